This design comes from an exercise in tuning for small area, a short achievable clock period and few clock cycles per item on the open sky130 flow, not from production work.
At most, simulation tests tie the RTL to the original design; equivalence was not proved.
Runs are listed by start time; runs that overlapped did not see each other's results, and the first one shown may already differ from the original design.
The series may have gaps, and a smaller design here may also do less where the tests do not look.
Only the layout flow was run in runs 3, 4, 6, 7, 9 to 15, 22 and 23; the RTL was not checked for function there.
Power and IR drop assume default switching activity.

### flow/run.sh
#!/bin/bash
# synth_recipe.tcl (not shown) runs the flow's synth.tcl, then flattens the netlist and writes it again
# the make line also repeats each setting of config.mk as NAME=value (left out here)
make -C /OpenROAD-flow-scripts/flow DESIGN_CONFIG=/design/flow/config.mk WORK_HOME=/design/flow/orfs CLKGATE_MAP_FILE= SYNTH_SCRIPT=/design/flow/synth_recipe.tcl finish
### flow/config.mk
export PLATFORM = sky130hd
export DESIGN_NAME = og_fadd
export DESIGN_NICKNAME = og_fadd
export VERILOG_FILES = /design/flow/design.v
export SDC_FILE = /design/flow/constraint.sdc
export NUM_CORES = 4
export LEC_CHECK = 0
export ABC_CLOCK_PERIOD_IN_PS = 12000
export CAP_MARGIN = 20
export CORE_MARGIN = 2
export CORE_UTILIZATION = 40
export SETUP_SLACK_MARGIN = 1.0
export SLEW_MARGIN = 20
### flow/constraint.sdc
create_clock -name core_clock -period 24.0 [get_ports {clk}]
set_input_delay 4.8000 -clock core_clock [delete_from_list [all_inputs] [get_ports {clk}]]
set_output_delay 4.8000 -clock core_clock [all_outputs]
set_load 0.01 [all_outputs]
### flow/design.v
module og_add_pfx #(parameter W = 57) (
    input  wire [W-1:0] a,
    input  wire [W-1:0] b,
    input  wire         ci,
    output wire [W-1:0] s
);
    localparam L = 6;    
    wire [W:0] g0 = {a & b, ci};
    wire [W:0] p0 = {a ^ b, 1'b0};
    wire [W:0] g [0:L];
    wire [W:0] p [0:L];
    assign g[0] = g0;
    assign p[0] = p0;
    genvar k, i;
    generate
        for (k = 0; k < L; k = k + 1) begin : lev
            for (i = 0; i <= W; i = i + 1) begin : bit_
                if (((i >> k) & 1) == 1) begin : comb
                    localparam integer J = ((i >> k) << k) - 1;
                    assign g[k+1][i] = g[k][i] | (p[k][i] & g[k][J]);
                    assign p[k+1][i] = p[k][i] & p[k][J];
                end else begin : pass
                    assign g[k+1][i] = g[k][i];
                    assign p[k+1][i] = p[k][i];
                end
            end
        end
    endgenerate
    assign s = p0[W:1] ^ g[L][W-1:0];
endmodule
module og_inc_pfx #(parameter W = 63) (
    input  wire [W-1:0] a,
    input  wire         ci,
    output wire [W-1:0] s
);
    localparam L = 6;    
    wire [W:0] p [0:L];
    assign p[0] = {a, ci};
    genvar k, i;
    generate
        for (k = 0; k < L; k = k + 1) begin : lev
            for (i = 0; i <= W; i = i + 1) begin : bit_
                if (((i >> k) & 1) == 1) begin : comb
                    localparam integer J = ((i >> k) << k) - 1;
                    assign p[k+1][i] = p[k][i] & p[k][J];
                end else begin : pass
                    assign p[k+1][i] = p[k][i];
                end
            end
        end
    endgenerate
    assign s = a ^ p[L][W-1:0];
endmodule
module og_lzc64 (
    input  wire [63:0] x,
    output wire [5:0]  z
);
    wire [63:0] v0 = x;
    wire [31:0] v1;  wire [31:0] c1;
    wire [15:0] v2;  wire [31:0] c2;
    wire [7:0]  v3;  wire [23:0] c3;
    wire [3:0]  v4;  wire [15:0] c4;
    wire [1:0]  v5;  wire [9:0]  c5;
    genvar i;
    generate
        for (i = 0; i < 32; i = i + 1) begin : l1
            assign v1[i] = v0[2*i+1] | v0[2*i];
            assign c1[i] = ~v0[2*i+1];
        end
        for (i = 0; i < 16; i = i + 1) begin : l2
            assign v2[i] = v1[2*i+1] | v1[2*i];
            assign c2[2*i+1:2*i] = v1[2*i+1] ? {1'b0, c1[2*i+1]} : {1'b1, c1[2*i]};
        end
        for (i = 0; i < 8; i = i + 1) begin : l3
            assign v3[i] = v2[2*i+1] | v2[2*i];
            assign c3[3*i+2:3*i] = v2[2*i+1] ? {1'b0, c2[4*i+3:4*i+2]} : {1'b1, c2[4*i+1:4*i]};
        end
        for (i = 0; i < 4; i = i + 1) begin : l4
            assign v4[i] = v3[2*i+1] | v3[2*i];
            assign c4[4*i+3:4*i] = v3[2*i+1] ? {1'b0, c3[6*i+5:6*i+3]} : {1'b1, c3[6*i+2:6*i]};
        end
        for (i = 0; i < 2; i = i + 1) begin : l5
            assign v5[i] = v4[2*i+1] | v4[2*i];
            assign c5[5*i+4:5*i] = v4[2*i+1] ? {1'b0, c4[8*i+7:8*i+4]} : {1'b1, c4[8*i+3:8*i]};
        end
    endgenerate
    assign z = v5[1] ? {1'b0, c5[9:5]} : {1'b1, c5[4:0]};
endmodule
module og_fadd (
    input  wire        clk,
    input  wire        rst,         
    input  wire        in_valid,
    input  wire [63:0] a,
    input  wire [63:0] b,
    output reg         out_valid,
    output reg  [63:0] y,
    output reg         nf
);
    reg        v0;
    reg [63:0] a0, b0;
    always @(posedge clk) begin
        if (rst) v0 <= 1'b0;
        else     v0 <= in_valid;
        a0 <= a;
        b0 <= b;
    end
    wire [10:0] ea = a0[62:52];
    wire [10:0] eb = b0[62:52];
    wire        ha = |ea;
    wire        hb = |eb;
    wire [10:0] ea1 = {ea[10:1], ea[0] | ~ha};
    wire [10:0] eb1 = {eb[10:1], eb[0] | ~hb};
    wire        swap = (b0[62:0] > a0[62:0]);
    wire        eq   = (b0[62:0] == a0[62:0]);
    wire        sub  = a0[63] ^ b0[63];
    wire        sl   = swap ? b0[63] : a0[63];
    wire [10:0] xl   = swap ? eb1 : ea1;
    wire [52:0] ml   = swap ? {hb, b0[51:0]} : {ha, a0[51:0]};
    wire [52:0] ms   = swap ? {ha, a0[51:0]} : {hb, b0[51:0]};
    wire [10:0] dab = ea1 - eb1;
    wire [10:0] dba = eb1 - ea1;
    wire [10:0] d   = swap ? dba : dab;
    wire [5:0]  sh  = d[5:0] | {6{|d[10:6]}};
    wire [55:0] x0 = {ms, 3'b000};
    wire [55:0] x1 = sh[5] ? {32'd0, x0[55:32]} : x0;
    wire        t1 = sh[5] & (|x0[31:0]);
    wire [55:0] x2 = sh[4] ? {16'd0, x1[55:16]} : x1;
    wire        t2 = t1 | (sh[4] & (|x1[15:0]));
    wire [55:0] x3 = sh[3] ? {8'd0, x2[55:8]} : x2;
    wire        t3 = t2 | (sh[3] & (|x2[7:0]));
    wire [55:0] x4 = sh[2] ? {4'd0, x3[55:4]} : x3;
    wire        t4 = t3 | (sh[2] & (|x3[3:0]));
    wire [55:0] x5 = sh[1] ? {2'd0, x4[55:2]} : x4;
    wire        t5 = t4 | (sh[1] & (|x4[1:0]));
    wire [55:0] x6 = sh[0] ? {1'd0, x5[55:1]} : x5;
    wire        t6 = t5 | (sh[0] & x5[0]);
    wire [55:0] al = {x6[55:1], x6[0] | t6};
    wire [56:0] s1;
    og_add_pfx #(.W(57)) u_add (
        .a  ({1'b0, ml, 3'b000}),
        .b  ({sub, al ^ {56{sub}}}),
        .ci (sub),
        .s  (s1)
    );
    wire sg1 = sl & ~(sub & eq);
    reg        v1;
    reg [56:0] s2;
    reg [10:0] x2r;
    reg        sg2;
    always @(posedge clk) begin
        if (rst) v1 <= 1'b0;
        else     v1 <= v0;
        s2  <= s1;
        x2r <= xl;
        sg2 <= sg1;
    end
    reg [56:0] stop;
    integer j;
    always @(*) begin
        for (j = 0; j < 57; j = j + 1)
            stop[j] = (x2r == 11'd56 - j[10:0]);
    end
    wire [5:0] lz;
    og_lzc64 u_lzc (.x({s2 | stop, 7'h7F}), .z(lz));
    wire [56:0] n1 = lz[5] ? {s2[24:0], 32'd0} : s2;
    wire [56:0] n2 = lz[4] ? {n1[40:0], 16'd0} : n1;
    wire [56:0] n3 = lz[3] ? {n2[48:0], 8'd0}  : n2;
    wire [56:0] n4 = lz[2] ? {n3[52:0], 4'd0}  : n3;
    wire [56:0] n5 = lz[1] ? {n4[54:0], 2'd0}  : n4;
    wire [56:0] n6 = lz[0] ? {n5[55:0], 1'd0}  : n5;
    wire [55:0] n  = {n6[56:2], n6[1] | n6[0]};
    wire [10:0] ex = x2r + 11'd1 - {5'd0, lz};
    wire        inc = n[2] & (n[1] | n[0] | n[3]);
    wire [62:0] rounded;
    og_inc_pfx #(.W(63)) u_inc (
        .a  ({ex & {11{n[55]}}, n[54:3]}),
        .ci (inc),
        .s  (rounded)
    );
    wire nf2 = (&rounded[62:52]) | (s2[56] & (x2r == 11'd2046));
    always @(posedge clk) begin
        if (rst) out_valid <= 1'b0;
        else     out_valid <= v1;
        y  <= {sg2, rounded};
        nf <= nf2;
    end
endmodule
==> reports/results.ini, run 1 <==
[finish]
drive_gt1_frac = 0.0680
final_common_cell = nand2_1
area_delta_synth_final_pct = 16.0
nets = 3415
layout_common_cells = nand2_1, dfxtp_1, nor2_1

[outcome]
status = timing/DRC/antenna clean

[route]
drc = 0
routed-via-count = 23400
drt_iter0_drc = 1855
firstDrtPassIters = 6
routed_wirelength_mm = 95.1
postRouteAntennaNets = 0
via_per_inst = 5.98
wire_per_inst_um = 24.3

[floorplan]
initial_core_util = 0.404
die_h_um = 245
ios = 197
num_rows = 88
fp.dieW_um = 245
die_area_um2 = 60200
core_um2 = 57700

[setup_path]
worstPathRequired_ps = 24510
cp.arrival_ps = 10970
crit_fanout = 60
crit_slowest_cell = or4_1
startpoint_type = flop
end_kind = flop
critPathMaxStageDelay_ps = 700
crit_top_cell = a21o_1
path_class = flop to flop

[timing]
fin_crit_ps = 10460
relSlewSlack = 0.185
fmaxAchievable_ghz = 0.0956
maxSlewViolCount = 0
fin_hold_ws_ps = 340
setup_viol = 0
tightest_slew_ps = 1210
clock_skew_ps = 30.8
hold_viol = 0
rsz0062_at_grt = false
setup-tns-final_ps = 0
finalCritPeriodShare = 0.436

[grt]
grt_overflow = 0
antenna_found_initial = 4
grt_max_degree = 88
grt_pass1_vias = 22400
grt.total_usage = 0.306
grt_pass1_wl_mm = 140

[yosys]
yosysUniqueCellTypes = 114
avgSynthCellArea_um2 = 7.70
synth-edff-count = 0
synth_ff_type = dfxtp_1
yosysWarnings = 3
synth_cells = 3026
synth_area_um2 = 23300
yosysSeqAreaShare = 0.228
ys_ff_latch = 265
synthArstFlopShare = 0

[job]
maxCapViolCount = 0

[clock_network]
cts.clk_slew.worst_paths_ps = 80
cts_buffers = 30
clkLatencyLatePin_ps = 610
cts_setup_buffers = 0
cts_tree = done
cts_hold_buf = 0
root_buffer = clkbuf_16
cts_buffer_depth = 3
numClockSinks = 265
htreeDepth = 1
post_cts_resized = 0

[power_and_ir_drop]
p_leak_nw = 11.1
finalPower_mw = 2.73
power_density_nw_per_um2 = 101
ir_drop_mv = 0.0747

[place]
port_buffers = 196
place_congestion = 0.994
place_hpwl_mm = 76.3

[min_path]
hp-class = flop to flop

-- synth_stat cells, types with 58 or more instances --
cell type  number  share of area
xnor2_1       137          0.051
nor3_1         58          0.012
mux2i_1       223          0.096
ha_1          153          0.082
nand2_1       340          0.055
nor2_1        244          0.039
clkbuf_1      103          0.017
a21oi_1       207          0.044
nand3_1        72          0.015
dfxtp_1       265           0.23
o21ai_0       240          0.052
inv_1         143          0.023
-- power breakdown --
group	internal, mW	leakage [nW]	switching [mW]
combinational	0.594	8.31	0.845
clock	0.332	0.561	0.199
sequential	0.565	2.23	0.196
-- state kept, by name (all words and copies together) (netlist names) --
| signal | cells |
|---|---|
| y | 64 |
| out_valid | 1 |
| b0 | 64 |
| nf | 1 |
| v1 | 1 |
| a0 | 64 |
| s2 | 57 |
| v0 | 1 |
| x2r | 11 |
| sg2 | 1 |
-- stage by stage --
| stage | setup WS [ps] | cells | utilization | cell area, µm² |
|---|---|---|---|---|
| global placement | 14100 | 3857 | 0.448 | 25900 |
| global route | 12850 | 3912 | 0.468 | 27000 |
| CTS | 13710 | 3912 | 0.468 | 27000 |
| finish | 13540 | 3913 | 0.468 | 27000 |
| floorplan | 15740 | 3026 | - | 23300 |
| detailed placement | 13760 | 3857 | 0.448 | 25900 |
-- worst max-delay path, delay by kind of cell, from the launching register on --
family	cells	cell delay, ps
flops	1	460
mux	2	350
compound gates	21	4160
buf+inv	2	790
simple gates	8	3540
fa+ha+maj	2	690
xor+xnor	2	310
-- path summary, 6_finish.rpt --
path,endpoint,cells after the start,slack [ps],startpoint
min,y[63],0,340,sg2
max reg2reg,s2[55],37,13540,a0[36]
min reg2reg,y[63],0,340,sg2
max,s2[55],37,13540,a0[36]
-- layout make-up --
type / count / area [µm²]
antenna: 1 / 2.50
clock buffer: 36 / 835
clock inverter: 19 / 312
fill: 5713 / 30700
inverter: 148 / 558
multi-input combinational: 2438 / 16800
sequential: 265 / 5310
tap: 765 / 957
timing repair buffer: 241 / 2300
-- kinds of logic (layout without fill, tap and decap cells) --
| group | after synthesis | count (layout) | share of synthesized area |
|---|---|---|---|
| buf+inv | 323 | 444 | 0.0572 |
| mux | 264 | 264 | 0.117 |
| fa+ha+maj | 160 | 160 | 0.0882 |
| other cells | 0 | 1 | 0 |
| xor+xnor | 173 | 173 | 0.0650 |
| flops | 265 | 265 | 0.228 |
| simple gates | 985 | 985 | 0.207 |
| compound gates | 856 | 856 | 0.238 |
-- routing by layer --
metal / routed length [µm] / track usage / up-vias
met1: 39000 / 0.364 / 11100
met5: 38 / 0 / -
li1: - / - / 11200
met4: 5960 / 0.173 / 6
met3: 4830 / 0.0384 / 258
met2: 45300 / 0.530 / 867
Testbench counts, summed over its fixed seeds: cycles 12,024, items 12,000.
==> run 2, diff against run 1 <==
==> flow/flow/run.sh (new file) <==
#!/bin/bash
# The standard ORFS flow with one change: timing repair aims for a larger
# setup margin, so the layout is optimised for a shorter achieved period.
# The clock, constraints and synthesis are the standard flow's own, unchanged.
set -euo pipefail
M=$(cat flow/margin.txt)
sed -E "s/SETUP_SLACK_MARGIN=[-0-9.]+/SETUP_SLACK_MARGIN=$M/" standard.sh > standard_margin.sh
bash standard_margin.sh > flow_make.log 2>&1
==> flow/flow/margin.txt (new file) <==
18
==> flow/standard.sh (new file) <==
#!/bin/bash
# synth_recipe.tcl (not shown) runs the flow's synth.tcl, then flattens the netlist and writes it again
# the make line also repeats each setting of config.mk as NAME=value (left out here)
make -C /OpenROAD-flow-scripts/flow DESIGN_CONFIG=/design/flow/config.mk WORK_HOME=/design/flow/orfs CLKGATE_MAP_FILE= SYNTH_SCRIPT=/design/flow/synth_recipe.tcl "${@:-finish}"
removed: flow/run.sh
==> run 2 against run 1 <==
Critical path depth grew 3. Sequential share of layout area fell by 3.4 points. Largest cell class unchanged. Worst hold slack worse by 12 ps. Design area increased by 22%. Non-clock buffer count increased by 331. Register-to-register slack gained 2500 ps. Combinational power increased by 28%. Global-route usage increased by 3.8 points. Sequential power grew 2%. Final cell count grew 8.7%. Routed wire length rose by 15%. Still clean on timing, DRC and antenna. Utilization grew 10 points.
==> reports/results.ini, run 2 <==
[yosys]
synth_largest_area_cell = dfxtp_1
synth.area.top_cells = dfxtp_1, mux2i_1, ha_1
yosysUniqueCellTypes = 114
ys_ff_latch = 265
yosysMostFrequentCell = nand2_1
avgSynthCellArea_um2 = 7.70
netlist_top_cells_count = nand2_1, dfxtp_1, nor2_1, o21ai_0, mux2i_1
synth_cells = 3026
synth_area_um2 = 23300
synthArstFlopShare = 0
yosysSeqAreaShare = 0.228
synth.top_cell.area_share = 0.228
synth-edff-count = 0
yosysWarnings = 3
synth_ff_type = dfxtp_1

[timing]
fin_crit_ps = 7950
relSlewSlack = 0.217
rsz0062_at_grt = true
clock_skew_ps = 31.6
fin_hold_ws_ps = 328
setup_ws_ps = 16050
setup_viol = 0
tightest_slew_ps = 1160
finalCritPeriodShare = 0.331
maxSlewViolCount = 0
fmaxAchievable_ghz = 0.126
hold_viol = 0
setup-tns-final_ps = 0

[min_path]
hp-start = sg2
hp-class = flop to flop

[clock_network]
cts_buffer_depth = 3
root_buffer = clkbuf_16
cts_buffers = 30
cts_tree = done
clkLatencyLatePin_ps = 610
numClockSinks = 265
cts_hold_buf = 0
htreeDepth = 1
cts.clk_slew.worst_paths_ps = 70

[setup_path]
path_class = flop to flop
crit_slowest_cell = nor4_4
crit_fanout = 81
critPathMaxStageDelay_ps = 400
cp-startpoint = a0[46]
worstPathRequired_ps = 24480
r2r-start = a0[46]
crit_top_cell = a21o_1
startpoint_type = flop
end_kind = flop
cp.arrival_ps = 8430

[grt]
grt_max_degree = 82
antenna_found_initial = 4
grt.total_usage = 0.344
grt_overflow = 0
grt_pass1_wl_mm = 158
grt_pass1_vias = 25300

[route]
drt_iter0_drc = 2117
routed-via-count = 26100
postRouteAntennaNets = 0
routed_wirelength_mm = 109
drc = 0
via_per_inst = 6.13
wire_per_inst_um = 25.7
firstDrtPassIters = 8

[finish]
final_cells = 4254
fillers = 5213
drive_gt1_frac = 0.267
area_delta_synth_final_pct = 41.7
reg_top3 = a0 x64, b0 x64, y x64
layout_common_cells = nand2_1, buf_4, dfxtp_1
nets = 3755
final_util = 0.572
final_common_cell = nand2_1

[floorplan]
fp.dieW_um = 245
core_um2 = 57700
ios = 197
initial_core_util = 0.404
die_h_um = 245
num_rows = 88
die_area_um2 = 60200

[power_and_ir_drop]
power_density_nw_per_um2 = 93.2
ir_drop_mv = 0.0688
p_leak_nw = 13.5

[job]
maxCapViolCount = 0

[place]
port_buffers = 196
place_hpwl_mm = 77.1
place_ws_ps = 13800
placed_cells = 3851
place_congestion = 0.990

[outcome]
status = timing/DRC/antenna clean

## run 2: timing repair
action / 4_1_cts / 5_1_grt
endpoints found under the hold margin: 0 / 0
endpoints found under the setup margin: 182 / 102
setup buffers: 214 / 101
resized for setup: 539 / 219
pin swaps: 148 / 140
cloned: 25 / 6
## run 2: cell families (layout without fill, tap and decap cells)
group                      after synthesis  in the layout  share of synthesized area
and+or+nand+nor                        985            992                      0.207
AOI/OAI and AO/OA                      856            858                      0.238
buffers and inverters                  323            776                     0.0572
DFF                                    265            265                      0.228
muxes                                  264            264                      0.117
xor gates and xnor gates               173            173                     0.0650
adders and majority gates              160            160                     0.0882
other                                    0              1                          0
## run 2: area by class of cell
class | count | area (µm²) | area share
multi-input cells | 2447 | 19300 | 0.585
repair buffers | 572 | 5800 | 0.176
flip-flops and latches | 265 | 5370 | 0.163
well taps | 765 | 957 | 0.0290
clock buffers | 44 | 883 | 0.0268
inverters | 148 | 577 | 0.0175
clock inverters | 12 | 111 | 0.00337
diodes | 1 | 2.50 | 0.0000758
## run 2: through the flow
stage / total power, mW / area, µm²
6_report: 3.08 / 33000
5_1_grt: 3.23 / 33000
4_1_cts: 2.89 / 31100
3_5_place_dp: 2.20 / 26100
3_3_place_gp: 2.18 / 26100
2_1_floorplan: 1.66 / 23700
## run 2: worst max-delay path: cells and delay by family (launching register included)
kind / cells / cell delay [ps]
and+or+nand+nor: 5 / 1060
adders and majority gates: 2 / 470
muxes: 3 / 670
buffers and inverters: 6 / 1310
xor gates and xnor gates: 2 / 260
DFF: 1 / 350
AOI/OAI and AO/OA: 22 / 3650
## run 2: per-layer routing
| layer | vias up | global-route usage | part of all wire |
|---|---|---|---|
| li1 | 11900 | - | - |
| met1 | 12400 | 0.395 | 0.38 |
| met2 | 1297 | 0.596 | 0.48 |
| met3 | 443 | 0.0499 | 0.064 |
| met4 | 8 | 0.221 | 0.081 |
| met5 | - | 0 | 0.00047 |
## run 2: worst paths after layout
check / to / slack, ps / depth (start not counted)
worst min-delay path: y[63] / 330 / 0
worst max register to register: s2[55] / 16050 / 40
worst min register to register: y[63] / 330 / 0
worst max-delay path: s2[55] / 16050 / 40
## run 2: where the power goes
| group | internal (mW) | leakage (nW) | switching (mW) | total [mW] |
|---|---|---|---|---|
| registers | 0.566 | 2.24 | 0.210 | 0.776 |
| logic | 0.817 | 10.8 | 1.03 | 1.84 |
| clock network | 0.266 | 0.496 | 0.192 | 0.457 |
==> run 3, diff against run 2 <==
--- a/flow/design.v
+++ b/flow/design.v
@@ -98,11 +98,13 @@
 );
     reg        v0;
     reg [63:0] a0, b0;
+    reg        swap0;           
     always @(posedge clk) begin
         if (rst) v0 <= 1'b0;
         else     v0 <= in_valid;
-        a0 <= a;
-        b0 <= b;
+        a0    <= a;
+        b0    <= b;
+        swap0 <= (b[62:52] > a[62:52]);
     end
     wire [10:0] ea = a0[62:52];
     wire [10:0] eb = b0[62:52];
@@ -110,17 +112,23 @@
     wire        hb = |eb;
     wire [10:0] ea1 = {ea[10:1], ea[0] | ~ha};
     wire [10:0] eb1 = {eb[10:1], eb[0] | ~hb};
-    wire        swap = (b0[62:0] > a0[62:0]);
-    wire        eq   = (b0[62:0] == a0[62:0]);
-    wire        sub  = a0[63] ^ b0[63];
-    wire        sl   = swap ? b0[63] : a0[63];
+    wire        swap = swap0;
     wire [10:0] xl   = swap ? eb1 : ea1;
     wire [52:0] ml   = swap ? {hb, b0[51:0]} : {ha, a0[51:0]};
     wire [52:0] ms   = swap ? {ha, a0[51:0]} : {hb, b0[51:0]};
-    wire [10:0] dab = ea1 - eb1;
-    wire [10:0] dba = eb1 - ea1;
-    wire [10:0] d   = swap ? dba : dab;
-    wire [5:0]  sh  = d[5:0] | {6{|d[10:6]}};
+    wire        sub  = a0[63] ^ b0[63];
+    wire [10:0] dab;
+    wire [10:0] dba;
+    og_add_pfx #(.W(11)) u_dab (.a(ea1), .b(~eb1), .ci(1'b1), .s(dab));
+    og_add_pfx #(.W(11)) u_dba (.a(eb1), .b(~ea1), .ci(1'b1), .s(dba));
+    wire [5:0]  shab = dab[5:0] | {6{|dab[10:6]}};
+    wire [5:0]  shba = dba[5:0] | {6{|dba[10:6]}};
+    wire [5:0]  sh   = swap ? shba : shab;
+    wire        ee  = (ea == eb);
+    wire        sgt = ee & (b0[51:0] > a0[51:0]);    
+    wire        rev = sub & sgt;
+    wire        eq  = ee & (b0[51:0] == a0[51:0]);
+    wire        sl  = (swap ? b0[63] : a0[63]) ^ rev;
     wire [55:0] x0 = {ms, 3'b000};
     wire [55:0] x1 = sh[5] ? {32'd0, x0[55:32]} : x0;
     wire        t1 = sh[5] & (|x0[31:0]);
@@ -137,28 +145,28 @@
     wire [55:0] al = {x6[55:1], x6[0] | t6};
     wire [56:0] s1;
     og_add_pfx #(.W(57)) u_add (
-        .a  ({1'b0, ml, 3'b000}),
-        .b  ({sub, al ^ {56{sub}}}),
+        .a  ({1'b0, ml, 3'b000} ^ {57{rev}}),
+        .b  ({1'b0, al} ^ {57{sub & ~rev}}),
         .ci (sub),
         .s  (s1)
     );
     wire sg1 = sl & ~(sub & eq);
     reg        v1;
     reg [56:0] s2;
-    reg [10:0] x2r;
+    reg [10:0] xp2;             
     reg        sg2;
     always @(posedge clk) begin
         if (rst) v1 <= 1'b0;
         else     v1 <= v0;
         s2  <= s1;
-        x2r <= xl;
+        xp2 <= xl + 11'd1;
         sg2 <= sg1;
     end
     reg [56:0] stop;
     integer j;
     always @(*) begin
         for (j = 0; j < 57; j = j + 1)
-            stop[j] = (x2r == 11'd56 - j[10:0]);
+            stop[j] = (xp2 == 11'd57 - j[10:0]);
     end
     wire [5:0] lz;
     og_lzc64 u_lzc (.x({s2 | stop, 7'h7F}), .z(lz));
@@ -169,7 +177,8 @@
     wire [56:0] n5 = lz[1] ? {n4[54:0], 2'd0}  : n4;
     wire [56:0] n6 = lz[0] ? {n5[55:0], 1'd0}  : n5;
     wire [55:0] n  = {n6[56:2], n6[1] | n6[0]};
-    wire [10:0] ex = x2r + 11'd1 - {5'd0, lz};
+    wire [10:0] ex;
+    og_add_pfx #(.W(11)) u_ex (.a(xp2), .b({5'h1F, ~lz}), .ci(1'b1), .s(ex));
     wire        inc = n[2] & (n[1] | n[0] | n[3]);
     wire [62:0] rounded;
     og_inc_pfx #(.W(63)) u_inc (
@@ -177,7 +186,7 @@
         .ci (inc),
         .s  (rounded)
     );
-    wire nf2 = (&rounded[62:52]) | (s2[56] & (x2r == 11'd2046));
+    wire nf2 = (&rounded[62:52]) | (s2[56] & (xp2 == 11'd2047));
     always @(posedge clk) begin
         if (rst) out_valid <= 1'b0;
         else     out_valid <= v1;
==> run 3 against run 2 <==
Clock power increased by 3%. Die area grew 3.9%. Largest cell class unchanged. Global-route usage fell by 4.7 points. Still clean on timing, DRC and antenna. Critical endpoint is now s2[46]. Synthesized area up 3.9%. Routed wire length is 8.7% lower. Largest power group unchanged. Maximum frequency rose by 4.5%. Non-clock buffer count down 102. First-iteration DRC count up 0.57%. Critical path type unchanged. Final cell count fell by 3.5%. Highest routed layer is now met4. Critical path depth fell by 4.
==> reports/results.ini, run 3 <==
[timing]
fin_crit_ps = 7610
tightest_slew_ps = 1120
setup_viol = 0
rsz0062_at_grt = true
fmaxAchievable_ghz = 0.131
finalCritPeriodShare = 0.317
fin_hold_ws_ps = 336
relSlewSlack = 0.233
setup-tns-final_ps = 0
clock_skew_ps = 10.6
hold_viol = 0
maxSlewViolCount = 0

[clock_network]
cts_buffer_depth = 3
cts_hold_buf = 0
cts_buffers = 29
clkLatencyLatePin_ps = 580
numClockSinks = 266
root_buffer = clkbuf_16
cts_tree = done
cts.clk_slew.worst_paths_ps = 60
htreeDepth = 1

[place]
place_hpwl_mm = 72.6
place_congestion = 0.991
port_buffers = 196
placed_cells = 3819

[route]
routed_wirelength_mm = 99.6
drt_iter0_drc = 2129
dr_wl_met2_mm = 46.7
wl_met1_mm = 42.0
top_layer_used = met4
via_per_inst = 6.10
postRouteAntennaNets = 0
drc = 0
firstDrtPassIters = 6
wire_per_inst_um = 24.3
routed-via-count = 25000
dr_wl_met3_mm = 5.44

[finish]
reg_top3 = a0 x64, b0 x64, y x64
final_common_cell = dfxtp_1
area_delta_synth_final_pct = 33.5
diodes = 0
layout_common_cells = dfxtp_1, mux2i_1, nor2_1
nets = 3594
drive_gt1_frac = 0.238
final_cells = 4103

[setup_path]
crit_fanout = 12
critPathMaxStageDelay_ps = 540
startpoint_type = flop
rr_endpoint = s2[46]
critPathTopFamily = compound AO/OA/AOI/OAI gates
cp.depth = 36
worstPathRequired_ps = 24450
worst-path-buf-inv = 0
path_class = flop to flop
crit_top_cell = a21oi_2
end_kind = flop
r2r_setup_slack_ps = 16390
cp-startpoint = a0[58]
endpoint = s2[46]
reg2reg_depth = 36
cp.arrival_ps = 8060
r2r-start = a0[58]
crit_slowest_cell = mux4_2

[outcome]
status = timing/DRC/antenna clean

[power_and_ir_drop]
ir_drop_mv = 0.0514
power_density_nw_per_um2 = 83.5
p_leak_nw = 13.2

[grt]
grt_overflow = 0
grt.total_usage = 0.296
grt_pass1_wl_mm = 145
grt_max_degree = 137
grt_pass1_vias = 23700
antenna_found_initial = 0

[yosys]
synth_ff_type = dfxtp_1
synth.area.top_cells = dfxtp_1, mux2i_1, ha_1
synth-edff-count = 0
yosysUniqueCellTypes = 109
synth_area_um2 = 24200
yosysWarnings = 4
yosysMostFrequentCell = dfxtp_1
ys_ff_latch = 266
netlist_top_cells_count = dfxtp_1, mux2i_1, nor2_1, nand2_1, a21oi_1
synth.top_cell.area_share = 0.220
synth_largest_area_cell = dfxtp_1
synthArstFlopShare = 0
avgSynthCellArea_um2 = 8.14
yosysSeqAreaShare = 0.220
synth_cells = 2977

[floorplan]
die_area_um2 = 62500
core_um2 = 60100
initial_core_util = 0.403
die_h_um = 250
ios = 197
fp.dieW_um = 250
num_rows = 90

[min_path]
hp-class = flop to flop

[job]
maxCapViolCount = 0

## run 3: timing repair
action,CTS,global route
resized for setup,438,162
gates cloned,15,12
pin swaps,142,88
setup buffers,128,76
setup endpoints to repair,181,83
## run 3: where the power goes
part / internal, mW / leakage (nW) / switching (mW) / total, mW
sequential: 0.563 / 2.25 / 0.158 / 0.721
combinational: 0.657 / 10.5 / 0.851 / 1.51
clock: 0.288 / 0.486 / 0.183 / 0.471
total: 1.51 / 13.2 / 1.19 / 2.70
## run 3: logic make-up after synthesis
logic type               count (synthesis)  synth area share
AND/OR/NAND/NOR                        870             0.181
AO/OA/AOI/OAI                          818             0.232
buffers and inverters                  329            0.0586
multiplexers                           303             0.138
flip-flops                             266             0.220
XOR/XNOR                               227            0.0821
adder cells (fa/ha/maj)                164            0.0887
## run 3: cell type report
type,count,area [µm²]
repair inverters,1,11.3
clock buffers,37,797
clock inverters,16,225
repair buffers,470,4800
fillers,5638,27800
multi-input cells,2385,19500
inverters,146,583
flip-flops and latches,266,5390
well taps,782,978
## run 3: metal layers
metal | global-route usage | up-vias
li1 | - | 11600
met1 | 0.382 | 12100
met2 | 0.499 | 1042
met3 | 0.0274 | 283
met4 | 0.141 | 0
met5 | 0 | -
## run 3: worst min-delay path by stage
stage	startpoint	end	slack [ps]	cells after the start
3_5_place_dp	sg2	y[63]	330	0
6_report	sg2	y[63]	340	0
5_1_grt	sg2	y[63]	350	0
2_1_floorplan	sg2	y[63]	310	0
3_3_place_gp	sg2	y[63]	320	0
4_1_cts	sg2	y[63]	340	0
## run 3: stage by stage
| step | total power [mW] | utilization | worst slack (ps) | area, µm² |
|---|---|---|---|---|
| floorplan | 1.56 | - | 16950 | 24600 |
| global placement | 2.02 | 0.449 | 15410 | 27000 |
| detailed placement | 2.03 | 0.449 | 15400 | 27000 |
| CTS | 2.59 | 0.511 | 16660 | 30800 |
| global route | 2.85 | 0.538 | 16050 | 32300 |
| finish | 2.70 | 0.538 | 16390 | 32300 |
==> run 4, diff against run 3 <==
==> flow/flow/run.sh (replaced) <==
#!/bin/bash
# The standard ORFS flow (standard.sh) with a few settings changed:
#  - timing repair aims for a larger setup margin (flow/margin.txt), so the
#    layout is optimised for a shorter achieved period;
#  - extra make settings from flow/extra.txt (one VAR=value per line).
# The clock, constraints and synthesis are the standard flow's own, unchanged.
set -euo pipefail
M=$(cat flow/margin.txt)
ARGS=()
if [[ -f flow/extra.txt ]]; then
  while IFS= read -r line; do [[ -n "$line" ]] && ARGS+=("$line"); done < flow/extra.txt
fi
# run standard.sh's make line with the changed margin and the extra settings
sed -E "s/SETUP_SLACK_MARGIN=[-0-9.]+/SETUP_SLACK_MARGIN=$M/" standard.sh > standard_mod.sh
bash standard_mod.sh "${ARGS[@]}" finish > flow_make.log 2>&1
==> flow/flow/extra.txt (new file) <==
BUFFER_PORTS_ARGS=-buffer_cell sky130_fd_sc_hd__buf_1
==> flow/flow/margin.txt (replaced) <==
17.5
--- a/flow/config.mk
+++ b/flow/config.mk
@@ -5,9 +5,11 @@
 export SDC_FILE = /design/flow/constraint.sdc
 export NUM_CORES = 4
 export LEC_CHECK = 0
+export ABC_AREA = 1
 export ABC_CLOCK_PERIOD_IN_PS = 12000
 export CAP_MARGIN = 20
 export CORE_MARGIN = 2
-export CORE_UTILIZATION = 40
+export CORE_UTILIZATION = 55
 export SETUP_SLACK_MARGIN = 1.0
 export SLEW_MARGIN = 20
+export SYNTH_HIERARCHICAL = 1
==> run 4 against run 3 <==
Sequential share of layout area is 2.3 points higher. Die area fell by 23%. Via count up 6.7%. Synthesized cell count is 42% higher. Highest routed layer unchanged. Clock skew rose by 28 ps. Non-clock buffer count decreased by 216. Critical path depth grew 5. Power fell by 1.2%. Sequential power down 9.4%. Setup slack improved by 1400 ps.
==> reports/results.ini, run 4 <==
[floorplan]
initial_core_util = 0.559
die_area_um2 = 48000
ios = 197
die_h_um = 219
core_um2 = 45600
num_rows = 78
fp.dieW_um = 219

[yosys]
synth-edff-count = 0
yosysUniqueCellTypes = 65
synth.area.top_cells = dfxtp_1, nand2_1, nand3_1
synth_ff_type = dfxtp_1
netlist_top_cells_count = nand2_1, nand3_1, inv_1, o21ai_0, nor2_1
yosysWarnings = 10
synth_cells = 4217
ys_ff_latch = 266
synth_area_um2 = 25500
yosysSeqAreaShare = 0.209
avgSynthCellArea_um2 = 6.04
synth_largest_area_cell = dfxtp_1
yosysMostFrequentCell = nand2_1
synthArstFlopShare = 0
synth.top_cell.area_share = 0.209

[place]
port_buffers = 196
place_hpwl_mm = 62.3
place_congestion = 1.03

[power_and_ir_drop]
power_density_nw_per_um2 = 94.7
p_leak_nw = 14.2
ir_drop_mv = 0.135

[clock_network]
cts_buffers = 29
htreeDepth = 1
cts.clk_slew.worst_paths_ps = 60
root_buffer = clkbuf_16
cts_tree = done
cts_hold_buf = 0
numClockSinks = 266
cts_buffer_depth = 3
clkLatencyLatePin_ps = 590

[finish]
layout_common_cells = nand2_1, nand3_1, inv_1
fillers = 4613
nets = 4642
multi_input_area_um2 = 17800
final_common_cell = nand2_1
reg_top3 = a0 x64, b0 x64, y x64
diodes = 0
seqCellArea_um2 = 5330
drive_gt1_frac = 0.0662
area_delta_synth_final_pct = 10.7

[timing]
fin_crit_ps = 6160
fin_hold_ws_ps = 338
rsz0062_at_grt = true
setup_viol = 0
hold_viol = 0
finalCritPeriodShare = 0.256
maxSlewViolCount = 0
clock_skew_ps = 38.8
fmaxAchievable_ghz = 0.162
setup-tns-final_ps = 0
relSlewSlack = 0.334
tightest_slew_ps = 989

[setup_path]
cp.arrival_ps = 6610
crit_top_cell = nand2_1
worstPathRequired_ps = 24450
critPathMaxStageDelay_ps = 450
crit_slowest_cell = fa_1
startpoint_type = flop
path_class = flop to flop
end_kind = flop
crit_fanout = 26

[route]
drt_iter0_drc = 2273
drc = 0
wire_per_inst_um = 16.3
firstDrtPassIters = 8
routed_wirelength_mm = 80.8
routed-via-count = 26700
via_per_inst = 5.38
postRouteAntennaNets = 0

[grt]
antenna_found_initial = 0
grt_pass1_vias = 23500
grt_max_degree = 119
grt_pass1_wl_mm = 124
grt_overflow = 0
grt.total_usage = 0.322

[outcome]
status = timing/DRC/antenna clean

[min_path]
hp-class = flop to flop

[job]
maxCapViolCount = 0

[run 4: cell count changes after synthesis, moves of 55 or more]
cell      change
xnor2_1      -95
mux2i_1     -197
a211oi_1     -55
o21ai_0     +188
nand3_1     +408
a21oi_1      -66
nand2_1    +1154
o21ai_1      +55
a21o_1       -60
inv_1       +314
[run 4: layout make-up]
| cell class | count | area share |
|---|---|---|
| clock buffer | 38 | 0.0291 |
| clock inverter | 15 | 0.00560 |
| inverter | 482 | 0.0668 |
| multi-input combinational | 3310 | 0.630 |
| sequential | 266 | 0.189 |
| tap | 600 | 0.0266 |
| timing repair buffer | 254 | 0.0518 |
| timing repair inverter | 2 | 0.000577 |
[run 4: report_power, final]
group,leakage (nW),switching [mW],total (mW),internal [mW]
Clock,0.471,0.186,0.449,0.263
Combinational,11.4,1.04,1.57,0.527
Sequential,2.24,0.0834,0.653,0.569
Total,14.2,1.31,2.67,1.36
[run 4: final timing paths]
| kind | start | endpoint | slack, ps | cells after the start |
|---|---|---|---|---|
| min reg2reg | sg2 | y[63] | 340 | 0 |
| min | sg2 | y[63] | 340 | 0 |
| max | b0[60] | s2[31] | 17840 | 41 |
| max reg2reg | b0[60] | s2[31] | 17840 | 41 |
[run 4: critical path, delay by kind of cell, from the launching register on]
family          cells  cell delay, ps
flops               1             350
buf+inv             7             620
compound gates      1             210
simple gates       29            3060
fa+ha+maj           4            1760
[run 4: per-stage QoR]
step	cell area (µm²)	std cells	power [mW]	setup slack [ps]	utilization
after global placement	26300	4867	2.14	16550	0.577
final	28200	4967	2.67	17840	0.618
after global routing	28200	4967	2.90	17440	0.618
after floorplan	25500	4234	1.77	17980	-
after CTS	27500	4928	2.62	17460	0.603
after detailed placement	26300	4867	2.15	16500	0.577
[run 4: logic make-up (layout without fill, tap and decap cells)]
family	after synthesis	after routing	share of synthesized area
AOI/OAI and AO/OA	614	617	0.133
xor gates and xnor gates	134	134	0.0483
adders and majority gates	166	166	0.0869
buffers and inverters	667	791	0.110
DFF	266	266	0.209
muxes	55	55	0.0216
other	1	18	0.000147
and+or+nand+nor	2314	2320	0.391
[run 4: routing by layer]
metal	up-vias	wire length, µm	GRT usage
li1	13800	-	-
met1	11700	35400	0.427
met2	968	35800	0.522
met3	260	5080	0.0383
met4	0	4570	0.149
met5	-	0	0
[run 4: timing repair]
item | CTS | global route
cloned | 5 | 13
setup endpoints to repair | 55 | 79
resized for setup | 36 | 64
setup buffers | 3 | 25
pin swaps | 4 | 16
[run 4: Yosys stat by module, one instance, submodules excluded, a selection]
module / copies in the design / area [µm²]
og_lzc64: 1 / 931
og_fadd: 1 / 18200
==> run 5, diff against run 4 <==
--- a/flow/design.v
+++ b/flow/design.v
@@ -96,39 +96,41 @@
     output reg  [63:0] y,
     output reg         nf
 );
-    reg        v0;
-    reg [63:0] a0, b0;
-    reg        swap0;           
-    always @(posedge clk) begin
-        if (rst) v0 <= 1'b0;
-        else     v0 <= in_valid;
-        a0    <= a;
-        b0    <= b;
-        swap0 <= (b[62:52] > a[62:52]);
-    end
-    wire [10:0] ea = a0[62:52];
-    wire [10:0] eb = b0[62:52];
+    wire [10:0] ea = a[62:52];
+    wire [10:0] eb = b[62:52];
     wire        ha = |ea;
     wire        hb = |eb;
     wire [10:0] ea1 = {ea[10:1], ea[0] | ~ha};
     wire [10:0] eb1 = {eb[10:1], eb[0] | ~hb};
-    wire        swap = swap0;
-    wire [10:0] xl   = swap ? eb1 : ea1;
-    wire [52:0] ml   = swap ? {hb, b0[51:0]} : {ha, a0[51:0]};
-    wire [52:0] ms   = swap ? {ha, a0[51:0]} : {hb, b0[51:0]};
-    wire        sub  = a0[63] ^ b0[63];
-    wire [10:0] dab;
-    wire [10:0] dba;
-    og_add_pfx #(.W(11)) u_dab (.a(ea1), .b(~eb1), .ci(1'b1), .s(dab));
-    og_add_pfx #(.W(11)) u_dba (.a(eb1), .b(~ea1), .ci(1'b1), .s(dba));
-    wire [5:0]  shab = dab[5:0] | {6{|dab[10:6]}};
-    wire [5:0]  shba = dba[5:0] | {6{|dba[10:6]}};
-    wire [5:0]  sh   = swap ? shba : shab;
-    wire        ee  = (ea == eb);
-    wire        sgt = ee & (b0[51:0] > a0[51:0]);    
+    wire        swap = (eb > ea);
+    wire [10:0] dab = ea1 - eb1;
+    wire [10:0] dba = eb1 - ea1;
+    wire [10:0] d   = swap ? dba : dab;
+    reg        v0;
+    reg [52:0] ml0, ms0;       
+    reg [10:0] xl0;            
+    reg [5:0]  sh0;            
+    reg        sub0, sl0;      
+    always @(posedge clk) begin
+        if (rst) v0 <= 1'b0;
+        else     v0 <= in_valid;
+        ml0  <= swap ? {hb, b[51:0]} : {ha, a[51:0]};
+        ms0  <= swap ? {ha, a[51:0]} : {hb, b[51:0]};
+        xl0  <= swap ? eb1 : ea1;
+        sh0  <= d[5:0] | {6{|d[10:6]}};
+        sub0 <= a[63] ^ b[63];
+        sl0  <= swap ? b[63] : a[63];
+    end
+    wire [52:0] ml  = ml0;
+    wire [52:0] ms  = ms0;
+    wire [5:0]  sh  = sh0;
+    wire [10:0] xl  = xl0;
+    wire        sub = sub0;
+    wire        ez  = (sh == 6'd0);            
+    wire        sgt = ez & (ms > ml);          
     wire        rev = sub & sgt;
-    wire        eq  = ee & (b0[51:0] == a0[51:0]);
-    wire        sl  = (swap ? b0[63] : a0[63]) ^ rev;
+    wire        eq  = ez & (ms == ml);
+    wire        sl  = sl0 ^ rev;
     wire [55:0] x0 = {ms, 3'b000};
     wire [55:0] x1 = sh[5] ? {32'd0, x0[55:32]} : x0;
     wire        t1 = sh[5] & (|x0[31:0]);
@@ -153,20 +155,20 @@
     wire sg1 = sl & ~(sub & eq);
     reg        v1;
     reg [56:0] s2;
-    reg [10:0] xp2;             
+    reg [10:0] x2r;
     reg        sg2;
     always @(posedge clk) begin
         if (rst) v1 <= 1'b0;
         else     v1 <= v0;
         s2  <= s1;
-        xp2 <= xl + 11'd1;
+        x2r <= xl;
         sg2 <= sg1;
     end
     reg [56:0] stop;
     integer j;
     always @(*) begin
         for (j = 0; j < 57; j = j + 1)
-            stop[j] = (xp2 == 11'd57 - j[10:0]);
+            stop[j] = (x2r == 11'd56 - j[10:0]);
     end
     wire [5:0] lz;
     og_lzc64 u_lzc (.x({s2 | stop, 7'h7F}), .z(lz));
@@ -177,8 +179,7 @@
     wire [56:0] n5 = lz[1] ? {n4[54:0], 2'd0}  : n4;
     wire [56:0] n6 = lz[0] ? {n5[55:0], 1'd0}  : n5;
     wire [55:0] n  = {n6[56:2], n6[1] | n6[0]};
-    wire [10:0] ex;
-    og_add_pfx #(.W(11)) u_ex (.a(xp2), .b({5'h1F, ~lz}), .ci(1'b1), .s(ex));
+    wire [10:0] ex = x2r + 11'd1 - {5'd0, lz};
     wire        inc = n[2] & (n[1] | n[0] | n[3]);
     wire [62:0] rounded;
     og_inc_pfx #(.W(63)) u_inc (
@@ -186,7 +187,7 @@
         .ci (inc),
         .s  (rounded)
     );
-    wire nf2 = (&rounded[62:52]) | (s2[56] & (xp2 == 11'd2047));
+    wire nf2 = (&rounded[62:52]) | (s2[56] & (x2r == 11'd2046));
     always @(posedge clk) begin
         if (rst) out_valid <= 1'b0;
         else     out_valid <= v1;
==> flow/flow/run.sh (replaced) <==
#!/bin/bash
# The standard ORFS flow with one change: timing repair aims for a larger
# setup margin, so the layout is optimised for a shorter achieved period.
# The clock, constraints and synthesis are the standard flow's own, unchanged.
set -euo pipefail
M=$(cat flow/margin.txt)
sed -E "s/SETUP_SLACK_MARGIN=[-0-9.]+/SETUP_SLACK_MARGIN=$M/" standard.sh > standard_margin.sh
bash standard_margin.sh > flow_make.log 2>&1
==> flow/flow/margin.txt (replaced) <==
18
==> flow/config.mk (replaced) <==
export PLATFORM = sky130hd
export DESIGN_NAME = og_fadd
export DESIGN_NICKNAME = og_fadd
export VERILOG_FILES = /design/flow/design.v
export SDC_FILE = /design/flow/constraint.sdc
export NUM_CORES = 4
export LEC_CHECK = 0
export ABC_CLOCK_PERIOD_IN_PS = 12000
export CAP_MARGIN = 20
export CORE_MARGIN = 2
export CORE_UTILIZATION = 40
export SETUP_SLACK_MARGIN = 1.0
export SLEW_MARGIN = 20
removed: flow/flow/extra.txt
==> run 5 against run 4 <==
Clock power increased by 11%. Sequential share of layout area down 1.6 points. Clock skew is 17 ps lower. Routed wire length is 9.8% higher. Still clean. Clock-buffer cell count rose by 4. Worst hold slack worse by 16 ps. Critical path depth is 21 lower. Setup slack worse by 1300 ps. Sequential power increased by 17%. Combinational power hardly changed. Final cell count decreased by 22%.
==> reports/results.ini, run 5 <==
[timing]
fmaxAchievable_ghz = 0.134
setup_viol = 0
setup_ws_ps = 16520
hold_viol = 0
rsz0062_at_grt = true
tightest_slew_ps = 1150
relSlewSlack = 0.232
setup-tns-final_ps = 0
fin_crit_ps = 7480
clock_skew_ps = 21.9
maxSlewViolCount = 0
finalCritPeriodShare = 0.312

[finish]
reg_top3 = y x64, s2 x57
layout_common_cells = dfxtp_1, nor2_1, mux2i_1
fillers = 5178
final_util = 0.541
nets = 3395
final_cells = 3882
regMostFlops = y
diodes = 0
multi_input_area_um2 = 18100
fin_area_um2 = 30600
final_common_cell = dfxtp_1
largest_reg_flops = 64
drive_gt1_frac = 0.238
area_delta_synth_final_pct = 33.4
seqCellArea_um2 = 5300

[clock_network]
root_buffer = clkbuf_16
cts_tree = done
clkLatencyLatePin_ps = 600
numClockSinks = 262
cts_buffers = 30
htreeDepth = 1
cts_buffer_depth = 3
cts.clk_slew.worst_paths_ps = 70

[yosys]
synth-edff-count = 0
synth_largest_area_cell = dfxtp_1
netlist_top_cells_count = dfxtp_1, nor2_1, nand2_1, mux2i_1, a21oi_1
synth_cells = 2803
ys_ff_latch = 262
synth_area_um2 = 23000
yosysMostFrequentCell = dfxtp_1
synth_ff_type = dfxtp_1
yosysWarnings = 3
yosysUniqueCellTypes = 106
synth.area.top_cells = dfxtp_1, ha_1, mux2i_1
synth.top_cell.area_share = 0.228
yosysSeqAreaShare = 0.228
synthArstFlopShare = 0
avgSynthCellArea_um2 = 8.19

[place]
place_congestion = 0.993
placed_cells = 3619
place_area_um2 = 25500
place_ws_ps = 14460
port_buffers = 196
place_hpwl_mm = 62.8

[grt]
busiest_layer = met2
grt_max_degree = 72
grt_pass1_vias = 22200
grt_pass1_wl_mm = 130
use_met3 = 0.0303
use_met2 = 0.492
grt_util_met1 = 0.335
grt.total_usage = 0.277
antenna_found_initial = 1
grt_overflow = 0

[route]
routed-via-count = 22900
wire_per_inst_um = 22.9
drt_iter0_drc = 1799
firstDrtPassIters = 6
drc = 0
routed_wirelength_mm = 88.8
via_per_inst = 5.91
postRouteAntennaNets = 0

[floorplan]
die_area_um2 = 59300
core_um2 = 56600
ios = 197
initial_core_util = 0.406
fp.dieW_um = 244
die_h_um = 244
num_rows = 87

[power_and_ir_drop]
share_seq_of_total_power = 0.271
power_frac_clock = 0.176
ir_drop_mv = 0.0696
p_sw_mw = 1.24
p_leak_nw = 13.4
combPwrFrac = 0.553
switching_share = 0.440
power.internal_mw = 1.58
power_density_nw_per_um2 = 92.0

[setup_path]
crit_slowest_cell = mux2_2
cp.arrival_ps = 7960
path_class = input port to flop
worstPathRequired_ps = 24480
cp.depth = 20
rr_endpoint = s2[56]
crit_top_cell = buf_6
critPathMaxStageDelay_ps = 340
worst-path-buf-inv = 10
r2r-start = ms0[38]
r2r_setup_slack_ps = 17750
startpoint_type = input port
end_kind = flop
cp-startpoint = b[56]
path_cells = buf_8 > ha_4 > a21o_1 > a21o_1 > a21oi_2 > a21boi_1 > o21a_1 > o21a_1 > o21a_4 > o22ai_4 > buf_6 > buf_6 > buf_6 > buf_6 > buf_6 > buf_16 > buf_8 > buf_12 > buf_16 > mux2_2
reg2reg_depth = 28
critPathTopFamily = compound AO/OA/AOI/OAI gates
crit_fanout = 7

[min_path]
hp-start = xl0[3]
worstHoldPathCells = 0
hp-class = flop to flop
holdPathEnd = x2r[3]

[outcome]
status = timing/DRC/antenna clean

[job]
maxCapViolCount = 0

==> run 5: cell types whose count changed after synthesis, sizes merged, moves of 50 or more <==
| cell | delta |
|---|---|
| nor2 | -105 |
| o21ai | -231 |
| mux2 | +143 |
| a21oi | +61 |
| nand2 | -1191 |
| clkbuf | +54 |
| buf | -69 |
| mux2i | +137 |
| nand3 | -416 |
| a21o | +50 |
| xnor2 | +68 |
| inv | -330 |
==> run 5: stage by stage <==
| stage | hold slack (ps) | total power, mW |
|---|---|---|
| 2_1_floorplan | 310 | 1.62 |
| 3_3_place_gp | 314 | 2.08 |
| 3_5_place_dp | 312 | 2.09 |
| 4_1_cts | 322 | 2.68 |
| 5_1_grt | 320 | 2.98 |
| 6_report | 323 | 2.82 |
==> run 5: power by group through the flow <==
stage | sequential [mW] | combinational [mW] | clock (mW)
6_report | 0.763 | 1.56 | 0.497
5_1_grt | 0.765 | 1.69 | 0.525
4_1_cts | 0.748 | 1.43 | 0.511
3_5_place_dp | 0.755 | 1.34 | 0
3_3_place_gp | 0.757 | 1.32 | 0
2_1_floorplan | 0.678 | 0.945 | 0
==> run 5: worst max-delay path by stage <==
| stage | to | slack, ps |
|---|---|---|
| floorplan | sh0[4] | 16290 |
| global placement | ml0[47] | 14500 |
| detailed placement | ml0[47] | 14460 |
| CTS | sh0[5] | 16590 |
| global route | sh0[4] | 16390 |
| finish | ms0[39] | 16520 |
==> run 5: final cells by class <==
class,instances,share of cell area
clock buffers,42,0.0280
inverters,149,0.0198
repair buffers,430,0.152
multi-input cells,2228,0.589
flip-flops and latches,262,0.173
well taps,756,0.0309
clock inverters,14,0.00690
repair inverters,1,0.000286
==> run 5: cells by family (layout without fill, tap and decap cells) <==
kind of cell	after synthesis	after routing	synth area share
and+or+nand+nor	790	793	0.173
muxes	349	349	0.168
AOI/OAI and AO/OA	711	714	0.204
xor gates and xnor gates	210	210	0.0801
adders and majority gates	162	162	0.0909
buffers and inverters	319	636	0.0564
DFF	262	262	0.228
==> run 5: timing repair <==
item                       CTS  global route
hold endpoints to repair     0             0
pin swaps                   72            85
setup endpoints to repair  289           169
cloned                      30             8
gates resized for setup    495           178
hold buffers                 0             0
setup buffers               81            88
==> run 5: metal layers <==
layer	share of wire	vias up	wire [µm]
li1	-	10800	-
met1	0.41	10900	36000
met2	0.48	888	43000
met3	0.049	286	4390
met4	0.061	0	5380
met5	0	-	0
Testbench counts for the RTL of run 5, summed over its fixed seeds: cycles 12,024, items 12,000.
==> run 6, diff against run 5 <==
--- a/flow/design.v
+++ b/flow/design.v
@@ -96,41 +96,46 @@
     output reg  [63:0] y,
     output reg         nf
 );
-    wire [10:0] ea = a[62:52];
-    wire [10:0] eb = b[62:52];
+    wire [10:0] ea_in = a[62:52];
+    wire [10:0] eb_in = b[62:52];
+    wire [10:0] dab  = ea_in - eb_in;
+    wire [10:0] dba  = eb_in - ea_in;
+    reg        v0;
+    reg [63:0] a0, b0;
+    reg        swap0;           
+    reg [5:0]  shab0, shba0;    
+    always @(posedge clk) begin
+        if (rst) v0 <= 1'b0;
+        else     v0 <= in_valid;
+        a0    <= a;
+        b0    <= b;
+        swap0 <= (b[62:52] > a[62:52]);
+        shab0 <= dab[5:0] | {6{|dab[10:6]}};
+        shba0 <= dba[5:0] | {6{|dba[10:6]}};
+    end
+    wire [10:0] ea = a0[62:52];
+    wire [10:0] eb = b0[62:52];
     wire        ha = |ea;
     wire        hb = |eb;
     wire [10:0] ea1 = {ea[10:1], ea[0] | ~ha};
     wire [10:0] eb1 = {eb[10:1], eb[0] | ~hb};
-    wire        swap = (eb > ea);
-    wire [10:0] dab = ea1 - eb1;
-    wire [10:0] dba = eb1 - ea1;
-    wire [10:0] d   = swap ? dba : dab;
-    reg        v0;
-    reg [52:0] ml0, ms0;       
-    reg [10:0] xl0;            
-    reg [5:0]  sh0;            
-    reg        sub0, sl0;      
-    always @(posedge clk) begin
-        if (rst) v0 <= 1'b0;
-        else     v0 <= in_valid;
-        ml0  <= swap ? {hb, b[51:0]} : {ha, a[51:0]};
-        ms0  <= swap ? {ha, a[51:0]} : {hb, b[51:0]};
-        xl0  <= swap ? eb1 : ea1;
-        sh0  <= d[5:0] | {6{|d[10:6]}};
-        sub0 <= a[63] ^ b[63];
-        sl0  <= swap ? b[63] : a[63];
-    end
-    wire [52:0] ml  = ml0;
-    wire [52:0] ms  = ms0;
-    wire [5:0]  sh  = sh0;
-    wire [10:0] xl  = xl0;
-    wire        sub = sub0;
-    wire        ez  = (sh == 6'd0);            
-    wire        sgt = ez & (ms > ml);          
+    wire        swap = swap0;
+    wire [10:0] xl   = swap ? eb1 : ea1;
+    wire [52:0] ml   = swap ? {hb, b0[51:0]} : {ha, a0[51:0]};
+    wire [52:0] ms   = swap ? {ha, a0[51:0]} : {hb, b0[51:0]};
+    wire        sub  = a0[63] ^ b0[63];
+    wire [10:0] eam1 = ea - 11'd1;
+    wire [10:0] ebm1 = eb - 11'd1;
+    wire [5:0]  cam1 = eam1[5:0] | {6{|eam1[10:6]}};
+    wire [5:0]  cbm1 = ebm1[5:0] | {6{|ebm1[10:6]}};
+    wire [5:0]  shab = hb ? shab0 : (ha ? cam1 : 6'd0);
+    wire [5:0]  shba = ha ? shba0 : (hb ? cbm1 : 6'd0);
+    wire [5:0]  sh   = swap ? shba : shab;
+    wire        ee  = (ea == eb);
+    wire        sgt = ee & (b0[51:0] > a0[51:0]);    
     wire        rev = sub & sgt;
-    wire        eq  = ez & (ms == ml);
-    wire        sl  = sl0 ^ rev;
+    wire        eq  = ee & (b0[51:0] == a0[51:0]);
+    wire        sl  = (swap ? b0[63] : a0[63]) ^ rev;
     wire [55:0] x0 = {ms, 3'b000};
     wire [55:0] x1 = sh[5] ? {32'd0, x0[55:32]} : x0;
     wire        t1 = sh[5] & (|x0[31:0]);
@@ -155,20 +160,20 @@
     wire sg1 = sl & ~(sub & eq);
     reg        v1;
     reg [56:0] s2;
-    reg [10:0] x2r;
+    reg [10:0] xp2;             
     reg        sg2;
     always @(posedge clk) begin
         if (rst) v1 <= 1'b0;
         else     v1 <= v0;
         s2  <= s1;
-        x2r <= xl;
+        xp2 <= xl + 11'd1;
         sg2 <= sg1;
     end
     reg [56:0] stop;
     integer j;
     always @(*) begin
         for (j = 0; j < 57; j = j + 1)
-            stop[j] = (x2r == 11'd56 - j[10:0]);
+            stop[j] = (xp2 == 11'd57 - j[10:0]);
     end
     wire [5:0] lz;
     og_lzc64 u_lzc (.x({s2 | stop, 7'h7F}), .z(lz));
@@ -179,7 +184,8 @@
     wire [56:0] n5 = lz[1] ? {n4[54:0], 2'd0}  : n4;
     wire [56:0] n6 = lz[0] ? {n5[55:0], 1'd0}  : n5;
     wire [55:0] n  = {n6[56:2], n6[1] | n6[0]};
-    wire [10:0] ex = x2r + 11'd1 - {5'd0, lz};
+    wire [10:0] ex;
+    og_add_pfx #(.W(11)) u_ex (.a(xp2), .b({5'h1F, ~lz}), .ci(1'b1), .s(ex));
     wire        inc = n[2] & (n[1] | n[0] | n[3]);
     wire [62:0] rounded;
     og_inc_pfx #(.W(63)) u_inc (
@@ -187,7 +193,7 @@
         .ci (inc),
         .s  (rounded)
     );
-    wire nf2 = (&rounded[62:52]) | (s2[56] & (x2r == 11'd2046));
+    wire nf2 = (&rounded[62:52]) | (s2[56] & (xp2 == 11'd2047));
     always @(posedge clk) begin
         if (rst) out_valid <= 1'b0;
         else     out_valid <= v1;
==> flow/flow/run.sh (replaced) <==
#!/bin/bash
# The standard ORFS flow (standard.sh) with a few settings changed:
#  - timing repair aims for a larger setup margin (flow/margin.txt), so the
#    layout is optimised for a shorter achieved period;
#  - extra make settings from flow/extra.txt (one VAR=value per line).
# The clock, constraints and synthesis are the standard flow's own, unchanged.
set -euo pipefail
M=$(cat flow/margin.txt)
ARGS=()
if [[ -f flow/extra.txt ]]; then
  while IFS= read -r line; do [[ -n "$line" ]] && ARGS+=("$line"); done < flow/extra.txt
fi
# run standard.sh's make line with the changed margin and the extra settings
sed -E "s/SETUP_SLACK_MARGIN=[-0-9.]+/SETUP_SLACK_MARGIN=$M/" standard.sh > standard_mod.sh
bash standard_mod.sh "${ARGS[@]}" finish > flow_make.log 2>&1
==> flow/flow/extra.txt (new file) <==
BUFFER_PORTS_ARGS=-buffer_cell sky130_fd_sc_hd__buf_1
--- a/flow/config.mk
+++ b/flow/config.mk
@@ -5,9 +5,11 @@
 export SDC_FILE = /design/flow/constraint.sdc
 export NUM_CORES = 4
 export LEC_CHECK = 0
+export ABC_AREA = 1
 export ABC_CLOCK_PERIOD_IN_PS = 12000
 export CAP_MARGIN = 20
 export CORE_MARGIN = 2
-export CORE_UTILIZATION = 40
+export CORE_UTILIZATION = 55
 export SETUP_SLACK_MARGIN = 1.0
 export SLEW_MARGIN = 20
+export SYNTH_HIERARCHICAL = 1
==> run 6 against run 5 <==
Utilization increased by 7.7 points. Synthesized cell count increased by 49%. Combinational power increased by 7%. Sequential power decreased by 11%. Global-route usage increased by 4.4 points.
==> reports/results.ini, run 6 <==
[outcome]
status = timing/DRC/antenna clean

[yosys]
yosysWarnings = 10
avgSynthCellArea_um2 = 6.08
synth_area_um2 = 25400
synth_largest_area_cell = dfxtp_1
yosysSeqAreaShare = 0.219
synth.area.top_cells = dfxtp_1, nand2_1, nand3_1
netlist_top_cells_count = nand2_1, nand3_1, inv_1, o21ai_0, dfxtp_1
synth_ff_type = dfxtp_1
yosysUniqueCellTypes = 67
synth-edff-count = 0
yosysMostFrequentCell = nand2_1
synthArstFlopShare = 0
synth_cells = 4180
synth.top_cell.area_share = 0.219
ys_ff_latch = 278

[route]
firstDrtPassIters = 6
postRouteAntennaNets = 0
wire_per_inst_um = 16.0
routed_wirelength_mm = 78.9
drc = 0
via_per_inst = 5.35
routed-via-count = 26400
drt_iter0_drc = 2325

[clock_network]
cts_tree = done
numClockSinks = 278
cts_hold_buf = 0
htreeDepth = 1
cts_buffer_depth = 3
root_buffer = clkbuf_16
cts.clk_slew.worst_paths_ps = 60
clkLatencyLatePin_ps = 580
cts_buffers = 29

[timing]
setup_ws_ps = 17540
hold_viol = 0
fin_crit_ps = 6460
setup-tns-final_ps = 0
relSlewSlack = 0.485
fin_hold_ws_ps = 336
clock_skew_ps = 24.2
tightest_slew_ps = 765
fmaxAchievable_ghz = 0.155
rsz0062_at_grt = true
setup_viol = 0
finalCritPeriodShare = 0.269
maxSlewViolCount = 0

[place]
place_area_um2 = 26500
place_congestion = 1.01
port_buffers = 196
place_ws_ps = 16690
placed_cells = 4835
place_hpwl_mm = 62.2

[setup_path]
crit_fanout = 6
end_kind = flop
worstPathRequired_ps = 24430
startpoint_type = input port
cp.arrival_ps = 6900
path_class = input port to flop

[power_and_ir_drop]
finalPower_mw = 2.80
ir_drop_mv = 0.0981
power_density_nw_per_um2 = 99.6
p_leak_nw = 13.9

[job]
maxCapViolCount = 0

[finish]
layout_common_cells = nand2_1, nand3_1, inv_1
final_util = 0.619
fin_area_um2 = 28100
final_common_cell = nand2_1
area_delta_synth_final_pct = 10.7
nets = 4595
reg_top3 = a0 x64, b0 x64, y x64
final_cells = 4932
diodes = 0
drive_gt1_frac = 0.0665

[min_path]
hp-class = flop to flop

[grt]
grt.total_usage = 0.322
grt_pass1_wl_mm = 124
grt_max_degree = 113
grt_overflow = 0
grt_pass1_vias = 23700
antenna_found_initial = 1

[floorplan]
fp.dieW_um = 219
ios = 197
initial_core_util = 0.559
die_h_um = 219
num_rows = 78
core_um2 = 45500
die_area_um2 = 47900

[run 6: cell types whose count changed after synthesis, moves of 51 or more]
cell and change:
nand2_1 +1078, nand3_1 +435, inv_1 +324, o21ai_0 +164, mux2_2 -141, mux2i_1 -115, xnor2_1 -70, a21oi_1 -58
nor2_1 +56, a21o_1 -53, o21ai_1 +51
[run 6: report_power, final]
| group | leakage (nW) | switching [mW] | internal (mW) |
|---|---|---|---|
| Clock | 0.474 | 0.193 | 0.260 |
| Combinational | 11.1 | 1.10 | 0.570 |
| Sequential | 2.34 | 0.0844 | 0.593 |
| Total | 13.9 | 1.38 | 1.42 |
[run 6: cell families (layout without fill, tap and decap cells)]
group                      Yosys count  after routing  share of synthesized area
AOI/OAI and AO/OA                  620            620                      0.135
xor gates and xnor gates           145            145                     0.0507
adders and majority gates          154            154                     0.0794
buffers and inverters              671            804                      0.107
DFF                                278            278                      0.219
muxes                               77             77                     0.0303
other                                1             16                   0.000148
and+or+nand+nor                   2234           2238                      0.378
[run 6: critical path, cell delays in order]
cell	delay [ps]
buf_12	80
inv_8	30
ha_4	150
fa_2	380
o21ai_2	140
nand2_1	80
nand2_2	80
inv_2	40
o221ai_2	140
nor2_1	70
or3b_4	410
nor4_4	360
nand3_1	130
[run 6: worst paths after layout]
| path | from | end | slack [ps] | cells after the start |
|---|---|---|---|---|
| setup reg to reg | xp2[10] | nf | 18120 | 29 |
| hold / removal | sg2 | y[63] | 340 | 0 |
| setup / recovery | a[52] | shab0[5] | 17540 | 13 |
| hold reg to reg | sg2 | y[63] | 340 | 0 |
[run 6: repair_timing]
item / CTS / global route
endpoints found under the setup margin: 114 / 103
pin swaps: 28 / 16
setup buffers: 30 / 9
cloned: 2 / 3
gates resized for setup: 47 / 55
[run 6: final cells by class]
| cell class | instances | area, µm² |
|---|---|---|
| Inverter | 487 | 1880 |
| Multi-Input combinational cell | 3250 | 17600 |
| Sequential cell | 278 | 5570 |
| Timing Repair inverter | 1 | 5.00 |
| Tap cell | 600 | 751 |
| Timing Repair Buffer | 263 | 1390 |
| Fill cell | 4523 | 17300 |
| Clock buffer | 38 | 810 |
| Clock inverter | 15 | 151 |
[run 6: Yosys stat by module, one instance, submodules excluded, a selection]
module | cells inside | copies in the design
og_fadd | 2977 | 1
og_lzc64 | 195 | 1
[run 6: per-layer routing]
| layer | vias to the layer above | share of wire | global-route usage |
|---|---|---|---|
| li1 | 13800 | - | - |
| met1 | 11700 | 0.45 | 0.429 |
| met2 | 809 | 0.45 | 0.532 |
| met3 | 175 | 0.056 | 0.0362 |
| met4 | 0 | 0.046 | 0.125 |
| met5 | - | 0 | 0 |
==> run 7, diff against run 6 <==
--- a/flow/config.mk
+++ b/flow/config.mk
@@ -10,6 +10,7 @@
 export CAP_MARGIN = 20
 export CORE_MARGIN = 2
 export CORE_UTILIZATION = 55
+export CTS_BUF_LIST = sky130_fd_sc_hd__clkbuf_8 sky130_fd_sc_hd__clkbuf_4
 export SETUP_SLACK_MARGIN = 1.0
 export SLEW_MARGIN = 20
 export SYNTH_HIERARCHICAL = 1
==> run 7 against run 6 <==
Worst hold slack worse by 3.5 ps. Combinational power hardly changed. Utilization is 0.13 points higher. Setup slack better by 6.8 ps. Clock power is 6.2% higher. Critical path depth stayed put. Power is 0.80% higher. Register-to-register slack better by 80 ps. Sequential share of layout area hardly changed. Largest power group unchanged.
==> reports/results.ini, run 7 <==
[outcome]
status = timing/DRC/antenna clean

[grt]
antenna_found_initial = 0
grt.total_usage = 0.322
grt_max_degree = 113
grt_overflow = 0
grt_pass1_wl_mm = 123
grt_pass1_vias = 23700

[timing]
setup-tns-final_ps = 0
tightest_slew_ps = 784
setup_ws_ps = 17540
fin_crit_ps = 6460
clock_skew_ps = 26.3
fmaxAchievable_ghz = 0.155
rsz0062_at_grt = true
relSlewSlack = 0.472
finalCritPeriodShare = 0.269
hold_viol = 0
setup_viol = 0
maxSlewViolCount = 0
fin_hold_ws_ps = 333

[setup_path]
reg2reg_depth = 36
r2r_setup_slack_ps = 18200
rr_endpoint = nf
end_kind = flop
path_class = input port to flop
startpoint_type = input port
worstPathRequired_ps = 24480
crit_fanout = 6
cp.arrival_ps = 6940
r2r-start = xp2[10]

[floorplan]
fp.dieW_um = 219
die_area_um2 = 47900
die_h_um = 219
num_rows = 78
initial_core_util = 0.559
core_um2 = 45500
ios = 197

[finish]
drive_gt1_frac = 0.0725
nets = 4608
final_cells = 4956
seqCellArea_um2 = 5570
reg_top3 = a0 x64, b0 x64, y x64
multi_input_area_um2 = 17600
fillers = 4519
area_delta_synth_final_pct = 11.0
diodes = 0
layout_common_cells = nand2_1, nand3_1, inv_1
final_common_cell = nand2_1

[yosys]
synth_largest_area_cell = dfxtp_1
synth-edff-count = 0
synth.top_cell.area_share = 0.219
yosysUniqueCellTypes = 67
avgSynthCellArea_um2 = 6.08
synth_comb_area_leader = simple AND/OR/NAND/NOR gates
synthSimpleGateAreaFrac = 0.378
synth_fa_ha_area_frac = 0.0794
yosysWarnings = 10
synth_cells = 4180
netlist_top_cells_count = nand2_1, nand3_1, inv_1, o21ai_0, dfxtp_1
ys_ff_latch = 278
muxShareOfSynthArea = 0.0303
synth_ff_type = dfxtp_1
synth.area.top_cells = dfxtp_1, nand2_1, nand3_1
synthXorXnorAreaFrac = 0.0507
synthArstFlopShare = 0
yosysMostFrequentCell = nand2_1
synth_area_um2 = 25400
synth_compound_gate_area_share = 0.135
yosysSeqAreaShare = 0.219

[power_and_ir_drop]
p_leak_nw = 14.0
share_seq_of_total_power = 0.240
power.internal_mw = 1.45
combPwrFrac = 0.589
p_sw_mw = 1.37
switching_share = 0.486
ir_drop_mv = 0.0875
power_frac_clock = 0.170
power_density_nw_per_um2 = 100

[clock_network]
cts_tree = done
numClockSinks = 278
cts_buffers = 46
htreeDepth = 2
clkLatencyLatePin_ps = 620
cts.clk_slew.worst_paths_ps = 60
root_buffer = clkbuf_8
cts_hold_buf = 0
cts_buffer_depth = 3

[min_path]
holdPathEnd = y[63]
hp-class = flop to flop
worstHoldPathCells = 0
hp-start = sg2

[place]
place_ws_ps = 16690
place_hpwl_mm = 62.2
place_congestion = 1.01
port_buffers = 196
placed_cells = 4835

[route]
drt_iter0_drc = 2384
wire_per_inst_um = 15.9
via_per_inst = 5.32
routed-via-count = 26400
drc = 0
firstDrtPassIters = 7
routed_wirelength_mm = 78.6
postRouteAntennaNets = 0

[job]
maxCapViolCount = 0

[run 7: logic make-up after synthesis]
family	count (synthesis)
other	1
AO/OA/AOI/OAI	620
flip-flops	278
adder cells (fa/ha/maj)	154
XOR/XNOR	145
multiplexers	77
AND/OR/NAND/NOR	2234
buffers and inverters	671
[run 7: how the worst max path moves through the flow]
| stage | from | to |
|---|---|---|
| floorplan | a[52] | shab0[5] |
| global placement | a[52] | shab0[5] |
| detailed placement | a[53] | shba0[2] |
| CTS | a[52] | shab0[5] |
| global route | a[55] | shab0[5] |
| finish | a[52] | shba0[2] |
[run 7: per-layer routing]
layer	track usage	up-vias	wire [µm]
li1	-	13800	-
met1	0.427	11600	34900
met2	0.530	843	35400
met3	0.0414	168	4950
met4	0.131	0	3410
met5	0	-	0
[run 7: critical path: stages]
cell and delay (ps):
buf_12 110, buf_4 130, ha_4 160, fa_2 400
o21ai_2 190, nand2_1 110, nand2_2 90, inv_2 40
o221ai_2 170, o211ai_1 180, a2111oi_4 290, buf_4 210
nand2_2 60
[run 7: per-stage QoR]
| step | cell area, µm² | power (mW) | utilization |
|---|---|---|---|
| final | 28200 | 2.82 | 0.620 |
| after floorplan | 25600 | 1.89 | - |
| after global routing | 28200 | 3.09 | 0.620 |
| after CTS | 27900 | 2.81 | 0.614 |
| after detailed placement | 26500 | 2.31 | 0.582 |
| after global placement | 26500 | 2.29 | 0.582 |
[run 7: power groups by stage]
stage	combinational, mW	clock [mW]	sequential [mW]
floorplan	1.22	0	0.671
global placement	1.61	0	0.687
detailed placement	1.62	0	0.689
CTS	1.64	0.492	0.677
global route	1.89	0.513	0.687
finish	1.66	0.481	0.678
[run 7: repair_timing]
action                                  in CTS  in global routing
gates resized for setup                     41                 51
endpoints found under the setup margin     114                 99
setup buffers                               28                  7
pin swaps                                   25                 11
cloned                                       2                  3
[run 7: final cells by class]
cell class / count / share of cell area
Clock inverter: 12 / 0.00697
Timing Repair Buffer: 259 / 0.0468
Tap cell: 600 / 0.0266
Inverter: 487 / 0.0666
Timing Repair inverter: 1 / 0.000178
Sequential cell: 278 / 0.198
Multi-Input combinational cell: 3250 / 0.624
Clock buffer: 69 / 0.0315
[run 7: modules after synthesis (local to each module, per instance), a selection]
module / times used / cells inside / flops+latches / cell area (µm²)
og_lzc64: 1 / 195 / 0 / 931
og_fadd: 1 / 2977 / 278 / 19100
==> run 8, diff against run 7 <==
--- a/flow/design.v
+++ b/flow/design.v
@@ -98,8 +98,18 @@
 );
     wire [10:0] ea_in = a[62:52];
     wire [10:0] eb_in = b[62:52];
+    wire        za = ~(|ea_in);
+    wire        zb = ~(|eb_in);
     wire [10:0] dab  = ea_in - eb_in;
     wire [10:0] dba  = eb_in - ea_in;
+    wire [10:0] dam1 = ea_in - 11'd1;
+    wire [10:0] dbm1 = eb_in - 11'd1;
+    wire [5:0]  cab  = dab[5:0]  | {6{|dab[10:6]}};
+    wire [5:0]  cba  = dba[5:0]  | {6{|dba[10:6]}};
+    wire [5:0]  cam1 = dam1[5:0] | {6{|dam1[10:6]}};
+    wire [5:0]  cbm1 = dbm1[5:0] | {6{|dbm1[10:6]}};
+    wire [5:0]  shab = zb ? (za ? 6'd0 : cam1) : cab;
+    wire [5:0]  shba = za ? (zb ? 6'd0 : cbm1) : cba;
     reg        v0;
     reg [63:0] a0, b0;
     reg        swap0;           
@@ -110,8 +120,8 @@
         a0    <= a;
         b0    <= b;
         swap0 <= (b[62:52] > a[62:52]);
-        shab0 <= dab[5:0] | {6{|dab[10:6]}};
-        shba0 <= dba[5:0] | {6{|dba[10:6]}};
+        shab0 <= shab;
+        shba0 <= shba;
     end
     wire [10:0] ea = a0[62:52];
     wire [10:0] eb = b0[62:52];
@@ -124,13 +134,7 @@
     wire [52:0] ml   = swap ? {hb, b0[51:0]} : {ha, a0[51:0]};
     wire [52:0] ms   = swap ? {ha, a0[51:0]} : {hb, b0[51:0]};
     wire        sub  = a0[63] ^ b0[63];
-    wire [10:0] eam1 = ea - 11'd1;
-    wire [10:0] ebm1 = eb - 11'd1;
-    wire [5:0]  cam1 = eam1[5:0] | {6{|eam1[10:6]}};
-    wire [5:0]  cbm1 = ebm1[5:0] | {6{|ebm1[10:6]}};
-    wire [5:0]  shab = hb ? shab0 : (ha ? cam1 : 6'd0);
-    wire [5:0]  shba = ha ? shba0 : (hb ? cbm1 : 6'd0);
-    wire [5:0]  sh   = swap ? shba : shab;
+    wire [5:0]  sh   = swap ? shba0 : shab0;
     wire        ee  = (ea == eb);
     wire        sgt = ee & (b0[51:0] > a0[51:0]);    
     wire        rev = sub & sgt;
--- a/flow/config.mk
+++ b/flow/config.mk
@@ -10,7 +10,6 @@
 export CAP_MARGIN = 20
 export CORE_MARGIN = 2
 export CORE_UTILIZATION = 55
-export CTS_BUF_LIST = sky130_fd_sc_hd__clkbuf_8 sky130_fd_sc_hd__clkbuf_4
 export SETUP_SLACK_MARGIN = 1.0
 export SLEW_MARGIN = 20
 export SYNTH_HIERARCHICAL = 1
==> run 8 against run 7 <==
Combinational power decreased by 12%. Clock-buffer cell count decreased by 30. Non-clock buffer count is 6 lower. Clock skew up 0.71 ps. Critical path type unchanged. Largest power group unchanged. Highest routed layer unchanged.
==> reports/results.ini, run 8 <==
[min_path]
hp-class = flop to flop

[yosys]
synth_largest_area_cell = nand2_1
synthArstFlopShare = 0
yosysSeqAreaShare = 0.218
yosysMostFrequentCell = nand2_1
synth_ff_type = dfxtp_1
synth.area.top_cells = nand2_1, dfxtp_1, nand3_1
synth_area_um2 = 25600
synth-edff-count = 0
avgSynthCellArea_um2 = 5.97
ys_ff_latch = 278
synth_cells = 4287
yosysUniqueCellTypes = 63
netlist_top_cells_count = nand2_1, nand3_1, inv_1, o21ai_0, nor2_1
synth.top_cell.area_share = 0.219
yosysWarnings = 10

[grt]
antenna_found_initial = 0
grt.total_usage = 0.325
grt_pass1_vias = 23700
grt_max_degree = 106
grt_overflow = 0
grt_pass1_wl_mm = 125

[power_and_ir_drop]
p_sw_mw = 1.25
ir_drop_mv = 0.119
share_seq_of_total_power = 0.263
power_frac_clock = 0.178
p_leak_nw = 13.9
switching_share = 0.480
power.internal_mw = 1.36
combPwrFrac = 0.558
power_density_nw_per_um2 = 91.8

[finish]
drive_gt1_frac = 0.0746
final_util = 0.614
area_delta_synth_final_pct = 11.1
fillers = 4670
final_common_cell = nand2_1
layout_common_cells = nand2_1, nand3_1, inv_1
nets = 4686
reg_top3 = a0 x64, b0 x64, y x64
diodes = 0

[route]
drc = 0
via_per_inst = 5.43
wire_per_inst_um = 16.0
postRouteAntennaNets = 0
routed_wirelength_mm = 80.7
firstDrtPassIters = 9
routed-via-count = 27300
drt_iter0_drc = 2166

[clock_network]
cts_tree = done
cts_buffer_depth = 3
root_buffer = clkbuf_16
htreeDepth = 1
numClockSinks = 278
clkLatencyLatePin_ps = 590
cts_buffers = 30
cts.clk_slew.worst_paths_ps = 60

[setup_path]
cp.arrival_ps = 6600
end_kind = flop
path_class = input port to flop
crit_fanout = 7
startpoint_type = input port
worstPathRequired_ps = 24460

[timing]
setup_ws_ps = 17860
hold_viol = 0
clock_skew_ps = 27.0
finalCritPeriodShare = 0.256
fin_crit_ps = 6140
maxSlewViolCount = 0
rsz0062_at_grt = true
fmaxAchievable_ghz = 0.163
tightest_slew_ps = 1010
setup_viol = 0
relSlewSlack = 0.329
setup-tns-final_ps = 0

[place]
port_buffers = 196
place_hpwl_mm = 63.6
place_congestion = 1.05
place_ws_ps = 16870

[floorplan]
ios = 197
fp.dieW_um = 220
die_h_um = 220
initial_core_util = 0.553
die_area_um2 = 48200
num_rows = 79
core_um2 = 46300

[job]
maxCapViolCount = 0

[outcome]
status = timing/DRC/antenna clean

==> run 8: path summary, 6_finish.rpt <==
check,from,to,slack (ps),depth (start not counted)
max reg2reg,xp2[2],nf,18180,34
min reg2reg,sg2,y[63],330,0
max,b[58],shba0[5],17860,11
min,sg2,y[63],330,0
==> run 8: routing by layer <==
metal,global-route usage,wire [µm],share of wire,up-vias
met5,0,0,0,-
met4,0.145,4490,0.056,0
met3,0.0317,4830,0.060,239
met2,0.537,36100,0.45,975
met1,0.428,35200,0.44,12100
li1,-,-,-,14000
==> run 8: cell families (layout without fill, tap and decap cells) <==
kind of cell / count (synthesis) / in the layout / share of synthesized area
AO/OA/AOI/OAI: 631 / 631 / 0.135
XOR/XNOR: 139 / 139 / 0.0483
AND/OR/NAND/NOR: 2435 / 2438 / 0.404
adder cells (fa/ha/maj): 154 / 154 / 0.0789
other: 1 / 16 / 0.000147
flip-flops: 278 / 278 / 0.218
multiplexers: 45 / 45 / 0.0176
buffers and inverters: 604 / 722 / 0.0985
==> run 8: timing repair <==
action,in CTS,in global routing
cloned,2,2
setup buffers,20,14
pin swaps,31,28
resized for setup,69,87
endpoints found under the setup margin,67,72
hold buffers,0,0
==> run 8: final cells by class <==
type / count / area, µm² / share of cell area
clock inverters: 15 / 154 / 0.00542
flip-flops and latches: 278 / 5570 / 0.196
clock buffers: 39 / 846 / 0.0298
multi-input cells: 3423 / 18100 / 0.637
well taps: 607 / 759 / 0.0267
inverters: 415 / 1630 / 0.0575
repair buffers: 253 / 1340 / 0.0471
==> run 8: Yosys stat by module (local to each module, per instance), excerpt <==
module / cells inside / copies in the design / flip-flops and latches
og_lzc64: 195 / 1 / 0
og_fadd: 3084 / 1 / 278
==> run 8: through the flow <==
stage / std cells / instance area [µm²] / power, mW / hold slack (ps)
after detailed placement: 4938 / 26600 / 2.08 / 313
after global routing: 5030 / 28400 / 2.83 / 343
after CTS: 5014 / 28000 / 2.57 / 327
final: 5030 / 28400 / 2.61 / 327
after global placement: 4938 / 26600 / 2.07 / 310
after floorplan: 4302 / 25800 / 1.71 / 310
==> run 8: critical path, stage by stage <==
cell and delay, ps:
buf_1 230, ha_4 290, a21oi_2 170, nor2_1 60, a211oi_2 170, o21ai_2 100, xor2_1 170, nor3_4 340
nand3_1 120, nand2_1 90, nand2_1 50
==> run 8: power groups by stage <==
stage,Sequential [mW],Combinational (mW),Clock [mW]
6_report,0.687,1.46,0.465
3_5_place_dp,0.696,1.39,0
4_1_cts,0.684,1.41,0.474
5_1_grt,0.695,1.64,0.491
3_3_place_gp,0.694,1.38,0
2_1_floorplan,0.668,1.04,0
Testbench counts for the RTL of run 8, summed over its fixed seeds: cycles 12,024, items 12,000.
==> run 9, diff against run 8 <==
--- a/flow/design.v
+++ b/flow/design.v
@@ -86,6 +86,15 @@
     endgenerate
     assign z = v5[1] ? {1'b0, c5[9:5]} : {1'b1, c5[4:0]};
 endmodule
+module og_shamt (
+    input  wire [10:0] e,
+    input  wire [10:0] f,
+    output wire [5:0]  sh
+);
+    wire [10:0] d;
+    og_add_pfx #(.W(11)) u_sub (.a(e), .b(~f), .ci(1'b1), .s(d));
+    assign sh = d[5:0] | {6{|d[10:6]}};
+endmodule
 module og_fadd (
     input  wire        clk,
     input  wire        rst,         
@@ -98,18 +107,9 @@
 );
     wire [10:0] ea_in = a[62:52];
     wire [10:0] eb_in = b[62:52];
-    wire        za = ~(|ea_in);
-    wire        zb = ~(|eb_in);
-    wire [10:0] dab  = ea_in - eb_in;
-    wire [10:0] dba  = eb_in - ea_in;
-    wire [10:0] dam1 = ea_in - 11'd1;
-    wire [10:0] dbm1 = eb_in - 11'd1;
-    wire [5:0]  cab  = dab[5:0]  | {6{|dab[10:6]}};
-    wire [5:0]  cba  = dba[5:0]  | {6{|dba[10:6]}};
-    wire [5:0]  cam1 = dam1[5:0] | {6{|dam1[10:6]}};
-    wire [5:0]  cbm1 = dbm1[5:0] | {6{|dbm1[10:6]}};
-    wire [5:0]  shab = zb ? (za ? 6'd0 : cam1) : cab;
-    wire [5:0]  shba = za ? (zb ? 6'd0 : cbm1) : cba;
+    wire [5:0]  cab, cba;
+    og_shamt u_shab (.e(ea_in), .f(eb_in), .sh(cab));
+    og_shamt u_shba (.e(eb_in), .f(ea_in), .sh(cba));
     reg        v0;
     reg [63:0] a0, b0;
     reg        swap0;           
@@ -120,8 +120,8 @@
         a0    <= a;
         b0    <= b;
         swap0 <= (b[62:52] > a[62:52]);
-        shab0 <= shab;
-        shba0 <= shba;
+        shab0 <= cab;
+        shba0 <= cba;
     end
     wire [10:0] ea = a0[62:52];
     wire [10:0] eb = b0[62:52];
@@ -134,7 +134,13 @@
     wire [52:0] ml   = swap ? {hb, b0[51:0]} : {ha, a0[51:0]};
     wire [52:0] ms   = swap ? {ha, a0[51:0]} : {hb, b0[51:0]};
     wire        sub  = a0[63] ^ b0[63];
-    wire [5:0]  sh   = swap ? shba0 : shab0;
+    wire [10:0] eam1 = ea - 11'd1;
+    wire [10:0] ebm1 = eb - 11'd1;
+    wire [5:0]  cam1 = eam1[5:0] | {6{|eam1[10:6]}};
+    wire [5:0]  cbm1 = ebm1[5:0] | {6{|ebm1[10:6]}};
+    wire [5:0]  shab = hb ? shab0 : (ha ? cam1 : 6'd0);
+    wire [5:0]  shba = ha ? shba0 : (hb ? cbm1 : 6'd0);
+    wire [5:0]  sh   = swap ? shba : shab;
     wire        ee  = (ea == eb);
     wire        sgt = ee & (b0[51:0] > a0[51:0]);    
     wire        rev = sub & sgt;
==> run 9 against run 8 <==
Via count fell by 1.4%. Critical endpoint is now shba0[1]. Power rose by 15%. Clock-buffer cell count fell by 3. Worst hold slack improved by 9.9 ps. Register-to-register slack improved by 240 ps. Clock skew fell by 11 ps. Largest power group unchanged.
==> reports/results.ini, run 9 <==
[yosys]
synth.top_cell.area_share = 0.213
yosysUniqueCellTypes = 66
ys_ff_latch = 278
synth.area.top_cells = dfxtp_1, nand2_1, nand3_1
synth_area_um2 = 26100
synthArstFlopShare = 0
yosysMostFrequentCell = nand2_1
yosysSeqAreaShare = 0.213
synth_ff_type = dfxtp_1
netlist_top_cells_count = nand2_1, nand3_1, inv_1, o21ai_0, dfxtp_1
synth-edff-count = 0
synth_largest_area_cell = dfxtp_1
synth_cells = 4272
yosysWarnings = 10
avgSynthCellArea_um2 = 6.11

[setup_path]
cp.arrival_ps = 6440
critPathTopFamily = adder cells
crit_slowest_cell = fa_2
path_cells = buf_12 > clkinv_8 > inv_4 > fa_2 > inv_2 > nand2_2 > nand2_2 > nand3_4 > nand2_4 > fa_2 > nor2_4 > nand4_1
startpoint_type = input port
end_kind = flop
cp-startpoint = a[52]
path_class = input port to flop
crit_fanout = 6
r2r-start = b0[53]
critPathMaxStageDelay_ps = 450
worstPathRequired_ps = 24460
worst-path-buf-inv = 4

[route]
firstDrtPassIters = 6
drc = 0
via_per_inst = 5.37
routed-via-count = 26900
postRouteAntennaNets = 0
routed_wirelength_mm = 81.9
drt_iter0_drc = 2540
wire_per_inst_um = 16.3

[clock_network]
clkLatencyLatePin_ps = 590
cts_tree = done
cts_buffer_depth = 3
cts_buffers = 30
numClockSinks = 278
cts.clk_slew.worst_paths_ps = 60
htreeDepth = 1
cts_hold_buf = 0
root_buffer = clkbuf_16

[timing]
fmaxAchievable_ghz = 0.167
clock_skew_ps = 16.4
tightest_slew_ps = 1000
maxSlewViolCount = 0
relSlewSlack = 0.332
setup_viol = 0
rsz0062_at_grt = true
hold_viol = 0
finalCritPeriodShare = 0.249
setup-tns-final_ps = 0
fin_crit_ps = 5980

[floorplan]
die_h_um = 222
fp.dieW_um = 222
ios = 197
initial_core_util = 0.560
core_um2 = 46700
num_rows = 79
die_area_um2 = 49200

[grt]
grt.total_usage = 0.319
grt_pass1_wl_mm = 127
antenna_found_initial = 0
grt_pass1_vias = 23800
grt_overflow = 0
grt_max_degree = 126

[finish]
fillers = 4674
drive_gt1_frac = 0.0810
area_delta_synth_final_pct = 11.3
final_common_cell = nand2_1
diodes = 0
layout_common_cells = nand2_1, nand3_1, inv_1
nets = 4681
reg_top3 = a0 x64, b0 x64, y x64
final_cells = 5013

[place]
place_hpwl_mm = 63.8
place_congestion = 1.06
placed_cells = 4933
port_buffers = 196

[job]
maxCapViolCount = 0

[min_path]
hp-class = flop to flop
hp-start = sg2

[power_and_ir_drop]
p_leak_nw = 14.6
power_density_nw_per_um2 = 103
ir_drop_mv = 0.0746

[outcome]
status = timing/DRC/antenna clean

run 9: changes by cell type in the layout (fill, tap and decap cells not counted), sizes merged, moves of 10 or more:
cell | previous run | this run
a31oi | 29 | 11
buf | 245 | 235
inv | 414 | 533
mux2i | 45 | 70
nand2 | 1523 | 1323
nand3 | 457 | 525
nand4 | 19 | 38
nor2 | 330 | 318
o21ai | 393 | 365
or2 | 32 | 17
xnor2 | 80 | 25
xor2 | 59 | 135
run 9: Yosys stat by module (local to each module, per instance), excerpt:
module	flops+latches	copies in the design	area (µm²)
og_shamt	0	2	121
og_lzc64	0	1	931
og_fadd	278	1	18600
run 9: stage by stage:
step           hold slack, ps  total power [mW]  setup slack (ps)  instance area, µm²  utilization
2_1_floorplan             310              1.95             17650               26300            -
3_3_place_gp              314              2.40             17150               27200        0.583
3_5_place_dp              323              2.40             17100               27200        0.583
4_1_cts                   338              2.92             17980               28400        0.609
5_1_grt                   343              3.25             17930               29100        0.623
6_report                  337              2.99             18020               29100        0.623
run 9: repair_timing:
action                                 in CTS  in global routing
gates cloned                                3                  3
setup buffers                               3                 15
endpoints found under the hold margin       0                  0
setup endpoints to repair                  46                 81
resized for setup                          40                155
pin swaps                                  11                 31
run 9: routing by layer:
layer | vias to the layer above | track usage | share of wire
li1 | 14000 | - | -
met1 | 11800 | 0.434 | 0.45
met2 | 933 | 0.521 | 0.45
met3 | 186 | 0.0327 | 0.064
met4 | 0 | 0.121 | 0.042
met5 | - | 0 | 0
run 9: worst paths after layout:
kind | to | slack, ps | cells past startpoint
hold / removal | y[63] | 340 | 0
hold reg to reg | y[63] | 340 | 0
setup reg to reg | s2[31] | 18420 | 33
setup / recovery | shba0[1] | 18020 | 12
run 9: power by group:
group          internal [mW]  switching [mW]  total (mW)
Combinational          0.613            1.20        1.81
Clock                  0.302           0.203       0.504
Sequential             0.595          0.0784       0.673
run 9: layout make-up:
| type | instances | area (µm²) | area share |
|---|---|---|---|
| well taps | 607 | 759 | 0.0261 |
| repair inverters | 1 | 8.76 | 0.000301 |
| inverters | 537 | 2080 | 0.0718 |
| clock inverters | 20 | 267 | 0.00917 |
| multi-input cells | 3296 | 18200 | 0.628 |
| repair buffers | 238 | 1300 | 0.0448 |
| clock buffers | 36 | 825 | 0.0284 |
| flip-flops and latches | 278 | 5570 | 0.192 |
run 9: cell families (layout without fill, tap and decap cells):
group	count (synthesis)	in the layout	synth area share
compound gates	589	589	0.125
flops	278	278	0.213
xor+xnor	160	160	0.0558
fa+ha+maj	168	168	0.0857
simple gates	2287	2291	0.382
mux	70	70	0.0268
other cells	3	18	0.000431
buf+inv	717	832	0.111
run 9: worst register-to-register path: cells and delay by family, from the launching register on:
kind	cells	cell delay (ps)
DFF	1	380
and+or+nand+nor	26	3580
buffers and inverters	4	330
adders and majority gates	3	1160
==> run 10, diff against run 9 <==
--- a/flow/design.v
+++ b/flow/design.v
@@ -94,6 +94,49 @@
     wire [10:0] d;
     og_add_pfx #(.W(11)) u_sub (.a(e), .b(~f), .ci(1'b1), .s(d));
     assign sh = d[5:0] | {6{|d[10:6]}};
+endmodule
+module og_add_bk #(parameter W = 57) (
+    input  wire [W-1:0] a,
+    input  wire [W-1:0] b,
+    input  wire         ci,
+    output wire [W-1:0] s
+);
+    localparam L = 6;       
+    localparam N = W + 1;   
+    wire [N-1:0] g0 = {a & b, ci};
+    wire [N-1:0] p0 = {a ^ b, 1'b0};
+    wire [N-1:0] gu [0:L];
+    wire [N-1:0] pu [0:L];
+    assign gu[0] = g0;
+    assign pu[0] = p0;
+    genvar k, i;
+    generate
+        for (k = 0; k < L; k = k + 1) begin : up
+            for (i = 0; i < N; i = i + 1) begin : bit_
+                if (((i + 1) % (2 << k)) == 0 && i >= (1 << k)) begin : comb
+                    assign gu[k+1][i] = gu[k][i] | (pu[k][i] & gu[k][i - (1 << k)]);
+                    assign pu[k+1][i] = pu[k][i] & pu[k][i - (1 << k)];
+                end else begin : pass
+                    assign gu[k+1][i] = gu[k][i];
+                    assign pu[k+1][i] = pu[k][i];
+                end
+            end
+        end
+    endgenerate
+    wire [N-1:0] gd [0:L];
+    assign gd[L] = gu[L];
+    generate
+        for (k = L - 1; k >= 0; k = k - 1) begin : dn
+            for (i = 0; i < N; i = i + 1) begin : bit_
+                if (((i + 1) % (2 << k)) == (1 << k) && i >= (2 << k)) begin : comb
+                    assign gd[k][i] = gd[k+1][i] | (pu[k][i] & gd[k+1][i - (1 << k)]);
+                end else begin : pass
+                    assign gd[k][i] = gd[k+1][i];
+                end
+            end
+        end
+    endgenerate
+    assign s = p0[N-1:1] ^ gd[0][N-2:0];
 endmodule
 module og_fadd (
     input  wire        clk,
@@ -161,7 +204,7 @@
     wire        t6 = t5 | (sh[0] & x5[0]);
     wire [55:0] al = {x6[55:1], x6[0] | t6};
     wire [56:0] s1;
-    og_add_pfx #(.W(57)) u_add (
+    og_add_bk #(.W(57)) u_add (
         .a  ({1'b0, ml, 3'b000} ^ {57{rev}}),
         .b  ({1'b0, al} ^ {57{sub & ~rev}}),
         .ci (sub),
==> run 10 against run 9 <==
Sequential power increased by 1%. Clock-buffer cell count increased by 3. Power down 4.7%. Via count down 4.7%. Register-to-register slack got worse by 130 ps. Highest routed layer unchanged.
==> reports/results.ini, run 10 <==
[setup_path]
crit_slowest_cell = fa_2
rr_endpoint = s2[55]
startpoint_type = input port
reg2reg_depth = 38
path_cells = buf_8 > clkinv_4 > inv_4 > fa_2 > inv_2 > nand2_2 > nand2_2 > nand3_2 > nand2_2 > fa_2 > nor2_4 > nand4_1
r2r_setup_slack_ps = 18290
worstPathRequired_ps = 24430
path_class = input port to flop
crit_top_cell = nand2_2
cp.arrival_ps = 6430
end_kind = flop
r2r-start = a0[52]
crit_fanout = 6
critPathMaxStageDelay_ps = 440

[finish]
final_common_cell = nand2_1
layout_common_cells = nand2_1, nand3_1, inv_1
diodes = 0
area_delta_synth_final_pct = 11.5
nets = 4455
reg_top3 = a0 x64, b0 x64, y x64
fillers = 4494
drive_gt1_frac = 0.0798
final_util = 0.623
fin_area_um2 = 28300

[clock_network]
clkLatencyLatePin_ps = 580
numClockSinks = 278
cts_buffers = 30
cts_tree = done
cts.clk_slew.worst_paths_ps = 60
root_buffer = clkbuf_16
cts_buffer_depth = 3
cts_hold_buf = 0
htreeDepth = 1

[yosys]
synth-edff-count = 0
yosysWarnings = 10
synth.area.top_cells = dfxtp_1, nand2_1, nand3_1
synth_cells = 4027
yosysSeqAreaShare = 0.219
synth.top_cell.area_share = 0.219
yosysMostFrequentCell = nand2_1
synth_area_um2 = 25400
synth_largest_area_cell = dfxtp_1
yosysUniqueCellTypes = 68
ys_ff_latch = 278
synth_ff_type = dfxtp_1
synthArstFlopShare = 0
netlist_top_cells_count = nand2_1, nand3_1, inv_1, o21ai_0, dfxtp_1
avgSynthCellArea_um2 = 6.31

[outcome]
status = timing/DRC/antenna clean

[route]
wire_per_inst_um = 16.4
routed-via-count = 25600
routed_wirelength_mm = 78.0
drt_iter0_drc = 2264
firstDrtPassIters = 6
postRouteAntennaNets = 0
drc = 0
via_per_inst = 5.39

[min_path]
hp-start = sg2
holdPathEnd = y[63]
hp-class = flop to flop
worstHoldPathCells = 0

[grt]
grt_overflow = 0
grt_max_degree = 121
grt.total_usage = 0.318
antenna_found_initial = 0
grt_pass1_wl_mm = 122
grt_pass1_vias = 22700

[timing]
hold_viol = 0
rsz0062_at_grt = true
fin_hold_ws_ps = 328
fmaxAchievable_ghz = 0.167
fin_crit_ps = 6000
setup-tns-final_ps = 0
relSlewSlack = 0.392
finalCritPeriodShare = 0.250
clock_skew_ps = 20.2
maxSlewViolCount = 0
tightest_slew_ps = 912
setup_viol = 0

[floorplan]
die_h_um = 219
die_area_um2 = 47900
initial_core_util = 0.558
ios = 197
core_um2 = 45500
num_rows = 78
fp.dieW_um = 219

[place]
place_hpwl_mm = 61.1
port_buffers = 196
place_congestion = 1.04
place_area_um2 = 26400

[job]
maxCapViolCount = 0

[power_and_ir_drop]
finalPower_mw = 2.85
p_leak_nw = 13.9
power_density_nw_per_um2 = 101
ir_drop_mv = 0.172

==> run 10: area by class of cell <==
class / instances / area [µm²] / area share
multi-input combinational: 3087 / 17600 / 0.622
sequential: 278 / 5570 / 0.197
inverter: 499 / 1940 / 0.0686
timing repair buffer: 237 / 1310 / 0.0462
clock buffer: 39 / 897 / 0.0317
tap: 600 / 751 / 0.0265
clock inverter: 17 / 234 / 0.00826
timing repair inverter: 1 / 8.76 / 0.000309
==> run 10: routing by layer <==
layer  part of all wire  GRT usage  wire (µm)
met1               0.45      0.440      35400
met2               0.44      0.508      34200
met3              0.063     0.0348       4910
met4              0.045      0.124       3510
met5                  0          0          0
==> run 10: through the flow <==
stage,std cells,worst slack [ps]
global placement,4679,17130
detailed placement,4679,17110
finish,4758,18000
CTS,4743,17980
floorplan,4042,17650
global route,4758,17900
==> run 10: worst max-delay path by stage <==
stage | from | end | slack (ps) | cells after the start
global placement | b[54] | shab0[1] | 17130 | 10
global route | b[56] | shba0[2] | 17900 | 10
detailed placement | b[54] | shab0[1] | 17110 | 10
CTS | xp2[7] | nf | 17980 | 32
floorplan | a[54] | shab0[0] | 17650 | 8
finish | a[52] | shba0[2] | 18000 | 12
==> run 10: kinds of logic (layout without fill, tap and decap cells) <==
logic type               Yosys count  after routing  share of synthesized area
AO/OA/AOI/OAI                    593            593                      0.131
XOR/XNOR                         168            168                     0.0601
adder cells (fa/ha/maj)          190            190                      0.106
buffers and inverters            682            793                      0.110
flip-flops                       278            278                      0.219
multiplexers                      41             41                     0.0162
other                              3             18                   0.000443
AND/OR/NAND/NOR                 2072           2077                      0.358
==> run 10: Yosys stat by module, one instance, submodules excluded, excerpt <==
module    cell area, µm²  copies in the design  flip-flops and latches  cells inside
og_shamt             121                     2                       0            27
og_fadd            18600                     1                     278          2878
og_lzc64             931                     1                       0           195
==> run 10: power by group <==
group,leakage (nW),switching (mW),total [mW],internal [mW]
clock,0.557,0.194,0.511,0.318
sequential,2.34,0.0858,0.683,0.597
combinational,11.0,1.09,1.65,0.564
total,13.9,1.37,2.85,1.48
==> run 10: repair_timing <==
item	CTS	global route
setup buffers	5	11
gates cloned	3	4
pin swaps	18	30
endpoints found under the setup margin	70	100
gates resized for setup	44	142
==> run 10: critical path, delay by kind of cell <==
family / cells / cell delay (ps)
adders and majority gates: 2 / 820
and+or+nand+nor: 6 / 570
buffers and inverters: 4 / 250
==> run 11, diff against run 10 <==
--- a/flow/config.mk
+++ b/flow/config.mk
@@ -9,7 +9,7 @@
 export ABC_CLOCK_PERIOD_IN_PS = 12000
 export CAP_MARGIN = 20
 export CORE_MARGIN = 2
-export CORE_UTILIZATION = 55
+export CORE_UTILIZATION = 65
 export SETUP_SLACK_MARGIN = 1.0
 export SLEW_MARGIN = 20
 export SYNTH_HIERARCHICAL = 1
==> run 11 against run 10 <==
Power grew 0.19%. Still clean on timing, DRC and antenna. Worst hold slack gained 22 ps. Largest power group unchanged. Design area is essentially flat. Synthesized cell count is the same. Largest cell class unchanged. Routed wire length grew 1.6%. Clock-buffer cell count shrank 4. First-iteration DRC count grew 18%.
==> reports/results.ini, run 11 <==
[place]
place_area_um2 = 26300
place_hpwl_mm = 58.9
place_congestion = 1.05
port_buffers = 196

[clock_network]
root_buffer = clkbuf_16
cts.clk_slew.worst_paths_ps = 70
numClockSinks = 278
cts_buffers = 29
cts_tree = done
htreeDepth = 1
cts_buffer_depth = 3
clkLatencyLatePin_ps = 590

[job]
maxCapViolCount = 0

[finish]
final_util = 0.733
layout_common_cells = nand2_1, nand3_1, inv_1
diodes = 0
multi_input_area_um2 = 17700
final_common_cell = nand2_1
seqCellArea_um2 = 5570
fillers = 3341
drive_gt1_frac = 0.0830
reg_top3 = a0 x64, b0 x64, y x64
nets = 4467
fin_area_um2 = 28300
area_delta_synth_final_pct = 11.5

[yosys]
synth_ff_type = dfxtp_1
synth_compound_gate_area_share = 0.131
synth.area.top_cells = dfxtp_1, nand2_1, nand3_1
synth_largest_area_cell = dfxtp_1
muxShareOfSynthArea = 0.0162
yosysWarnings = 10
synth_comb_area_leader = simple AND/OR/NAND/NOR gates
synthXorXnorAreaFrac = 0.0601
avgSynthCellArea_um2 = 6.31
synth_area_um2 = 25400
synth-edff-count = 0
synth_cells = 4027
yosysMostFrequentCell = nand2_1
netlist_top_cells_count = nand2_1, nand3_1, inv_1, o21ai_0, dfxtp_1
synth_fa_ha_area_frac = 0.106
synthSimpleGateAreaFrac = 0.358
yosysSeqAreaShare = 0.219
ys_ff_latch = 278
yosysUniqueCellTypes = 68
synth.top_cell.area_share = 0.219
synthArstFlopShare = 0

[grt]
grt_overflow = 0
grt.total_usage = 0.366
grt_pass1_wl_mm = 121
antenna_found_initial = 0
grt_max_degree = 117
grt_pass1_vias = 23900

[route]
firstDrtPassIters = 8
routed_wirelength_mm = 79.3
drc = 0
postRouteAntennaNets = 0
via_per_inst = 5.70
routed-via-count = 26700
drt_iter0_drc = 2673
wire_per_inst_um = 16.9

[setup_path]
path_class = input port to flop
startpoint_type = input port
cp.arrival_ps = 6480
crit_fanout = 6
worstPathRequired_ps = 24450
end_kind = flop

[timing]
maxSlewViolCount = 0
fmaxAchievable_ghz = 0.166
fin_hold_ws_ps = 350
setup-tns-final_ps = 0
relSlewSlack = 0.446
finalCritPeriodShare = 0.252
clock_skew_ps = 11.9
fin_crit_ps = 6040
hold_viol = 0
setup_viol = 0
tightest_slew_ps = 823
rsz0062_at_grt = true

[power_and_ir_drop]
power_density_nw_per_um2 = 101
p_leak_nw = 13.9
ir_drop_mv = 0.0805

[floorplan]
fp.dieW_um = 202
die_area_um2 = 40700
die_h_um = 202
ios = 197
initial_core_util = 0.657
core_um2 = 38600
num_rows = 72

[outcome]
status = timing/DRC/antenna clean

[min_path]
hp-class = flop to flop

## run 11: per-stage QoR
step / instances / worst slack, ps / power [mW]
2_1_floorplan: 4042 / 17650 / 1.86
3_3_place_gp: 4597 / 17120 / 2.24
3_5_place_dp: 4597 / 17060 / 2.27
4_1_cts: 4658 / 17970 / 2.78
5_1_grt: 4686 / 17870 / 3.08
6_report: 4686 / 17960 / 2.85
## run 11: power breakdown
part           internal, mW  leakage (nW)  switching (mW)
Clock                 0.294         0.517           0.206
Sequential            0.597          2.34          0.0887
Combinational         0.571          11.1            1.10
Total                  1.46          13.9            1.39
## run 11: logic make-up after synthesis
| family | after synthesis |
|---|---|
| xor+xnor | 168 |
| compound gates | 593 |
| simple gates | 2072 |
| flops | 278 |
| other cells | 3 |
| buf+inv | 682 |
| mux | 41 |
| fa+ha+maj | 190 |
## run 11: layout make-up
type,instances,area share
sequential,278,0.197
timing repair buffer,248,0.0504
clock buffer,35,0.0282
clock inverter,18,0.00910
timing repair inverter,1,0.000177
tap,518,0.0229
inverter,499,0.0687
multi-input combinational,3089,0.624
## run 11: routing by layer
| metal | track usage | up-vias | part of all wire |
|---|---|---|---|
| met5 | 0 | - | 0 |
| met4 | 0.164 | 0 | 0.053 |
| met3 | 0.0551 | 280 | 0.081 |
| met2 | 0.599 | 1256 | 0.45 |
| met1 | 0.479 | 11900 | 0.41 |
| li1 | - | 13300 | - |
## run 11: repair_timing
| action | in CTS | in global routing |
|---|---|---|
| hold buffers | 0 | 0 |
| cloned | 4 | 6 |
| setup endpoints to repair | 64 | 94 |
| setup buffers | 4 | 22 |
| resized for setup | 55 | 145 |
| pin swaps | 15 | 42 |
## run 11: critical path, cell delays in order
cell and delay, ps:
buf_8 90, inv_2 40, fa_2 400, inv_2 110
nand2_4 70, nand2_4 70, nand3_2 80, nand2_2 110
fa_2 450, nor2_4 150, nand4_1 110
## run 11: worst paths after layout
| check | start | to | slack, ps | cells past startpoint |
|---|---|---|---|---|
| max | a[52] | shab0[2] | 17960 | 11 |
| min | sg2 | y[63] | 350 | 0 |
| max reg2reg | xp2[7] | nf | 18270 | 28 |
| min reg2reg | sg2 | y[63] | 350 | 0 |
## run 11: Yosys stat by module (local to each module, per instance), a selection
module,flops+latches,times used,cells,cell area (µm²)
og_fadd,278,1,2878,18600
og_shamt,0,2,27,121
og_lzc64,0,1,195,931
==> run 12, diff against run 11 <==
==> flow/flow/margin.txt (replaced) <==
17.7
--- a/flow/config.mk
+++ b/flow/config.mk
@@ -9,7 +9,7 @@
 export ABC_CLOCK_PERIOD_IN_PS = 12000
 export CAP_MARGIN = 20
 export CORE_MARGIN = 2
-export CORE_UTILIZATION = 65
+export CORE_UTILIZATION = 55
 export SETUP_SLACK_MARGIN = 1.0
 export SLEW_MARGIN = 20
 export SYNTH_HIERARCHICAL = 1
==> run 12 against run 11 <==
Non-clock buffer count fell by 22. Worst hold slack got worse by 27 ps. Design area fell by 2.3%. Die area rose by 18%. Critical endpoint is now shba0[3]. Clock-buffer cell count rose by 3. Largest power group unchanged. Setup slack got worse by 120 ps. Highest routed layer unchanged. Clock power fell by 4.8%. Critical path type unchanged. Maximum frequency fell by 1.9%. Largest cell class unchanged. Still clean on timing, DRC and antenna. Global-route usage fell by 5.1 points. Clock skew rose by 5.2 ps.
==> reports/results.ini, run 12 <==
[finish]
final_cells = 4746
fillers = 4539
diodes = 0
drive_gt1_frac = 0.0627
final_common_cell = nand2_1
reg_top3 = a0 x64, b0 x64, y x64
area_delta_synth_final_pct = 8.96
layout_common_cells = nand2_1, nand3_1, inv_1
nets = 4445

[floorplan]
initial_core_util = 0.558
die_area_um2 = 47900
core_um2 = 45500
die_h_um = 219
ios = 197
num_rows = 78
fp.dieW_um = 219

[timing]
finalCritPeriodShare = 0.256
hold_viol = 0
rsz0062_at_grt = false
setup-tns-final_ps = 0
setup_ws_ps = 17840
clock_skew_ps = 17.1
setup_viol = 0
relSlewSlack = 0.417
maxSlewViolCount = 0
tightest_slew_ps = 874
fin_crit_ps = 6160
fin_hold_ws_ps = 323
fmaxAchievable_ghz = 0.162

[yosys]
synth_cells = 4027
ys_ff_latch = 278
synth_ff_type = dfxtp_1
synth.area.top_cells = dfxtp_1, nand2_1, nand3_1
yosysUniqueCellTypes = 68
yosysSeqAreaShare = 0.219
synth_area_um2 = 25400
yosysMostFrequentCell = nand2_1
avgSynthCellArea_um2 = 6.31
synth_largest_area_cell = dfxtp_1
synthArstFlopShare = 0
yosysWarnings = 10
synth.top_cell.area_share = 0.219
netlist_top_cells_count = nand2_1, nand3_1, inv_1, o21ai_0, dfxtp_1
synth-edff-count = 0

[setup_path]
path_class = input port to flop
crit_slowest_cell = fa_2
cp.arrival_ps = 6610
worstPathRequired_ps = 24450
r2r-start = b0[52]
worst-path-buf-inv = 2
end_kind = flop
critPathTopFamily = adder cells
startpoint_type = input port
critPathMaxStageDelay_ps = 390
cp-startpoint = a[56]
crit_fanout = 6
crit_top_cell = nand2_2
path_cells = buf_1 > inv_4 > ha_4 > nand2_2 > nand2_2 > a21oi_2 > nand2_2 > fa_2 > xor2_1 > nor2_2 > nand4_1

[grt]
grt.total_usage = 0.315
antenna_found_initial = 0
grt_pass1_wl_mm = 121
grt_pass1_vias = 22900
grt_overflow = 0
grt_max_degree = 117

[route]
routed-via-count = 25400
routed_wirelength_mm = 76.7
postRouteAntennaNets = 0
firstDrtPassIters = 6
drc = 0
via_per_inst = 5.34
wire_per_inst_um = 16.2
drt_iter0_drc = 2401

[clock_network]
cts_tree = done
cts.clk_slew.worst_paths_ps = 70
numClockSinks = 278
clkLatencyLatePin_ps = 590
cts_buffers = 31
root_buffer = clkbuf_16
cts_buffer_depth = 3
htreeDepth = 1

[job]
maxCapViolCount = 0

[place]
placed_cells = 4679
port_buffers = 196
place_ws_ps = 17160
place_hpwl_mm = 61.1
place_congestion = 1.03

[outcome]
status = timing/DRC/antenna clean

[power_and_ir_drop]
power_density_nw_per_um2 = 101
ir_drop_mv = 0.0892
p_leak_nw = 13.7

[min_path]
hp-class = flop to flop
hp-start = sg2

run 12: Yosys stat by module, one instance, submodules excluded, excerpt:
| module | area [µm²] | times used | flip-flops and latches |
|---|---|---|---|
| og_shamt | 121 | 2 | 0 |
| og_fadd | 18600 | 1 | 278 |
| og_lzc64 | 931 | 1 | 0 |
run 12: worst paths after layout:
check                                 to  slack (ps)  depth (start not counted)
worst min-delay path               y[63]         320                          0
worst min register to register     y[63]         320                          0
worst max-delay path            shba0[3]       17840                         11
worst max register to register    s2[53]       18200                         40
run 12: cell type report:
class,count,area [µm²],area share
Inverter,499,1910,0.0690
Sequential cell,278,5570,0.201
Timing Repair inverter,1,5.00,0.000181
Clock inverter,17,175,0.00633
Clock buffer,38,852,0.0308
Multi-Input combinational cell,3087,17400,0.628
Timing Repair Buffer,226,1040,0.0374
Tap cell,600,751,0.0271
run 12: stage by stage:
stage	utilization	total power, mW	area [µm²]
after floorplan	-	1.86	25600
after global placement	0.581	2.28	26400
after detailed placement	0.581	2.29	26400
after CTS	0.604	2.78	27500
after global routing	0.609	3.05	27700
final	0.609	2.79	27700
run 12: timing repair:
action | in CTS | in global routing
hold buffers | 0 | 0
gates resized for setup | 4 | 44
cloned | 2 | 4
setup buffers | 0 | 6
endpoints found under the setup margin | 12 | 87
pin swaps | 1 | 5
run 12: worst register-to-register path, delay by kind of cell, from the launching register on:
kind / cells / cell delay [ps]
buf+inv: 6 / 490
flops: 1 / 500
fa+ha+maj: 3 / 1160
simple gates: 31 / 3500
run 12: per-layer routing:
metal	routed length, µm	global-route usage	up-vias
met5	0	0	-
met3	4960	0.0406	177
met2	33500	0.502	808
met4	3570	0.127	0
li1	-	-	13200
met1	34700	0.430	11200
run 12: kinds of logic (layout without fill, tap and decap cells):
family,after synthesis,after routing,share of synthesized area
flops,278,278,0.219
other cells,3,18,0.000443
xor+xnor,168,168,0.0601
fa+ha+maj,190,190,0.106
compound gates,593,593,0.131
mux,41,41,0.0162
simple gates,2072,2077,0.358
buf+inv,682,781,0.110
run 12: where the power goes:
part / internal (mW) / leakage, nW / switching, mW / total [mW]
clock: 0.275 / 0.500 / 0.201 / 0.476
sequential: 0.597 / 2.34 / 0.0829 / 0.680
combinational: 0.553 / 10.8 / 1.08 / 1.63
==> run 13, diff against run 12 <==
==> flow/flow/margin.txt (replaced) <==
18
--- a/flow/config.mk
+++ b/flow/config.mk
@@ -5,7 +5,7 @@
 export SDC_FILE = /design/flow/constraint.sdc
 export NUM_CORES = 4
 export LEC_CHECK = 0
-export ABC_AREA = 1
+export ABC_AREA = 0
 export ABC_CLOCK_PERIOD_IN_PS = 12000
 export CAP_MARGIN = 20
 export CORE_MARGIN = 2
==> run 13 against run 12 <==
Still clean on timing, DRC and antenna. Sequential share of layout area shrank 0.93 points. First-iteration DRC count decreased by 20%. Design area grew 5.7%. Global-route usage up 3.0 points. Setup slack got worse by 200 ps. Sequential cell count unchanged. Clock-buffer cell count is 6 higher. Die area fell by 4.6%. Routed wire length up 7.9%. Largest power group unchanged.
==> reports/results.ini, run 13 <==
[outcome]
status = timing/DRC/antenna clean

[setup_path]
worstPathRequired_ps = 24460
cp.arrival_ps = 6810
r2r-start = a0[54]
r2r_setup_slack_ps = 17710
reg2reg_depth = 28
rr_endpoint = s2[56]
startpoint_type = input port
crit_fanout = 2
end_kind = flop
path_class = input port to flop

[route]
routed_wirelength_mm = 82.7
drc = 0
wire_per_inst_um = 22.2
drt_iter0_drc = 1923
postRouteAntennaNets = 0
routed-via-count = 22900
firstDrtPassIters = 5
via_per_inst = 6.14

[grt]
grt.total_usage = 0.345
grt_overflow = 0
grt_max_degree = 68
antenna_found_initial = 0
grt_pass1_vias = 22000
grt_pass1_wl_mm = 123

[clock_network]
cts.clk_slew.worst_paths_ps = 60
clkLatencyLatePin_ps = 590
htreeDepth = 1
numClockSinks = 278
cts_buffer_depth = 3
root_buffer = clkbuf_16
cts_hold_buf = 0
cts_buffers = 30
cts_tree = done

[power_and_ir_drop]
share_seq_of_total_power = 0.266
power_density_nw_per_um2 = 94.8
power_frac_clock = 0.187
finalPower_mw = 2.77
p_sw_mw = 1.23
p_leak_nw = 12.4
ir_drop_mv = 0.0760
switching_share = 0.442
combPwrFrac = 0.547
power.internal_mw = 1.55

[floorplan]
initial_core_util = 0.560
core_um2 = 43300
die_h_um = 214
fp.dieW_um = 214
num_rows = 76
ios = 197
die_area_um2 = 45700

[timing]
finalCritPeriodShare = 0.265
fin_hold_ws_ps = 332
fmaxAchievable_ghz = 0.157
setup_viol = 0
fin_crit_ps = 6350
maxSlewViolCount = 0
clock_skew_ps = 14.8
hold_viol = 0
relSlewSlack = 0.264
setup-tns-final_ps = 0
tightest_slew_ps = 1070
rsz0062_at_grt = true
setup_ws_ps = 17650

[finish]
layout_common_cells = mux2i_1, dfxtp_1, nand2_1
diodes = 0
final_cells = 3727
drive_gt1_frac = 0.185
final_common_cell = mux2i_1
nets = 3439
reg_top3 = a0 x64, b0 x64, y x64
final_util = 0.676
area_delta_synth_final_pct = 20.8
fin_area_um2 = 29300

[min_path]
worstHoldPathCells = 0
hp-class = flop to flop
holdPathEnd = y[63]
hp-start = sg2

[yosys]
synth_cells = 2871
yosysMostFrequentCell = mux2i_1
yosysUniqueCellTypes = 104
avgSynthCellArea_um2 = 8.44
synth_largest_area_cell = dfxtp_1
synthArstFlopShare = 0
yosysSeqAreaShare = 0.230
netlist_top_cells_count = mux2i_1, dfxtp_1, nand2_1, inv_1, nor2_1
synth-edff-count = 0
synth.area.top_cells = dfxtp_1, mux2i_1, ha_1
synth.top_cell.area_share = 0.230
ys_ff_latch = 278
synth_area_um2 = 24200
yosysWarnings = 10
synth_ff_type = dfxtp_1

[place]
placed_cells = 3552
place_area_um2 = 25400
port_buffers = 196
place_congestion = 1.02
place_ws_ps = 16250
place_hpwl_mm = 60.8

[job]
maxCapViolCount = 0

==> run 13: cell count changes in the layout (fill, tap and decap cells not counted), sizes merged, moves of 88 or more <==
| cell | before | now |
|---|---|---|
| nand3 | 502 | 85 |
| a21o | 9 | 97 |
| buf | 215 | 325 |
| inv | 495 | 197 |
| nor2 | 273 | 176 |
| o21ai | 379 | 140 |
| nand2 | 1172 | 218 |
| xnor2 | 41 | 135 |
| mux2i | 41 | 361 |
==> run 13: cell type report <==
cell class	count	area, µm²
multi-input combinational	2264	18600
sequential	278	5620
clock buffer	44	895
timing repair buffer	342	2380
fill	3572	14000
inverter	202	805
tap	585	732
clock inverter	12	236
==> run 13: power groups by stage <==
stage	clock (mW)	sequential, mW	combinational (mW)
after CTS	0.525	0.730	1.40
after global placement	0	0.742	1.28
after floorplan	0	0.684	0.974
final	0.519	0.737	1.52
after detailed placement	0	0.740	1.31
after global routing	0.544	0.744	1.65
==> run 13: worst max path at each step <==
| stage | from | end | slack (ps) | cells after the start |
|---|---|---|---|---|
| floorplan | a[53] | swap0 | 17270 | 14 |
| global placement | xp2[10] | nf | 16360 | 28 |
| detailed placement | xp2[10] | nf | 16250 | 28 |
| CTS | xp2[7] | nf | 17680 | 25 |
| global route | xp2[4] | nf | 17530 | 28 |
| finish | a[53] | swap0 | 17650 | 15 |
==> run 13: per-layer routing <==
metal | wire (µm) | global-route usage | vias up | part of all wire
met4 | 4570 | 0.169 | 0 | 0.055
met5 | 0 | 0 | - | 0
met1 | 34100 | 0.430 | 10900 | 0.41
met2 | 38300 | 0.576 | 1024 | 0.46
met3 | 5740 | 0.0593 | 273 | 0.069
li1 | - | - | 10700 | -
==> run 13: what timing repair did <==
item / 4_1_cts / 5_1_grt
cloned: 7 / 6
pin swaps: 76 / 75
endpoints found under the setup margin: 118 / 105
setup buffers: 68 / 38
gates resized for setup: 231 / 171
==> run 13: cell families after synthesis <==
logic type | share of synthesized area
multiplexers | 0.178
AO/OA/AOI/OAI | 0.171
flip-flops | 0.230
buffers and inverters | 0.0587
AND/OR/NAND/NOR | 0.160
adder cells (fa/ha/maj) | 0.111
other | 0.000465
XOR/XNOR | 0.0908
==> run 13: critical path, stage by stage <==
cell and delay, ps:
buf_8 100, inv_4 50, ha_4 190, nor2b_1 120, o21a_1 160, o21a_1 160, o21a_1 170, o21a_1 180
o21a_1 180, o21a_1 170, o21ai_1 140, nand2b_1 80, a21oi_2 110, nor2b_1 50, o32a_1 150
==> run 13: modules after synthesis (local to each module, per instance), excerpt <==
module / cells inside / flops+latches / copies in the design / area, µm²
og_shamt: 26 / 0 / 2 / 110
og_fadd: 2095 / 278 / 1 / 18400
og_lzc64: 117 / 0 / 1 / 698
==> run 14, diff against run 13 <==
--- a/flow/design.v
+++ b/flow/design.v
@@ -51,11 +51,11 @@
     endgenerate
     assign s = a ^ p[L][W-1:0];
 endmodule
-module og_lzc64 (
-    input  wire [63:0] x,
+module og_lzc57 (
+    input  wire [56:0] x,
     output wire [5:0]  z
 );
-    wire [63:0] v0 = x;
+    wire [63:0] v0 = {x, 7'h7F};
     wire [31:0] v1;  wire [31:0] c1;
     wire [15:0] v2;  wire [31:0] c2;
     wire [7:0]  v3;  wire [23:0] c3;
@@ -137,6 +137,42 @@
         end
     endgenerate
     assign s = p0[N-1:1] ^ gd[0][N-2:0];
+endmodule
+module og_inc_bk #(parameter W = 63) (
+    input  wire [W-1:0] a,
+    input  wire         ci,
+    output wire [W-1:0] s
+);
+    localparam L = 6;       
+    localparam N = W + 1;   
+    wire [N-1:0] pu [0:L];
+    wire [N-1:0] pd [0:L];
+    assign pu[0] = {a, ci};
+    genvar k, i;
+    generate
+        for (k = 0; k < L; k = k + 1) begin : up
+            for (i = 0; i < N; i = i + 1) begin : bit_
+                if (((i + 1) % (2 << k)) == 0 && i >= (1 << k)) begin : comb
+                    assign pu[k+1][i] = pu[k][i] & pu[k][i - (1 << k)];
+                end else begin : pass
+                    assign pu[k+1][i] = pu[k][i];
+                end
+            end
+        end
+    endgenerate
+    assign pd[L] = pu[L];
+    generate
+        for (k = 0; k < L; k = k + 1) begin : dn
+            for (i = 0; i < N; i = i + 1) begin : bit_
+                if (((i + 1) % (2 << k)) == (1 << k) && i >= (2 << k)) begin : comb
+                    assign pd[k][i] = pd[k+1][i] & pd[k+1][i - (1 << k)];
+                end else begin : pass
+                    assign pd[k][i] = pd[k+1][i];
+                end
+            end
+        end
+    endgenerate
+    assign s = a ^ pd[0][N-2:0];
 endmodule
 module og_fadd (
     input  wire        clk,
@@ -229,7 +265,7 @@
             stop[j] = (xp2 == 11'd57 - j[10:0]);
     end
     wire [5:0] lz;
-    og_lzc64 u_lzc (.x({s2 | stop, 7'h7F}), .z(lz));
+    og_lzc57 u_lzc (.x(s2 | stop), .z(lz));
     wire [56:0] n1 = lz[5] ? {s2[24:0], 32'd0} : s2;
     wire [56:0] n2 = lz[4] ? {n1[40:0], 16'd0} : n1;
     wire [56:0] n3 = lz[3] ? {n2[48:0], 8'd0}  : n2;
@@ -237,11 +273,10 @@
     wire [56:0] n5 = lz[1] ? {n4[54:0], 2'd0}  : n4;
     wire [56:0] n6 = lz[0] ? {n5[55:0], 1'd0}  : n5;
     wire [55:0] n  = {n6[56:2], n6[1] | n6[0]};
-    wire [10:0] ex;
-    og_add_pfx #(.W(11)) u_ex (.a(xp2), .b({5'h1F, ~lz}), .ci(1'b1), .s(ex));
+    wire [10:0] ex = xp2 - {5'd0, lz};
     wire        inc = n[2] & (n[1] | n[0] | n[3]);
     wire [62:0] rounded;
-    og_inc_pfx #(.W(63)) u_inc (
+    og_inc_bk #(.W(63)) u_inc (
         .a  ({ex & {11{n[55]}}, n[54:3]}),
         .ci (inc),
         .s  (rounded)
--- a/flow/config.mk
+++ b/flow/config.mk
@@ -5,7 +5,7 @@
 export SDC_FILE = /design/flow/constraint.sdc
 export NUM_CORES = 4
 export LEC_CHECK = 0
-export ABC_AREA = 0
+export ABC_AREA = 1
 export ABC_CLOCK_PERIOD_IN_PS = 12000
 export CAP_MARGIN = 20
 export CORE_MARGIN = 2
==> run 14 against run 13 <==
Die area grew 0.74%. Synthesized cell count grew 31%. Sequential power fell by 6.6%. Maximum frequency is 5.0% higher. Clock skew grew 4.3 ps. Register-to-register slack gained 580 ps. Critical path type unchanged.
==> reports/results.ini, run 14 <==
[outcome]
status = timing/DRC/antenna clean

[setup_path]
end_kind = flop
crit_top_cell = nand2_2
reg2reg_depth = 30
path_cells = buf_8 > inv_2 > inv_2 > fa_2 > inv_2 > nand2_2 > nand2_2 > nand3_2 > nand2_2 > buf_4 > buf_4 > nand2_2 > nand3_1 > nand2_1 > inv_1 > nand4_1
crit_fanout = 6
cp.arrival_ps = 6520
worstPathRequired_ps = 24470
r2r-start = xp2[6]
crit_slowest_cell = fa_2
critPathMaxStageDelay_ps = 390
r2r_setup_slack_ps = 18290
startpoint_type = input port
path_class = input port to flop
rr_endpoint = nf

[yosys]
avgSynthCellArea_um2 = 6.48
synth-edff-count = 0
ys_ff_latch = 278
synth_ff_type = dfxtp_1
synth.area.top_cells = dfxtp_1, nand2_1, ha_1
synthArstFlopShare = 0
synth.top_cell.area_share = 0.228
synth_cells = 3765
yosysSeqAreaShare = 0.228
yosysWarnings = 10
synth_area_um2 = 24400
yosysMostFrequentCell = nand2_1
synth_largest_area_cell = dfxtp_1
yosysUniqueCellTypes = 59
netlist_top_cells_count = nand2_1, inv_1, nand3_1, o21ai_0, dfxtp_1

[clock_network]
cts.clk_slew.worst_paths_ps = 60
root_buffer = clkbuf_16
htreeDepth = 1
numClockSinks = 278
cts_buffer_depth = 3
cts_tree = done
cts_buffers = 30
clkLatencyLatePin_ps = 610

[place]
place_congestion = 0.996
place_ws_ps = 16950
placed_cells = 4406
place_area_um2 = 25500
place_hpwl_mm = 65.1
port_buffers = 196

[route]
wire_per_inst_um = 19.0
routed-via-count = 25700
firstDrtPassIters = 6
drc = 0
routed_wirelength_mm = 85.5
postRouteAntennaNets = 0
via_per_inst = 5.71
drt_iter0_drc = 2209

[min_path]
hp-start = sg2
holdPathEnd = y[63]
worstHoldPathCells = 0
hp-class = flop to flop

[grt]
grt.total_usage = 0.351
grt_pass1_wl_mm = 130
grt_max_degree = 111
grt_pass1_vias = 24300
antenna_found_initial = 0
grt_overflow = 0

[finish]
final_common_cell = nand2_1
layout_common_cells = nand2_1, nand3_1, inv_1
reg_top3 = a0 x64, b0 x64, y x64
area_delta_synth_final_pct = 13.8
nets = 4239
final_util = 0.631
final_cells = 4509
diodes = 0
drive_gt1_frac = 0.0904
fin_area_um2 = 27800

[power_and_ir_drop]
ir_drop_mv = 0.0948
power_density_nw_per_um2 = 101
p_leak_nw = 13.7

[timing]
fin_crit_ps = 6050
relSlewSlack = 0.436
rsz0062_at_grt = true
fmaxAchievable_ghz = 0.165
setup_ws_ps = 17950
tightest_slew_ps = 838
setup_viol = 0
maxSlewViolCount = 0
finalCritPeriodShare = 0.252
hold_viol = 0
clock_skew_ps = 19.1
setup-tns-final_ps = 0

[floorplan]
die_area_um2 = 46100
num_rows = 77
fp.dieW_um = 215
core_um2 = 44000
initial_core_util = 0.554
die_h_um = 215
ios = 197

[job]
maxCapViolCount = 0

## run 14: changes by cell type after synthesis, sizes merged, moves of 57 or more
cell	delta
a21o	-87
a21oi	-60
inv	+249
mux2i	-314
nand2	+837
nand3	+338
nor2	+57
o21ai	+238
xnor2	-111
## run 14: layer usage
metal	wire, µm	track usage	vias to the layer above
met5	0	0	-
met4	3900	0.140	0
met3	5900	0.0461	223
met2	40700	0.602	1098
met1	35000	0.447	11900
li1	-	-	12500
## run 14: critical path, delay by kind of cell
family / cells / cell delay, ps
adders and majority gates: 1 / 390
buffers and inverters: 7 / 680
and+or+nand+nor: 8 / 670
## run 14: per-stage QoR
step / power [mW] / hold slack (ps)
floorplan: 1.77 / 310
global placement: 2.18 / 315
detailed placement: 2.22 / 316
CTS: 2.73 / 331
global route: 3.03 / 346
finish: 2.81 / 331
## run 14: cell families after synthesis
| logic type | after synthesis | synth area share |
|---|---|---|
| simple gates | 1822 | 0.327 |
| buf+inv | 624 | 0.100 |
| compound gates | 587 | 0.133 |
| flops | 278 | 0.228 |
| fa+ha+maj | 214 | 0.121 |
| xor+xnor | 191 | 0.0701 |
| mux | 47 | 0.0193 |
| other cells | 2 | 0.000308 |
## run 14: final cells by class
class                   count  area, µm²
repair inverters            3       22.5
clock buffers              41        893
repair buffers            259       1570
flip-flops and latches    278       5570
inverters                 455       1820
well taps                 592        741
multi-input cells        2867      17000
fillers                  4010      16300
clock inverters            14        169
## run 14: modules after synthesis, one instance, submodules excluded, excerpt
module | flops+latches | cells inside | area [µm²] | times used
og_fadd | 278 | 2886 | 18600 | 1
og_lzc57 | 0 | 174 | 805 | 1
og_shamt | 0 | 27 | 121 | 2
## run 14: timing repair
item	4_1_cts	5_1_grt
endpoints found under the setup margin	98	84
setup buffers	7	29
pin swaps	11	36
hold endpoints to repair	0	0
gates cloned	3	9
resized for setup	72	198
hold buffers	0	0
## run 14: report_power, final
part	switching (mW)	total, mW	internal [mW]
registers	0.0895	0.688	0.598
logic	1.09	1.64	0.550
clock network	0.204	0.488	0.284
## run 14: worst max-delay path by stage
stage / slack (ps) / start / end / depth (start not counted)
5_1_grt: 17840 / xp2[6] / nf / 32
2_1_floorplan: 17650 / a[54] / shab0[0] / 8
6_report: 17950 / a[52] / shba0[2] / 16
3_5_place_dp: 16950 / xp2[8] / nf / 29
4_1_cts: 18000 / a[52] / shba0[3] / 12
3_3_place_gp: 17190 / xp2[8] / nf / 29
==> run 15, diff against run 14 <==
--- a/flow/config.mk
+++ b/flow/config.mk
@@ -13,3 +13,4 @@
 export SETUP_SLACK_MARGIN = 1.0
 export SLEW_MARGIN = 20
 export SYNTH_HIERARCHICAL = 1
+export TNS_END_PERCENT = 10
==> run 15 against run 14 <==
Still clean. Design area is 0.11% lower. Setup slack got worse by 28 ps. Non-clock buffer count down 2. Power decreased by 0.95%. Clock power rose by 1%. Combinational power fell by 2%. Critical endpoint is now shba0[1].
==> reports/results.ini, run 15 <==
[route]
wire_per_inst_um = 18.2
drt_iter0_drc = 2745
routed_wirelength_mm = 82.0
drc = 0
postRouteAntennaNets = 0
routed-via-count = 25500
via_per_inst = 5.65
firstDrtPassIters = 7

[min_path]
hp-class = flop to flop
worstHoldPathCells = 0
hp-start = sg2

[setup_path]
startpoint_type = input port
cp-startpoint = a[55]
path_cells = buf_4 > inv_2 > ha_4 > nand2_2 > nor2_1 > nand3_2 > nand2_2 > fa_2 > nor2_4 > nand4_1
crit_top_cell = nand2_2
cp.arrival_ps = 6550
crit_slowest_cell = fa_2
r2r-start = xp2[9]
crit_fanout = 6
critPathMaxStageDelay_ps = 480
end_kind = flop
worstPathRequired_ps = 24470
path_class = input port to flop
reg2reg_depth = 30
r2r_setup_slack_ps = 18290

[yosys]
synth.top_cell.area_share = 0.228
synthArstFlopShare = 0
synth.area.top_cells = dfxtp_1, nand2_1, ha_1
synthXorXnorAreaFrac = 0.0701
synth_fa_ha_area_frac = 0.121
synth-edff-count = 0
yosysSeqAreaShare = 0.228
synth_comb_area_leader = simple AND/OR/NAND/NOR gates
muxShareOfSynthArea = 0.0193
synth_compound_gate_area_share = 0.133
synth_cells = 3765
avgSynthCellArea_um2 = 6.48
synthSimpleGateAreaFrac = 0.327
yosysMostFrequentCell = nand2_1
yosysWarnings = 10
synth_ff_type = dfxtp_1
synth_area_um2 = 24400
ys_ff_latch = 278
netlist_top_cells_count = nand2_1, inv_1, nand3_1, o21ai_0, dfxtp_1
yosysUniqueCellTypes = 59
synth_largest_area_cell = dfxtp_1

[timing]
clock_skew_ps = 19.4
setup_ws_ps = 17920
finalCritPeriodShare = 0.253
fmaxAchievable_ghz = 0.164
hold_viol = 0
fin_hold_ws_ps = 325
setup-tns-final_ps = 0
relSlewSlack = 0.456
tightest_slew_ps = 808
rsz0062_at_grt = true
maxSlewViolCount = 0
fin_crit_ps = 6080
setup_viol = 0

[finish]
layout_common_cells = nand2_1, nand3_1, inv_1
final_cells = 4511
nets = 4242
diodes = 0
drive_gt1_frac = 0.0906
reg_top3 = a0 x64, b0 x64, y x64
area_delta_synth_final_pct = 13.7
final_common_cell = nand2_1
final_util = 0.630
fillers = 4175
fin_area_um2 = 27700

[place]
port_buffers = 196
place_ws_ps = 17030
place_area_um2 = 25400
place_hpwl_mm = 62.7
place_congestion = 1.03
placed_cells = 4403

[floorplan]
core_um2 = 44000
initial_core_util = 0.554
fp.dieW_um = 215
die_area_um2 = 46100
ios = 197
die_h_um = 215
num_rows = 77

[clock_network]
cts_buffers = 31
root_buffer = clkbuf_16
cts_buffer_depth = 3
cts_hold_buf = 0
cts.clk_slew.worst_paths_ps = 60
htreeDepth = 1
numClockSinks = 278
cts_tree = done
clkLatencyLatePin_ps = 610

[grt]
grt_max_degree = 115
grt_pass1_vias = 23500
grt_overflow = 0
grt_pass1_wl_mm = 124
antenna_found_initial = 0
grt.total_usage = 0.333

[power_and_ir_drop]
ir_drop_mv = 0.0844
p_leak_nw = 13.7
finalPower_mw = 2.79
power_density_nw_per_um2 = 100

[outcome]
status = timing/DRC/antenna clean

[job]
maxCapViolCount = 0

[run 15: cell counts after synthesis]
No cell type changed its count.
[run 15: logic make-up after synthesis]
logic type,count (synthesis)
other,2
xor gates and xnor gates,191
AOI/OAI and AO/OA,587
muxes,47
DFF,278
adders and majority gates,214
and+or+nand+nor,1822
buffers and inverters,624
[run 15: critical path: cells and delay by family]
family,cells,cell delay [ps]
adder cells (fa/ha/maj),2,750
buffers and inverters,2,220
AND/OR/NAND/NOR,6,780
[run 15: path summary, 6_finish.rpt]
| kind | to |
|---|---|
| hold reg to reg | y[63] |
| setup / recovery | shba0[1] |
| setup reg to reg | nf |
| hold / removal | y[63] |
[run 15: Yosys stat by module (local to each module, per instance), excerpt]
module    cells  area, µm²
og_lzc57    174        805
og_fadd    2886      18600
og_shamt     27        121
[run 15: timing repair]
action / in CTS / in global routing
endpoints found under the setup margin: 100 / 81
setup buffers: 4 / 35
pin swaps: 9 / 42
gates cloned: 5 / 9
resized for setup: 66 / 180
endpoints found under the hold margin: 0 / 0
[run 15: routing by layer]
layer	track usage	routed length, µm
met5	0	0
met4	0.132	4090
met3	0.0458	6120
met2	0.565	38000
met1	0.427	33800
[run 15: where the power goes]
group | leakage [nW] | switching, mW | total, mW | internal (mW)
sequential | 2.34 | 0.0903 | 0.689 | 0.598
clock | 0.519 | 0.199 | 0.494 | 0.295
combinational | 10.8 | 1.06 | 1.60 | 0.543
[run 15: area by class of cell]
type | instances | area [µm²] | share of cell area
inverters | 455 | 1800 | 0.0648
well taps | 592 | 741 | 0.0267
flip-flops and latches | 278 | 5570 | 0.201
repair inverters | 2 | 15.0 | 0.000541
clock buffers | 44 | 905 | 0.0326
multi-input cells | 2872 | 17100 | 0.615
clock inverters | 11 | 166 | 0.00600
repair buffers | 257 | 1470 | 0.0531
==> run 16, diff against run 15 <==
--- a/flow/design.v
+++ b/flow/design.v
@@ -91,9 +91,15 @@
     input  wire [10:0] f,
     output wire [5:0]  sh
 );
-    wire [10:0] d;
-    og_add_pfx #(.W(11)) u_sub (.a(e), .b(~f), .ci(1'b1), .s(d));
-    assign sh = d[5:0] | {6{|d[10:6]}};
+    wire [6:0] x   = {1'b0, ~e[5:0]} + {1'b0, f[5:0]};    
+    wire [5:0] dlo = ~x[5:0];                               
+    wire       brw = x[6];                                  
+    wire [5:0] eh  = {1'b0, e[10:6]};
+    wire [5:0] fh  = {1'b0, f[10:6]};
+    wire       gt1 = (eh > fh);
+    wire       gt2 = (eh > fh + 6'd1);
+    wire       big = brw ? gt2 : gt1;                       
+    assign sh = dlo | {6{big}};
 endmodule
 module og_add_bk #(parameter W = 57) (
     input  wire [W-1:0] a,
--- a/flow/config.mk
+++ b/flow/config.mk
@@ -13,4 +13,3 @@
 export SETUP_SLACK_MARGIN = 1.0
 export SLEW_MARGIN = 20
 export SYNTH_HIERARCHICAL = 1
-export TNS_END_PERCENT = 10
==> run 16 against run 15 <==
Via count up 1.6%. Setup slack better by 200 ps. Critical endpoint is now y[45]. Final cell count up 0.78%. Synthesized area up 1.3%. Still clean on timing, DRC and antenna. Largest cell class unchanged.
==> reports/results.ini, run 16 <==
[timing]
clock_skew_ps = 23.5
fmaxAchievable_ghz = 0.170
fin_crit_ps = 5880
rsz0062_at_grt = true
finalCritPeriodShare = 0.245
setup-tns-final_ps = 0
setup_viol = 0
hold_viol = 0
relSlewSlack = 0.291
tightest_slew_ps = 1060
maxSlewViolCount = 0

[clock_network]
numClockSinks = 278
htreeDepth = 1
clkLatencyLatePin_ps = 590
root_buffer = clkbuf_16
cts_buffers = 29
cts_hold_buf = 0
cts.clk_slew.worst_paths_ps = 60
cts_buffer_depth = 3
cts_tree = done

[grt]
grt_overflow = 0
antenna_found_initial = 0
grt_pass1_wl_mm = 128
grt_pass1_vias = 24200
grt_max_degree = 119
grt.total_usage = 0.343

[finish]
diodes = 0
drive_gt1_frac = 0.0769
final_util = 0.620
final_common_cell = nand2_1
area_delta_synth_final_pct = 11.2
reg_top3 = a0 x64, b0 x64, y x64
nets = 4286
layout_common_cells = nand2_1, nand3_1, inv_1

[route]
firstDrtPassIters = 8
routed-via-count = 25900
drt_iter0_drc = 2460
wire_per_inst_um = 18.5
drc = 0
via_per_inst = 5.70
postRouteAntennaNets = 0
routed_wirelength_mm = 84.2

[setup_path]
r2r-start = a0[53]
worst-path-buf-inv = 1
startpoint_type = flop
rr_endpoint = s2[54]
r2r_setup_slack_ps = 18330
reg2reg_depth = 32
path_class = flop to primary output
cp-startpoint = y[45]
end_kind = primary output
crit_fanout = 1
critPathMaxStageDelay_ps = 310
path_cells = buf_1
crit_slowest_cell = dfxtp_1
critPathTopFamily = flip-flops
worstPathRequired_ps = 19200
cp.arrival_ps = 1080

[yosys]
synth.top_cell.area_share = 0.225
avgSynthCellArea_um2 = 6.48
synth_ff_type = dfxtp_1
yosysSeqAreaShare = 0.225
synth.area.top_cells = dfxtp_1, nand2_1, nand3_1
synth_largest_area_cell = dfxtp_1
synth_area_um2 = 24700
netlist_top_cells_count = nand2_1, nand3_1, inv_1, o21ai_0, dfxtp_1
synthArstFlopShare = 0
synth-edff-count = 0
yosysUniqueCellTypes = 63
ys_ff_latch = 278
yosysWarnings = 9
synth_cells = 3816
yosysMostFrequentCell = nand2_1

[power_and_ir_drop]
p_leak_nw = 13.5
ir_drop_mv = 0.0950
power_density_nw_per_um2 = 114

[job]
maxCapViolCount = 0

[floorplan]
initial_core_util = 0.558
fp.dieW_um = 216
ios = 197
num_rows = 77
die_area_um2 = 46600
core_um2 = 44300
die_h_um = 216

[min_path]
worstHoldPathCells = 0
holdPathEnd = y[63]
hp-class = flop to flop
hp-start = sg2

[place]
place_hpwl_mm = 65.2
place_congestion = 1.04
port_buffers = 196

[outcome]
status = timing/DRC/antenna clean

[run 16: cell count changes in the layout (fill, tap and decap cells not counted), sizes merged, moves of 5 or more]
| cell | delta |
|---|---|
| nand3 | +78 |
| xor2 | -65 |
| xnor2 | +55 |
| buf | -18 |
| ha | +16 |
| nor2 | -16 |
| a21oi | +6 |
| clkinv | +6 |
| fa | -6 |
| inv | +6 |
| o21ai | -6 |
| nand2 | -5 |
[run 16: cells by family after synthesis]
group                    count (synthesis)  share of synthesized area
AO/OA/AOI/OAI                          578                      0.130
buffers and inverters                  635                      0.103
multiplexers                            43                     0.0174
AND/OR/NAND/NOR                       1877                      0.337
XOR/XNOR                               181                     0.0641
adder cells (fa/ha/maj)                224                      0.123
flip-flops                             278                      0.225
[run 16: layout make-up]
| cell class | count | area (µm²) |
|---|---|---|
| multi-input cells | 2914 | 17100 |
| fillers | 4171 | 16800 |
| flip-flops and latches | 278 | 5570 |
| inverters | 461 | 1780 |
| repair buffers | 245 | 1250 |
| clock buffers | 40 | 838 |
| well taps | 592 | 741 |
| clock inverters | 14 | 176 |
| repair inverters | 2 | 15.0 |
[run 16: worst max path at each step]
stage	endpoint	cells past startpoint
after floorplan	swap0	11
after global placement	swap0	12
after detailed placement	nf	33
after CTS	nf	35
after global routing	nf	32
final	y[45]	1
[run 16: layer usage]
layer  wire (µm)  share of wire  up-vias  GRT usage
met5           0              0        -          0
met4        4320          0.051        0      0.139
met3        5810          0.069      255     0.0436
met2       39700           0.47     1069      0.588
met1       34400           0.41    11900      0.436
li1            -              -    12700          -
[run 16: power by group]
group | total [mW] | switching (mW) | internal [mW]
Clock | 0.473 | 0.194 | 0.279
Combinational | 1.95 | 1.30 | 0.650
Sequential | 0.700 | 0.0934 | 0.606
[run 16: repair_timing]
item / 4_1_cts / 5_1_grt
gates resized for setup: 33 / 125
pin swaps: 3 / 11
cloned: 6 / 9
endpoints found under the hold margin: 0 / 0
setup buffers: 0 / 26
endpoints found under the setup margin: 61 / 90
[run 16: metrics by stage]
stage / instance area [µm²] / instances / worst slack (ps) / hold WS (ps) / power [mW]
2_1_floorplan: 24700 / 3816 / 17870 / 310 / 2.05
3_3_place_gp: 25600 / 4451 / 17500 / 310 / 2.50
3_5_place_dp: 25600 / 4451 / 17200 / 315 / 2.55
4_1_cts: 26800 / 4511 / 17950 / 333 / 3.05
5_1_grt: 27500 / 4546 / 17910 / 353 / 3.39
6_report: 27500 / 4546 / 18120 / 347 / 3.12
[run 16: Yosys stat by module, one instance, submodules excluded, a selection]
module    flip-flops and latches  cells
og_shamt                       0    111
og_lzc57                       0    174
og_fadd                      278   2912
Testbench counts for the RTL of run 16, summed over its fixed seeds: cycles 12,024, items 12,000.
==> run 17, diff against run 16 <==
--- a/flow/config.mk
+++ b/flow/config.mk
@@ -10,6 +10,8 @@
 export CAP_MARGIN = 20
 export CORE_MARGIN = 2
 export CORE_UTILIZATION = 55
+export CTS_CLUSTER_DIAMETER = 100
+export CTS_CLUSTER_SIZE = 20
 export SETUP_SLACK_MARGIN = 1.0
 export SLEW_MARGIN = 20
 export SYNTH_HIERARCHICAL = 1
==> run 17 against run 16 <==
Still clean. Non-clock buffer count shrank 3. Setup slack lost 14 ps. Clock skew shrank 3.0 ps. Routed wire length is 1.5% lower. Global-route usage shrank 0.41 points. Design area is 1.8% lower. Utilization fell by 1.1 points. Worst hold slack got worse by 3.7 ps. Clock power is 31% lower. Largest power group unchanged. Highest routed layer unchanged.
==> reports/results.ini, run 17 <==
[setup_path]
r2r_setup_slack_ps = 18290
crit_top_cell = inv_1
worstPathRequired_ps = 24450
reg2reg_depth = 29
worst-path-buf-inv = 4
crit_fanout = 6
path_class = input port to flop
path_cells = clkbuf_2 > inv_1 > ha_1 > inv_1 > o31ai_1 > nand3_1 > a21oi_1 > a211oi_1 > o21ai_1 > a221o_1 > o41ai_1 > inv_1
rr_endpoint = s2[55]
end_kind = flop
startpoint_type = input port
cp.arrival_ps = 6340
crit_slowest_cell = ha_1
r2r-start = a0[35]
critPathMaxStageDelay_ps = 300
critPathTopFamily = compound AO/OA/AOI/OAI gates

[timing]
relSlewSlack = 0.329
tightest_slew_ps = 1000
fmaxAchievable_ghz = 0.170
rsz0062_at_grt = true
hold_viol = 0
finalCritPeriodShare = 0.246
maxSlewViolCount = 0
setup_viol = 0
setup-tns-final_ps = 0
fin_crit_ps = 5890
setup_ws_ps = 18110
clock_skew_ps = 20.4

[yosys]
yosysWarnings = 9
synth_area_um2 = 24700
synth-edff-count = 0
synth_largest_area_cell = dfxtp_1
synth.top_cell.area_share = 0.225
netlist_top_cells_count = nand2_1, nand3_1, inv_1, o21ai_0, dfxtp_1
yosysUniqueCellTypes = 63
synth_ff_type = dfxtp_1
avgSynthCellArea_um2 = 6.48
synthArstFlopShare = 0
yosysMostFrequentCell = nand2_1
ys_ff_latch = 278
synth.area.top_cells = dfxtp_1, nand2_1, nand3_1
synth_cells = 3816
yosysSeqAreaShare = 0.225

[place]
place_area_um2 = 25600
port_buffers = 196
placed_cells = 4451
place_congestion = 1.04
place_hpwl_mm = 65.2
place_ws_ps = 17200

[finish]
multi_input_area_um2 = 17100
nets = 4273
final_util = 0.609
diodes = 0
fin_area_um2 = 27000
reg_top3 = a0 x64, b0 x64, y x64
final_cells = 4514
layout_common_cells = nand2_1, nand3_1, inv_1
seqCellArea_um2 = 5570
drive_gt1_frac = 0.0701
area_delta_synth_final_pct = 9.16
final_common_cell = nand2_1
fillers = 4271

[floorplan]
fp.dieW_um = 216
initial_core_util = 0.558
die_h_um = 216
num_rows = 77
ios = 197
core_um2 = 44300
die_area_um2 = 46600

[route]
via_per_inst = 5.67
postRouteAntennaNets = 0
drt_iter0_drc = 2427
drc = 0
routed-via-count = 25600
wire_per_inst_um = 18.4
routed_wirelength_mm = 83.0
firstDrtPassIters = 6

[min_path]
hp-class = flop to flop
holdPathEnd = y[63]
worstHoldPathCells = 0
hp-start = sg2

[clock_network]
cts_buffer_depth = 3
cts_buffers = 19
htreeDepth = 1
root_buffer = clkbuf_16
clkLatencyLatePin_ps = 560
cts_hold_buf = 0
cts.clk_slew.worst_paths_ps = 80
cts_tree = done
numClockSinks = 278

[job]
maxCapViolCount = 0

[grt]
antenna_found_initial = 0
grt_pass1_vias = 23900
grt.total_usage = 0.339
grt_overflow = 0
grt_pass1_wl_mm = 127
grt_max_degree = 119

[power_and_ir_drop]
p_leak_nw = 13.3
power_density_nw_per_um2 = 110
ir_drop_mv = 0.0925

[outcome]
status = timing/DRC/antenna clean

==> run 17: changes by cell type in the layout (fill, tap and decap cells not counted), moves of 2 or more <==
cell | previous run | this run
bufinv_16 | 3 | 1
clkbuf_16 | 32 | 20
clkinv_4 | 2 | 0
buf_4 | 30 | 27
inv_6 | 4 | 1
clkinv_2 | 5 | 2
clkbuf_1 | 5 | 1
clkbuf_8 | 5 | 0
==> run 17: metrics by stage <==
step	power, mW	hold slack, ps
floorplan	2.05	310
detailed placement	2.55	315
global placement	2.50	310
CTS	2.89	351
global route	3.23	353
finish	2.97	343
==> run 17: logic make-up after synthesis <==
| family | after synthesis | synth area share |
|---|---|---|
| adders and majority gates | 224 | 0.123 |
| muxes | 43 | 0.0174 |
| buffers and inverters | 635 | 0.103 |
| AOI/OAI and AO/OA | 578 | 0.130 |
| xor gates and xnor gates | 181 | 0.0641 |
| and+or+nand+nor | 1877 | 0.337 |
| DFF | 278 | 0.225 |
==> run 17: where the power goes <==
group	internal (mW)	switching (mW)
Combinational	0.650	1.29
Sequential	0.605	0.0933
Clock	0.158	0.170
Total	1.41	1.56
==> run 17: final cells by class <==
type / instances / share of cell area
clock buffer: 20 / 0.0178
clock inverter: 5 / 0.00306
timing repair buffer: 242 / 0.0453
sequential: 278 / 0.207
timing repair inverter: 2 / 0.000557
multi-input combinational: 2914 / 0.633
inverter: 461 / 0.0661
tap: 592 / 0.0275
==> run 17: how the worst max path moves through the flow <==
stage                        to  depth (start not counted)  startpoint
after floorplan           swap0                         11       a[54]
after global placement    swap0                         12       a[53]
after detailed placement     nf                         33     xp2[10]
after CTS                    nf                         34      xp2[7]
after global routing         nf                         32      xp2[2]
final                     swap0                         12       a[53]
==> run 17: Yosys stat by module, one instance, submodules excluded, a selection <==
| module | times used | cells | flip-flops and latches | cell area, µm² |
|---|---|---|---|---|
| og_fadd | 1 | 2912 | 278 | 18800 |
| og_lzc57 | 1 | 174 | 0 | 805 |
| og_shamt | 2 | 111 | 0 | 661 |
==> run 17: routing by layer <==
layer | track usage | routed length, µm
met1 | 0.438 | 34200
met2 | 0.577 | 38800
met3 | 0.0407 | 5680
met4 | 0.132 | 4330
met5 | 0 | 0
==> run 17: timing repair <==
item	4_1_cts	5_1_grt
setup endpoints to repair	69	94
setup buffers	0	24
gates resized for setup	33	123
endpoints found under the hold margin	0	0
pin swaps	3	11
cloned	6	8
==> run 18, diff against run 17 <==
==> flow/flow/extra.txt (replaced) <==
BUFFER_PORTS_ARGS=-buffer_cell sky130_fd_sc_hd__buf_1
ADDER_MAP_FILE=
--- a/flow/config.mk
+++ b/flow/config.mk
@@ -10,8 +10,6 @@
 export CAP_MARGIN = 20
 export CORE_MARGIN = 2
 export CORE_UTILIZATION = 55
-export CTS_CLUSTER_DIAMETER = 100
-export CTS_CLUSTER_SIZE = 20
 export SETUP_SLACK_MARGIN = 1.0
 export SLEW_MARGIN = 20
 export SYNTH_HIERARCHICAL = 1
==> run 18 against run 17 <==
Sequential power is 0.9% lower. Power is 1.3% lower. Final cell count is 6.0% higher. Register-to-register slack better by 90 ps. Clock power is 44% higher. First-iteration DRC count is 7.0% lower. Routed wire length is 10% lower. Worst hold slack worse by 30 ps. Global-route usage is 1.2 points lower. Utilization is 0.26 points higher. Clock-buffer cell count is 17 higher.
==> reports/results.ini, run 18 <==
[outcome]
status = timing/DRC/antenna clean

[timing]
hold_viol = 0
tightest_slew_ps = 1110
fmaxAchievable_ghz = 0.171
fin_crit_ps = 5860
rsz0062_at_grt = true
clock_skew_ps = 22.4
finalCritPeriodShare = 0.244
setup_viol = 0
setup-tns-final_ps = 0
maxSlewViolCount = 0
relSlewSlack = 0.249

[yosys]
synth-edff-count = 0
synth_cells = 4096
synth.top_cell.area_share = 0.231
avgSynthCellArea_um2 = 5.87
synthArstFlopShare = 0
synth_largest_area_cell = dfxtp_1
yosysWarnings = 9
synth_area_um2 = 24100
yosysSeqAreaShare = 0.231
yosysUniqueCellTypes = 67
yosysMostFrequentCell = nand2_1
synth_ff_type = dfxtp_1
synth.area.top_cells = dfxtp_1, nand2_1, nand3_1
ys_ff_latch = 278
netlist_top_cells_count = nand2_1, nand3_1, inv_1, nor2_1, o21ai_0

[route]
wire_per_inst_um = 15.6
drt_iter0_drc = 2258
routed-via-count = 25400
drc = 0
via_per_inst = 5.31
firstDrtPassIters = 6
routed_wirelength_mm = 74.6
postRouteAntennaNets = 0

[clock_network]
cts_tree = done
cts.clk_slew.worst_paths_ps = 70
htreeDepth = 1
cts_hold_buf = 0
clkLatencyLatePin_ps = 580
root_buffer = clkbuf_16
numClockSinks = 278
cts_buffers = 29
cts_buffer_depth = 3

[min_path]
hp-class = flop to flop

[setup_path]
critPathTopFamily = flip-flops
reg2reg_depth = 35
end_kind = primary output
cp.arrival_ps = 1060
path_class = flop to primary output
worst-path-buf-inv = 1
crit_slowest_cell = dfxtp_1
critPathMaxStageDelay_ps = 340
crit_fanout = 1
cp.depth = 1
cp-startpoint = y[54]
r2r_setup_slack_ps = 18380
endpoint = y[54]
worstPathRequired_ps = 19200
path_cells = buf_1
startpoint_type = flop
r2r-start = xp2[8]
rr_endpoint = nf

[place]
port_buffers = 196
place_area_um2 = 24900
place_congestion = 1.01
place_hpwl_mm = 59.2
placed_cells = 4721

[power_and_ir_drop]
power_density_nw_per_um2 = 111
p_leak_nw = 12.8
ir_drop_mv = 0.0731
finalPower_mw = 2.93

[grt]
grt.total_usage = 0.327
grt_overflow = 0
use_met2 = 0.533
grt_util_met1 = 0.437
use_met3 = 0.0397
grt_pass1_vias = 22600
grt_pass1_wl_mm = 118
busiest_layer = met2
antenna_found_initial = 0
grt_max_degree = 109

[finish]
area_delta_synth_final_pct = 9.49
final_common_cell = nand2_1
reg_top3 = a0 x64, b0 x64, y x64
final_cells = 4786
nets = 4310
seqCellArea_um2 = 5580
diodes = 0
multi_input_area_um2 = 16200
fin_area_um2 = 26300
layout_common_cells = nand2_1, nand3_1, inv_1
drive_gt1_frac = 0.0747
fillers = 4379

[floorplan]
ios = 197
num_rows = 76
core_um2 = 43100
initial_core_util = 0.558
fp.dieW_um = 213
die_h_um = 213
die_area_um2 = 45400

[job]
maxCapViolCount = 0

-- run 18: cell count changes after synthesis, moves of 23 or more --
| cell | change |
|---|---|
| nand2_1 | +148 |
| xnor2_1 | +30 |
| nand3_1 | -30 |
| nor2_1 | +208 |
| ha_1 | -192 |
| o21ai_1 | +23 |
| nand2_2 | +27 |
| fa_1 | -32 |
-- run 18: worst min path at each step --
stage | start | end | slack, ps | cells after the start
after global routing | sg2 | y[63] | 320 | 0
after CTS | sg2 | y[63] | 330 | 0
after global placement | sg2 | y[63] | 310 | 0
after detailed placement | sg2 | y[63] | 330 | 0
after floorplan | sg2 | y[63] | 310 | 0
final | sg2 | y[63] | 310 | 0
-- run 18: timing repair --
action,CTS,global route
setup buffers,5,2
gates resized for setup,19,97
pin swaps,2,3
gates cloned,4,1
hold endpoints to repair,0,0
setup endpoints to repair,54,75
-- run 18: per-module statistics from Yosys, one instance, submodules excluded, a selection --
module	flip-flops and latches	cell area [µm²]	cells	times used
og_fadd	278	18400	2973	1
og_lzc57	0	805	174	1
og_shamt	0	532	112	2
-- run 18: worst register-to-register path: cells and delay by family (launching register included) --
kind / cells / cell delay (ps)
mux: 1 / 190
simple gates: 21 / 2610
flops: 1 / 330
buf+inv: 5 / 930
compound gates: 8 / 1460
-- run 18: per-stage QoR --
step                hold slack (ps)  setup slack, ps  utilization
floorplan                       310            18090            -
global placement                310            17090        0.579
detailed placement              332            16900        0.579
CTS                             328            18010        0.605
global route                    324            17930        0.611
finish                          313            18140        0.611
-- run 18: layout make-up --
class,count,area share
Clock buffer,37,0.0298
Clock inverter,16,0.00827
Inverter,473,0.0684
Multi-Input combinational cell,3172,0.615
Sequential cell,278,0.212
Tap cell,585,0.0278
Timing Repair Buffer,222,0.0385
Timing Repair inverter,3,0.000760
-- run 18: cell families after synthesis --
kind of cell,Yosys count,share of synthesized area
AO/OA/AOI/OAI,631,0.147
XOR/XNOR,221,0.0808
adder cells (fa/ha/maj),1,0.000416
buffers and inverters,648,0.107
flip-flops,278,0.231
multiplexers,47,0.0196
AND/OR/NAND/NOR,2270,0.414
-- run 18: where the power goes --
part	internal, mW	leakage (nW)	switching, mW
Clock	0.277	0.469	0.194
Sequential	0.600	2.34	0.0920
Combinational	0.597	9.96	1.17
Total	1.47	12.8	1.46
-- run 18: routing by layer --
metal  part of all wire  up-vias
li1                   -    13300
met1               0.44    11100
met2               0.44      874
met3              0.067      165
met4              0.047        0
met5                  0        -
==> run 19, diff against run 18 <==
==> flow/flow/margin.txt (replaced) <==
18.2
--- a/flow/config.mk
+++ b/flow/config.mk
@@ -10,6 +10,8 @@
 export CAP_MARGIN = 20
 export CORE_MARGIN = 2
 export CORE_UTILIZATION = 55
+export CTS_CLUSTER_DIAMETER = 100
+export CTS_CLUSTER_SIZE = 20
 export SETUP_SLACK_MARGIN = 1.0
 export SLEW_MARGIN = 20
 export SYNTH_HIERARCHICAL = 1
==> run 19 against run 18 <==
Clock-buffer cell count fell by 14. Clock power decreased by 33%. Synthesized cell count unchanged. Utilization up 0.55 points. First-iteration DRC count up 7.1%. Routed wire length is 0.93% higher. Sequential power increased by 1%. Critical path depth unchanged. Synthesized area is the same. Final cell count fell by 0.19%. Combinational power up 6%. Critical path type unchanged. Highest routed layer unchanged.
==> reports/results.ini, run 19 <==
[outcome]
status = timing/DRC/antenna clean

[floorplan]
fp.dieW_um = 213
ios = 197
num_rows = 76
die_area_um2 = 45400
die_h_um = 213
core_um2 = 43100
initial_core_util = 0.558

[clock_network]
cts_tree = done
cts_buffer_depth = 3
cts_hold_buf = 0
clkLatencyLatePin_ps = 550
htreeDepth = 1
cts.clk_slew.worst_paths_ps = 90
root_buffer = clkbuf_16
numClockSinks = 278
cts_buffers = 18

[place]
port_buffers = 196
place_ws_ps = 16660
place_congestion = 1.03
place_hpwl_mm = 58.7
placed_cells = 4721

[setup_path]
worstPathRequired_ps = 19200
path_class = flop to primary output
critPathMaxStageDelay_ps = 330
rr_endpoint = nf
cp.arrival_ps = 1010
r2r_setup_slack_ps = 18500
path_cells = buf_2
end_kind = primary output
startpoint_type = flop
reg2reg_depth = 35
r2r-start = xp2[3]
crit_slowest_cell = dfxtp_1
crit_fanout = 1
critPathTopFamily = flip-flops
worst-path-buf-inv = 1

[route]
wire_per_inst_um = 15.8
postRouteAntennaNets = 0
routed-via-count = 25600
via_per_inst = 5.36
routed_wirelength_mm = 75.3
drt_iter0_drc = 2419
drc = 0
firstDrtPassIters = 6

[yosys]
synth_cells = 4096
yosysWarnings = 9
netlist_top_cells_count = nand2_1, nand3_1, inv_1, nor2_1, o21ai_0
synthArstFlopShare = 0
yosysMostFrequentCell = nand2_1
yosysUniqueCellTypes = 67
yosysSeqAreaShare = 0.231
ys_ff_latch = 278
synth.area.top_cells = dfxtp_1, nand2_1, nand3_1
synth.top_cell.area_share = 0.231
synth_area_um2 = 24100
synth_ff_type = dfxtp_1
synth-edff-count = 0
synth_largest_area_cell = dfxtp_1
avgSynthCellArea_um2 = 5.87

[power_and_ir_drop]
power_density_nw_per_um2 = 108
finalPower_mw = 2.88
ir_drop_mv = 0.0652
p_leak_nw = 13.0

[min_path]
hp-class = flop to flop
worstHoldPathCells = 0
holdPathEnd = y[63]
hp-start = sg2

[timing]
rsz0062_at_grt = true
relSlewSlack = 0.288
fmaxAchievable_ghz = 0.172
clock_skew_ps = 26.1
setup-tns-final_ps = 0
hold_viol = 0
setup_viol = 0
finalCritPeriodShare = 0.242
setup_ws_ps = 18190
tightest_slew_ps = 1060
fin_crit_ps = 5810
maxSlewViolCount = 0

[finish]
final_common_cell = nand2_1
seqCellArea_um2 = 5620
final_cells = 4777
diodes = 0
area_delta_synth_final_pct = 10.5
multi_input_area_um2 = 16300
fillers = 4430
nets = 4317
drive_gt1_frac = 0.106
layout_common_cells = nand2_1, nand3_1, inv_1
reg_top3 = a0 x64, b0 x64, y x64

[grt]
antenna_found_initial = 0
grt_max_degree = 115
grt_pass1_vias = 21700
grt_pass1_wl_mm = 115
grt.total_usage = 0.319
grt_overflow = 0

[job]
maxCapViolCount = 0

## run 19: worst max-delay path by stage
| stage | startpoint | to | slack, ps | cells past startpoint |
|---|---|---|---|---|
| floorplan | a[52] | swap0 | 18130 | 10 |
| global placement | xp2[8] | nf | 16920 | 31 |
| detailed placement | xp2[8] | nf | 16660 | 31 |
| CTS | xp2[8] | nf | 18150 | 30 |
| global route | xp2[3] | nf | 18050 | 33 |
| finish | y[60] | y[60] | 18190 | 1 |
## run 19: per-stage QoR
stage / cell area (µm²) / util / hold WS [ps]
after detailed placement: 25000 / 0.579 / 340
after CTS: 25800 / 0.600 / 345
after global placement: 25000 / 0.579 / 310
final: 26600 / 0.617 / 342
after floorplan: 24100 / - / 310
after global routing: 26600 / 0.617 / 348
## run 19: repair_timing
action	in CTS	in global routing
pin swaps	2	10
cloned	4	5
gates resized for setup	125	180
endpoints found under the setup margin	165	141
setup buffers	5	16
## run 19: logic make-up after synthesis
logic type      synth area share
buf+inv                    0.107
simple gates               0.414
mux                       0.0196
flops                      0.231
compound gates             0.147
xor+xnor                  0.0808
fa+ha+maj               0.000416
## run 19: cell type report
| type | count | share of cell area |
|---|---|---|
| clock inverter | 3 | 0.000895 |
| sequential | 278 | 0.212 |
| inverter | 473 | 0.0685 |
| timing repair inverter | 3 | 0.000753 |
| multi-input combinational | 3172 | 0.614 |
| clock buffer | 23 | 0.0192 |
| tap | 585 | 0.0275 |
| timing repair buffer | 240 | 0.0575 |
## run 19: per-layer routing
metal  wire length, µm  up-vias  global-route usage
li1                  -    13300                   -
met1             33500    11200               0.438
met2             32800      966               0.502
met3              4860      192              0.0374
met4              4130        0               0.141
met5                 0        -                   0
## run 19: where the power goes
group,switching [mW],internal [mW],leakage (nW)
logic,1.20,0.666,10.4
clock network,0.163,0.151,0.261
registers,0.0939,0.605,2.35
total,1.46,1.42,13.0
## run 19: Yosys stat by module (local to each module, per instance), a selection
| module | cells inside | times used | cell area (µm²) |
|---|---|---|---|
| og_lzc57 | 174 | 1 | 805 |
| og_shamt | 112 | 2 | 532 |
| og_fadd | 2973 | 1 | 18400 |
==> run 20, diff against run 19 <==
==> flow/flow/margin.txt (replaced) <==
18
==> run 20 against run 19 <==
Via count is 1.3% lower. Utilization fell by 1.4 points. Design area decreased by 2.3%. Die area did not move. Clock power is essentially flat. Non-clock buffer count fell by 15. Sequential cell count stayed put. Critical path type unchanged. Largest power group unchanged.
==> reports/results.ini, run 20 <==
[grt]
grt_max_degree = 109
grt_overflow = 0
grt_pass1_vias = 22400
grt_pass1_wl_mm = 117
grt.total_usage = 0.325
antenna_found_initial = 0

[floorplan]
core_um2 = 43100
die_area_um2 = 45400
num_rows = 76
die_h_um = 213
fp.dieW_um = 213
ios = 197
initial_core_util = 0.558

[job]
maxCapViolCount = 0

[route]
wl_met1_mm = 33.1
wire_per_inst_um = 15.6
top_layer_used = met4
routed_wirelength_mm = 74.5
dr_wl_met3_mm = 5.18
drt_iter0_drc = 2409
routed-via-count = 25300
firstDrtPassIters = 6
postRouteAntennaNets = 0
dr_wl_met2_mm = 32.9
drc = 0
via_per_inst = 5.31

[finish]
area_delta_synth_final_pct = 7.91
reg_top3 = a0 x64, b0 x64, y x64
layout_common_cells = nand2_1, nand3_1, inv_1
nets = 4304
final_common_cell = nand2_1
drive_gt1_frac = 0.0721
final_util = 0.603
diodes = 0

[yosys]
synth.area.top_cells = dfxtp_1, nand2_1, nand3_1
yosysUniqueCellTypes = 67
netlist_top_cells_count = nand2_1, nand3_1, inv_1, nor2_1, o21ai_0
synth_largest_area_cell = dfxtp_1
yosysSeqAreaShare = 0.231
synth_ff_type = dfxtp_1
avgSynthCellArea_um2 = 5.87
yosysMostFrequentCell = nand2_1
synth-edff-count = 0
synth_cells = 4096
yosysWarnings = 9
synth.top_cell.area_share = 0.231
synth_area_um2 = 24100
ys_ff_latch = 278
synthArstFlopShare = 0

[power_and_ir_drop]
ir_drop_mv = 0.0788
p_leak_nw = 12.6
power_density_nw_per_um2 = 107

[clock_network]
cts.clk_slew.worst_paths_ps = 70
cts_hold_buf = 0
numClockSinks = 278
clkLatencyLatePin_ps = 550
cts_buffer_depth = 3
cts_tree = done
root_buffer = clkbuf_16
htreeDepth = 1
cts_buffers = 19

[timing]
tightest_slew_ps = 1140
fin_crit_ps = 5830
clock_skew_ps = 24.7
hold_viol = 0
finalCritPeriodShare = 0.243
setup-tns-final_ps = 0
setup_viol = 0
fmaxAchievable_ghz = 0.172
maxSlewViolCount = 0
relSlewSlack = 0.232
rsz0062_at_grt = true

[setup_path]
crit_fanout = 1
crit_slowest_cell = dfxtp_1
critPathTopFamily = flip-flops
path_class = flop to primary output
critPathMaxStageDelay_ps = 350
startpoint_type = flop
path_cells = buf_1
end_kind = primary output
worstPathRequired_ps = 19200
cp.arrival_ps = 1030
worst-path-buf-inv = 1

[place]
place_hpwl_mm = 59.2
port_buffers = 196
place_congestion = 1.01

[min_path]
hp-class = flop to flop

[outcome]
status = timing/DRC/antenna clean

==> run 20: cell counts after synthesis <==
No cell type changed its count.
==> run 20: cells by family (layout without fill, tap and decap cells) <==
group / count (synthesis) / in the layout / synth area share
fa+ha+maj: 1 / 1 / 0.000416
simple gates: 2270 / 2273 / 0.414
compound gates: 631 / 631 / 0.147
buf+inv: 648 / 726 / 0.107
mux: 47 / 47 / 0.0196
xor+xnor: 221 / 221 / 0.0808
flops: 278 / 278 / 0.231
==> run 20: modules after synthesis, one instance, submodules excluded, a selection <==
| module | cells | flip-flops and latches | copies in the design | cell area (µm²) |
|---|---|---|---|---|
| og_fadd | 2973 | 278 | 1 | 18400 |
| og_lzc57 | 174 | 0 | 1 | 805 |
| og_shamt | 112 | 0 | 2 | 532 |
==> run 20: worst register-to-register path, delay by kind of cell (launching register included) <==
family / cells / cell delay, ps
AO/OA/AOI/OAI: 9 / 1860
XOR/XNOR: 1 / 200
buffers and inverters: 7 / 1340
flip-flops: 1 / 350
AND/OR/NAND/NOR: 13 / 1790
==> run 20: per-stage QoR <==
stage | instance area, µm² | hold WS [ps] | instances | worst slack, ps | power, mW
after global routing | 26000 | 345 | 4762 | 17880 | 3.05
final | 26000 | 340 | 4762 | 18170 | 2.78
after floorplan | 24100 | 310 | 4096 | 18090 | 2.00
after detailed placement | 24900 | 332 | 4721 | 16900 | 2.41
after global placement | 24900 | 310 | 4721 | 17090 | 2.40
after CTS | 25600 | 344 | 4755 | 18010 | 2.73
==> run 20: worst paths after layout <==
check	start	endpoint	slack, ps	cells after the start
worst max-delay path	y[54]	y[54]	18170	1
worst min-delay path	sg2	y[63]	340	0
worst max register to register	xp2[7]	nf	18370	30
worst min register to register	sg2	y[63]	340	0
==> run 20: area by class of cell <==
cell class / count / area, µm²
Clock buffer: 20 / 479
Clock inverter: 5 / 57.6
Fill cell: 4430 / 17100
Inverter: 473 / 1800
Multi-Input combinational cell: 3173 / 16200
Sequential cell: 278 / 5580
Tap cell: 585 / 732
Timing Repair Buffer: 225 / 1050
Timing Repair inverter: 3 / 20.0
==> run 20: layer usage <==
layer	global-route usage	up-vias
li1	-	13300
met1	0.438	11000
met2	0.529	870
met3	0.0388	165
met4	0.127	0
met5	0	-
==> run 20: where the power goes <==
| part | switching [mW] | leakage [nW] | internal [mW] | total (mW) |
|---|---|---|---|---|
| logic | 1.18 | 9.99 | 0.599 | 1.78 |
| registers | 0.0927 | 2.34 | 0.600 | 0.692 |
| clock network | 0.165 | 0.258 | 0.146 | 0.311 |
| total | 1.43 | 12.6 | 1.35 | 2.78 |
==> run 20: timing repair <==
action | CTS | global route
pin swaps | 2 | 5
cloned | 4 | 3
setup buffers | 5 | 4
resized for setup | 20 | 111
setup endpoints to repair | 54 | 71
==> run 21, diff against run 20 <==
--- a/flow/config.mk
+++ b/flow/config.mk
@@ -7,11 +7,11 @@
 export LEC_CHECK = 0
 export ABC_AREA = 1
 export ABC_CLOCK_PERIOD_IN_PS = 12000
-export CAP_MARGIN = 20
+export CAP_MARGIN = 10
 export CORE_MARGIN = 2
-export CORE_UTILIZATION = 55
+export CORE_UTILIZATION = 65
 export CTS_CLUSTER_DIAMETER = 100
 export CTS_CLUSTER_SIZE = 20
 export SETUP_SLACK_MARGIN = 1.0
-export SLEW_MARGIN = 20
+export SLEW_MARGIN = 10
 export SYNTH_HIERARCHICAL = 1
==> run 21 against run 20 <==
Sequential share of layout area rose by 0.076 points. Utilization rose by 10 points. Global-route usage rose by 3.2 points. First-iteration DRC count rose by 12%. Sequential power fell by 1%. Synthesized area did not move. Worst hold slack got worse by 13 ps. Sequential cell count did not move. Register-to-register slack got worse by 100 ps. Non-clock buffer count rose by 14. Final cell count fell by 2.3%. Clock power fell by 3%. Critical path type unchanged. Largest power group unchanged. Highest routed layer unchanged.
==> reports/results.ini, run 21 <==
[setup_path]
startpoint_type = flop
critPathMaxStageDelay_ps = 340
cp.arrival_ps = 1030
end_kind = primary output
critPathTopFamily = flip-flops
r2r_setup_slack_ps = 18270
path_class = flop to primary output
worst-path-buf-inv = 1
crit_fanout = 1
r2r-start = xp2[3]
crit_slowest_cell = dfxtp_1
cp-startpoint = y[14]
worstPathRequired_ps = 19200
path_cells = buf_1

[outcome]
status = timing/DRC/antenna clean

[clock_network]
numClockSinks = 278
cts_buffers = 18
cts.clk_slew.worst_paths_ps = 80
cts_hold_buf = 0
cts_buffer_depth = 3
root_buffer = clkbuf_16
htreeDepth = 1
clkLatencyLatePin_ps = 540
cts_tree = done

[power_and_ir_drop]
power_density_nw_per_um2 = 107
p_leak_nw = 12.6
ir_drop_mv = 0.0667
finalPower_mw = 2.77

[yosys]
synth.top_cell.area_share = 0.231
avgSynthCellArea_um2 = 5.87
muxShareOfSynthArea = 0.0196
ys_ff_latch = 278
yosysSeqAreaShare = 0.231
synthSimpleGateAreaFrac = 0.414
synthArstFlopShare = 0
yosysMostFrequentCell = nand2_1
synth_cells = 4096
synth-edff-count = 0
yosysUniqueCellTypes = 67
synth_ff_type = dfxtp_1
synth.area.top_cells = dfxtp_1, nand2_1, nand3_1
netlist_top_cells_count = nand2_1, nand3_1, inv_1, nor2_1, o21ai_0
yosysWarnings = 9
synth_comb_area_leader = simple AND/OR/NAND/NOR gates
synth_compound_gate_area_share = 0.147
synth_fa_ha_area_frac = 0.000416
synth_largest_area_cell = dfxtp_1
synthXorXnorAreaFrac = 0.0808
synth_area_um2 = 24100

[place]
place_hpwl_mm = 56.0
place_ws_ps = 17090
port_buffers = 196
place_congestion = 1.06
placed_cells = 4605

[timing]
fmaxAchievable_ghz = 0.172
rsz0062_at_grt = true
relSlewSlack = 0.277
tightest_slew_ps = 1070
finalCritPeriodShare = 0.243
hold_viol = 0
setup_viol = 0
clock_skew_ps = 17.5
setup_ws_ps = 18170
fin_crit_ps = 5830
setup-tns-final_ps = 0
maxSlewViolCount = 0

[grt]
antenna_found_initial = 0
grt_pass1_vias = 22400
grt_overflow = 0
grt_max_degree = 113
grt.total_usage = 0.357
grt_pass1_wl_mm = 112

[finish]
layout_common_cells = nand2_1, nand3_1, inv_1
final_cells = 4651
area_delta_synth_final_pct = 7.36
diodes = 0
reg_top3 = a0 x64, b0 x64, y x64
nets = 4311
drive_gt1_frac = 0.0705
final_common_cell = nand2_1

[min_path]
hp-start = sg2
hp-class = flop to flop

[route]
routed-via-count = 25800
routed_wirelength_mm = 71.1
postRouteAntennaNets = 0
firstDrtPassIters = 7
wire_per_inst_um = 15.3
drc = 0
via_per_inst = 5.54
drt_iter0_drc = 2699

[floorplan]
core_um2 = 36500
ios = 197
num_rows = 70
fp.dieW_um = 196
initial_core_util = 0.659
die_h_um = 196
die_area_um2 = 38600

[job]
maxCapViolCount = 0

run 21: metal layers:
metal,track usage,up-vias,part of all wire
met5,0,-,0
met4,0.181,0,0.060
met3,0.0512,229,0.089
met2,0.571,1091,0.43
met1,0.472,11200,0.42
li1,-,13300,-
run 21: final timing paths:
path / end / cells past startpoint
setup / recovery: y[14] / 1
hold / removal: y[63] / 0
setup reg to reg: nf / 31
hold reg to reg: y[63] / 0
run 21: kinds of logic (layout without fill, tap and decap cells):
logic type,Yosys count,after routing
AND/OR/NAND/NOR,2270,2270
buffers and inverters,648,735
AO/OA/AOI/OAI,631,631
flip-flops,278,278
XOR/XNOR,221,221
multiplexers,47,47
adder cells (fa/ha/maj),1,1
run 21: final cells by class:
| class | count | area (µm²) |
|---|---|---|
| clock inverters | 2 | 25.0 |
| clock buffers | 21 | 483 |
| flip-flops and latches | 278 | 5570 |
| well taps | 468 | 586 |
| inverters | 473 | 1800 |
| multi-input cells | 3170 | 16100 |
| repair buffers | 239 | 1230 |
| fillers | 3411 | 10700 |
run 21: stage by stage:
| stage | hold slack (ps) | cell area, µm² | util |
|---|---|---|---|
| final | 327 | 25800 | 0.707 |
| after global routing | 349 | 25800 | 0.707 |
| after CTS | 328 | 25400 | 0.695 |
| after detailed placement | 314 | 24800 | 0.678 |
| after global placement | 311 | 24800 | 0.678 |
| after floorplan | 310 | 24100 | - |
run 21: modules after synthesis (local to each module, per instance), excerpt:
module | flops+latches | cell area (µm²) | times used | cells
og_fadd | 278 | 18400 | 1 | 2973
og_shamt | 0 | 532 | 2 | 112
og_lzc57 | 0 | 805 | 1 | 174
run 21: where the power goes:
part           switching [mW]  internal, mW  leakage (nW)  total [mW]
clock network           0.157         0.144         0.250       0.302
registers              0.0850         0.599          2.34       0.684
logic                    1.18         0.601          10.0        1.78
total                    1.42          1.34          12.6        2.77
run 21: repair_timing:
item,in CTS,in global routing
endpoints found under the hold margin,0,0
endpoints found under the setup margin,70,64
pin swaps,1,4
cloned,0,4
resized for setup,15,80
setup buffers,8,11
==> run 22, diff against run 21 <==
--- a/flow/design.v
+++ b/flow/design.v
@@ -180,6 +180,13 @@
     endgenerate
     assign s = a ^ pd[0][N-2:0];
 endmodule
+module og_gt11 (
+    input  wire [10:0] a,
+    input  wire [10:0] b,
+    output wire        gt
+);
+    assign gt = (b > a);
+endmodule
 module og_fadd (
     input  wire        clk,
     input  wire        rst,         
@@ -192,6 +199,8 @@
 );
     wire [10:0] ea_in = a[62:52];
     wire [10:0] eb_in = b[62:52];
+    wire        gt_in;
+    og_gt11 u_gt (.a(ea_in), .b(eb_in), .gt(gt_in));
     wire [5:0]  cab, cba;
     og_shamt u_shab (.e(ea_in), .f(eb_in), .sh(cab));
     og_shamt u_shba (.e(eb_in), .f(ea_in), .sh(cba));
@@ -204,7 +213,7 @@
         else     v0 <= in_valid;
         a0    <= a;
         b0    <= b;
-        swap0 <= (b[62:52] > a[62:52]);
+        swap0 <= gt_in;
         shab0 <= cab;
         shba0 <= cba;
     end
--- a/flow/config.mk
+++ b/flow/config.mk
@@ -7,11 +7,11 @@
 export LEC_CHECK = 0
 export ABC_AREA = 1
 export ABC_CLOCK_PERIOD_IN_PS = 12000
-export CAP_MARGIN = 10
+export CAP_MARGIN = 20
 export CORE_MARGIN = 2
-export CORE_UTILIZATION = 65
+export CORE_UTILIZATION = 55
 export CTS_CLUSTER_DIAMETER = 100
-export CTS_CLUSTER_SIZE = 20
+export CTS_CLUSTER_SIZE = 24
 export SETUP_SLACK_MARGIN = 1.0
-export SLEW_MARGIN = 10
+export SLEW_MARGIN = 20
 export SYNTH_HIERARCHICAL = 1
==> run 22 against run 21 <==
Still clean. Global-route usage decreased by 3.6 points. Worst hold slack better by 5.0 ps. Design area increased by 0.94%. Sequential cell count stayed put. Sequential share of layout area is 0.20 points lower. Routed wire length is 5.4% higher. Synthesized cell count grew 0.61%. Power decreased by 0.16%. Critical path type unchanged. Largest cell class unchanged. Highest routed layer unchanged.
==> reports/results.ini, run 22 <==
[setup_path]
cp-startpoint = y[15]
r2r_setup_slack_ps = 18410
cp.arrival_ps = 1040
crit_slowest_cell = dfxtp_1
reg2reg_depth = 32
path_class = flop to primary output
worstPathRequired_ps = 19200
critPathMaxStageDelay_ps = 350
startpoint_type = flop
rr_endpoint = nf
endpoint = y[15]
critPathTopFamily = flip-flops
worst-path-buf-inv = 1
end_kind = primary output
cp.depth = 1
path_cells = buf_1
r2r-start = xp2[3]
crit_fanout = 1

[yosys]
synth_largest_area_cell = dfxtp_1
yosysSeqAreaShare = 0.230
ys_ff_latch = 278
synth-edff-count = 0
yosysUniqueCellTypes = 65
synth_area_um2 = 24200
synth.area.top_cells = dfxtp_1, nand2_1, nand3_1
synth_cells = 4121
synthArstFlopShare = 0
synth_ff_type = dfxtp_1
yosysMostFrequentCell = nand2_1
avgSynthCellArea_um2 = 5.88
yosysWarnings = 9
synth.top_cell.area_share = 0.230
netlist_top_cells_count = nand2_1, inv_1, nand3_1, nor2_1, o21ai_0

[timing]
fin_hold_ws_ps = 332
setup-tns-final_ps = 0
relSlewSlack = 0.308
fmaxAchievable_ghz = 0.171
maxSlewViolCount = 0
setup_viol = 0
tightest_slew_ps = 1030
rsz0062_at_grt = true
hold_viol = 0
clock_skew_ps = 20.2
finalCritPeriodShare = 0.243
fin_crit_ps = 5840

[floorplan]
fp.dieW_um = 214
ios = 197
num_rows = 76
core_um2 = 43300
die_h_um = 214
initial_core_util = 0.560
die_area_um2 = 45700

[power_and_ir_drop]
p_leak_nw = 12.9
p_sw_mw = 1.43
combPwrFrac = 0.647
ir_drop_mv = 0.0727
power.internal_mw = 1.33
share_seq_of_total_power = 0.248
switching_share = 0.518
power_density_nw_per_um2 = 106
power_frac_clock = 0.105

[route]
via_per_inst = 5.33
drt_iter0_drc = 2500
routed-via-count = 25500
routed_wirelength_mm = 75.0
postRouteAntennaNets = 0
firstDrtPassIters = 6
wire_per_inst_um = 15.6
drc = 0

[finish]
layout_common_cells = nand2_1, nand3_1, inv_1
reg_top3 = a0 x64, b0 x64, y x64
drive_gt1_frac = 0.0713
area_delta_synth_final_pct = 7.61
diodes = 0
final_common_cell = nand2_1
nets = 4336

[clock_network]
root_buffer = clkbuf_16
cts_tree = done
cts_buffer_depth = 3
clkLatencyLatePin_ps = 550
cts_hold_buf = 0
htreeDepth = 1
numClockSinks = 278
cts.clk_slew.worst_paths_ps = 90
cts_buffers = 16

[place]
port_buffers = 196
place_congestion = 1.01
place_hpwl_mm = 59.3

[grt]
grt_overflow = 0
grt.total_usage = 0.322
grt_pass1_vias = 21900
grt_max_degree = 127
antenna_found_initial = 0
grt_pass1_wl_mm = 116

[outcome]
status = timing/DRC/antenna clean

[job]
maxCapViolCount = 0

[min_path]
hp-class = flop to flop

run 22: cell types whose count changed after synthesis, moves of 12 or more:
cell and delta:
clkbuf_1 +16, nor2_1 +19, nand2_1 +47, buf_2 -12, xor2_1 +65, mux2i_1 +28
o21ai_0 -34, xnor2_1 -59, nand3_1 -21, buf_1 -12
run 22: cell families (layout without fill, tap and decap cells):
| family | Yosys count | in the layout | synth area share |
|---|---|---|---|
| xor+xnor | 227 | 227 | 0.0824 |
| flops | 278 | 278 | 0.230 |
| mux | 75 | 75 | 0.0310 |
| compound gates | 584 | 584 | 0.135 |
| simple gates | 2309 | 2313 | 0.415 |
| fa+ha+maj | 1 | 1 | 0.000413 |
| buf+inv | 647 | 731 | 0.107 |
run 22: per-module statistics from Yosys (local to each module, per instance), excerpt:
module	cells inside	times used
og_fadd	2926	1
og_gt11	72	1
og_lzc57	174	1
og_shamt	112	2
run 22: layer usage:
metal / part of all wire / global-route usage
met1: 0.44 / 0.438
met2: 0.44 / 0.523
met4: 0.041 / 0.115
met3: 0.072 / 0.0407
met5: 0 / 0
run 22: metrics by stage:
| step | util | cells | power [mW] | area (µm²) | setup slack (ps) |
|---|---|---|---|---|---|
| CTS | 0.596 | 4785 | 2.72 | 25800 | 17970 |
| global route | 0.602 | 4794 | 3.02 | 26100 | 17930 |
| finish | 0.602 | 4794 | 2.76 | 26100 | 18160 |
| floorplan | - | 4121 | 1.98 | 24200 | 18400 |
| global placement | 0.580 | 4752 | 2.41 | 25100 | 17250 |
| detailed placement | 0.581 | 4753 | 2.41 | 25100 | 17100 |
run 22: power by group through the flow:
stage | clock network, mW | registers, mW | logic, mW
after floorplan | 0 | 0.678 | 1.31
after global placement | 0 | 0.695 | 1.71
after detailed placement | 0 | 0.696 | 1.72
after CTS | 0.298 | 0.683 | 1.74
after global routing | 0.312 | 0.698 | 2.01
final | 0.291 | 0.685 | 1.79
run 22: worst min-delay path by stage:
stage,end,slack [ps],cells past startpoint,from
finish,y[63],330,0,sg2
detailed placement,y[63],320,0,sg2
global route,y[63],340,0,sg2
global placement,y[63],310,0,sg2
CTS,y[63],340,0,sg2
floorplan,y[63],310,0,sg2
run 22: area by class of cell:
cell class | count | area [µm²]
multi-input combinational | 3200 | 16400
timing repair buffer | 232 | 1120
clock buffer | 17 | 425
tap | 585 | 732
clock inverter | 5 | 45.0
fill | 4519 | 17200
inverter | 477 | 1810
sequential | 278 | 5570
run 22: timing repair:
item                       4_1_cts  5_1_grt
setup buffers                    7        8
gates resized for setup         23       81
gates cloned                     3        1
setup endpoints to repair       62       65
pin swaps                        3        6
==> run 23, diff against run 22 <==
--- a/flow/config.mk
+++ b/flow/config.mk
@@ -11,7 +11,7 @@
 export CORE_MARGIN = 2
 export CORE_UTILIZATION = 55
 export CTS_CLUSTER_DIAMETER = 100
-export CTS_CLUSTER_SIZE = 24
+export CTS_CLUSTER_SIZE = 20
 export SETUP_SLACK_MARGIN = 1.0
 export SLEW_MARGIN = 20
 export SYNTH_HIERARCHICAL = 1
==> run 23 against run 22 <==
Via count rose by 0.62%. Routed wire length rose by 0.60%. Critical path type unchanged. Clock power increased by 4%. Synthesized area unchanged. Non-clock buffer count rose by 5. Largest power group unchanged. Die area stayed put. Largest cell class unchanged.
==> reports/results.ini, run 23 <==
[floorplan]
ios = 197
num_rows = 76
core_um2 = 43300
die_area_um2 = 45700
die_h_um = 214
fp.dieW_um = 214
initial_core_util = 0.560

[finish]
nets = 4343
drive_gt1_frac = 0.0731
final_cells = 4800
fillers = 4507
layout_common_cells = nand2_1, nand3_1, inv_1
diodes = 0
reg_top3 = a0 x64, b0 x64, y x64
final_common_cell = nand2_1
fin_area_um2 = 26200
area_delta_synth_final_pct = 8.06
final_util = 0.605

[timing]
finalCritPeriodShare = 0.243
fin_crit_ps = 5840
rsz0062_at_grt = true
setup_viol = 0
fmaxAchievable_ghz = 0.171
setup_ws_ps = 18160
maxSlewViolCount = 0
tightest_slew_ps = 1100
fin_hold_ws_ps = 330
relSlewSlack = 0.259
hold_viol = 0
clock_skew_ps = 33.6
setup-tns-final_ps = 0

[place]
place_area_um2 = 25100
place_ws_ps = 17100
port_buffers = 196
place_hpwl_mm = 59.3
place_congestion = 1.01
placed_cells = 4753

[route]
routed-via-count = 25700
postRouteAntennaNets = 0
via_per_inst = 5.35
drt_iter0_drc = 2400
wire_per_inst_um = 15.7
firstDrtPassIters = 7
routed_wirelength_mm = 75.4
drc = 0

[clock_network]
htreeDepth = 1
cts_buffers = 18
root_buffer = clkbuf_16
cts_buffer_depth = 3
cts.clk_slew.worst_paths_ps = 70
cts_tree = done
clkLatencyLatePin_ps = 550
numClockSinks = 278
cts_hold_buf = 0

[yosys]
synthArstFlopShare = 0
yosysUniqueCellTypes = 65
synth-edff-count = 0
avgSynthCellArea_um2 = 5.88
yosysWarnings = 9
netlist_top_cells_count = nand2_1, inv_1, nand3_1, nor2_1, o21ai_0
synth.area.top_cells = dfxtp_1, nand2_1, nand3_1
synth_cells = 4121
synth_area_um2 = 24200
synth.top_cell.area_share = 0.230
ys_ff_latch = 278
synth_ff_type = dfxtp_1
synth_largest_area_cell = dfxtp_1
yosysMostFrequentCell = nand2_1
yosysSeqAreaShare = 0.230

[outcome]
status = timing/DRC/antenna clean

[min_path]
hp-class = flop to flop

[power_and_ir_drop]
p_leak_nw = 12.9
switching_share = 0.516
ir_drop_mv = 0.0819
p_sw_mw = 1.44
power_density_nw_per_um2 = 106
share_seq_of_total_power = 0.247
power.internal_mw = 1.35
power_frac_clock = 0.109
combPwrFrac = 0.645
finalPower_mw = 2.78

[setup_path]
critPathTopFamily = flip-flops
crit_fanout = 1
crit_slowest_cell = dfxtp_1
worstPathRequired_ps = 19200
end_kind = primary output
worst-path-buf-inv = 1
cp.arrival_ps = 1040
path_cells = buf_1
critPathMaxStageDelay_ps = 360
startpoint_type = flop
path_class = flop to primary output

[grt]
grt_pass1_wl_mm = 117
antenna_found_initial = 0
grt_overflow = 0
grt.total_usage = 0.323
grt_pass1_vias = 22000
grt_max_degree = 127

[job]
maxCapViolCount = 0

[run 23: cell types whose count changed in the layout (fill, tap and decap cells not counted), sizes merged]
cell / delta
inv: -1
clkinv: -2
buf: +5
clkinvlp: +1
clkbuf: +3
[run 23: logic make-up (layout without fill, tap and decap cells)]
family | Yosys count | count (layout) | synth area share
flops | 278 | 278 | 0.230
mux | 75 | 75 | 0.0310
buf+inv | 647 | 737 | 0.107
compound gates | 584 | 584 | 0.135
fa+ha+maj | 1 | 1 | 0.000413
xor+xnor | 227 | 227 | 0.0824
simple gates | 2309 | 2313 | 0.415
[run 23: final cells by class]
cell class	instances	area (µm²)	area share
Clock buffer	20	479	0.0183
Clock inverter	3	27.5	0.00105
Timing Repair Buffer	237	1170	0.0446
Multi-Input combinational cell	3200	16400	0.626
Sequential cell	278	5570	0.213
Tap cell	585	732	0.0280
Inverter	477	1810	0.0693
[run 23: final timing paths]
kind | startpoint | cells after the start | slack, ps | end
worst max-delay path | y[51] | 1 | 18160 | y[51]
worst min-delay path | sg2 | 0 | 330 | y[63]
worst max register to register | b0[60] | 33 | 18410 | s2[50]
worst min register to register | sg2 | 0 | 330 | y[63]
[run 23: routing by layer]
metal	up-vias	part of all wire	track usage
met5	-	0	0
li1	13300	-	-
met1	11300	0.45	0.440
met3	147	0.072	0.0414
met4	0	0.042	0.120
met2	936	0.44	0.523
[run 23: repair_timing]
action / 4_1_cts / 5_1_grt
resized for setup: 23 / 92
setup endpoints to repair: 61 / 66
pin swaps: 3 / 7
setup buffers: 7 / 13
cloned: 3 / 1
[run 23: modules after synthesis, one instance, submodules excluded, excerpt]
module	area (µm²)	flops+latches
og_lzc57	805	0
og_fadd	18300	278
og_shamt	532	0
og_gt11	327	0
[run 23: power groups by stage]
stage | sequential [mW] | combinational (mW) | clock [mW]
after floorplan | 0.678 | 1.31 | 0
after global placement | 0.695 | 1.71 | 0
after detailed placement | 0.696 | 1.72 | 0
after CTS | 0.683 | 1.74 | 0.311
after global routing | 0.699 | 2.02 | 0.324
final | 0.686 | 1.79 | 0.303
==> run 24, diff against run 23 <==
--- a/flow/design.v
+++ b/flow/design.v
@@ -1,56 +1,3 @@
-module og_add_pfx #(parameter W = 57) (
-    input  wire [W-1:0] a,
-    input  wire [W-1:0] b,
-    input  wire         ci,
-    output wire [W-1:0] s
-);
-    localparam L = 6;    
-    wire [W:0] g0 = {a & b, ci};
-    wire [W:0] p0 = {a ^ b, 1'b0};
-    wire [W:0] g [0:L];
-    wire [W:0] p [0:L];
-    assign g[0] = g0;
-    assign p[0] = p0;
-    genvar k, i;
-    generate
-        for (k = 0; k < L; k = k + 1) begin : lev
-            for (i = 0; i <= W; i = i + 1) begin : bit_
-                if (((i >> k) & 1) == 1) begin : comb
-                    localparam integer J = ((i >> k) << k) - 1;
-                    assign g[k+1][i] = g[k][i] | (p[k][i] & g[k][J]);
-                    assign p[k+1][i] = p[k][i] & p[k][J];
-                end else begin : pass
-                    assign g[k+1][i] = g[k][i];
-                    assign p[k+1][i] = p[k][i];
-                end
-            end
-        end
-    endgenerate
-    assign s = p0[W:1] ^ g[L][W-1:0];
-endmodule
-module og_inc_pfx #(parameter W = 63) (
-    input  wire [W-1:0] a,
-    input  wire         ci,
-    output wire [W-1:0] s
-);
-    localparam L = 6;    
-    wire [W:0] p [0:L];
-    assign p[0] = {a, ci};
-    genvar k, i;
-    generate
-        for (k = 0; k < L; k = k + 1) begin : lev
-            for (i = 0; i <= W; i = i + 1) begin : bit_
-                if (((i >> k) & 1) == 1) begin : comb
-                    localparam integer J = ((i >> k) << k) - 1;
-                    assign p[k+1][i] = p[k][i] & p[k][J];
-                end else begin : pass
-                    assign p[k+1][i] = p[k][i];
-                end
-            end
-        end
-    endgenerate
-    assign s = a ^ p[L][W-1:0];
-endmodule
 module og_lzc57 (
     input  wire [56:0] x,
     output wire [5:0]  z
==> flow/flow/run.sh (replaced) <==
#!/bin/bash
# The standard ORFS flow (standard.sh), run with a few make settings
# changed; the clock, the constraints (SDC) and the flow steps are the standard flow's own.
#  - flow/margin.txt: the setup margin that timing repair aims for, so the
#    layout is optimised for a shorter achieved period than the 24 ns clock.
#  - flow/extra.txt: more make settings, one VAR=value per line:
#      BUFFER_PORTS_ARGS  the port buffers are buf_1 cells (every input and
#                         output port still gets its own buffer);
#      ADDER_MAP_FILE=    synthesis leaves adders to abc instead of mapping
#                         them to full/half-adder cells. The registers, their
#                         names and cells are those of the standard synthesis.
# make's output goes to flow_make.log; each ORFS step writes its own log under
# orfs/logs/.
set -euo pipefail
M=$(cat flow/margin.txt)
ARGS=()
if [[ -f flow/extra.txt ]]; then
  while IFS= read -r line; do [[ -n "$line" ]] && ARGS+=("$line"); done < flow/extra.txt
fi
sed -E "s/SETUP_SLACK_MARGIN=[-0-9.]+/SETUP_SLACK_MARGIN=$M/" standard.sh > standard_mod.sh
bash standard_mod.sh "${ARGS[@]}" finish > flow_make.log 2>&1
--- a/flow/config.mk
+++ b/flow/config.mk
@@ -11,7 +11,7 @@
 export CORE_MARGIN = 2
 export CORE_UTILIZATION = 55
 export CTS_CLUSTER_DIAMETER = 100
-export CTS_CLUSTER_SIZE = 20
+export CTS_CLUSTER_SIZE = 24
 export SETUP_SLACK_MARGIN = 1.0
 export SLEW_MARGIN = 20
 export SYNTH_HIERARCHICAL = 1
==> run 24 against run 23 <==
Global-route usage down 0.14 points. Clock-buffer cell count down 3. Critical endpoint is now y[15]. Design area is 0.42% lower. Clock power shrank 4%. Register-to-register slack hardly changed. Setup slack worse by 4.7 ps. Still clean. Worst hold slack better by 2.0 ps. Final cell count down 0.13%. Sequential power hardly changed.
==> reports/results.ini, run 24 <==
[yosys]
yosysUniqueCellTypes = 65
synth_cells = 4121
yosysSeqAreaShare = 0.230
synthSimpleGateAreaFrac = 0.415
synth-edff-count = 0
synth_ff_type = dfxtp_1
synth.area.top_cells = dfxtp_1, nand2_1, nand3_1
netlist_top_cells_count = nand2_1, inv_1, nand3_1, nor2_1, o21ai_0
synthArstFlopShare = 0
synth_fa_ha_area_frac = 0.000413
ys_ff_latch = 278
synth_area_um2 = 24200
avgSynthCellArea_um2 = 5.88
synth.top_cell.area_share = 0.230
muxShareOfSynthArea = 0.0310
synth_compound_gate_area_share = 0.135
yosysWarnings = 9
synth_comb_area_leader = simple AND/OR/NAND/NOR gates
synthXorXnorAreaFrac = 0.0824
yosysMostFrequentCell = nand2_1
synth_largest_area_cell = dfxtp_1

[grt]
grt_pass1_vias = 21900
antenna_found_initial = 0
grt_overflow = 0
grt_pass1_wl_mm = 116
grt.total_usage = 0.322
grt_max_degree = 127

[route]
wire_per_inst_um = 15.6
postRouteAntennaNets = 0
dr_wl_met3_mm = 5.39
wl_met1_mm = 33.3
drt_iter0_drc = 2500
via_per_inst = 5.33
dr_wl_met2_mm = 33.2
drc = 0
routed_wirelength_mm = 75.0
top_layer_used = met4
routed-via-count = 25500
firstDrtPassIters = 6

[clock_network]
numClockSinks = 278
cts.clk_slew.worst_paths_ps = 90
cts_buffers = 16
htreeDepth = 1
clkLatencyLatePin_ps = 550
cts_tree = done
root_buffer = clkbuf_16
cts_buffer_depth = 3

[timing]
rsz0062_at_grt = true
setup_ws_ps = 18160
finalCritPeriodShare = 0.243
relSlewSlack = 0.308
fmaxAchievable_ghz = 0.171
clock_skew_ps = 20.2
tightest_slew_ps = 1030
fin_crit_ps = 5840
setup_viol = 0
maxSlewViolCount = 0
hold_viol = 0
setup-tns-final_ps = 0

[finish]
nets = 4336
reg_top3 = a0 x64, b0 x64, y x64
diodes = 0
fillers = 4519
layout_common_cells = nand2_1, nand3_1, inv_1
drive_gt1_frac = 0.0713
area_delta_synth_final_pct = 7.61
final_common_cell = nand2_1

[floorplan]
initial_core_util = 0.560
ios = 197
core_um2 = 43300
num_rows = 76
die_h_um = 214
die_area_um2 = 45700
fp.dieW_um = 214

[setup_path]
path_cells = buf_1
startpoint_type = flop
cp.arrival_ps = 1040
worstPathRequired_ps = 19200
end_kind = primary output
worst-path-buf-inv = 1
critPathTopFamily = flip-flops
crit_slowest_cell = dfxtp_1
critPathMaxStageDelay_ps = 350
crit_fanout = 1
path_class = flop to primary output

[place]
place_ws_ps = 17100
port_buffers = 196
place_hpwl_mm = 59.3
place_congestion = 1.01

[min_path]
hp-class = flop to flop

[power_and_ir_drop]
power_density_nw_per_um2 = 106
p_leak_nw = 12.9
ir_drop_mv = 0.0727

[job]
maxCapViolCount = 0

[outcome]
status = timing/DRC/antenna clean

run 24: cell counts after synthesis:
No cell type changed its count.
run 24: what timing repair did:
item	in CTS	in global routing
setup endpoints to repair	62	65
resized for setup	23	81
gates cloned	3	1
hold buffers	0	0
setup buffers	7	8
endpoints found under the hold margin	0	0
pin swaps	3	6
run 24: kinds of logic after synthesis:
family	count (synthesis)
AND/OR/NAND/NOR	2309
multiplexers	75
buffers and inverters	647
flip-flops	278
adder cells (fa/ha/maj)	1
XOR/XNOR	227
AO/OA/AOI/OAI	584
run 24: final timing paths:
| kind | cells past startpoint | endpoint | from | slack (ps) |
|---|---|---|---|---|
| hold / removal | 0 | y[63] | sg2 | 330 |
| setup / recovery | 1 | y[15] | y[15] | 18160 |
| setup reg to reg | 32 | nf | xp2[3] | 18410 |
| hold reg to reg | 0 | y[63] | sg2 | 330 |
run 24: metrics by stage:
stage	utilization	total power [mW]	hold slack, ps	instances	instance area (µm²)
2_1_floorplan	-	1.98	310	4121	24200
3_3_place_gp	0.580	2.41	310	4752	25100
3_5_place_dp	0.581	2.41	316	4753	25100
4_1_cts	0.596	2.72	335	4785	25800
5_1_grt	0.602	3.02	343	4794	26100
6_report	0.602	2.76	332	4794	26100
run 24: final cells by class:
class / instances / area [µm²] / share of cell area
multi-input combinational: 3200 / 16400 / 0.628
tap: 585 / 732 / 0.0281
clock inverter: 5 / 45.0 / 0.00173
clock buffer: 17 / 425 / 0.0163
inverter: 477 / 1810 / 0.0696
timing repair buffer: 232 / 1120 / 0.0429
sequential: 278 / 5570 / 0.214
run 24: where the power goes:
part	switching [mW]	internal, mW	total, mW
Sequential	0.0859	0.599	0.685
Clock	0.160	0.131	0.291
Combinational	1.18	0.602	1.79
Total	1.43	1.33	2.76
run 24: per-layer routing:
layer	GRT usage	up-vias
met5	0	-
met2	0.523	890
met3	0.0407	138
li1	-	13300
met4	0.115	0
met1	0.438	11200
run 24: per-module statistics from Yosys, one instance, submodules excluded, excerpt:
module    cell area [µm²]  cells
og_gt11               327     72
og_fadd             18300   2926
og_shamt              532    112
og_lzc57              805    174
Testbench counts for the RTL of run 24, summed over its fixed seeds: cycles 12,024, items 12,000.

==> separate check: timing with driven ports <==
The results above use ideal ports. As a check the final layouts listed here were re-extracted and re-timed, cells and wires unchanged. Step 1: set_driving_cell puts a clkbuf_16 on clk and a buf_2 on each other input, an assumption about the parent block. Step 2 times the ports against the registers' clock, not the clock port: input delays grow and output delays shrink by t, the midpoint of the rising clock arrivals with the driver on. Three values: no drivers, after step 1, after step 2; two values: the first two.
| run | t (ns) | setup slack, ns | worst setup path at the end | slew at the worst register clock pin (ns) | worst data-port slew with drivers (ns) |
|---|---|---|---|---|---|
| run 1 | 0.657 | 13.542 / 13.542 / 13.542 | register to register | 0.08 / 0.08 | 0.06 |
| run 2 | 0.655 | 16.048 / 16.048 / 16.048 | register to register | 0.07 / 0.07 | 0.07 |
| run 3 | 0.631 | 16.394 / 16.394 / 16.394 | register to register | 0.06 / 0.06 | 0.08 |
| run 4 | 0.633 | 17.844 / 17.844 / 17.608 | input to register | 0.07 / 0.07 | 0.04 |
| run 5 | 0.653 | 16.522 / 16.545 / 15.892 | input to register | 0.07 / 0.07 | 0.06 |
| run 6 | 0.630 | 17.538 / 17.537 / 16.907 | input to register | 0.08 / 0.08 | 0.06 |
| run 7 | 0.660 | 17.544 / 17.552 / 16.892 | input to register | 0.07 / 0.07 | 0.06 |
| run 8 | 0.635 | 17.861 / 17.859 / 17.225 | input to register | 0.07 / 0.07 | 0.07 |
| run 9 | 0.641 | 18.017 / 18.006 / 17.387 | input to register | 0.07 / 0.07 | 0.07 |
| run 10 | 0.631 | 17.997 / 17.986 / 17.355 | input to register | 0.07 / 0.07 | 0.08 |
| run 11 | 0.637 | 17.964 / 17.938 / 17.301 | input to register | 0.07 / 0.07 | 0.08 |
| run 12 | 0.643 | 17.845 / 17.877 / 17.234 | input to register | 0.07 / 0.07 | 0.06 |
| run 13 | 0.641 | 17.647 / 17.666 / 17.025 | input to register | 0.07 / 0.07 | 0.06 |
| run 14 | 0.664 | 17.947 / 17.953 / 17.303 | input to register | 0.07 / 0.07 | 0.07 |
| run 15 | 0.657 | 17.919 / 17.914 / 17.257 | input to register | 0.07 / 0.07 | 0.08 |
| run 16 | 0.637 | 18.122 / 18.060 / 17.508 | input to register | 0.07 / 0.07 | 0.04 |
| run 17 | 0.605 | 18.108 / 18.083 / 17.520 | input to register | 0.08 / 0.08 | 0.04 |
| run 18 | 0.628 | 18.137 / 18.077 / 17.592 | input to register | 0.07 / 0.07 | 0.05 |
| run 19 | 0.595 | 18.190 / 18.130 / 17.797 | input to register | 0.09 / 0.09 | 0.04 |
| run 20 | 0.595 | 18.174 / 18.113 / 17.633 | input to register | 0.09 / 0.09 | 0.05 |
| run 21 | 0.593 | 18.170 / 18.111 / 17.707 | input to register | 0.09 / 0.09 | 0.04 |
| run 22 | 0.598 | 18.158 / 18.099 / 17.681 | input to register | 0.10 / 0.10 | 0.05 |
| run 23 | 0.595 | 18.162 / 18.102 / 17.670 | input to register | 0.09 / 0.09 | 0.05 |
| run 24 | 0.598 | 18.158 / 18.099 / 17.681 | input to register | 0.10 / 0.10 | 0.05 |
After both steps setup and hold are still met in every run listed. For run 11, which loses most, drivers alone change the setup slack by -0.026 ns; drivers and shift together by -0.663 ns.
